Source: an optimization exercise on an open RTL-to-GDS flow (aim: small area, a short achievable clock period and few clock cycles per item). Production flows keep margins and buffers that such runs may drop.
RTL that was checked went through simulation tests only; none was proved equivalent to the original.
Runs are listed by start time; runs that overlapped did not see each other's results, and the first one shown may already differ from the original design.
Some runs may be left out. An edit can pass the tests and still lose a function that they never use.
The RTL of runs 10 to 13 was laid out without a check of its function.
No activity file was given, so power comes from the tool's default toggle rates.

**flow/run.sh**
```bash
#!/bin/bash
# synth_recipe.tcl (not shown) runs the flow's synth.tcl, then flattens the netlist and writes it again
# the make line also repeats each setting of config.mk as NAME=value (left out here)
make -C /OpenROAD-flow-scripts/flow DESIGN_CONFIG=/design/flow/config.mk WORK_HOME=/design/flow/orfs CLKGATE_MAP_FILE= SYNTH_SCRIPT=/design/flow/synth_recipe.tcl finish
```
**flow/config.mk**
```make
export PLATFORM = sky130hd
export DESIGN_NAME = irlib2_codec
export DESIGN_NICKNAME = irlib2_codec
export VERILOG_FILES = /design/flow/design.v
export SDC_FILE = /design/flow/constraint.sdc
export NUM_CORES = 4
export LEC_CHECK = 0
export CAP_MARGIN = 20
export CORE_MARGIN = 2
export CORE_UTILIZATION = 40
export SLEW_MARGIN = 20
```
**flow/constraint.sdc**
```tcl
create_clock -name core_clock -period 10.0 [get_ports {clk}]
set_input_delay 2.0000 -clock core_clock [delete_from_list [all_inputs] [get_ports {clk}]]
set_output_delay 2.0000 -clock core_clock [all_outputs]
set_load 0.01 [all_outputs]
```
**flow/design.v**
```verilog
module irlib2_codec (
  input  wire        clk,
  input  wire        rst,
  input  wire        cmd_valid,
  input  wire [63:0] cmd_word,
  output wire        cmd_ready,
  input  wire [3:0]  rd_addr,
  output reg  [31:0] rd_data,
  input  wire        cap_we,
  input  wire [15:0] cap_idx,
  input  wire        cap_level,
  input  wire [15:0] cap_dur,
  output wire        tok_valid,
  output wire        tok_level,
  output wire [15:0] tok_dur,
  input  wire        tok_ready
);
  localparam integer CAP_DEPTH = 64;
  localparam [15:0] ZERO_DURATION   = 16'd400;
  localparam [15:0] ONE_DURATION    = 16'd800;
  localparam [15:0] HEADER_DURATION = 16'd1600;
  localparam [15:0] TRAILER_GUARD   = 16'd1000;
  localparam [15:0] ZERO_MIN = 16'd300;
  localparam [15:0] ZERO_MAX = 16'd500;
  localparam [15:0] ONE_MIN  = 16'd600;
  localparam [15:0] ONE_MAX  = 16'd1000;
  localparam [15:0] HDR_MIN  = 16'd1200;
  localparam [15:0] HDR_MAX  = 16'd2000;
  localparam [7:0] SEED_DEFAULT = 8'hAE;
  localparam [7:0] FIXED_MARKER = 8'hAA;
  localparam [3:0] CK_OFFSET    = 4'hD;
  localparam [7:0] PROTO_ID     = 8'h01;
  localparam [1:0] E_IDLE = 2'd0, E_HDR = 2'd1, E_SLOT = 2'd2, E_TRL = 2'd3;
  localparam [1:0] D_IDLE = 2'd0, D_AWAIT = 2'd1, D_READ = 2'd2, D_DONE = 2'd3;
  localparam [1:0] ERR_NONE = 2'd0, ERR_HDR = 2'd1, ERR_TRUNC = 2'd2, ERR_AMBIG = 2'd3;
  function [3:0] checksum;
    input [7:0] t;
    input [7:0] w;
    begin
      checksum = CK_OFFSET + t[3:0] + w[3:0];
    end
  endfunction
  reg [1:0]  enc_st;
  reg [39:0] enc_frame;
  reg [5:0]  enc_idx;
  reg [1:0]  dec_st;
  reg [39:0] dec_acc;
  reg [5:0]  dec_idx;
  reg [6:0]  dec_len;
  reg [31:0] dec_value;
  reg [7:0]  dec_addr;
  reg [7:0]  dec_bits;
  reg [7:0]  dec_proto;
  reg [5:0]  dec_slots;
  reg        dec_done;
  reg        dec_ok;
  reg [1:0]  dec_err;
  reg        ckmm;
  reg        cmd_err;
  reg [3:0]  ck_res;
  reg [16:0] cap [0:CAP_DEPTH-1];
  wire enc_busy = (enc_st != E_IDLE);
  wire dec_busy = (dec_st != D_IDLE);
  wire [3:0] op = cmd_word[63:60];
  wire [7:0] f_t = cmd_word[15:8];
  wire [7:0] f_w = cmd_word[7:0];
  wire is_nop    = (cmd_word == 64'd0);
  wire is_enc_tw = (op == 4'h1) && (cmd_word[59:16] == 44'd0);
  wire is_enc_raw= (op == 4'h2) && (cmd_word[59:40] == 20'd0);
  wire is_dec    = (op == 4'h3) && (cmd_word[59:16] == 44'd0);
  wire is_cksum  = (op == 4'h4) && (cmd_word[59:16] == 44'd0);
  wire is_legal  = is_nop | is_enc_tw | is_enc_raw | is_dec | is_cksum;
  wire is_enc    = is_enc_tw | is_enc_raw;
  assign cmd_ready = !(is_enc && enc_busy) && !(is_dec && dec_busy);
  wire accept      = cmd_valid && cmd_ready;
  wire accept_enc  = accept && is_enc;
  wire accept_dec  = accept && is_dec;
  wire accept_ck   = accept && is_cksum;
  wire accept_ill  = accept && !is_legal;
  always @(posedge clk) begin
    if (rst) begin
      ck_res  <= 4'd0;
      cmd_err <= 1'b0;
    end else begin
      if (accept_ck)
        ck_res <= checksum(f_t, f_w);
      if (accept_ill)
        cmd_err <= 1'b1;
    end
  end
  always @(posedge clk) begin
    if (cap_we && (cap_idx < CAP_DEPTH))
      cap[cap_idx[5:0]] <= {cap_level, cap_dur};
  end
  wire [39:0] frame_tw = {SEED_DEFAULT, FIXED_MARKER, f_t, f_w, 4'h0, checksum(f_t, f_w)};
  wire [5:0]  slot_pos = 6'd39 - enc_idx;
  wire        slot_bit = enc_frame[slot_pos];
  assign tok_valid = enc_busy;
  assign tok_level = (enc_st == E_HDR)  ? 1'b1 :
                     (enc_st == E_SLOT) ? enc_idx[0] : 1'b0;
  assign tok_dur   = (enc_st == E_HDR)  ? HEADER_DURATION :
                     (enc_st == E_SLOT) ? (slot_bit ? ONE_DURATION : ZERO_DURATION) :
                                          TRAILER_GUARD;
  wire tok_fire = tok_valid && tok_ready;
  always @(posedge clk) begin
    if (rst) begin
      enc_st    <= E_IDLE;
      enc_frame <= 40'd0;
      enc_idx   <= 6'd0;
    end else if (accept_enc) begin
      enc_frame <= is_enc_tw ? frame_tw : cmd_word[39:0];
      enc_idx   <= 6'd0;
      enc_st    <= E_HDR;
    end else if (tok_fire) begin
      case (enc_st)
        E_HDR:  enc_st <= E_SLOT;
        E_SLOT: begin
          enc_idx <= enc_idx + 6'd1;
          if (enc_idx == 6'd39)
            enc_st <= E_TRL;
        end
        E_TRL:  enc_st <= E_IDLE;
        default: enc_st <= E_IDLE;
      endcase
    end
  end
  wire [5:0]  rd_idx  = (dec_st == D_AWAIT) ? 6'd0 : (dec_idx + 6'd1);
  wire [16:0] entry   = cap[rd_idx];
  wire        e_level = entry[16];
  wire [15:0] e_dur   = entry[15:0];
  wire hdr_ok  = e_level && (e_dur >= HDR_MIN) && (e_dur <= HDR_MAX);
  wire cls0    = (e_dur >= ZERO_MIN) && (e_dur <= ZERO_MAX);
  wire cls1    = (e_dur >= ONE_MIN)  && (e_dur <= ONE_MAX);
  wire present = ({1'b0, dec_idx} + 7'd1) < dec_len;
  wire [15:0] n_field = cmd_word[15:0];
  wire [3:0] rx_ck = checksum(dec_acc[23:16], dec_acc[15:8]);
  task dec_fail;
    input [1:0] code;
    begin
      dec_err   <= code;
      dec_ok    <= 1'b0;
      dec_done  <= 1'b1;
      ckmm      <= 1'b0;
      dec_slots <= dec_idx;
      dec_value <= 32'd0;
      dec_addr  <= 8'd0;
      dec_bits  <= 8'd0;
      dec_proto <= 8'd0;
      dec_st    <= D_IDLE;
    end
  endtask
  always @(posedge clk) begin
    if (rst) begin
      dec_st    <= D_IDLE;
      dec_acc   <= 40'd0;
      dec_idx   <= 6'd0;
      dec_len   <= 7'd0;
      dec_value <= 32'd0;
      dec_addr  <= 8'd0;
      dec_bits  <= 8'd0;
      dec_proto <= 8'd0;
      dec_slots <= 6'd0;
      dec_done  <= 1'b0;
      dec_ok    <= 1'b0;
      dec_err   <= ERR_NONE;
      ckmm      <= 1'b0;
    end else if (accept_dec) begin
      dec_len   <= (n_field > CAP_DEPTH) ? 7'd64 : n_field[6:0];
      dec_idx   <= 6'd0;
      dec_acc   <= 40'd0;
      dec_value <= 32'd0;
      dec_addr  <= 8'd0;
      dec_bits  <= 8'd0;
      dec_proto <= 8'd0;
      dec_slots <= 6'd0;
      dec_done  <= 1'b0;
      dec_ok    <= 1'b0;
      dec_err   <= ERR_NONE;
      ckmm      <= 1'b0;
      dec_st    <= D_AWAIT;
    end else begin
      case (dec_st)
        D_AWAIT: begin
          if (dec_len == 7'd0 || !hdr_ok)
            dec_fail(ERR_HDR);
          else
            dec_st <= D_READ;
        end
        D_READ: begin
          if (!present)
            dec_fail(ERR_TRUNC);
          else if (e_level != dec_idx[0])
            dec_fail(ERR_TRUNC);
          else if (!cls0 && !cls1)
            dec_fail(ERR_AMBIG);
          else begin
            dec_acc <= {dec_acc[38:0], cls1};
            dec_idx <= dec_idx + 6'd1;
            if (dec_idx == 6'd39)
              dec_st <= D_DONE;
          end
        end
        D_DONE: begin
          dec_addr  <= dec_acc[39:32];
          dec_value <= dec_acc[31:0];
          dec_bits  <= 8'd40;
          dec_proto <= PROTO_ID;
          dec_slots <= 6'd40;
          ckmm      <= (dec_acc[3:0] != rx_ck);
          dec_ok    <= 1'b1;
          dec_err   <= ERR_NONE;
          dec_done  <= 1'b1;
          dec_st    <= D_IDLE;
        end
        default: ;
      endcase
    end
  end
  wire [31:0] status = {24'd0, cmd_err, ckmm, dec_err, dec_ok, dec_done, dec_busy, enc_busy};
  always @(*) begin
    case (rd_addr)
      4'h0:    rd_data = status;
      4'h1:    rd_data = dec_value;
      4'h2:    rd_data = {24'd0, dec_addr};
      4'h3:    rd_data = {24'd0, dec_bits};
      4'h4:    rd_data = {24'd0, dec_proto};
      4'h5:    rd_data = {26'd0, dec_slots};
      4'h6:    rd_data = {28'd0, ck_res};
      default: rd_data = 32'd0;
    endcase
  end
endmodule
```
==> results of run 1 <==
[cell type report]
cell class                 count  area share, %
multi-input combinational   2134           24.7
clock buffer                 155           5.52
antenna                        2        0.00844
timing repair buffer         287           4.22
clock inverter                70           1.01
tap                         1742           3.68
inverter                      52          0.340
sequential                  1247           60.5
[logic make-up (layout without fill, tap and decap cells)]
kind of cell             count (synthesis)  count (layout)
XOR/XNOR                                22              22
other                                    1              10
flip-flops                            1247            1247
buffers and inverters                  333             564
adder cells (fa/ha/maj)                 24              24
AO/OA/AOI/OAI                          858             858
multiplexers                           248             248
AND/OR/NAND/NOR                        974             974
[cell usage in the layout (no fill, tap or decap), types with 56 or more instances in the layout]
master / count
a211oi_1: 71
a21oi_1: 120
buf_4: 135
clkbuf_16: 123
clkdlybuf4s50_1: 130
dfxtp_1: 158
edfxtp_1: 1088
mux2i_1: 156
nand2_1: 196
nand3_1: 74
nor2_1: 311
nor3_1: 101
o211ai_1: 56
o21ai_0: 117
[per-layer routing]
metal | GRT usage (%) | up-vias | part of all wire (%)
li1 | - | 14800 | -
met3 | 3.94 | 246 | 8.2
met5 | 0 | - | 0
met2 | 36.3 | 1523 | 46
met4 | 6.36 | 0 | 2.8
met1 | 31.4 | 17200 | 43
[report_power, final]
group / switching [mW] / leakage [nW] / internal (mW)
logic: 0.132 / 5.61 / 0.0473
clock network: 1.97 / 1.90 / 2.51
registers: 0.000200 / 11.1 / 5.65
[flip-flops by register name (all words and copies together), names as in the netlist]
signal / count
dec_slots: 6
dec_bits: 1
dec_acc: 40
dec_addr: 8
dec_len: 7
cmd_err: 1
ckmm: 1
dec_done: 1
enc_idx: 6
enc_st: 2
dec_idx: 6
dec_st: 2
dec_value: 32
dec_err: 2
cap: 1088
ck_res: 4
enc_frame: 40
[path summary, 6_finish.rpt]
kind | depth (start not counted) | end | start | slack [ns]
min | 2 | dec_done$_SDFFE_PP0P_ | dec_done$_SDFFE_PP0P_ | 0.44
min reg2reg | 2 | dec_done$_SDFFE_PP0P_ | dec_done$_SDFFE_PP0P_ | 0.44
max reg2reg | 17 | dec_idx[4]$_SDFFE_PP0P_ | dec_idx[1]$_SDFFE_PP0P_ | 3.48
max | 5 | rd_data[20] | rd_addr[0] | 2.97
[critical path, stage by stage]
cell             delay, ns
clkdlybuf4s50_1       0.83
nor2b_1               0.53
nor3b_2               0.87
and2_1                0.25
clkdlybuf4s50_1       0.54
==> impl_metrics.yaml, run 1 <==
placement:
  routabilityCongestion: 0.848
  portBuffers: 148
  hpwl_mm: 85.2
  dpl_worst_slack_ns: 2.96
  dpl_cell_area_sq_mm: 0.0554
  dpl.cell_count: 5462
synthesis:
  synthTopCellsByArea: "edfxtp_1 63%, dfxtp_1 6.1%, mux2i_1 3.0%"
  synth_comb_area_leader: "compound AO/OA/AOI/OAI gates"
  ys_types: 97
  synthesis.area_sq_mm: 0.0519
  synthMuxAreaShare_pct: 6.00
  ys.flop_type: "edfxtp_1"
  synth_edf_count: 1088
  synth_most_common_cell: "edfxtp_1"
  syn_area_per_cell_sq_um: 14.0
  ys_seq_area_share_pct: 69.1
  synth_common_cells: "1088 x edfxtp_1, 333 x nor2_1, 197 x nand2_1"
  synth_top_cell_area_share_pct: 62.9
  synth_area_leader_cell: "edfxtp_1"
  yosysWarningCount: 1
  yosys.area_share.adder_pct: 0.607
  synth-xor-area-share_pct: 0.458
  synth_seq_cells: 1247
  yosys.area_share.simple_pct: 9.00
  async_flop_share_pct: 0
  synth_compound_area_share_pct: 11.8
  synthCells: 3707
layout:
  fin_area_sq_mm: 0.0593
  instances_no_fill: 5689
  seqCellArea_sq_mm: 0.0359
  utilization_pct: 45.9
  nets: 3972
  multi_input_area_sq_mm: 0.0147
  drive_gt1_share_pct: 12.3
  syn_to_final_growth_pct: 14.2
  n_fill_cell: 11500
timing:
  fmax_ghz: 0.142
  tightest_slew_ns: 1.10
  slew_headroom_pct: 26.6
  timing.hold.ws_ns: 0.438
  grt_setup_unrepaired: "false"
  slew_violations: 0
  finalCritPeriodShare_pct: 70.3
  tns_ns: 0
  finalClockSkew_ns: 0.0726
  finalSetupViolCount: 0
  worst_slack_ns: 2.97
  period_needed_ns: 7.03
  hold_viol_final: 0
grt:
  grt_pass1_wl_mm: 222
  grt_max_degree: 138
  track_usage_pct: 22.5
  overflow: 0
  grt_antenna_before_repair: 2
  grt_pass1_vias: 32400
pwr:
  vdd_drop_max_uv: 150
  p_per_area_mw_per_mm2: 174
  power_mw: 10.3
  leakagePower_nw: 18.6
clocking:
  cts.sinks: 1247
  cts_made_buffers: 120
  htree_num_levels: 3
  holdBufCountCts: 0
  cts_tree: "built"
  cts_buffer_depth: 3
  cts.repair.resized: 0
  insertion_delay_ns: 0.75
  postCtsSetupBuffers: 0
  cts_root_buffer: "clkbuf_16"
  clk_pin_slew_worst_paths_ns: 0.06
drt:
  postRouteAntennaNets: 0
  viasPerCell: 5.94
  detail_route.first_pass.iterations: 6
  wl_mm: 152
  drt_iter0_markers: 3955
  remaining_drc_errors: 0
  vias: 33800
  wl_per_cell_um: 26.7
floorplan:
  die_w_um: 364
  std_cell_rows: 132
  chipHeight_um: 364
  die-area_sq_mm: 0.133
  io_pins: 157
  coreArea_sq_mm: 0.129
  start_util_pct: 40.2
critical_path:
  cp_max_fo: 24
  critPathKind: "input port to output port"
  worstPathRequired_ns: 8.00
  arrival_ns: 5.03
  end_kind: "output port"
  startpoint_type: "input port"
worst_hold_path:
  min-delay-path-class: "flip-flop to flip-flop"
run:
  cap_viol_max_count: 0
status:
  status: "finished clean"
Testbench counts, summed over its fixed seeds: cycles 24,720, frames 410.
==> run 2: changes to the inputs <==
==> flow/design.v (replaced) <==
module irlib2_codec (
  input  wire        clk,
  input  wire        rst,
  input  wire        cmd_valid,
  input  wire [63:0] cmd_word,
  output wire        cmd_ready,
  input  wire [3:0]  rd_addr,
  output reg  [31:0] rd_data,
  input  wire        cap_we,
  input  wire [15:0] cap_idx,
  input  wire        cap_level,
  input  wire [15:0] cap_dur,
  output wire        tok_valid,
  output wire        tok_level,
  output wire [15:0] tok_dur,
  input  wire        tok_ready
);
  localparam [15:0] ZERO_MIN = 16'd300;
  localparam [15:0] ZERO_MAX = 16'd500;
  localparam [15:0] ONE_MIN  = 16'd600;
  localparam [15:0] ONE_MAX  = 16'd1000;
  localparam [15:0] HDR_MIN  = 16'd1200;
  localparam [15:0] HDR_MAX  = 16'd2000;
  localparam [7:0] SEED_DEFAULT = 8'hAE;
  localparam [7:0] FIXED_MARKER = 8'hAA;
  localparam [3:0] CK_OFFSET    = 4'hD;
  function [3:0] checksum;
    input [3:0] t;
    input [3:0] w;
    begin
      checksum = CK_OFFSET + t + w;
    end
  endfunction
  wire [3:0] op = cmd_word[63:60];
  wire hi_zero  = (cmd_word[59:40] == 20'd0);
  wire mid_zero = (cmd_word[39:16] == 24'd0);
  wire is_nop     = (op == 4'h0) && hi_zero && mid_zero && (cmd_word[15:0] == 16'd0);
  wire is_enc_tw  = (op == 4'h1) && hi_zero && mid_zero;
  wire is_enc_raw = (op == 4'h2) && hi_zero;
  wire is_dec     = (op == 4'h3) && hi_zero && mid_zero;
  wire is_cksum   = (op == 4'h4) && hi_zero && mid_zero;
  wire is_legal   = is_nop | is_enc_tw | is_enc_raw | is_dec | is_cksum;
  wire is_enc     = is_enc_tw | is_enc_raw;
  reg enc_busy;
  assign cmd_ready = !(is_enc && enc_busy);
  wire accept_enc = cmd_valid && is_enc && !enc_busy;
  wire accept_dec = cmd_valid && is_dec;
  wire accept_ck  = cmd_valid && is_cksum;
  wire accept_ill = cmd_valid && !is_legal;
  reg [3:0] ck_res;
  reg       cmd_err;
  always @(posedge clk) begin
    if (rst) begin
      ck_res  <= 4'd0;
      cmd_err <= 1'b0;
    end else begin
      if (accept_ck)
        ck_res <= checksum(cmd_word[11:8], cmd_word[3:0]);
      if (accept_ill)
        cmd_err <= 1'b1;
    end
  end
  wire cls0   = (cap_dur >= ZERO_MIN) && (cap_dur <= ZERO_MAX);
  wire cls1   = (cap_dur >= ONE_MIN)  && (cap_dur <= ONE_MAX);
  wire hdr_in = cap_level && (cap_dur >= HDR_MIN) && (cap_dur <= HDR_MAX);
  wire band   = cls0 | cls1;
  wire good_p0 = !cap_level && band;
  wire good_p1 =  cap_level && band;
  wire e0_p0   = !cap_level && !cls0;
  wire e0_p1   =  cap_level && !cls0;
  wire cap_wr = cap_we && (cap_idx[15:6] == 10'd0);
  reg        hdr_ok;
  reg [40:1] c_good;
  reg [40:1] c_e0;
  always @(posedge clk) begin
    if (cap_wr && cap_idx[5:0] == 6'd0)
      hdr_ok <= hdr_in;
  end
  genvar j;
  generate
    for (j = 1; j <= 40; j = j + 1) begin : g_cap
      always @(posedge clk) begin
        if (cap_wr && cap_idx[5:0] == j) begin
          c_good[j] <= ((j - 1) % 2) ? good_p1 : good_p0;
          c_e0[j]   <= ((j - 1) % 2) ? e0_p1   : e0_p0;
        end
      end
    end
  endgenerate
  reg [5:0] f_idx;
  reg [5:0] f_lim;
  reg       f_amb;
  integer k;
  always @(*) begin
    f_idx = 6'd40;
    f_lim = 6'd40;
    f_amb = 1'b0;
    for (k = 39; k >= 0; k = k - 1) begin
      if (!c_good[k + 1]) begin
        f_idx = k;
        f_lim = k + 1;
        f_amb = c_e0[k + 1];
      end
    end
  end
  wire [15:0] n_field  = cmd_word[15:0];
  wire        n_small  = (n_field[15:6] == 10'd0);
  wire        hdr_fail = (n_field == 16'd0) || !hdr_ok;
  wire        miss     = n_small && (n_field[5:0] <= f_lim);
  wire [1:0] err_nx   = hdr_fail ? 2'd1 :
                        miss     ? 2'd2 :
                        (f_idx != 6'd40) ? {1'b1, f_amb} : 2'd0;
  wire [5:0] slots_nx = hdr_fail ? 6'd0 :
                        miss     ? (n_field[5:0] - 6'd1) : f_idx;
  wire [39:0] frame_nx;
  generate
    for (j = 0; j < 40; j = j + 1) begin : g_frame
      assign frame_nx[39 - j] = c_e0[j + 1];
    end
  endgenerate
  reg        dec_done;
  reg [1:0]  dec_err;      
  reg [5:0]  dec_slots;    
  reg [39:0] dec_frame;    
  always @(posedge clk) begin
    if (rst)
      dec_done <= 1'b0;
    else if (accept_dec)
      dec_done <= 1'b1;
  end
  always @(posedge clk) begin
    if (accept_dec) begin
      dec_err   <= err_nx;
      dec_slots <= slots_nx;
      dec_frame <= frame_nx;
    end
  end
  wire       dec_ok  = dec_done && (dec_err == 2'd0);
  wire [1:0] err_rd  = dec_done ? dec_err : 2'd0;
  wire       ckmm    = dec_ok && (dec_frame[3:0] != checksum(dec_frame[19:16], dec_frame[11:8]));
  reg [5:0]  enc_d;
  reg [40:1] enc_fr;
  wire [3:0]  ck_cmd   = checksum(cmd_word[11:8], cmd_word[3:0]);
  wire [39:0] frame_tw = {SEED_DEFAULT, FIXED_MARKER, cmd_word[15:0], 4'h0, ck_cmd};
  wire [39:0] frame_in = is_enc_tw ? frame_tw : cmd_word[39:0];
  always @(posedge clk) begin
    if (!enc_busy)
      enc_fr <= frame_in;
  end
  always @(posedge clk) begin
    if (rst) begin
      enc_busy <= 1'b0;
    end else if (accept_enc) begin
      enc_busy <= 1'b1;
    end else if (tok_ready && enc_busy && enc_d == 6'd0) begin
      enc_busy <= 1'b0;
    end
  end
  always @(posedge clk) begin
    if (!enc_busy)
      enc_d <= 6'd41;
    else if (tok_ready)
      enc_d <= enc_d - 6'd1;
  end
  wire is_hdr   = (enc_d == 6'd41);
  wire is_trl   = (enc_d == 6'd0);
  wire slot_bit = enc_fr[enc_d];
  assign tok_valid = enc_busy;
  assign tok_level = enc_d[0];
  assign tok_dur   = is_hdr ? 16'd1600 :
                     is_trl ? 16'd1000 :
                     slot_bit ? 16'd800 : 16'd400;
  wire [31:0] status = {24'd0, cmd_err, ckmm, err_rd, dec_ok, dec_done, 1'b0, enc_busy};
  always @(*) begin
    case (rd_addr)
      4'h0:    rd_data = status;
      4'h1:    rd_data = dec_ok ? dec_frame[31:0] : 32'd0;
      4'h2:    rd_data = {24'd0, dec_ok ? dec_frame[39:32] : 8'd0};
      4'h3:    rd_data = {24'd0, 2'b00, dec_ok, 1'b0, dec_ok, 3'b000};
      4'h4:    rd_data = {31'd0, dec_ok};
      4'h5:    rd_data = {26'd0, dec_done ? dec_slots : 6'd0};
      4'h6:    rd_data = {28'd0, ck_res};
      default: rd_data = 32'd0;
    endcase
  end
endmodule
==> run 2 against run 1 <==
Still clean on timing, DRC and antenna. Largest cell class unchanged. Hold slack better by 0.013 ns. Critical endpoint is now rd_data[7]. Flip-flop and latch count is 1065 lower. Wire length is 83% lower. Non-clock buffer count is 135 lower. Sequential share of layout area is 16 points lower. Design area is 80% lower.
==> impl_metrics.yaml, run 2 <==
critical_path:
  startpoint_type: "input port"
  crit_path_end: "rd_data[7]"
  reg2reg_depth: 13
  crit_family: "buffers and inverters"
  arrival_ns: 4.17
  reg2reg_slack_ns: 6.41
  crit_chain: "clkdlybuf4s50_1 > nand2b_1 > nor2_1 > nand2_1 > nor2_1 > buf_4 > a222oi_1 > inv_1 > clkdlybuf4s50_1"
  slowest_delay_ns: 0.49
  r2r-end: "dec_slots[1]$_SDFFCE_PP0P_"
  cp_max_fo: 25
  crit_buf_inv: 4
  rr_startpoint: "c_good[32]$_DFFE_PP_"
  worstPathRequired_ns: 8.00
  critPathKind: "input port to output port"
  slowest_stage: "clkdlybuf4s50_1"
  cp_num_cells: 9
  end_kind: "output port"
  crit_start: "rd_addr[3]"
drt:
  vias: 7502
  drt_iter0_markers: 843
  met2WireLength_mm: 11.5
  viasPerCell: 5.56
  top_layer: "met4"
  routed-wl-met3_mm: 1.60
  remaining_drc_errors: 0
  wl_mm: 26.2
  m1WireLength_mm: 12.7
  detail_route.first_pass.iterations: 5
  postRouteAntennaNets: 0
  wl_per_cell_um: 19.4
clocking:
  cts_buffer_depth: 2
  cts_tree: "built"
  htree_num_levels: 4
  cts_made_buffers: 17
  cts_root_buffer: "clkbuf_16"
  cts.sinks: 182
  cts.repair.resized: 0
  postCtsSetupBuffers: 0
  holdBufCountCts: 0
  insertion_delay_ns: 0.44
  clk_pin_slew_worst_paths_ns: 0.07
synthesis:
  ys.flop_type: "edfxtp_1"
  yosys.area_share.adder_pct: 2.74
  synthMuxAreaShare_pct: 3.67
  async_flop_share_pct: 0
  synthesis.area_sq_mm: 0.00968
  synth-xor-area-share_pct: 1.90
  synth_edf_count: 169
  synth_area_leader_cell: "edfxtp_1"
  ys_seq_area_share_pct: 55.1
  synth_comb_area_leader: "simple AND/OR/NAND/NOR gates"
  synthCells: 898
  synth_top_cell_area_share_pct: 52.4
  yosysWarningCount: 1
  ys_types: 71
  yosys.area_share.simple_pct: 19.4
  syn_area_per_cell_sq_um: 10.8
  synthTopCellsByArea: "edfxtp_1 52%, nor2_1 3.8%, nand2_1 3.4%"
  synth_common_cells: "169 x edfxtp_1, 98 x nor2_1, 87 x nand2_1"
  synth_compound_area_share_pct: 12.1
  synth_seq_cells: 182
  synth_most_common_cell: "edfxtp_1"
floorplan:
  chipHeight_um: 160
  coreArea_sq_mm: 0.0236
  die-area_sq_mm: 0.0255
  io_pins: 157
  std_cell_rows: 56
  die_w_um: 160
  start_util_pct: 41.0
placement:
  dpl_worst_slack_ns: 3.82
  hpwl_mm: 19.2
  routabilityCongestion: 0.884
  dpl.cell_count: 1317
  portBuffers: 148
timing:
  fmax_ghz: 0.162
  period_needed_ns: 6.17
  tightest_slew_ns: 1.02
  finalClockSkew_ns: 0.0128
  slew_violations: 0
  worst_slack_ns: 3.83
  hold_viol_final: 0
  tns_ns: 0
  finalSetupViolCount: 0
  finalCritPeriodShare_pct: 61.7
  slew_headroom_pct: 31.8
  grt_setup_unrepaired: "false"
worst_hold_path:
  min-delay-path-class: "flip-flop to flip-flop"
layout:
  drive_gt1_share_pct: 4.66
  mostFrequentLayoutCells: "169 x edfxtp_1, 148 x clkdlybuf4s50_1, 97 x nor2_1"
  insertedDiodeCount: 0
  layout_commonest_cell: "edfxtp_1"
  syn_to_final_growth_pct: 23.3
  nets: 1143
  instances_no_fill: 1349
grt:
  overflow: 0
  grt_pass1_vias: 7289
  track_usage_pct: 20.6
  grt_max_degree: 50
  grt_antenna_before_repair: 0
  grt_pass1_wl_mm: 41.0
status:
  status: "finished clean"
pwr:
  vdd_drop_max_uv: 93.1
  leakagePower_nw: 4.54
  power_mw: 1.63
  p_per_area_mw_per_mm2: 137
run:
  cap_viol_max_count: 0
==> run 2: cell types whose count changed after synthesis, moves of 48 or more <==
cell / previous run / this run
a211oi_1: 71 / 11
a21oi_1: 120 / 25
buf_2: 122 / 1
clkbuf_1: 107 / 44
dfxtp_1: 159 / 13
edfxtp_1: 1088 / 169
mux2i_1: 156 / 4
nand2_1: 197 / 87
nor2_1: 333 / 98
nor3_1: 102 / 18
o211ai_1: 56 / 6
o21ai_0: 117 / 32
o221ai_1: 51 / 3
==> run 2: cell type report <==
cell class	count	area (sq um)
clock buffer	19	433
clock inverter	13	169
fill	2176	11700
inverter	50	188
multi-input combinational	614	3900
sequential	182	5340
tap	319	399
timing repair buffer	152	1510
==> run 2: worst min-delay path by stage <==
stage	from	to	depth (start not counted)
floorplan	c_e0[29]$_DFFE_PP_	dec_frame[11]$_DFFE_PP_	0
global route	c_e0[29]$_DFFE_PP_	dec_frame[11]$_DFFE_PP_	0
finish	c_e0[40]$_DFFE_PP_	dec_frame[0]$_DFFE_PP_	0
detailed placement	c_e0[29]$_DFFE_PP_	dec_frame[11]$_DFFE_PP_	0
global placement	c_e0[3]$_DFFE_PP_	dec_frame[37]$_DFFE_PP_	0
CTS	c_e0[40]$_DFFE_PP_	dec_frame[0]$_DFFE_PP_	0
==> run 2: cell families after synthesis <==
family / count (synthesis)
mux: 19
simple gates: 380
fa+ha+maj: 20
compound gates: 166
buf+inv: 109
other cells: 1
xor+xnor: 21
flops: 182
==> run 2: layer usage <==
| layer | GRT usage [%] | vias to the layer above |
|---|---|---|
| li1 | - | 3575 |
| met1 | 30.6 | 3617 |
| met2 | 30.6 | 284 |
| met3 | 4.58 | 26 |
| met4 | 5.25 | 0 |
| met5 | 0 | - |
==> run 2: report_power, final <==
part / internal, mW / switching [mW]
clock network: 0.397 / 0.300
logic: 0.0554 / 0.0420
registers: 0.833 / 0.00206
total: 1.29 / 0.344
==> run 2: stage by stage <==
| stage | hold slack (ns) | area [sq um] | utilization [%] |
|---|---|---|---|
| finish | 0.451 | 11900 | 50.5 |
| global route | 0.466 | 11900 | 50.5 |
| CTS | 0.456 | 11900 | 50.5 |
| detailed placement | 0.435 | 11300 | 48.0 |
| global placement | 0.438 | 11300 | 48.0 |
| floorplan | 0.418 | 9710 | - |
Testbench counts for the RTL of run 2, summed over its fixed seeds: cycles 15,389, frames 410.
==> run 3: changes to the inputs <==
--- a/flow/design.v
+++ b/flow/design.v
@@ -42,4 +42,5 @@
   wire is_legal   = is_nop | is_enc_tw | is_enc_raw | is_dec | is_cksum;
   wire is_enc     = is_enc_tw | is_enc_raw;
+  wire [3:0] ck_cmd = checksum(cmd_word[11:8], cmd_word[3:0]);
   reg enc_busy;
   assign cmd_ready = !(is_enc && enc_busy);
@@ -56,5 +57,5 @@
     end else begin
       if (accept_ck)
-        ck_res <= checksum(cmd_word[11:8], cmd_word[3:0]);
+        ck_res <= ck_cmd;
       if (accept_ill)
         cmd_err <= 1'b1;
@@ -88,29 +89,34 @@
     end
   endgenerate
-  reg [5:0] f_idx;
-  reg [5:0] f_lim;
-  reg       f_amb;
-  integer k;
-  always @(*) begin
-    f_idx = 6'd40;
-    f_lim = 6'd40;
-    f_amb = 1'b0;
-    for (k = 39; k >= 0; k = k - 1) begin
-      if (!c_good[k + 1]) begin
-        f_idx = k;
-        f_lim = k + 1;
-        f_amb = c_e0[k + 1];
-      end
+  wire all_good = &c_good;
+  wire [4:0] grp_bad;
+  wire [2:0] loc_idx [0:4];
+  wire [4:0] loc_amb;
+  generate
+    for (j = 0; j < 5; j = j + 1) begin : g_grp
+      wire [7:0] gg = c_good[8*j+8:8*j+1];
+      wire [7:0] ge = c_e0[8*j+8:8*j+1];
+      assign grp_bad[j] = !(&gg);
+      assign loc_idx[j] = !gg[0] ? 3'd0 : !gg[1] ? 3'd1 : !gg[2] ? 3'd2 : !gg[3] ? 3'd3 :
+                          !gg[4] ? 3'd4 : !gg[5] ? 3'd5 : !gg[6] ? 3'd6 : 3'd7;
+      assign loc_amb[j] = !gg[0] ? ge[0] : !gg[1] ? ge[1] : !gg[2] ? ge[2] : !gg[3] ? ge[3] :
+                          !gg[4] ? ge[4] : !gg[5] ? ge[5] : !gg[6] ? ge[6] : ge[7];
     end
-  end
+  endgenerate
+  wire [2:0] f_grp = grp_bad[0] ? 3'd0 : grp_bad[1] ? 3'd1 : grp_bad[2] ? 3'd2 :
+                     grp_bad[3] ? 3'd3 : grp_bad[4] ? 3'd4 : 3'd5;
+  wire [5:0] f_idx = {f_grp, f_grp == 3'd5 ? 3'd0 : loc_idx[f_grp]};
+  wire       f_amb = loc_amb[f_grp];
   wire [15:0] n_field  = cmd_word[15:0];
-  wire        n_small  = (n_field[15:6] == 10'd0);
-  wire        hdr_fail = (n_field == 16'd0) || !hdr_ok;
-  wire        miss     = n_small && (n_field[5:0] <= f_lim);
+  wire        n_big    = (n_field[15:6] != 10'd0);
+  wire        hdr_fail = !hdr_ok || (!n_big && n_field[5:0] == 6'd0);
+  wire [5:0]  m_slots  = n_field[5:0] - 6'd1;
+  wire        m_le_f   = !n_big && (m_slots <= f_idx);
+  wire        miss     = m_le_f && (m_slots != 6'd40);
   wire [1:0] err_nx   = hdr_fail ? 2'd1 :
                         miss     ? 2'd2 :
-                        (f_idx != 6'd40) ? {1'b1, f_amb} : 2'd0;
+                        all_good ? 2'd0 : {1'b1, f_amb};
   wire [5:0] slots_nx = hdr_fail ? 6'd0 :
-                        miss     ? (n_field[5:0] - 6'd1) : f_idx;
+                        m_le_f   ? m_slots : f_idx;
   wire [39:0] frame_nx;
   generate
@@ -141,7 +147,11 @@
   reg [5:0]  enc_d;
   reg [40:1] enc_fr;
-  wire [3:0]  ck_cmd   = checksum(cmd_word[11:8], cmd_word[3:0]);
-  wire [39:0] frame_tw = {SEED_DEFAULT, FIXED_MARKER, cmd_word[15:0], 4'h0, ck_cmd};
-  wire [39:0] frame_in = is_enc_tw ? frame_tw : cmd_word[39:0];
+  wire        tw       = (op == 4'h1);
+  wire [39:0] frame_in;
+  assign frame_in[39:24] = cmd_word[39:24] | ({SEED_DEFAULT, FIXED_MARKER} & {16{tw}});
+  assign frame_in[23:16] = cmd_word[23:16] | (cmd_word[15:8] & {8{tw}});
+  assign frame_in[15:8]  = tw ? cmd_word[7:0] : cmd_word[15:8];
+  assign frame_in[7:4]   = cmd_word[7:4] & {4{!tw}};
+  assign frame_in[3:0]   = tw ? ck_cmd : cmd_word[3:0];
   always @(posedge clk) begin
     if (!enc_busy)
@@ -157,13 +167,16 @@
     end
   end
+  wire [41:0] fr_next = {enc_fr, 2'b00};
+  reg         slot_bit;
   always @(posedge clk) begin
-    if (!enc_busy)
+    if (!enc_busy) begin
       enc_d <= 6'd41;
-    else if (tok_ready)
-      enc_d <= enc_d - 6'd1;
+    end else if (tok_ready) begin
+      enc_d    <= enc_d - 6'd1;
+      slot_bit <= fr_next[enc_d];
+    end
   end
-  wire is_hdr   = (enc_d == 6'd41);
-  wire is_trl   = (enc_d == 6'd0);
-  wire slot_bit = enc_fr[enc_d];
+  wire is_hdr = (enc_d == 6'd41);
+  wire is_trl = (enc_d == 6'd0);
   assign tok_valid = enc_busy;
   assign tok_level = enc_d[0];
==> flow/flow/run.sh (new file) <==
#!/bin/bash
# Standard ORFS flow (standard.sh, standard synthesis unchanged) with
# different layout settings: smaller port buffers, a denser core and a larger
# setup margin for timing repair. Each tool's output stays in orfs/logs/.
set -euo pipefail
bash standard.sh \
  BUFFER_PORTS_ARGS="-buffer_cell sky130_fd_sc_hd__buf_1" \
  CORE_UTILIZATION=45 \
  SETUP_SLACK_MARGIN=5.3 \
  CTS_BUF_LIST=sky130_fd_sc_hd__clkbuf_8 \
  finish > standard.log 2>&1
==> flow/standard.sh (new file) <==
#!/bin/bash
# synth_recipe.tcl (not shown) runs the flow's synth.tcl, then flattens the netlist and writes it again
# the make line also repeats each setting of config.mk as NAME=value (left out here)
make -C /OpenROAD-flow-scripts/flow DESIGN_CONFIG=/design/flow/config.mk WORK_HOME=/design/flow/orfs CLKGATE_MAP_FILE= SYNTH_SCRIPT=/design/flow/synth_recipe.tcl "${@:-finish}"
removed: flow/run.sh
==> run 3 against run 2 <==
Still clean. Sequential power up 0.8%. Largest power group unchanged. Sequential share of layout area up 3.1 points. Clock power down 23%. Wire length down 7.7%. Combinational power down 5.2%. First-iteration DRC count down 32%. Maximum frequency up 12%. Non-clock buffer count up 31. Global-route usage up 2.2 points. Critical path depth down 1.
==> impl_metrics.yaml, run 3 <==
floorplan:
  coreArea_sq_mm: 0.0196
  die_w_um: 146
  chipHeight_um: 146
  std_cell_rows: 51
  start_util_pct: 46.1
  die-area_sq_mm: 0.0212
  io_pins: 157
grt:
  grt_max_degree: 50
  grt_pass1_vias: 6887
  overflow: 0
  track_usage_pct: 22.8
  grt_pass1_wl_mm: 37.5
  grt_antenna_before_repair: 0
critical_path:
  reg2reg_depth: 11
  reg2reg_slack_ns: 6.39
  startpoint_type: "input port"
  arrival_ns: 3.53
  end_kind: "output port"
  critPathKind: "input port to output port"
  rr_startpoint: "c_good[22]$_DFFE_PP_"
  cp_max_fo: 2
  r2r-end: "dec_slots[1]$_SDFFCE_PP0P_"
  worstPathRequired_ns: 8.00
timing:
  period_needed_ns: 5.53
  tightest_slew_ns: 1.07
  finalCritPeriodShare_pct: 55.3
  fmax_ghz: 0.181
  hold_viol_final: 0
  tns_ns: 0
  slew_violations: 0
  worst_slack_ns: 4.47
  slew_headroom_pct: 28.8
  timing.hold.ws_ns: 0.472
  finalClockSkew_ns: 0.0195
  grt_setup_unrepaired: "true"
  finalSetupViolCount: 0
placement:
  routabilityCongestion: 0.911
  dpl.cell_count: 1146
  dpl_worst_slack_ns: 4.10
  hpwl_mm: 17.0
  portBuffers: 148
  dpl_cell_area_sq_mm: 0.0100
layout:
  fin_area_sq_mm: 0.0112
  insertedDiodeCount: 0
  layout_commonest_cell: "edfxtp_1"
  instances_no_fill: 1209
  mostFrequentLayoutCells: "170 x edfxtp_1, 106 x buf_1, 79 x nor2_1"
  syn_to_final_growth_pct: 24.2
  nets: 1058
  drive_gt1_share_pct: 21.5
  n_fill_cell: 1644
status:
  status: "finished clean"
clocking:
  htree_num_levels: 4
  cts.sinks: 183
  cts_made_buffers: 17
  cts_tree: "built"
  cts_root_buffer: "clkbuf_8"
  clk_pin_slew_worst_paths_ns: 0.10
  cts_buffer_depth: 2
  holdBufCountCts: 0
  insertion_delay_ns: 0.47
pwr:
  vdd_drop_max_uv: 92.4
  p_per_area_mw_per_mm2: 131
  leakagePower_nw: 4.10
worst_hold_path:
  min-delay-path-class: "flip-flop to flip-flop"
  holdCritStartpoint: "c_e0[15]$_DFFE_PP_"
  whs_endpoint: "dec_frame[25]$_DFFE_PP_"
  holdPathStages: 0
drt:
  detail_route.first_pass.iterations: 5
  viasPerCell: 5.69
  remaining_drc_errors: 0
  drt_iter0_markers: 577
  vias: 6884
  postRouteAntennaNets: 0
  wl_per_cell_um: 20.0
  wl_mm: 24.2
synthesis:
  ys_types: 75
  synth_most_common_cell: "edfxtp_1"
  async_flop_share_pct: 0
  synth_edf_count: 170
  syn_area_per_cell_sq_um: 12.1
  synth_common_cells: "170 x edfxtp_1, 85 x nor2_1, 55 x nand2_1"
  ys.flop_type: "edfxtp_1"
  synth_top_cell_area_share_pct: 56.5
  ys_seq_area_share_pct: 59.4
  yosysWarningCount: 1
  synth_seq_cells: 183
  synth_area_leader_cell: "edfxtp_1"
  synthTopCellsByArea: "edfxtp_1 57%, nor2_1 3.5%, dfxtp_1 2.9%"
  synthesis.area_sq_mm: 0.00903
  synthCells: 747
run:
  cap_viol_max_count: 0
run 3: per-stage QoR:
stage | utilization (%) | total power, mW
after floorplan | - | 0.903
after global placement | 51.1 | 0.934
after detailed placement | 51.1 | 0.938
after CTS | 56.3 | 1.47
after global routing | 57.2 | 1.52
final | 57.2 | 1.47
run 3: logic make-up (layout without fill, tap and decap cells):
group	after synthesis	after routing	share of synthesized area [%]
compound gates	129	129	10.4
xor+xnor	18	18	1.75
fa+ha+maj	21	21	3.08
buf+inv	63	252	3.01
flops	183	183	59.4
mux	31	31	4.97
other cells	1	8	0.0415
simple gates	301	302	17.3
run 3: worst max-delay path by stage:
stage                     slack (ns)         start     endpoint  depth (start not counted)
final                           4.47  cmd_word[38]    cmd_ready                          8
after CTS                       4.47  cmd_word[27]    cmd_ready                          8
after floorplan                 4.86    rd_addr[0]   rd_data[2]                          6
after global routing            4.39  cmd_word[38]    cmd_ready                          8
after global placement          4.16    rd_addr[3]  rd_data[31]                          5
after detailed placement        4.10    rd_addr[3]   rd_data[1]                          6
run 3: layout make-up:
class                      count  area [sq um]  share of cell area, %
multi-input combinational    509          3750                   33.5
inverter                      37           139                   1.24
clock inverter                15           194                   1.73
timing repair buffer         183          1200                   10.7
sequential                   183          5370                   47.9
tap                          265           332                   2.96
clock buffer                  17           234                   2.09
run 3: power breakdown:
group | leakage, nW | switching [mW] | internal [mW]
clock network | 0.211 | 0.279 | 0.254
logic | 2.27 | 0.0516 | 0.0407
registers | 1.61 | 0.00298 | 0.839
run 3: worst max-delay path: stages:
cell and delay [ns]:
buf_2 0.12, nor4_4 0.26, nand4_1 0.30, nor4_4 0.31
a31oi_1 0.14, nor3_2 0.17, nand2_1 0.08, buf_2 0.15
run 3: timing repair:
item	in CTS	in global routing
resized for setup	104	34
pin swaps	21	18
endpoints found under the setup margin	33	35
gates cloned	2	0
setup buffers	22	7
run 3: layer usage:
layer	share of wire, %	GRT usage, %	vias up
li1	-	-	3169
met1	43	30.9	3390
met5	0	0	-
met3	6.2	4.26	49
met4	2.6	8.73	0
met2	48	36.9	276
Testbench counts for the RTL of run 3, summed over its fixed seeds: cycles 15,389, frames 410.
==> run 4: changes to the inputs <==
--- a/flow/flow/run.sh
+++ b/flow/flow/run.sh
@@ -7,5 +7,4 @@
   BUFFER_PORTS_ARGS="-buffer_cell sky130_fd_sc_hd__buf_1" \
   CORE_UTILIZATION=45 \
-  SETUP_SLACK_MARGIN=5.3 \
-  CTS_BUF_LIST=sky130_fd_sc_hd__clkbuf_8 \
+  SETUP_SLACK_MARGIN=4.5 \
   finish > standard.log 2>&1
==> run 4 against run 3 <==
Hold slack got worse by 0.016 ns. Non-clock buffer count down 29. Synthesized area unchanged. Largest power group unchanged. Synthesized cell count unchanged. Critical path depth unchanged. Sequential power is essentially flat.
==> impl_metrics.yaml, run 4 <==
worst_hold_path:
  min-delay-path-class: "flip-flop to flip-flop"
  whs_endpoint: "dec_frame[27]$_DFFE_PP_"
  holdCritStartpoint: "c_e0[13]$_DFFE_PP_"
  holdPathStages: 0
synthesis:
  ys_seq_area_share_pct: 59.4
  synthTopCellsByArea: "edfxtp_1 57%, nor2_1 3.5%, dfxtp_1 2.9%"
  synth_common_cells: "170 x edfxtp_1, 85 x nor2_1, 55 x nand2_1"
  synthesis.area_sq_mm: 0.00903
  synth_area_leader_cell: "edfxtp_1"
  yosysWarningCount: 1
  synth_edf_count: 170
  ys.flop_type: "edfxtp_1"
  async_flop_share_pct: 0
  syn_area_per_cell_sq_um: 12.1
  synth_seq_cells: 183
  synth_most_common_cell: "edfxtp_1"
  synth_top_cell_area_share_pct: 56.5
  synthCells: 747
  ys_types: 75
timing:
  slew_headroom_pct: 33.9
  fmax_ghz: 0.181
  slew_violations: 0
  hold_viol_final: 0
  finalCritPeriodShare_pct: 55.2
  period_needed_ns: 5.52
  finalSetupViolCount: 0
  tns_ns: 0
  finalClockSkew_ns: 0.0114
  grt_setup_unrepaired: "true"
  tightest_slew_ns: 0.990
critical_path:
  cp_max_fo: 3
  worstPathRequired_ns: 8.00
  end_kind: "output port"
  reg2reg_slack_ns: 6.46
  arrival_ns: 3.52
  critPathKind: "input port to output port"
  startpoint_type: "input port"
  r2r-end: "dec_slots[5]$_SDFFCE_PP0P_"
  reg2reg_depth: 11
  rr_startpoint: "c_good[17]$_DFFE_PP_"
layout:
  drive_gt1_share_pct: 10.1
  mostFrequentLayoutCells: "170 x edfxtp_1, 146 x buf_1, 82 x nor2_1"
  utilization_pct: 53.8
  layout_commonest_cell: "edfxtp_1"
  n_fill_cell: 1747
  insertedDiodeCount: 0
  syn_to_final_growth_pct: 16.8
  nets: 1028
placement:
  routabilityCongestion: 0.807
  hpwl_mm: 15.8
  portBuffers: 148
status:
  status: "finished clean"
drt:
  drt_iter0_markers: 467
  wl_mm: 21.3
  vias: 6423
  detail_route.first_pass.iterations: 5
  routed-wl-met3_mm: 1.03
  postRouteAntennaNets: 0
  met2WireLength_mm: 10.5
  remaining_drc_errors: 0
  top_layer: "met4"
  m1WireLength_mm: 9.46
  viasPerCell: 5.45
  wl_per_cell_um: 18.1
clocking:
  htree_num_levels: 4
  cts_tree: "built"
  clk_pin_slew_worst_paths_ns: 0.07
  cts_buffer_depth: 2
  holdBufCountCts: 0
  cts_root_buffer: "clkbuf_16"
  cts_made_buffers: 17
  insertion_delay_ns: 0.43
  cts.sinks: 183
floorplan:
  io_pins: 157
  die_w_um: 146
  coreArea_sq_mm: 0.0196
  chipHeight_um: 146
  std_cell_rows: 51
  start_util_pct: 46.1
  die-area_sq_mm: 0.0212
pwr:
  p_per_area_mw_per_mm2: 153
  leakagePower_nw: 3.71
  vdd_drop_max_uv: 118
grt:
  grt_pass1_wl_mm: 33.0
  grt_pass1_vias: 6092
  grt_antenna_before_repair: 0
  grt_max_degree: 50
  track_usage_pct: 20.1
  overflow: 0
run:
  cap_viol_max_count: 0
## run 4: what timing repair did
action / in CTS / in global routing
pin swaps: 2 / 2
setup endpoints to repair: 21 / 27
setup buffers: 1 / 0
cloned: 0 / 0
gates resized for setup: 8 / 5
## run 4: logic make-up after synthesis
logic type	Yosys count	synth area share, %
AOI/OAI and AO/OA	129	10.4
DFF	183	59.4
adders and majority gates	21	3.08
muxes	31	4.97
buffers and inverters	63	3.01
and+or+nand+nor	301	17.3
xor gates and xnor gates	18	1.75
other	1	0.0415
## run 4: worst max-delay path, stage by stage
cell	delay, ns
buf_1	0.10
nor4_1	0.28
nand4_1	0.34
nor4_4	0.25
a31oi_1	0.13
nor3_2	0.18
nand2_1	0.09
buf_1	0.15
## run 4: per-stage QoR
step | hold WS [ns] | instance area [sq um] | setup slack [ns] | instances | power [mW]
3_5_place_dp | 0.441 | 9860 | 4.07 | 1146 | 0.935
2_1_floorplan | 0.420 | 9060 | 4.66 | 754 | 0.901
3_3_place_gp | 0.433 | 9860 | 4.06 | 1146 | 0.935
6_report | 0.455 | 10500 | 4.48 | 1179 | 1.61
4_1_cts | 0.455 | 10500 | 4.47 | 1179 | 1.62
5_1_grt | 0.466 | 10500 | 4.34 | 1179 | 1.66
## run 4: report_power, final
part           switching [mW]  internal [mW]  leakage, nW
clock                   0.288          0.405        0.290
combinational          0.0439         0.0322         1.81
sequential            0.00297          0.840         1.61
## run 4: worst max-delay path by stage
stage	from	endpoint	slack [ns]	depth (start not counted)
after CTS	cmd_word[30]	cmd_ready	4.47	8
after global placement	cmd_word[25]	cmd_ready	4.06	8
after floorplan	cmd_word[50]	cmd_ready	4.66	6
after detailed placement	cmd_word[25]	cmd_ready	4.07	8
final	cmd_word[30]	cmd_ready	4.48	8
after global routing	cmd_word[27]	cmd_ready	4.34	8
## run 4: area by class of cell
class	count	area (sq um)	share of cell area [%]
multi-input combinational	508	3490	33.1
sequential	183	5370	50.9
clock buffer	20	447	4.23
tap	265	332	3.14
clock inverter	12	168	1.59
inverter	37	139	1.32
timing repair buffer	154	607	5.75
## run 4: per-layer routing
layer  vias up  GRT usage [%]
li1       3123              -
met5         -              0
met1      3099           26.8
met2       182           33.9
met4         0           5.20
met3        19           3.89
==> run 5: changes to the inputs <==
--- a/flow/flow/run.sh
+++ b/flow/flow/run.sh
@@ -6,5 +6,6 @@
 bash standard.sh \
   BUFFER_PORTS_ARGS="-buffer_cell sky130_fd_sc_hd__buf_1" \
-  CORE_UTILIZATION=45 \
-  SETUP_SLACK_MARGIN=4.5 \
+  CORE_UTILIZATION=55 \
+  SETUP_SLACK_MARGIN=4.4 \
+  CTS_BUF_LIST=sky130_fd_sc_hd__clkbuf_8 \
   finish > standard.log 2>&1
==> run 5 against run 4 <==
Clock power fell by 31%. Register-to-register slack worse by 0.25 ns. Wire length increased by 1.9%. Non-clock buffer count decreased by 1. Critical endpoint unchanged. Hold slack better by 0.0028 ns. First-iteration DRC count up 13%. Combinational power is 2% higher. Flip-flop and latch count unchanged. Clock-buffer cell count is 3 lower. Highest routed layer unchanged. Sequential power hardly changed. Critical path type unchanged.
==> impl_metrics.yaml, run 5 <==
critical_path:
  worstPathRequired_ns: 8.00
  crit_path_end: "cmd_ready"
  end_kind: "output port"
  r2r-end: "dec_slots[1]$_SDFFCE_PP0P_"
  reg2reg_depth: 11
  startpoint_type: "input port"
  crit_start: "cmd_word[22]"
  reg2reg_slack_ns: 6.21
  rr_startpoint: "c_good[36]$_DFFE_PP_"
  arrival_ns: 3.58
  critPathKind: "input port to output port"
  cp_max_fo: 3
floorplan:
  chipHeight_um: 132
  coreArea_sq_mm: 0.0159
  io_pins: 157
  die-area_sq_mm: 0.0175
  std_cell_rows: 46
  die_w_um: 132
  start_util_pct: 56.6
drt:
  postRouteAntennaNets: 0
  viasPerCell: 5.85
  wl_mm: 21.7
  wl_per_cell_um: 19.2
  remaining_drc_errors: 0
  drt_iter0_markers: 527
  vias: 6592
  detail_route.first_pass.iterations: 4
layout:
  nets: 1027
  mostFrequentLayoutCells: "170 x edfxtp_1, 148 x buf_1, 83 x nor2_1"
  layout_commonest_cell: "edfxtp_1"
  drive_gt1_share_pct: 9.33
  insertedDiodeCount: 0
  syn_to_final_growth_pct: 13.1
  utilization_pct: 64.1
  n_fill_cell: 1312
  instances_no_fill: 1127
clocking:
  cts_root_buffer: "clkbuf_8"
  htree_num_levels: 4
  cts_made_buffers: 17
  cts_buffer_depth: 2
  clk_pin_slew_worst_paths_ns: 0.09
  cts.sinks: 183
  insertion_delay_ns: 0.47
  cts_tree: "built"
synthesis:
  yosysWarningCount: 1
  synth_seq_cells: 183
  synth_area_leader_cell: "edfxtp_1"
  ys.flop_type: "edfxtp_1"
  syn_area_per_cell_sq_um: 12.1
  synth_most_common_cell: "edfxtp_1"
  ys_seq_area_share_pct: 59.4
  synth_top_cell_area_share_pct: 56.5
  async_flop_share_pct: 0
  synthesis.area_sq_mm: 0.00903
  synth_edf_count: 170
  synth_common_cells: "170 x edfxtp_1, 85 x nor2_1, 55 x nand2_1"
  ys_types: 75
  synthTopCellsByArea: "edfxtp_1 57%, nor2_1 3.5%, dfxtp_1 2.9%"
  synthCells: 747
run:
  cap_viol_max_count: 0
grt:
  grt_max_degree: 50
  track_usage_pct: 25.4
  grt_pass1_vias: 6446
  grt_pass1_wl_mm: 34.0
  overflow: 0
  grt_antenna_before_repair: 0
placement:
  portBuffers: 148
  dpl.cell_count: 1096
  routabilityCongestion: 0.911
  hpwl_mm: 16.0
worst_hold_path:
  min-delay-path-class: "flip-flop to flip-flop"
pwr:
  power_mw: 1.40
  vdd_drop_max_uv: 73.5
  p_per_area_mw_per_mm2: 137
  leakagePower_nw: 3.60
timing:
  period_needed_ns: 5.58
  tightest_slew_ns: 1.01
  slew_headroom_pct: 32.8
  slew_violations: 0
  tns_ns: 0
  finalCritPeriodShare_pct: 55.8
  hold_viol_final: 0
  fmax_ghz: 0.179
  finalSetupViolCount: 0
  grt_setup_unrepaired: "true"
  finalClockSkew_ns: 0.00925
status:
  status: "finished clean"
[run 5: cell count changes in the layout (fill, tap and decap cells not counted), sizes merged]
| cell | previous run | this run |
|---|---|---|
| bufinv | 3 | 2 |
| clkinv | 2 | 4 |
| clkbuf | 22 | 17 |
| buf | 152 | 153 |
[run 5: what timing repair did]
| item | in CTS | in global routing |
|---|---|---|
| setup endpoints to repair | 1 | 1 |
| gates resized for setup | 4 | 3 |
| hold buffers | 0 | 0 |
| setup buffers | 0 | 1 |
| pin swaps | 2 | 2 |
[run 5: report_power, final]
| part | internal, mW | total, mW | switching, mW |
|---|---|---|---|
| logic | 0.0322 | 0.0776 | 0.0454 |
| registers | 0.839 | 0.842 | 0.00284 |
| clock network | 0.218 | 0.480 | 0.262 |
[run 5: per-stage QoR]
step / cell area, sq um / setup WS, ns / hold slack (ns)
2_1_floorplan: 9060 / 4.50 / 0.420
3_3_place_gp: 9800 / 4.02 / 0.436
3_5_place_dp: 9800 / 3.95 / 0.438
4_1_cts: 10200 / 4.42 / 0.460
5_1_grt: 10200 / 4.28 / 0.475
6_report: 10200 / 4.42 / 0.458
[run 5: how the worst min path moves through the flow]
| stage | cells past startpoint | startpoint | slack (ns) | end |
|---|---|---|---|---|
| floorplan | 0 | c_e0[11]$_DFFE_PP_ | 0.42 | dec_frame[29]$_DFFE_PP_ |
| global placement | 0 | c_e0[38]$_DFFE_PP_ | 0.44 | dec_frame[2]$_DFFE_PP_ |
| detailed placement | 0 | c_e0[38]$_DFFE_PP_ | 0.44 | dec_frame[2]$_DFFE_PP_ |
| CTS | 0 | c_e0[38]$_DFFE_PP_ | 0.46 | dec_frame[2]$_DFFE_PP_ |
| global route | 0 | c_e0[38]$_DFFE_PP_ | 0.47 | dec_frame[2]$_DFFE_PP_ |
| finish | 0 | c_e0[38]$_DFFE_PP_ | 0.46 | dec_frame[2]$_DFFE_PP_ |
[run 5: critical path: stages]
cell,delay [ns]
buf_1,0.09
nor4_1,0.31
nand4_1,0.29
nor4_4,0.34
a31oi_1,0.13
nor3_2,0.19
nand2_1,0.08
buf_1,0.14
[run 5: area by class of cell]
type                    instances  area, sq um  area share [%]
flip-flops and latches        183         5370            52.5
repair buffers                153          593            5.80
well taps                     216          270            2.65
clock buffers                  17          234            2.29
clock inverters                13          133            1.30
inverters                      37          139            1.36
multi-input cells             508         3480            34.1
[run 5: metal layers]
| metal | GRT usage, % | share of wire (%) | vias up |
|---|---|---|---|
| li1 | - | - | 3115 |
| met1 | 35.4 | 45 | 3156 |
| met2 | 40.2 | 46 | 278 |
| met3 | 4.58 | 6.3 | 43 |
| met4 | 9.24 | 2.3 | 0 |
| met5 | 0 | 0 | - |
[run 5: logic make-up after synthesis]
logic type,Yosys count,synth area share (%)
fa+ha+maj,21,3.08
xor+xnor,18,1.75
buf+inv,63,3.01
simple gates,301,17.3
mux,31,4.97
compound gates,129,10.4
other cells,1,0.0415
flops,183,59.4
==> run 6: changes to the inputs <==
--- a/flow/design.v
+++ b/flow/design.v
@@ -6,5 +6,5 @@
   output wire        cmd_ready,
   input  wire [3:0]  rd_addr,
-  output reg  [31:0] rd_data,
+  output wire [31:0] rd_data,
   input  wire        cap_we,
   input  wire [15:0] cap_idx,
@@ -44,5 +44,9 @@
   wire [3:0] ck_cmd = checksum(cmd_word[11:8], cmd_word[3:0]);
   reg enc_busy;
-  assign cmd_ready = !(is_enc && enc_busy);
+  irlib2_ready u_ready (
+    .cmd_hi   (cmd_word[63:16]),
+    .enc_busy (enc_busy),
+    .cmd_ready(cmd_ready)
+  );
   wire accept_enc = cmd_valid && is_enc && !enc_busy;
   wire accept_dec = cmd_valid && is_dec;
@@ -185,7 +189,39 @@
                      slot_bit ? 16'd800 : 16'd400;
   wire [31:0] status = {24'd0, cmd_err, ckmm, err_rd, dec_ok, dec_done, 1'b0, enc_busy};
+  irlib2_rdmux u_rdmux (
+    .rd_addr  (rd_addr),
+    .status   (status[7:0]),
+    .dec_ok   (dec_ok),
+    .dec_done (dec_done),
+    .dec_frame(dec_frame),
+    .dec_slots(dec_slots),
+    .ck_res   (ck_res),
+    .rd_data  (rd_data)
+  );
+endmodule
+module irlib2_ready (
+  input  wire [63:16] cmd_hi,
+  input  wire         enc_busy,
+  output wire         cmd_ready
+);
+  wire [3:0] op       = cmd_hi[63:60];
+  wire       hi_zero  = (cmd_hi[59:40] == 20'd0);
+  wire       mid_zero = (cmd_hi[39:16] == 24'd0);
+  wire       is_enc   = hi_zero && ((op == 4'h2) || (op == 4'h1 && mid_zero));
+  assign cmd_ready = !(is_enc && enc_busy);
+endmodule
+module irlib2_rdmux (
+  input  wire [3:0]  rd_addr,
+  input  wire [7:0]  status,
+  input  wire        dec_ok,
+  input  wire        dec_done,
+  input  wire [39:0] dec_frame,
+  input  wire [5:0]  dec_slots,
+  input  wire [3:0]  ck_res,
+  output reg  [31:0] rd_data
+);
   always @(*) begin
     case (rd_addr)
-      4'h0:    rd_data = status;
+      4'h0:    rd_data = {24'd0, status};
       4'h1:    rd_data = dec_ok ? dec_frame[31:0] : 32'd0;
       4'h2:    rd_data = {24'd0, dec_ok ? dec_frame[39:32] : 8'd0};
--- a/flow/config.mk
+++ b/flow/config.mk
@@ -10,2 +10,3 @@
 export CORE_UTILIZATION = 40
 export SLEW_MARGIN = 20
+export SYNTH_HIERARCHICAL = 1
==> run 6 against run 5 <==
Clock power decreased by 8.5%. Critical path type unchanged. Design area increased by 3.4%. Combinational power increased by 11%. Die area increased by 4.6%. Non-clock buffer count decreased by 1. Sequential share of layout area decreased by 1.7 points. Synthesized cell count increased by 7.4%. Hold slack got worse by 0.012 ns. Clock skew increased by 0.0067 ns. Sequential power about the same. Still clean on timing, DRC and antenna. Power decreased by 2.3%. Largest cell class unchanged.
==> impl_metrics.yaml, run 6 <==
critical_path:
  critPathKind: "input port to output port"
  rr_startpoint: "c_good[7]$_DFFE_PP_"
  reg2reg_depth: 14
  cp_max_fo: 13
  worstPathRequired_ns: 8.00
  r2r-end: "dec_slots[1]$_SDFFCE_PP0P_"
  startpoint_type: "input port"
  reg2reg_slack_ns: 6.31
  end_kind: "output port"
  arrival_ns: 3.38
floorplan:
  coreArea_sq_mm: 0.0167
  start_util_pct: 56.7
  chipHeight_um: 135
  io_pins: 157
  std_cell_rows: 47
  die_w_um: 135
  die-area_sq_mm: 0.0183
grt:
  grt_max_degree: 50
  grt_antenna_before_repair: 0
  overflow: 0
  track_usage_pct: 26.0
  grt_pass1_vias: 6662
  grt_pass1_wl_mm: 35.7
synthesis:
  synth_area_leader_cell: "edfxtp_1"
  async_flop_share_pct: 0
  synth_common_cells: "170 x edfxtp_1, 81 x nor2_1, 46 x nand2_1"
  synth_seq_cells: 183
  synth_top_cell_area_share_pct: 53.9
  synthCells: 802
  syn_area_per_cell_sq_um: 11.8
  synthesis.area_sq_mm: 0.00946
  ys_seq_area_share_pct: 56.7
  synthTopCellsByArea: "edfxtp_1 54%, nor2_1 3.2%, dfxtp_1 2.7%"
  synth_edf_count: 170
  ys.flop_type: "edfxtp_1"
  ys_types: 82
  synth_most_common_cell: "edfxtp_1"
  yosysWarningCount: 8
drt:
  detail_route.first_pass.iterations: 5
  viasPerCell: 5.93
  remaining_drc_errors: 0
  vias: 7024
  wl_mm: 23.4
  postRouteAntennaNets: 0
  drt_iter0_markers: 663
  wl_per_cell_um: 19.7
timing:
  tns_ns: 0
  slew_violations: 0
  hold_viol_final: 0
  slew_headroom_pct: 31.5
  tightest_slew_ns: 1.00
  grt_setup_unrepaired: "false"
  fmax_ghz: 0.186
  finalCritPeriodShare_pct: 53.8
  period_needed_ns: 5.38
  finalClockSkew_ns: 0.0159
  finalSetupViolCount: 0
layout:
  nets: 1079
  drive_gt1_share_pct: 10.1
  syn_to_final_growth_pct: 11.6
  n_fill_cell: 1377
  layout_commonest_cell: "edfxtp_1"
  mostFrequentLayoutCells: "170 x edfxtp_1, 146 x buf_1, 80 x nor2_1"
  instances_no_fill: 1185
  insertedDiodeCount: 0
clocking:
  cts_root_buffer: "clkbuf_8"
  cts_made_buffers: 17
  htree_num_levels: 4
  cts.sinks: 183
  cts_buffer_depth: 2
  insertion_delay_ns: 0.47
  clk_pin_slew_worst_paths_ns: 0.09
  holdBufCountCts: 0
  postCtsSetupBuffers: 0
  cts_tree: "built"
worst_hold_path:
  whs_endpoint: "dec_frame[23]$_DFFE_PP_"
  holdCritStartpoint: "c_e0[17]$_DFFE_PP_"
  min-delay-path-class: "flip-flop to flip-flop"
  holdPathStages: 0
pwr:
  p_per_area_mw_per_mm2: 129
  vdd_drop_max_uv: 82.0
  leakagePower_nw: 3.69
placement:
  dpl.cell_count: 1153
  portBuffers: 148
  routabilityCongestion: 0.957
  hpwl_mm: 17.9
run:
  cap_viol_max_count: 0
status:
  status: "finished clean"
==> run 6: cell types whose count changed after synthesis, moves of 6 or more <==
cell | previous run | this run
inv_1 | 37 | 45
o21ai_0 | 29 | 35
nand2_1 | 55 | 46
a21oi_1 | 19 | 26
==> run 6: cell type report <==
cell class              instances  area (sq um)  share of cell area (%)
clock inverters                15           108                    1.02
multi-input cells             552          3820                    36.1
flip-flops and latches        183          5370                    50.8
repair buffers                152           588                    5.57
inverters                      46           173                    1.64
well taps                     220           275                    2.61
clock buffers                  17           234                    2.22
==> run 6: report_power, final <==
part           switching [mW]  internal, mW
Combinational          0.0522        0.0339
Sequential            0.00315         0.839
Clock                   0.267         0.172
==> run 6: per-stage QoR <==
stage / hold WS, ns / setup WS (ns) / util, % / cell area (sq um) / power (mW)
2_1_floorplan: 0.418 / 4.97 / - / 9510 / 0.905
3_3_place_gp: 0.432 / 4.34 / 61.2 / 10200 / 0.941
3_5_place_dp: 0.428 / 4.30 / 61.2 / 10200 / 0.945
4_1_cts: 0.444 / 4.63 / 63.2 / 10600 / 1.37
5_1_grt: 0.463 / 4.50 / 63.2 / 10600 / 1.41
6_report: 0.446 / 4.62 / 63.2 / 10600 / 1.37
==> run 6: how the worst max path moves through the flow <==
stage | to | cells after the start | start | slack, ns
after floorplan | dec_err[0]$_SDFFCE_PP1P_ | 4 | cmd_word[40] | 4.97
after global placement | rd_data[3] | 5 | rd_addr[1] | 4.34
after detailed placement | rd_data[3] | 5 | rd_addr[1] | 4.30
after CTS | rd_data[27] | 4 | rd_addr[0] | 4.63
after global routing | rd_data[10] | 4 | rd_addr[0] | 4.50
final | rd_data[3] | 5 | rd_addr[0] | 4.62
==> run 6: logic make-up after synthesis <==
| kind of cell | Yosys count | synth area share (%) |
|---|---|---|
| other | 1 | 0.0396 |
| buffers and inverters | 75 | 3.61 |
| adder cells (fa/ha/maj) | 21 | 2.93 |
| flip-flops | 183 | 56.7 |
| AO/OA/AOI/OAI | 149 | 11.2 |
| multiplexers | 30 | 4.60 |
| AND/OR/NAND/NOR | 324 | 19.2 |
| XOR/XNOR | 19 | 1.76 |
==> run 6: repair_timing <==
| action | 4_1_cts | 5_1_grt |
|---|---|---|
| gates resized for setup | 3 | 0 |
| endpoints found under the hold margin | 0 | 0 |
| endpoints found under the setup margin | 9 | 0 |
==> run 6: worst max-delay path, cell delays in order <==
cell and delay (ns):
buf_1 0.22, nor4_1 0.67, a32o_1 0.24, a2111o_1 0.10, buf_1 0.15
==> run 6: metal layers <==
layer | share of wire [%] | up-vias | global-route usage (%)
met1 | 42 | 3390 | 35.9
met2 | 49 | 279 | 42.4
met3 | 7.1 | 34 | 4.04
li1 | - | 3321 | -
met4 | 2.3 | 0 | 8.97
met5 | 0 | - | 0
==> run 6: modules after synthesis (local to each module, per instance) <==
module | flip-flops and latches | cell area [sq um] | times used
irlib2_codec | 183 | 8750 | 1
irlib2_rdmux | 0 | 569 | 1
irlib2_ready | 0 | 146 | 1
Testbench counts for the RTL of run 6, summed over its fixed seeds: cycles 15,389, frames 410.
==> run 7: changes to the inputs <==
--- a/flow/flow/run.sh
+++ b/flow/flow/run.sh
@@ -7,5 +7,5 @@
   BUFFER_PORTS_ARGS="-buffer_cell sky130_fd_sc_hd__buf_1" \
   CORE_UTILIZATION=55 \
-  SETUP_SLACK_MARGIN=4.4 \
+  SETUP_SLACK_MARGIN=5.4 \
   CTS_BUF_LIST=sky130_fd_sc_hd__clkbuf_8 \
   finish > standard.log 2>&1
==> run 7 against run 6 <==
Still clean. Power grew 4.8%. Synthesized cell count is the same. Sequential power is essentially flat. First-iteration DRC count shrank 18%. Core utilization grew 4.6 points. Hold slack gained 0.019 ns. Largest cell class unchanged.
==> impl_metrics.yaml, run 7 <==
clocking:
  cts_tree: "built"
  cts_made_buffers: 17
  cts_root_buffer: "clkbuf_8"
  cts.sinks: 183
  htree_num_levels: 4
  insertion_delay_ns: 0.46
  cts_buffer_depth: 2
  holdBufCountCts: 0
  clk_pin_slew_worst_paths_ns: 0.09
drt:
  wl_per_cell_um: 20.1
  remaining_drc_errors: 0
  detail_route.first_pass.iterations: 5
  drt_iter0_markers: 545
  postRouteAntennaNets: 0
  vias: 7219
  viasPerCell: 6.04
  wl_mm: 24.1
layout:
  insertedDiodeCount: 0
  syn_to_final_growth_pct: 19.7
  instances_no_fill: 1196
  drive_gt1_share_pct: 20.0
  layout_commonest_cell: "edfxtp_1"
  nets: 1091
  mostFrequentLayoutCells: "170 x edfxtp_1, 102 x buf_1, 79 x nor2_1"
synthesis:
  synth_edf_count: 170
  yosys.area_share.simple_pct: 19.2
  synth_common_cells: "170 x edfxtp_1, 81 x nor2_1, 46 x nand2_1"
  ys_seq_area_share_pct: 56.7
  synth_compound_area_share_pct: 11.2
  synth-xor-area-share_pct: 1.76
  synthCells: 802
  async_flop_share_pct: 0
  synthTopCellsByArea: "edfxtp_1 54%, nor2_1 3.2%, dfxtp_1 2.7%"
  synth_most_common_cell: "edfxtp_1"
  synth_comb_area_leader: "simple AND/OR/NAND/NOR gates"
  syn_area_per_cell_sq_um: 11.8
  synthMuxAreaShare_pct: 4.60
  synth_area_leader_cell: "edfxtp_1"
  synth_seq_cells: 183
  ys.flop_type: "edfxtp_1"
  yosys.area_share.adder_pct: 2.93
  synth_top_cell_area_share_pct: 53.9
  yosysWarningCount: 8
  ys_types: 82
  synthesis.area_sq_mm: 0.00946
floorplan:
  std_cell_rows: 47
  io_pins: 157
  die-area_sq_mm: 0.0183
  start_util_pct: 56.7
  coreArea_sq_mm: 0.0167
  chipHeight_um: 135
  die_w_um: 135
timing:
  timing.hold.ws_ns: 0.465
  finalClockSkew_ns: 0.0124
  tightest_slew_ns: 0.999
  finalCritPeriodShare_pct: 49.9
  tns_ns: 0
  worst_slack_ns: 5.01
  finalSetupViolCount: 0
  slew_violations: 0
  fmax_ghz: 0.200
  hold_viol_final: 0
  slew_headroom_pct: 33.4
  period_needed_ns: 4.99
  grt_setup_unrepaired: "true"
placement:
  hpwl_mm: 17.1
  routabilityCongestion: 0.914
  portBuffers: 148
  dpl_worst_slack_ns: 4.08
  dpl.cell_count: 1152
grt:
  track_usage_pct: 26.8
  grt_pass1_vias: 6995
  grt_pass1_wl_mm: 37.1
  grt_max_degree: 50
  grt_antenna_before_repair: 1
  overflow: 0
status:
  status: "finished clean"
worst_hold_path:
  holdCritStartpoint: "c_e0[29]$_DFFE_PP_"
  min-delay-path-class: "flip-flop to flip-flop"
critical_path:
  end_kind: "output port"
  critPathKind: "input port to output port"
  startpoint_type: "input port"
  rr_startpoint: "c_good[7]$_DFFE_PP_"
  cp_max_fo: 7
  crit_start: "rd_addr[1]"
  arrival_ns: 2.99
  worstPathRequired_ns: 8.00
pwr:
  vdd_drop_max_uv: 85.3
  leakagePower_nw: 4.10
  power_mw: 1.43
  p_per_area_mw_per_mm2: 126
run:
  cap_viol_max_count: 0
run 7: cell counts after synthesis:
No cell type changed its count.
run 7: final timing paths:
check                               endpoint  slack, ns  cells past startpoint
hold / removal       dec_frame[11]$_DFFE_PP_       0.46                      0
hold reg to reg      dec_frame[11]$_DFFE_PP_       0.46                      0
setup / recovery                 rd_data[29]       5.01                      5
setup reg to reg  dec_slots[2]$_SDFFCE_PP0P_       6.28                     14
run 7: per-layer routing:
layer,share of wire (%),GRT usage (%),vias up
met5,0,0,-
met4,0.96,5.21,0
met3,7.9,5.05,25
met2,47,42.6,311
met1,45,39.2,3524
li1,-,-,3359
run 7: cell families (layout without fill, tap and decap cells):
| logic type | after synthesis | after routing |
|---|---|---|
| compound gates | 149 | 149 |
| flops | 183 | 183 |
| buf+inv | 75 | 238 |
| fa+ha+maj | 21 | 21 |
| mux | 30 | 30 |
| xor+xnor | 19 | 19 |
| other cells | 1 | 9 |
| simple gates | 324 | 327 |
run 7: metrics by stage:
| step | util [%] | cell area (sq um) |
|---|---|---|
| finish | 67.8 | 11300 |
| global route | 67.8 | 11300 |
| CTS | 67.7 | 11300 |
| detailed placement | 61.9 | 10300 |
| global placement | 61.9 | 10300 |
| floorplan | - | 9690 |
run 7: layout make-up:
| cell class | count | area, sq um |
|---|---|---|
| inverter | 46 | 173 |
| clock inverter | 14 | 149 |
| sequential | 183 | 5370 |
| fill | 1276 | 5370 |
| tap | 220 | 275 |
| clock buffer | 17 | 234 |
| multi-input combinational | 555 | 4060 |
| timing repair buffer | 161 | 1080 |
run 7: worst max-delay path, stage by stage:
cell and delay, ns:
buf_12 0.11, nor2_4 0.20, and4b_4 0.39, and2_4 0.19, buf_6 0.09
run 7: per-module statistics from Yosys, one instance, submodules excluded:
| module | times used | flops+latches |
|---|---|---|
| irlib2_ready | 1 | 0 |
| irlib2_rdmux | 1 | 0 |
| irlib2_codec | 1 | 183 |
run 7: timing repair:
| action | in CTS | in global routing |
|---|---|---|
| pin swaps | 41 | 14 |
| setup buffers | 8 | 0 |
| gates cloned | 4 | 1 |
| endpoints found under the setup margin | 33 | 35 |
| hold endpoints to repair | 0 | 0 |
| gates resized for setup | 122 | 2 |
run 7: where the power goes:
part | internal (mW) | switching [mW] | total, mW
combinational | 0.0461 | 0.0569 | 0.103
clock | 0.223 | 0.265 | 0.488
sequential | 0.839 | 0.00277 | 0.842
total | 1.11 | 0.325 | 1.43
==> run 8: changes to the inputs <==
--- a/flow/flow/run.sh
+++ b/flow/flow/run.sh
@@ -7,5 +7,5 @@
   BUFFER_PORTS_ARGS="-buffer_cell sky130_fd_sc_hd__buf_1" \
   CORE_UTILIZATION=55 \
-  SETUP_SLACK_MARGIN=5.4 \
+  SETUP_SLACK_MARGIN=5.0 \
   CTS_BUF_LIST=sky130_fd_sc_hd__clkbuf_8 \
   finish > standard.log 2>&1
==> run 8 against run 7 <==
Still clean on timing, DRC and antenna. Setup slack got worse by 0.029 ns. Global-route usage increased by 0.40 points. Flip-flop and latch count unchanged. Clock skew increased by 0.00096 ns. Cell count increased by 0.25%. Critical path depth decreased by 1. Die area unchanged. Critical path type unchanged.
==> impl_metrics.yaml, run 8 <==
grt:
  overflow: 0
  track_usage_pct: 27.2
  grt_antenna_before_repair: 0
  grt_pass1_vias: 6938
  grt_pass1_wl_mm: 37.2
  grt_max_degree: 50
floorplan:
  die_w_um: 135
  start_util_pct: 56.7
  std_cell_rows: 47
  io_pins: 157
  coreArea_sq_mm: 0.0167
  chipHeight_um: 135
  die-area_sq_mm: 0.0183
critical_path:
  worstPathRequired_ns: 8.00
  critPathKind: "input port to output port"
  slowest_delay_ns: 0.44
  crit_family: "simple AND/OR/NAND/NOR gates"
  crit_buf_inv: 2
  arrival_ns: 3.02
  end_kind: "output port"
  startpoint_type: "input port"
  cp_max_fo: 6
  slowest_stage: "or3b_4"
  crit_chain: "clkbuf_16 > or3b_4 > o211ai_1 > clkbuf_2"
timing:
  tightest_slew_ns: 1.03
  tns_ns: 0
  finalSetupViolCount: 0
  worst_slack_ns: 4.98
  timing.hold.ws_ns: 0.452
  finalClockSkew_ns: 0.0134
  hold_viol_final: 0
  finalCritPeriodShare_pct: 50.2
  slew_violations: 0
  fmax_ghz: 0.199
  grt_setup_unrepaired: "true"
  slew_headroom_pct: 29.8
  period_needed_ns: 5.02
synthesis:
  synth_area_leader_cell: "edfxtp_1"
  synth_common_cells: "170 x edfxtp_1, 81 x nor2_1, 46 x nand2_1"
  synthCells: 802
  async_flop_share_pct: 0
  syn_area_per_cell_sq_um: 11.8
  ys.flop_type: "edfxtp_1"
  synthesis.area_sq_mm: 0.00946
  synthTopCellsByArea: "edfxtp_1 54%, nor2_1 3.2%, dfxtp_1 2.7%"
  synth_most_common_cell: "edfxtp_1"
  ys_seq_area_share_pct: 56.7
  synth_seq_cells: 183
  synth_top_cell_area_share_pct: 53.9
  synth_edf_count: 170
  ys_types: 82
  yosysWarningCount: 8
layout:
  mostFrequentLayoutCells: "170 x edfxtp_1, 122 x buf_1, 80 x nor2_1"
  nets: 1094
  insertedDiodeCount: 0
  syn_to_final_growth_pct: 16.5
  n_fill_cell: 1304
  drive_gt1_share_pct: 15.5
  fin_area_sq_mm: 0.0110
  utilization_pct: 66.0
  instances_no_fill: 1199
  layout_commonest_cell: "edfxtp_1"
drt:
  detail_route.first_pass.iterations: 5
  viasPerCell: 5.99
  top_layer: "met4"
  drt_iter0_markers: 720
  wl_mm: 24.9
  remaining_drc_errors: 0
  met2WireLength_mm: 12.6
  vias: 7188
  routed-wl-met3_mm: 1.44
  m1WireLength_mm: 10.5
  wl_per_cell_um: 20.8
  postRouteAntennaNets: 0
pwr:
  leakagePower_nw: 3.96
  power_mw: 1.44
  vdd_drop_max_uv: 89.4
  p_per_area_mw_per_mm2: 130
clocking:
  cts_root_buffer: "clkbuf_8"
  cts_made_buffers: 17
  clk_pin_slew_worst_paths_ns: 0.10
  insertion_delay_ns: 0.47
  htree_num_levels: 4
  cts_tree: "built"
  cts_buffer_depth: 2
  cts.sinks: 183
  holdBufCountCts: 0
placement:
  dpl.cell_count: 1154
  routabilityCongestion: 0.920
  portBuffers: 148
  dpl_worst_slack_ns: 4.27
  hpwl_mm: 17.7
  dpl_cell_area_sq_mm: 0.0102
run:
  cap_viol_max_count: 0
status:
  status: "finished clean"
worst_hold_path:
  min-delay-path-class: "flip-flop to flip-flop"
run 8: cell counts after synthesis:
No cell type changed its count.
run 8: what timing repair did:
action,4_1_cts,5_1_grt
endpoints found under the setup margin,33,28
pin swaps,6,14
cloned,2,4
gates resized for setup,49,27
setup buffers,2,6
run 8: cells by family after synthesis:
family	after synthesis	synth area share [%]
simple gates	324	19.2
flops	183	56.7
compound gates	149	11.2
buf+inv	75	3.61
mux	30	4.60
fa+ha+maj	21	2.93
xor+xnor	19	1.76
other cells	1	0.0396
run 8: path summary, 6_finish.rpt:
path / startpoint / end / slack, ns / depth (start not counted)
worst min register to register: c_e0[30]$_DFFE_PP_ / dec_frame[10]$_DFFE_PP_ / 0.45 / 0
worst max register to register: c_good[7]$_DFFE_PP_ / dec_err[1]$_SDFFCE_PP0P_ / 6.22 / 14
worst max-delay path: rd_addr[3] / rd_data[5] / 4.98 / 4
worst min-delay path: c_e0[30]$_DFFE_PP_ / dec_frame[10]$_DFFE_PP_ / 0.45 / 0
run 8: cell type report:
type / instances / area [sq um] / share of cell area [%]
Inverter: 46 / 173 / 1.57
Tap cell: 220 / 275 / 2.50
Multi-Input combinational cell: 554 / 3960 / 35.9
Sequential cell: 183 / 5370 / 48.7
Clock buffer: 17 / 234 / 2.12
Timing Repair Buffer: 165 / 866 / 7.85
Clock inverter: 14 / 150 / 1.36
run 8: where the power goes:
group | switching, mW | leakage (nW) | internal (mW)
Clock | 0.270 | 0.193 | 0.223
Combinational | 0.0575 | 2.16 | 0.0443
Sequential | 0.00285 | 1.61 | 0.839
Total | 0.330 | 3.96 | 1.11
run 8: Yosys stat by module, one instance, submodules excluded:
module,cells inside,flip-flops and latches,area [sq um],copies in the design
irlib2_codec,696,183,8750,1
irlib2_rdmux,87,0,569,1
irlib2_ready,19,0,146,1
run 8: routing by layer:
layer | GRT usage (%) | vias to the layer above
li1 | - | 3359
met1 | 36.9 | 3528
met3 | 4.26 | 33
met2 | 46.1 | 268
met5 | 0 | -
met4 | 7.52 | 0
==> run 9: changes to the inputs <==
--- a/flow/flow/run.sh
+++ b/flow/flow/run.sh
@@ -6,6 +6,8 @@
 bash standard.sh \
   BUFFER_PORTS_ARGS="-buffer_cell sky130_fd_sc_hd__buf_1" \
-  CORE_UTILIZATION=55 \
+  CORE_UTILIZATION=65 \
   SETUP_SLACK_MARGIN=5.0 \
-  CTS_BUF_LIST=sky130_fd_sc_hd__clkbuf_8 \
+  CTS_BUF_LIST=sky130_fd_sc_hd__clkbuf_16 \
+  CTS_CLUSTER_SIZE=30 \
+  CTS_CLUSTER_DIAMETER=100 \
   finish > standard.log 2>&1
==> run 9 against run 8 <==
Still clean on timing, DRC and antenna. Combinational power fell by 5%. Design area rose by 0.14%. Clock skew fell by 0.0039 ns. Flip-flop and latch count unchanged. Die area decreased by 15%. Sequential share of layout area is 0.066 points lower. Global-route usage increased by 5.2 points. Via count increased by 4.1%. Synthesized area unchanged. Maximum frequency shrank 0.26%. Critical path depth rose by 1. Highest routed layer unchanged.
==> impl_metrics.yaml, run 9 <==
layout:
  n_fill_cell: 933
  insertedDiodeCount: 0
  mostFrequentLayoutCells: "170 x edfxtp_1, 122 x buf_1, 80 x nor2_1"
  drive_gt1_share_pct: 14.4
  layout_commonest_cell: "edfxtp_1"
  nets: 1088
  syn_to_final_growth_pct: 16.6
floorplan:
  chipHeight_um: 125
  start_util_pct: 65.9
  io_pins: 157
  coreArea_sq_mm: 0.0144
  die_w_um: 125
  std_cell_rows: 44
  die-area_sq_mm: 0.0155
clocking:
  htree_num_levels: 4
  cts.sinks: 183
  cts_buffer_depth: 2
  cts_tree: "built"
  insertion_delay_ns: 0.43
  clk_pin_slew_worst_paths_ns: 0.07
  cts_root_buffer: "clkbuf_16"
  cts_made_buffers: 17
pwr:
  leakagePower_nw: 3.98
  vdd_drop_max_uv: 128
  pwr-share-comb_pct: 6.0
  p_seq_share_pct: 51.8
  p_sw_uw: 352
  p_int_mw: 1.27
  clkPwrFrac_pct: 42.2
  p_per_area_mw_per_mm2: 147
  switching_share_pct: 21.6
drt:
  vias: 7480
  m1WireLength_mm: 9.54
  routed-wl-met3_mm: 2.18
  met2WireLength_mm: 12.6
  viasPerCell: 6.46
  detail_route.first_pass.iterations: 8
  drt_iter0_markers: 922
  wl_per_cell_um: 21.6
  top_layer: "met4"
  wl_mm: 25.0
  postRouteAntennaNets: 0
  remaining_drc_errors: 0
timing:
  finalClockSkew_ns: 0.00946
  slew_violations: 0
  finalSetupViolCount: 0
  fmax_ghz: 0.199
  finalCritPeriodShare_pct: 50.3
  tightest_slew_ns: 0.922
  slew_headroom_pct: 37.0
  hold_viol_final: 0
  period_needed_ns: 5.03
  worst_slack_ns: 4.97
  tns_ns: 0
  grt_setup_unrepaired: "true"
placement:
  hpwl_mm: 17.8
  portBuffers: 148
  dpl_worst_slack_ns: 4.26
  routabilityCongestion: 0.965
synthesis:
  synthesis.area_sq_mm: 0.00946
  ys_seq_area_share_pct: 56.7
  yosysWarningCount: 8
  synth_common_cells: "170 x edfxtp_1, 81 x nor2_1, 46 x nand2_1"
  synthCells: 802
  synthMuxAreaShare_pct: 4.60
  synth_compound_area_share_pct: 11.2
  synth_seq_cells: 183
  synth_edf_count: 170
  synth_comb_area_leader: "simple AND/OR/NAND/NOR gates"
  synth_most_common_cell: "edfxtp_1"
  yosys.area_share.simple_pct: 19.2
  syn_area_per_cell_sq_um: 11.8
  ys_types: 82
  yosys.area_share.adder_pct: 2.93
  ys.flop_type: "edfxtp_1"
  synth_area_leader_cell: "edfxtp_1"
  synth-xor-area-share_pct: 1.76
  async_flop_share_pct: 0
  synthTopCellsByArea: "edfxtp_1 54%, nor2_1 3.2%, dfxtp_1 2.7%"
  synth_top_cell_area_share_pct: 53.9
critical_path:
  startpoint_type: "input port"
  crit_start: "rd_addr[2]"
  slowest_delay_ns: 0.45
  crit_family: "simple AND/OR/NAND/NOR gates"
  end_kind: "output port"
  crit_buf_inv: 2
  slowest_stage: "or3b_2"
  r2r-end: "dec_err[1]$_SDFFCE_PP0P_"
  arrival_ns: 3.03
  reg2reg_depth: 14
  rr_startpoint: "c_good[6]$_DFFE_PP_"
  critPathKind: "input port to output port"
  cp_max_fo: 15
  worstPathRequired_ns: 8.00
  reg2reg_slack_ns: 6.22
  crit_chain: "buf_12 > or3b_2 > a21boi_1 > a2111o_1 > buf_2"
grt:
  overflow: 0
  track_usage_pct: 32.4
  grt_pass1_wl_mm: 38.6
  grt_antenna_before_repair: 0
  grt_pass1_vias: 7170
  grt_max_degree: 50
run:
  cap_viol_max_count: 0
status:
  status: "finished clean"
worst_hold_path:
  whs_endpoint: "dec_frame[3]$_DFFE_PP_"
  holdPathStages: 0
  min-delay-path-class: "flip-flop to flip-flop"
  holdCritStartpoint: "c_e0[37]$_DFFE_PP_"
-- run 9: cell counts after synthesis --
Identical to the previous run, type by type.
-- run 9: what timing repair did --
action                                  4_1_cts  5_1_grt
endpoints found under the setup margin       33       32
gates cloned                                  2        0
pin swaps                                     9       10
setup buffers                                 3        2
hold buffers                                  0        0
resized for setup                            36       28
-- run 9: how the worst max path moves through the flow --
stage               slack, ns  depth (start not counted)                       end
finish                   4.97                          5                rd_data[0]
global route             4.97                          5                rd_data[3]
CTS                      5.00                          5                rd_data[0]
detailed placement       4.26                          5                rd_data[0]
global placement         4.34                          5                rd_data[0]
floorplan                5.02                          4  dec_err[0]$_SDFFCE_PP1P_
-- run 9: power groups by stage --
stage / clock network [mW] / registers [mW] / logic, mW
detailed placement: 0 / 0.860 / 0.0858
CTS: 0.688 / 0.843 / 0.0931
global placement: 0 / 0.859 / 0.0820
finish: 0.687 / 0.843 / 0.0969
global route: 0.717 / 0.843 / 0.105
floorplan: 0 / 0.858 / 0.0469
-- run 9: modules after synthesis, one instance, submodules excluded --
module	flip-flops and latches	times used	cells inside	cell area (sq um)
irlib2_codec	183	1	696	8750
irlib2_rdmux	0	1	87	569
irlib2_ready	0	1	19	146
-- run 9: kinds of logic (layout without fill, tap and decap cells) --
family / Yosys count / count (layout)
fa+ha+maj: 21 / 21
xor+xnor: 19 / 19
mux: 30 / 30
compound gates: 149 / 149
flops: 183 / 183
buf+inv: 75 / 236
simple gates: 324 / 326
other cells: 1 / 9
-- run 9: layer usage --
metal	GRT usage, %	vias up
met1	42.6	3597
met4	12.1	0
met2	54.7	458
li1	-	3360
met5	0	-
met3	5.50	65
-- run 9: final cells by class --
cell class              instances  area (sq um)  area share [%]
repair buffers                159           756            6.85
flip-flops and latches        183          5370            48.6
clock buffers                  17           425            3.85
inverters                      46           173            1.56
multi-input cells             554          3910            35.5
clock inverters                14           175            1.59
well taps                     184           230            2.09
-- run 9: metrics by stage --
step	hold WS (ns)	std cells	utilization, %	instance area (sq um)	power, mW
4_1_cts	0.447	1155	76.2	10900	1.62
2_1_floorplan	0.418	810	-	9520	0.905
3_5_place_dp	0.435	1119	70.9	10200	0.945
5_1_grt	0.458	1157	76.8	11000	1.67
6_report	0.448	1157	76.8	11000	1.63
3_3_place_gp	0.433	1119	70.9	10200	0.941
==> run 10: changes to the inputs <==
--- a/flow/design.v
+++ b/flow/design.v
@@ -122,5 +122,5 @@
                         all_good ? 2'd0 : {1'b1, f_amb};
   wire [5:0] slots_nx = hdr_fail ? 6'd0 :
-                        m_le_f   ? m_slots : f_idx;
+                        m_le_f   ? m_slots : f_idx;    
   wire [39:0] frame_nx;
   generate
@@ -129,23 +129,26 @@
     end
   endgenerate
+  wire        ok_nx   = (err_nx == 2'd0);
+  wire [7:0]  res_lo  = ok_nx ? frame_nx[7:0] : {err_nx, slots_nx};
   reg        dec_done;
-  reg [1:0]  dec_err;      
-  reg [5:0]  dec_slots;    
-  reg [39:0] dec_frame;    
-  always @(posedge clk) begin
-    if (rst)
+  reg        dec_ok;
+  reg [39:0] dec_res;
+  always @(posedge clk) begin
+    if (rst) begin
       dec_done <= 1'b0;
-    else if (accept_dec)
+      dec_ok   <= 1'b0;
+    end else if (accept_dec) begin
       dec_done <= 1'b1;
-  end
-  always @(posedge clk) begin
-    if (accept_dec) begin
-      dec_err   <= err_nx;
-      dec_slots <= slots_nx;
-      dec_frame <= frame_nx;
-    end
-  end
-  wire       dec_ok  = dec_done && (dec_err == 2'd0);
-  wire [1:0] err_rd  = dec_done ? dec_err : 2'd0;
+      dec_ok   <= ok_nx;
+    end
+  end
+  always @(posedge clk) begin
+    if (accept_dec)
+      dec_res <= {frame_nx[39:8], res_lo};
+  end
+  wire       dec_fail  = dec_done && !dec_ok;
+  wire [1:0] err_rd    = dec_fail ? dec_res[7:6] : 2'd0;
+  wire [5:0] slots_rd  = dec_ok ? 6'd40 : dec_fail ? dec_res[5:0] : 6'd0;
+  wire [39:0] dec_frame = dec_res;
   wire       ckmm    = dec_ok && (dec_frame[3:0] != checksum(dec_frame[19:16], dec_frame[11:8]));
   reg [5:0]  enc_d;
@@ -193,7 +196,6 @@
     .status   (status[7:0]),
     .dec_ok   (dec_ok),
-    .dec_done (dec_done),
     .dec_frame(dec_frame),
-    .dec_slots(dec_slots),
+    .slots_rd (slots_rd),
     .ck_res   (ck_res),
     .rd_data  (rd_data)
@@ -215,7 +217,6 @@
   input  wire [7:0]  status,
   input  wire        dec_ok,
-  input  wire        dec_done,
   input  wire [39:0] dec_frame,
-  input  wire [5:0]  dec_slots,
+  input  wire [5:0]  slots_rd,
   input  wire [3:0]  ck_res,
   output reg  [31:0] rd_data
@@ -228,5 +229,5 @@
       4'h3:    rd_data = {24'd0, 2'b00, dec_ok, 1'b0, dec_ok, 3'b000};
       4'h4:    rd_data = {31'd0, dec_ok};
-      4'h5:    rd_data = {26'd0, dec_done ? dec_slots : 6'd0};
+      4'h5:    rd_data = {26'd0, slots_rd};
       4'h6:    rd_data = {28'd0, ck_res};
       default: rd_data = 32'd0;
--- a/flow/flow/run.sh
+++ b/flow/flow/run.sh
@@ -6,8 +6,6 @@
 bash standard.sh \
   BUFFER_PORTS_ARGS="-buffer_cell sky130_fd_sc_hd__buf_1" \
-  CORE_UTILIZATION=65 \
+  CORE_UTILIZATION=55 \
   SETUP_SLACK_MARGIN=5.0 \
-  CTS_BUF_LIST=sky130_fd_sc_hd__clkbuf_16 \
-  CTS_CLUSTER_SIZE=30 \
-  CTS_CLUSTER_DIAMETER=100 \
+  CTS_BUF_LIST=sky130_fd_sc_hd__clkbuf_8 \
   finish > standard.log 2>&1
==> run 10 against run 9 <==
Flip-flop and latch count decreased by 7. Still clean on timing, DRC and antenna. Wire length decreased by 1.8%. Clock skew increased by 0.0035 ns.
==> impl_metrics.yaml, run 10 <==
status:
  status: "finished clean"
layout:
  layout_commonest_cell: "edfxtp_1"
  n_fill_cell: 1295
  nets: 1104
  drive_gt1_share_pct: 16.1
  syn_to_final_growth_pct: 18.2
  fin_area_sq_mm: 0.0110
  multi_input_area_sq_mm: 0.00407
  instances_no_fill: 1210
  mostFrequentLayoutCells: "162 x edfxtp_1, 108 x buf_1, 76 x nor2_1"
  insertedDiodeCount: 0
  seqCellArea_sq_mm: 0.00514
  utilization_pct: 66.4
placement:
  dpl.cell_count: 1164
  hpwl_mm: 17.4
  routabilityCongestion: 0.937
  portBuffers: 148
  dpl_worst_slack_ns: 4.33
  dpl_cell_area_sq_mm: 0.0101
floorplan:
  io_pins: 157
  chipHeight_um: 134
  die-area_sq_mm: 0.0180
  die_w_um: 134
  coreArea_sq_mm: 0.0166
  start_util_pct: 56.2
  std_cell_rows: 47
timing:
  finalClockSkew_ns: 0.0130
  hold_viol_final: 0
  slew_violations: 0
  timing.hold.ws_ns: 0.457
  tightest_slew_ns: 1.06
  grt_setup_unrepaired: "true"
  slew_headroom_pct: 29.1
  fmax_ghz: 0.197
  tns_ns: 0
  period_needed_ns: 5.07
  finalCritPeriodShare_pct: 50.7
  worst_slack_ns: 4.93
  finalSetupViolCount: 0
clocking:
  insertion_delay_ns: 0.47
  holdBufCountCts: 0
  cts_tree: "built"
  cts.sinks: 176
  clk_pin_slew_worst_paths_ns: 0.09
  cts_made_buffers: 17
  htree_num_levels: 4
  cts_root_buffer: "clkbuf_8"
  cts_buffer_depth: 2
grt:
  overflow: 0
  track_usage_pct: 27.8
  grt_pass1_wl_mm: 38.3
  grt_antenna_before_repair: 0
  grt.busiest_layer: "met2"
  grt_pass1_vias: 7167
  grt_max_degree: 44
  grt_use_met3_pct: 4.84
  met2_usage_pct: 50.4
  use_met1_pct: 34.1
critical_path:
  startpoint_type: "input port"
  crit_chain: "buf_4 > nor4b_4 > nand4_1 > o22ai_2 > nand4_1 > buf_2"
  critPathKind: "input port to output port"
  cp_max_fo: 3
  reg2reg_slack_ns: 5.63
  cpMostUsedCell: "nand4_1"
  slowest_stage: "nor4b_4"
  arrival_ns: 3.07
  end_kind: "output port"
  worstPathRequired_ns: 8.00
  slowest_delay_ns: 0.28
synthesis:
  synth_common_cells: "162 x edfxtp_1, 79 x nor2_1, 55 x nand2_1"
  synth_most_common_cell: "edfxtp_1"
  async_flop_share_pct: 0
  synth_top_cell_area_share_pct: 52.2
  synthCells: 815
  synth_seq_cells: 176
  synthesis.area_sq_mm: 0.00932
  ys_seq_area_share_pct: 55.2
  syn_area_per_cell_sq_um: 11.4
  ys.flop_type: "edfxtp_1"
  synth_area_leader_cell: "edfxtp_1"
  synth_edf_count: 162
  yosysWarningCount: 8
  ys_types: 78
  synthTopCellsByArea: "edfxtp_1 52%, nor2_1 3.2%, dfxtp_1 3.0%"
pwr:
  power_mw: 1.43
  vdd_drop_max_uv: 123
  leakagePower_nw: 4.01
  p_per_area_mw_per_mm2: 130
drt:
  postRouteAntennaNets: 0
  drt_iter0_markers: 689
  wl_per_cell_um: 20.3
  detail_route.first_pass.iterations: 5
  wl_mm: 24.6
  remaining_drc_errors: 0
  viasPerCell: 6.11
  vias: 7395
run:
  cap_viol_max_count: 0
worst_hold_path:
  min-delay-path-class: "flip-flop to flip-flop"
-- run 10: layer usage --
layer	wire length (um)	vias to the layer above
met5	0	-
met4	694	0
met3	1400	55
met2	12800	336
met1	9700	3591
li1	-	3413
-- run 10: power breakdown --
group	switching (mW)	internal (mW)
Combinational	0.0584	0.0460
Sequential	0.00305	0.807
Clock	0.268	0.251
Total	0.329	1.10
-- run 10: per-module statistics from Yosys, one instance, submodules excluded --
module / cells / flip-flops and latches / area, sq um
irlib2_codec: 717 / 176 / 8640
irlib2_rdmux: 79 / 0 / 529
irlib2_ready: 19 / 0 / 146
-- run 10: logic make-up (layout without fill, tap and decap cells) --
| group | after synthesis | after routing | share of synthesized area, % |
|---|---|---|---|
| mux | 30 | 30 | 4.69 |
| simple gates | 333 | 336 | 19.8 |
| other cells | 1 | 9 | 0.0403 |
| buf+inv | 76 | 240 | 3.71 |
| xor+xnor | 16 | 16 | 1.50 |
| fa+ha+maj | 21 | 21 | 2.98 |
| compound gates | 162 | 162 | 12.1 |
| flops | 176 | 176 | 55.2 |
-- run 10: path summary, 6_finish.rpt --
kind / depth (start not counted) / endpoint / startpoint
worst max-delay path: 6 / cmd_ready / cmd_word[17]
worst min-delay path: 0 / dec_res[33]$_DFFE_PP_ / c_e0[7]$_DFFE_PP_
worst max register to register: 13 / dec_res[2]$_DFFE_PP_ / c_good[31]$_DFFE_PP_
worst min register to register: 0 / dec_res[33]$_DFFE_PP_ / c_e0[7]$_DFFE_PP_
-- run 10: worst max-delay path: cells and delay by family --
kind | cells | cell delay (ns)
AOI/OAI and AO/OA | 1 | 0.23
buffers and inverters | 2 | 0.29
and+or+nand+nor | 3 | 0.55
-- run 10: timing repair --
item	in CTS	in global routing
gates cloned	3	1
pin swaps	23	16
endpoints found under the setup margin	33	25
setup buffers	4	6
endpoints found under the hold margin	0	0
resized for setup	89	29
-- run 10: final cells by class --
cell class	instances	area share [%]
clock buffer	17	2.13
clock inverter	15	1.66
inverter	43	1.47
multi-input combinational	574	37.0
sequential	176	46.7
tap	220	2.50
timing repair buffer	165	8.54
==> run 11: changes to the inputs <==
--- a/flow/design.v
+++ b/flow/design.v
@@ -122,5 +122,5 @@
                         all_good ? 2'd0 : {1'b1, f_amb};
   wire [5:0] slots_nx = hdr_fail ? 6'd0 :
-                        m_le_f   ? m_slots : f_idx;    
+                        m_le_f   ? m_slots : f_idx;
   wire [39:0] frame_nx;
   generate
@@ -129,39 +129,33 @@
     end
   endgenerate
-  wire        ok_nx   = (err_nx == 2'd0);
-  wire [7:0]  res_lo  = ok_nx ? frame_nx[7:0] : {err_nx, slots_nx};
   reg        dec_done;
-  reg        dec_ok;
-  reg [39:0] dec_res;
-  always @(posedge clk) begin
-    if (rst) begin
+  reg [1:0]  dec_err;      
+  reg [5:0]  dec_slots;    
+  reg [39:0] dec_frame;    
+  always @(posedge clk) begin
+    if (rst)
       dec_done <= 1'b0;
-      dec_ok   <= 1'b0;
-    end else if (accept_dec) begin
+    else if (accept_dec)
       dec_done <= 1'b1;
-      dec_ok   <= ok_nx;
-    end
-  end
-  always @(posedge clk) begin
-    if (accept_dec)
-      dec_res <= {frame_nx[39:8], res_lo};
-  end
-  wire       dec_fail  = dec_done && !dec_ok;
-  wire [1:0] err_rd    = dec_fail ? dec_res[7:6] : 2'd0;
-  wire [5:0] slots_rd  = dec_ok ? 6'd40 : dec_fail ? dec_res[5:0] : 6'd0;
-  wire [39:0] dec_frame = dec_res;
+  end
+  always @(posedge clk) begin
+    if (accept_dec) begin
+      dec_err   <= err_nx;
+      dec_slots <= slots_nx;
+      dec_frame <= frame_nx;
+    end
+  end
+  wire       dec_ok  = dec_done && (dec_err == 2'd0);
+  wire [1:0] err_rd  = dec_done ? dec_err : 2'd0;
   wire       ckmm    = dec_ok && (dec_frame[3:0] != checksum(dec_frame[19:16], dec_frame[11:8]));
   reg [5:0]  enc_d;
-  reg [40:1] enc_fr;
-  wire        tw       = (op == 4'h1);
-  wire [39:0] frame_in;
-  assign frame_in[39:24] = cmd_word[39:24] | ({SEED_DEFAULT, FIXED_MARKER} & {16{tw}});
-  assign frame_in[23:16] = cmd_word[23:16] | (cmd_word[15:8] & {8{tw}});
-  assign frame_in[15:8]  = tw ? cmd_word[7:0] : cmd_word[15:8];
-  assign frame_in[7:4]   = cmd_word[7:4] & {4{!tw}};
-  assign frame_in[3:0]   = tw ? ck_cmd : cmd_word[3:0];
-  always @(posedge clk) begin
-    if (!enc_busy)
-      enc_fr <= frame_in;
+  reg [39:0] enc_fr;
+  reg        enc_tw;
+  wire tw = (op == 4'h1);
+  always @(posedge clk) begin
+    if (!enc_busy) begin
+      enc_fr <= {cmd_word[39:20], cmd_word[19:16] | (ck_cmd & {4{tw}}), cmd_word[15:0]};
+      enc_tw <= tw;
+    end
   end
   always @(posedge clk) begin
@@ -174,6 +168,14 @@
     end
   end
-  wire [41:0] fr_next = {enc_fr, 2'b00};
-  reg         slot_bit;
+  localparam [15:0] TW_TOP = {SEED_DEFAULT, FIXED_MARKER};
+  wire [5:0] nb     = enc_d - 6'd2;
+  wire [5:0] fr_idx = enc_tw ? nb - 6'd8 : nb;
+  wire       fr_bit = enc_fr[fr_idx];
+  wire [5:0] nb_top = nb - 6'd24;
+  wire       tw_bit = (nb >= 6'd24) ? TW_TOP[nb_top[3:0]] :
+                      (nb >= 6'd8)  ? fr_bit :
+                      (nb >= 6'd4)  ? 1'b0 : enc_fr[{4'b0100, nb[1:0]}];
+  wire       nx_bit = enc_tw ? tw_bit : fr_bit;
+  reg        slot_bit;
   always @(posedge clk) begin
     if (!enc_busy) begin
@@ -181,5 +183,5 @@
     end else if (tok_ready) begin
       enc_d    <= enc_d - 6'd1;
-      slot_bit <= fr_next[enc_d];
+      slot_bit <= nx_bit;
     end
   end
@@ -196,6 +198,7 @@
     .status   (status[7:0]),
     .dec_ok   (dec_ok),
+    .dec_done (dec_done),
     .dec_frame(dec_frame),
-    .slots_rd (slots_rd),
+    .dec_slots(dec_slots),
     .ck_res   (ck_res),
     .rd_data  (rd_data)
@@ -217,6 +220,7 @@
   input  wire [7:0]  status,
   input  wire        dec_ok,
+  input  wire        dec_done,
   input  wire [39:0] dec_frame,
-  input  wire [5:0]  slots_rd,
+  input  wire [5:0]  dec_slots,
   input  wire [3:0]  ck_res,
   output reg  [31:0] rd_data
@@ -229,5 +233,5 @@
       4'h3:    rd_data = {24'd0, 2'b00, dec_ok, 1'b0, dec_ok, 3'b000};
       4'h4:    rd_data = {31'd0, dec_ok};
-      4'h5:    rd_data = {26'd0, slots_rd};
+      4'h5:    rd_data = {26'd0, dec_done ? dec_slots : 6'd0};
       4'h6:    rd_data = {28'd0, ck_res};
       default: rd_data = 32'd0;
==> run 11 against run 10 <==
Combinational power is 15% lower. Synthesized cell count is 3.3% lower. Via count is 4.0% lower. Critical path depth is 1 lower. Sequential power is 4.3% higher. Power is 3.2% lower.
==> impl_metrics.yaml, run 11 <==
critical_path:
  worstPathRequired_ns: 8.00
  critPathKind: "input port to output port"
  end_kind: "output port"
  startpoint_type: "input port"
  arrival_ns: 3.06
  cp_max_fo: 8
floorplan:
  std_cell_rows: 47
  chipHeight_um: 135
  die-area_sq_mm: 0.0181
  die_w_um: 135
  coreArea_sq_mm: 0.0166
  start_util_pct: 56.3
  io_pins: 157
grt:
  overflow: 0
  grt_pass1_vias: 7013
  grt_antenna_before_repair: 0
  grt_max_degree: 50
  grt_pass1_wl_mm: 36.5
  track_usage_pct: 26.6
clocking:
  holdBufCountCts: 0
  insertion_delay_ns: 0.46
  cts_buffer_depth: 2
  clk_pin_slew_worst_paths_ns: 0.10
  htree_num_levels: 4
  cts_root_buffer: "clkbuf_8"
  cts.sinks: 184
  cts_tree: "built"
  cts_made_buffers: 17
synthesis:
  ys_types: 71
  synth_top_cell_area_share_pct: 54.8
  synthesis.area_sq_mm: 0.00938
  synth_edf_count: 171
  synth_seq_cells: 184
  yosysWarningCount: 8
  synthCells: 788
  synth_common_cells: "171 x edfxtp_1, 80 x nor2_1, 46 x inv_1"
  ys_seq_area_share_pct: 57.5
  synth_most_common_cell: "edfxtp_1"
  synthTopCellsByArea: "edfxtp_1 55%, ha_1 3.3%, nor2_1 3.2%"
  synth_area_leader_cell: "edfxtp_1"
  ys.flop_type: "edfxtp_1"
  syn_area_per_cell_sq_um: 11.9
  async_flop_share_pct: 0
status:
  status: "finished clean"
layout:
  layout_commonest_cell: "edfxtp_1"
  utilization_pct: 65.8
  syn_to_final_growth_pct: 16.7
  nets: 1087
  drive_gt1_share_pct: 13.9
  mostFrequentLayoutCells: "171 x edfxtp_1, 108 x buf_1, 79 x nor2_1"
  n_fill_cell: 1323
  insertedDiodeCount: 0
timing:
  worst_slack_ns: 4.94
  slew_violations: 0
  fmax_ghz: 0.198
  hold_viol_final: 0
  tns_ns: 0
  period_needed_ns: 5.06
  tightest_slew_ns: 0.936
  finalCritPeriodShare_pct: 50.6
  finalSetupViolCount: 0
  slew_headroom_pct: 37.3
  finalClockSkew_ns: 0.0126
  grt_setup_unrepaired: "true"
pwr:
  vdd_drop_max_uv: 98.7
  leakagePower_nw: 3.96
  p_per_area_mw_per_mm2: 127
drt:
  wl_per_cell_um: 20.0
  detail_route.first_pass.iterations: 7
  m1WireLength_mm: 9.15
  wl_mm: 23.8
  drt_iter0_markers: 384
  top_layer: "met4"
  postRouteAntennaNets: 0
  routed-wl-met3_mm: 1.49
  met2WireLength_mm: 12.3
  viasPerCell: 5.98
  remaining_drc_errors: 0
  vias: 7102
run:
  cap_viol_max_count: 0
worst_hold_path:
  min-delay-path-class: "flip-flop to flip-flop"
placement:
  portBuffers: 148
  routabilityCongestion: 0.885
  dpl_worst_slack_ns: 4.24
  hpwl_mm: 16.9
==> run 11: what timing repair did <==
action                     in CTS  in global routing
pin swaps                       2                 16
setup buffers                   2                  6
cloned                          3                  3
gates resized for setup        53                 48
setup endpoints to repair      33                 31
==> run 11: metrics by stage <==
stage	hold slack, ns	power [mW]	std cells	area [sq um]
3_5_place_dp	0.429	0.937	1141	10100
5_1_grt	0.479	1.43	1187	10900
6_report	0.457	1.39	1187	10900
4_1_cts	0.460	1.39	1178	10700
3_3_place_gp	0.434	0.933	1141	10100
2_1_floorplan	0.420	0.901	796	9410
==> run 11: worst paths after layout <==
path / startpoint / end / slack [ns] / cells past startpoint
worst max-delay path: rd_addr[2] / rd_data[0] / 4.94 / 5
worst min-delay path: c_e0[40]$_DFFE_PP_ / dec_frame[0]$_DFFE_PP_ / 0.46 / 0
worst max register to register: c_good[36]$_DFFE_PP_ / dec_slots[5]$_SDFFCE_PP0P_ / 6.04 / 13
worst min register to register: c_e0[40]$_DFFE_PP_ / dec_frame[0]$_DFFE_PP_ / 0.46 / 0
==> run 11: cells by family (layout without fill, tap and decap cells) <==
| family | count (synthesis) | after routing | synth area share [%] |
|---|---|---|---|
| xor gates and xnor gates | 22 | 22 | 2.05 |
| other | 1 | 9 | 0.0400 |
| buffers and inverters | 72 | 241 | 3.46 |
| muxes | 25 | 25 | 4.35 |
| and+or+nand+nor | 316 | 318 | 18.5 |
| AOI/OAI and AO/OA | 141 | 141 | 10.3 |
| adders and majority gates | 27 | 27 | 3.76 |
| DFF | 184 | 184 | 57.5 |
==> run 11: final cells by class <==
type                       instances  area (sq um)  share of cell area (%)
clock inverter                    15           121                    1.11
sequential                       184          5400                    49.3
clock buffer                      17           234                    2.14
tap                              220           275                    2.51
timing repair buffer             162           912                    8.33
multi-input combinational        542          3830                    35.0
inverter                          47           176                    1.61
==> run 11: metal layers <==
layer / vias to the layer above / GRT usage, %
met3: 64 / 4.92
met4: 0 / 11.6
met2: 278 / 48.6
met5: - / 0
li1: 3324 / -
met1: 3436 / 30.6
==> run 11: power by group <==
part	internal, mW	switching (mW)
sequential	0.842	0.00264
combinational	0.0382	0.0499
clock	0.178	0.276
total	1.06	0.328
==> run 11: per-module statistics from Yosys, one instance, submodules excluded <==
| module | flip-flops and latches | times used | area [sq um] | cells inside |
|---|---|---|---|---|
| irlib2_codec | 184 | 1 | 8660 | 682 |
| irlib2_rdmux | 0 | 1 | 569 | 87 |
| irlib2_ready | 0 | 1 | 146 | 19 |
==> run 11: critical path: stages <==
cell and delay [ns]:
buf_12 0.12, and4bb_4 0.22, and3_4 0.17, a2111o_1 0.40, buf_2 0.15
==> run 12: changes to the inputs <==
--- a/flow/design.v
+++ b/flow/design.v
@@ -6,5 +6,5 @@
   output wire        cmd_ready,
   input  wire [3:0]  rd_addr,
-  output wire [31:0] rd_data,
+  output reg  [31:0] rd_data,
   input  wire        cap_we,
   input  wire [15:0] cap_idx,
@@ -194,14 +194,16 @@
                      slot_bit ? 16'd800 : 16'd400;
   wire [31:0] status = {24'd0, cmd_err, ckmm, err_rd, dec_ok, dec_done, 1'b0, enc_busy};
-  irlib2_rdmux u_rdmux (
-    .rd_addr  (rd_addr),
-    .status   (status[7:0]),
-    .dec_ok   (dec_ok),
-    .dec_done (dec_done),
-    .dec_frame(dec_frame),
-    .dec_slots(dec_slots),
-    .ck_res   (ck_res),
-    .rd_data  (rd_data)
-  );
+  always @(*) begin
+    case (rd_addr)
+      4'h0:    rd_data = status;
+      4'h1:    rd_data = dec_ok ? dec_frame[31:0] : 32'd0;
+      4'h2:    rd_data = {24'd0, dec_ok ? dec_frame[39:32] : 8'd0};
+      4'h3:    rd_data = {24'd0, 2'b00, dec_ok, 1'b0, dec_ok, 3'b000};
+      4'h4:    rd_data = {31'd0, dec_ok};
+      4'h5:    rd_data = {26'd0, dec_done ? dec_slots : 6'd0};
+      4'h6:    rd_data = {28'd0, ck_res};
+      default: rd_data = 32'd0;
+    endcase
+  end
 endmodule
 module irlib2_ready (
@@ -216,25 +218,2 @@
   assign cmd_ready = !(is_enc && enc_busy);
 endmodule
-module irlib2_rdmux (
-  input  wire [3:0]  rd_addr,
-  input  wire [7:0]  status,
-  input  wire        dec_ok,
-  input  wire        dec_done,
-  input  wire [39:0] dec_frame,
-  input  wire [5:0]  dec_slots,
-  input  wire [3:0]  ck_res,
-  output reg  [31:0] rd_data
-);
-  always @(*) begin
-    case (rd_addr)
-      4'h0:    rd_data = {24'd0, status};
-      4'h1:    rd_data = dec_ok ? dec_frame[31:0] : 32'd0;
-      4'h2:    rd_data = {24'd0, dec_ok ? dec_frame[39:32] : 8'd0};
-      4'h3:    rd_data = {24'd0, 2'b00, dec_ok, 1'b0, dec_ok, 3'b000};
-      4'h4:    rd_data = {31'd0, dec_ok};
-      4'h5:    rd_data = {26'd0, dec_done ? dec_slots : 6'd0};
-      4'h6:    rd_data = {28'd0, ck_res};
-      default: rd_data = 32'd0;
-    endcase
-  end
-endmodule
==> run 12 against run 11 <==
Critical path depth rose by 2. Critical endpoint is now rd_data[12]. Wire length is 1.9% lower. Largest power group unchanged. Still clean. Die area decreased by 2.6%. Register-to-register slack got worse by 0.21 ns.
==> impl_metrics.yaml, run 12 <==
floorplan:
  start_util_pct: 55.6
  io_pins: 157
  chipHeight_um: 133
  die_w_um: 133
  std_cell_rows: 47
  coreArea_sq_mm: 0.0164
  die-area_sq_mm: 0.0176
synthesis:
  syn_area_per_cell_sq_um: 12.1
  ys_seq_area_share_pct: 59.1
  synthesis.area_sq_mm: 0.00913
  ys.flop_type: "edfxtp_1"
  ys_types: 74
  synth_area_leader_cell: "edfxtp_1"
  synthTopCellsByArea: "edfxtp_1 56%, nor2_1 3.9%, ha_1 3.3%"
  synth_seq_cells: 184
  synth_top_cell_area_share_pct: 56.3
  synthCells: 753
  synth_edf_count: 171
  async_flop_share_pct: 0
  synth_most_common_cell: "edfxtp_1"
  synth_common_cells: "171 x edfxtp_1, 95 x nor2_1, 60 x nand2_1"
  yosysWarningCount: 7
grt:
  track_usage_pct: 26.9
  overflow: 0
  grt_antenna_before_repair: 0
  grt_max_degree: 50
  grt_pass1_wl_mm: 36.1
  grt_pass1_vias: 6757
clocking:
  cts_buffer_depth: 2
  holdBufCountCts: 0
  cts_root_buffer: "clkbuf_8"
  cts_tree: "built"
  insertion_delay_ns: 0.46
  htree_num_levels: 4
  cts_made_buffers: 17
  cts.sinks: 184
  clk_pin_slew_worst_paths_ns: 0.09
layout:
  syn_to_final_growth_pct: 18.2
  insertedDiodeCount: 0
  nets: 1058
  mostFrequentLayoutCells: "171 x edfxtp_1, 107 x buf_1, 92 x nor2_1"
  layout_commonest_cell: "edfxtp_1"
  drive_gt1_share_pct: 16.7
  fin_area_sq_mm: 0.0108
timing:
  tightest_slew_ns: 1.10
  fmax_ghz: 0.192
  slew_headroom_pct: 26.4
  hold_viol_final: 0
  finalSetupViolCount: 0
  period_needed_ns: 5.20
  finalCritPeriodShare_pct: 52.0
  tns_ns: 0
  finalClockSkew_ns: 0.0122
  slew_violations: 0
  grt_setup_unrepaired: "true"
pwr:
  vdd_drop_max_uv: 114
  p_per_area_mw_per_mm2: 127
  leakagePower_nw: 3.96
  power_mw: 1.37
drt:
  drt_iter0_markers: 460
  routed-wl-met3_mm: 1.02
  vias: 6859
  wl_per_cell_um: 20.2
  m1WireLength_mm: 9.21
  top_layer: "met4"
  postRouteAntennaNets: 0
  met2WireLength_mm: 12.3
  wl_mm: 23.3
  detail_route.first_pass.iterations: 6
  viasPerCell: 5.92
  remaining_drc_errors: 0
placement:
  hpwl_mm: 16.8
  routabilityCongestion: 0.913
  portBuffers: 148
  dpl_cell_area_sq_mm: 0.00992
critical_path:
  rr_startpoint: "c_good[26]$_DFFE_PP_"
  crit_start: "rd_addr[2]"
  worstPathRequired_ns: 8.00
  arrival_ns: 3.20
  critPathKind: "input port to output port"
  startpoint_type: "input port"
  cp_max_fo: 10
  end_kind: "output port"
status:
  status: "finished clean"
run:
  cap_viol_max_count: 0
worst_hold_path:
  min-delay-path-class: "flip-flop to flip-flop"
  holdCritStartpoint: "c_e0[14]$_DFFE_PP_"
## run 12: cell count changes after synthesis, moves of 10 or more
cell and change:
inv_1 -10, and2_1 -10, nand2_1 +15, nor3_1 +10
nor2_1 +15, o21ai_0 -11
## run 12: area by class of cell
cell class / instances / area (sq um)
fill: 1270 / 5620
sequential: 184 / 5400
multi-input combinational: 519 / 3690
timing repair buffer: 168 / 955
tap: 220 / 275
clock buffer: 17 / 234
inverter: 36 / 135
clock inverter: 14 / 103
## run 12: cells by family (layout without fill, tap and decap cells)
logic type	count (synthesis)	count (layout)	share of synthesized area, %
other	1	8	0.0411
AOI/OAI and AO/OA	115	115	8.92
muxes	30	30	4.98
xor gates and xnor gates	24	24	2.30
and+or+nand+nor	315	316	18.0
buffers and inverters	58	235	2.95
DFF	184	184	59.1
adders and majority gates	26	26	3.73
## run 12: routing by layer
| layer | GRT usage (%) | vias up |
|---|---|---|
| met5 | 0 | - |
| met4 | 13.7 | 0 |
| met3 | 4.10 | 51 |
| met2 | 47.6 | 240 |
| met1 | 31.9 | 3376 |
| li1 | - | 3192 |
## run 12: path summary, 6_finish.rpt
check	slack (ns)	cells after the start	end
min reg2reg	0.45	0	dec_frame[26]$_DFFE_PP_
max reg2reg	5.83	13	dec_slots[3]$_SDFFCE_PP0P_
min	0.45	0	dec_frame[26]$_DFFE_PP_
max	4.80	7	rd_data[12]
## run 12: critical path, stage by stage
cell    delay (ns)
buf_8         0.10
or3_4         0.39
buf_8         0.16
nor2_4        0.14
buf_12        0.15
and2_1        0.12
buf_2         0.12
## run 12: power breakdown
part	switching [mW]	internal, mW
combinational	0.0499	0.0351
sequential	0.00299	0.842
clock	0.267	0.172
total	0.320	1.05
## run 12: per-module statistics from Yosys (local to each module, per instance)
module,copies in the design,flip-flops and latches
irlib2_codec,1,184
irlib2_ready,1,0
## run 12: timing repair
item,in CTS,in global routing
gates resized for setup,87,28
setup buffers,15,0
pin swaps,20,14
endpoints found under the setup margin,33,33
cloned,2,0
## run 12: metrics by stage
| stage | util, % | std cells | setup slack (ns) | hold slack (ns) |
|---|---|---|---|---|
| floorplan | - | 760 | 4.95 | 0.417 |
| global placement | 60.4 | 1110 | 4.38 | 0.435 |
| detailed placement | 60.4 | 1110 | 4.30 | 0.433 |
| CTS | 65.2 | 1158 | 4.83 | 0.458 |
| global route | 65.8 | 1158 | 4.77 | 0.476 |
| finish | 65.8 | 1158 | 4.80 | 0.455 |
==> run 13: changes to the inputs <==
--- a/flow/design.v
+++ b/flow/design.v
@@ -122,5 +122,5 @@
                         all_good ? 2'd0 : {1'b1, f_amb};
   wire [5:0] slots_nx = hdr_fail ? 6'd0 :
-                        m_le_f   ? m_slots : f_idx;
+                        m_le_f   ? m_slots : f_idx;    
   wire [39:0] frame_nx;
   generate
@@ -129,23 +129,26 @@
     end
   endgenerate
+  wire        ok_nx   = (err_nx == 2'd0);
+  wire [7:0]  res_lo  = ok_nx ? frame_nx[7:0] : {err_nx, slots_nx};
   reg        dec_done;
-  reg [1:0]  dec_err;      
-  reg [5:0]  dec_slots;    
-  reg [39:0] dec_frame;    
-  always @(posedge clk) begin
-    if (rst)
+  reg        dec_ok;
+  reg [39:0] dec_res;
+  always @(posedge clk) begin
+    if (rst) begin
       dec_done <= 1'b0;
-    else if (accept_dec)
+      dec_ok   <= 1'b0;
+    end else if (accept_dec) begin
       dec_done <= 1'b1;
-  end
-  always @(posedge clk) begin
-    if (accept_dec) begin
-      dec_err   <= err_nx;
-      dec_slots <= slots_nx;
-      dec_frame <= frame_nx;
-    end
-  end
-  wire       dec_ok  = dec_done && (dec_err == 2'd0);
-  wire [1:0] err_rd  = dec_done ? dec_err : 2'd0;
+      dec_ok   <= ok_nx;
+    end
+  end
+  always @(posedge clk) begin
+    if (accept_dec)
+      dec_res <= {frame_nx[39:8], res_lo};
+  end
+  wire        dec_fail  = dec_done && !dec_ok;
+  wire [1:0]  err_rd    = dec_fail ? dec_res[7:6] : 2'd0;
+  wire [5:0]  slots_rd  = dec_ok ? 6'd40 : dec_fail ? dec_res[5:0] : 6'd0;
+  wire [39:0] dec_frame = dec_res;
   wire       ckmm    = dec_ok && (dec_frame[3:0] != checksum(dec_frame[19:16], dec_frame[11:8]));
   reg [5:0]  enc_d;
@@ -201,5 +204,5 @@
       4'h3:    rd_data = {24'd0, 2'b00, dec_ok, 1'b0, dec_ok, 3'b000};
       4'h4:    rd_data = {31'd0, dec_ok};
-      4'h5:    rd_data = {26'd0, dec_done ? dec_slots : 6'd0};
+      4'h5:    rd_data = {26'd0, slots_rd};
       4'h6:    rd_data = {28'd0, ck_res};
       default: rd_data = 32'd0;
==> run 13 against run 12 <==
Non-clock buffer count unchanged. Still clean on timing, DRC and antenna. First-iteration DRC count increased by 45%. Sequential share of layout area decreased by 3.0 points. Critical path depth decreased by 1.
==> impl_metrics.yaml, run 13 <==
status:
  status: "finished clean"
clocking:
  holdBufCountCts: 0
  cts_made_buffers: 17
  cts_tree: "built"
  cts.sinks: 177
  cts_buffer_depth: 2
  cts_root_buffer: "clkbuf_8"
  clk_pin_slew_worst_paths_ns: 0.10
  htree_num_levels: 4
  insertion_delay_ns: 0.47
pwr:
  p_sw_uw: 350
  p_int_mw: 1.03
  vdd_drop_max_uv: 77.5
  switching_share_pct: 25.3
  leakagePower_nw: 4.02
  p_per_area_mw_per_mm2: 126
  p_seq_share_pct: 58.7
  power_mw: 1.38
  pwr-share-comb_pct: 7.1
  clkPwrFrac_pct: 34.2
grt:
  grt_pass1_wl_mm: 37.0
  grt.busiest_layer: "met2"
  use_met1_pct: 40.2
  grt_max_degree: 45
  grt_use_met3_pct: 4.65
  track_usage_pct: 27.1
  grt_pass1_vias: 6983
  overflow: 0
  met2_usage_pct: 41.7
  grt_antenna_before_repair: 0
placement:
  portBuffers: 148
  dpl_worst_slack_ns: 3.97
  dpl_cell_area_sq_mm: 0.0101
  hpwl_mm: 17.6
  routabilityCongestion: 0.917
  dpl.cell_count: 1161
synthesis:
  synth_area_leader_cell: "edfxtp_1"
  ys.flop_type: "edfxtp_1"
  synth_most_common_cell: "edfxtp_1"
  synth_top_cell_area_share_pct: 52.4
  async_flop_share_pct: 0
  ys_seq_area_share_pct: 55.4
  synthesis.area_sq_mm: 0.00934
  synthCells: 813
  synth_edf_count: 163
  synth_common_cells: "163 x edfxtp_1, 84 x nor2_1, 56 x nand2_1"
  syn_area_per_cell_sq_um: 11.5
  synthTopCellsByArea: "edfxtp_1 52%, nor2_1 3.4%, ha_1 3.2%"
  ys_types: 75
  synth_seq_cells: 177
  yosysWarningCount: 7
critical_path:
  startpoint_type: "input port"
  cp_max_fo: 3
  end_kind: "output port"
  arrival_ns: 3.07
  critPathKind: "input port to output port"
  worstPathRequired_ns: 8.00
layout:
  n_fill_cell: 1312
  mostFrequentLayoutCells: "163 x edfxtp_1, 107 x buf_1, 82 x nor2_1"
  nets: 1112
  syn_to_final_growth_pct: 18.0
  insertedDiodeCount: 0
  utilization_pct: 66.4
  instances_no_fill: 1213
  fin_area_sq_mm: 0.0110
  layout_commonest_cell: "edfxtp_1"
  drive_gt1_share_pct: 15.8
timing:
  period_needed_ns: 5.07
  grt_setup_unrepaired: "true"
  slew_headroom_pct: 30.8
  hold_viol_final: 0
  slew_violations: 0
  worst_slack_ns: 4.93
  finalSetupViolCount: 0
  timing.hold.ws_ns: 0.461
  finalClockSkew_ns: 0.0158
  finalCritPeriodShare_pct: 50.7
  tightest_slew_ns: 1.04
  tns_ns: 0
  fmax_ghz: 0.197
drt:
  vias: 7424
  detail_route.first_pass.iterations: 5
  postRouteAntennaNets: 0
  viasPerCell: 6.12
  wl_per_cell_um: 20.5
  wl_mm: 24.9
  drt_iter0_markers: 669
  remaining_drc_errors: 0
floorplan:
  coreArea_sq_mm: 0.0166
  start_util_pct: 56.3
  io_pins: 157
  die_w_um: 134
  die-area_sq_mm: 0.0180
  std_cell_rows: 47
  chipHeight_um: 134
run:
  cap_viol_max_count: 0
worst_hold_path:
  min-delay-path-class: "flip-flop to flip-flop"
[run 13: cell families after synthesis]
| kind of cell | synth area share, % |
|---|---|
| buffers and inverters | 3.75 |
| flip-flops | 55.4 |
| AND/OR/NAND/NOR | 19.5 |
| XOR/XNOR | 1.96 |
| multiplexers | 4.01 |
| other | 0.0402 |
| adder cells (fa/ha/maj) | 3.65 |
| AO/OA/AOI/OAI | 11.7 |
[run 13: worst paths after layout]
check                       startpoint                     to  slack [ns]  cells after the start
setup / recovery          cmd_word[30]              cmd_ready        4.93                      6
hold / removal      c_e0[29]$_DFFE_PP_  dec_res[11]$_DFFE_PP_        0.46                      0
setup reg to reg  c_good[25]$_DFFE_PP_   dec_res[2]$_DFFE_PP_        5.97                     12
hold reg to reg     c_e0[29]$_DFFE_PP_  dec_res[11]$_DFFE_PP_        0.46                      0
[run 13: per-module statistics from Yosys, one instance, submodules excluded]
| module | copies in the design | area [sq um] | cells | flip-flops and latches |
|---|---|---|---|---|
| irlib2_ready | 1 | 146 | 19 | 0 |
| irlib2_codec | 1 | 9190 | 794 | 177 |
[run 13: what timing repair did]
item | in CTS | in global routing
gates cloned | 2 | 2
endpoints found under the setup margin | 33 | 37
setup buffers | 3 | 13
pin swaps | 8 | 15
gates resized for setup | 51 | 81
[run 13: final cells by class]
type                    instances  area (sq um)  share of cell area (%)
well taps                     220           275                    2.50
clock inverters                15           136                    1.24
flip-flops and latches        177          5180                    47.0
clock buffers                  17           234                    2.12
repair buffers                168           956                    8.68
inverters                      53           211                    1.92
multi-input cells             563          4020                    36.5
[run 13: worst max-delay path: stages]
cell and delay, ns:
buf_1 0.10, nor4_1 0.35, nand3_1 0.18, o22ai_2 0.13, nand4_1 0.13, buf_2 0.17
[run 13: layer usage]
metal  up-vias  wire (um)
met3        35       1950
met5         -          0
li1       3431          -
met2       387      11300
met4         0        416
met1      3571      11200
[run 13: power groups by stage]
stage	clock [mW]	combinational [mW]	sequential (mW)
2_1_floorplan	0	0.0415	0.828
3_3_place_gp	0	0.0774	0.828
3_5_place_dp	0	0.0812	0.829
4_1_cts	0.477	0.0852	0.812
5_1_grt	0.504	0.105	0.813
6_report	0.473	0.0980	0.812
==> run 14: changes to the inputs <==
--- a/flow/design.v
+++ b/flow/design.v
@@ -6,5 +6,5 @@
   output wire        cmd_ready,
   input  wire [3:0]  rd_addr,
-  output reg  [31:0] rd_data,
+  output wire [31:0] rd_data,
   input  wire        cap_we,
   input  wire [15:0] cap_idx,
@@ -197,16 +197,13 @@
                      slot_bit ? 16'd800 : 16'd400;
   wire [31:0] status = {24'd0, cmd_err, ckmm, err_rd, dec_ok, dec_done, 1'b0, enc_busy};
-  always @(*) begin
-    case (rd_addr)
-      4'h0:    rd_data = status;
-      4'h1:    rd_data = dec_ok ? dec_frame[31:0] : 32'd0;
-      4'h2:    rd_data = {24'd0, dec_ok ? dec_frame[39:32] : 8'd0};
-      4'h3:    rd_data = {24'd0, 2'b00, dec_ok, 1'b0, dec_ok, 3'b000};
-      4'h4:    rd_data = {31'd0, dec_ok};
-      4'h5:    rd_data = {26'd0, slots_rd};
-      4'h6:    rd_data = {28'd0, ck_res};
-      default: rd_data = 32'd0;
-    endcase
-  end
+  irlib2_rdmux u_rdmux (
+    .rd_addr  (rd_addr),
+    .status   (status[7:0]),
+    .dec_ok   (dec_ok),
+    .dec_frame(dec_frame),
+    .slots_rd (slots_rd),
+    .ck_res   (ck_res),
+    .rd_data  (rd_data)
+  );
 endmodule
 module irlib2_ready (
@@ -221,2 +218,24 @@
   assign cmd_ready = !(is_enc && enc_busy);
 endmodule
+module irlib2_rdmux (
+  input  wire [3:0]  rd_addr,
+  input  wire [7:0]  status,
+  input  wire        dec_ok,
+  input  wire [39:0] dec_frame,
+  input  wire [5:0]  slots_rd,
+  input  wire [3:0]  ck_res,
+  output reg  [31:0] rd_data
+);
+  always @(*) begin
+    case (rd_addr)
+      4'h0:    rd_data = {24'd0, status};
+      4'h1:    rd_data = dec_ok ? dec_frame[31:0] : 32'd0;
+      4'h2:    rd_data = {24'd0, dec_ok ? dec_frame[39:32] : 8'd0};
+      4'h3:    rd_data = {24'd0, 2'b00, dec_ok, 1'b0, dec_ok, 3'b000};
+      4'h4:    rd_data = {31'd0, dec_ok};
+      4'h5:    rd_data = {26'd0, slots_rd};
+      4'h6:    rd_data = {28'd0, ck_res};
+      default: rd_data = 32'd0;
+    endcase
+  end
+endmodule
--- a/flow/flow/run.sh
+++ b/flow/flow/run.sh
@@ -8,4 +8,4 @@
   CORE_UTILIZATION=55 \
   SETUP_SLACK_MARGIN=5.0 \
-  CTS_BUF_LIST=sky130_fd_sc_hd__clkbuf_8 \
+  CTS_ARGS="-sink_clustering_enable -repair_clock_nets -dont_use_dummy_load -sink_clustering_size 24 -sink_clustering_max_diameter 60 -buf_list sky130_fd_sc_hd__clkbuf_8" \
   finish > standard.log 2>&1
==> run 14 against run 13 <==
Still clean on timing, DRC and antenna. Maximum frequency grew 0.69%. Hold slack got worse by 0.015 ns. Global-route usage is 1.1 points lower. Register-to-register slack lost 0.59 ns. Design area decreased by 4.2%. Largest cell class unchanged. Largest power group unchanged. Highest routed layer unchanged.
==> impl_metrics.yaml, run 14 <==
floorplan:
  chipHeight_um: 134
  die_w_um: 134
  coreArea_sq_mm: 0.0165
  std_cell_rows: 47
  io_pins: 157
  start_util_pct: 56.1
  die-area_sq_mm: 0.0179
critical_path:
  worstPathRequired_ns: 8.00
  crit_buf_inv: 2
  cp_max_fo: 3
  crit_chain: "buf_1 > nor4_2 > nand4_1 > o22ai_1 > nand4_1 > buf_2"
  rr_startpoint: "c_good[1]$_DFFE_PP_"
  crit_family: "simple AND/OR/NAND/NOR gates"
  arrival_ns: 3.03
  reg2reg_slack_ns: 5.38
  r2r-end: "dec_res[2]$_DFFE_PP_"
  cpMostUsedCell: "nand4_1"
  end_kind: "output port"
  startpoint_type: "input port"
  critPathKind: "input port to output port"
  slowest_stage: "nor4_2"
  slowest_delay_ns: 0.30
  reg2reg_depth: 13
synthesis:
  ys_types: 73
  synthMuxAreaShare_pct: 4.18
  synth_area_leader_cell: "edfxtp_1"
  syn_area_per_cell_sq_um: 11.4
  synth_comb_area_leader: "simple AND/OR/NAND/NOR gates"
  synth_compound_area_share_pct: 10.9
  synthCells: 812
  synth_most_common_cell: "edfxtp_1"
  synth_seq_cells: 177
  synth_edf_count: 163
  synth_common_cells: "163 x edfxtp_1, 88 x nor2_1, 45 x inv_1, 45 x nand2_1, 38 x o21ai_0"
  synthTopCellsByArea: "edfxtp_1 53%, nor2_1 3.6%, ha_1 3.4%"
  ys.flop_type: "edfxtp_1"
  yosys.area_share.simple_pct: 19.4
  synth_top_cell_area_share_pct: 52.8
  async_flop_share_pct: 0
  ys_seq_area_share_pct: 55.8
  synthesis.area_sq_mm: 0.00928
  synth-xor-area-share_pct: 2.08
  yosys.area_share.adder_pct: 3.80
  yosysWarningCount: 8
timing:
  finalSetupViolCount: 0
  finalCritPeriodShare_pct: 50.3
  tns_ns: 0
  slew_headroom_pct: 32.3
  hold_viol_final: 0
  tightest_slew_ns: 1.01
  timing.hold.ws_ns: 0.446
  fmax_ghz: 0.199
  finalClockSkew_ns: 0.0339
  period_needed_ns: 5.03
  grt_setup_unrepaired: "true"
  slew_violations: 0
drt:
  drt_iter0_markers: 549
  detail_route.first_pass.iterations: 5
  vias: 7209
  remaining_drc_errors: 0
  viasPerCell: 6.06
  postRouteAntennaNets: 0
  wl_mm: 22.9
  wl_per_cell_um: 19.3
placement:
  hpwl_mm: 16.3
  portBuffers: 148
  routabilityCongestion: 0.971
  dpl_cell_area_sq_mm: 0.00999
pwr:
  clkPwrFrac_pct: 28.6
  p_seq_share_pct: 64.2
  leakagePower_nw: 3.81
  switching_share_pct: 21.2
  p_int_uw: 997
  p_sw_uw: 268
  power_mw: 1.26
  pwr-share-comb_pct: 7.1
  p_per_area_mw_per_mm2: 120
  vdd_drop_max_uv: 74.1
worst_hold_path:
  min-delay-path-class: "flip-flop to flip-flop"
  whs_endpoint: "dec_res[34]$_DFFE_PP_"
  holdCritStartpoint: "c_e0[6]$_DFFE_PP_"
  holdPathStages: 0
grt:
  grt_max_degree: 45
  track_usage_pct: 25.9
  overflow: 0
  grt_pass1_wl_mm: 35.6
  grt_antenna_before_repair: 0
  grt_pass1_vias: 6740
clocking:
  cts_root_buffer: "clkbuf_8"
  cts_tree: "built"
  insertion_delay_ns: 0.45
  cts_made_buffers: 17
  cts_buffer_depth: 2
  clk_pin_slew_worst_paths_ns: 0.09
  cts.sinks: 177
  htree_num_levels: 4
layout:
  syn_to_final_growth_pct: 13.8
  insertedDiodeCount: 0
  nets: 1104
  mostFrequentLayoutCells: "163 x edfxtp_1, 124 x buf_1, 84 x nor2_1"
  fin_area_sq_mm: 0.0106
  layout_commonest_cell: "edfxtp_1"
  drive_gt1_share_pct: 10.3
run:
  cap_viol_max_count: 0
status:
  status: "finished clean"
==> run 14: cell count changes after synthesis, moves of 7 or more <==
| cell | before | now |
|---|---|---|
| and2_1 | 23 | 35 |
| a21oi_1 | 30 | 37 |
| nand2_1 | 56 | 45 |
| inv_1 | 53 | 45 |
| nand3_1 | 13 | 28 |
| o21ai_0 | 25 | 38 |
| nor3_1 | 18 | 11 |
==> run 14: metrics by stage <==
| step | utilization, % | cells | setup slack (ns) |
|---|---|---|---|
| final | 63.9 | 1189 | 4.97 |
| after global routing | 63.9 | 1189 | 4.95 |
| after CTS | 62.8 | 1186 | 4.99 |
| after detailed placement | 60.5 | 1162 | 4.44 |
| after global placement | 60.5 | 1162 | 4.52 |
| after floorplan | - | 820 | 5.08 |
==> run 14: worst max path at each step <==
stage                 start          end  slack (ns)  depth (start not counted)
6_report       cmd_word[16]    cmd_ready        4.97                          6
3_3_place_gp     rd_addr[0]  rd_data[29]        4.52                          4
2_1_floorplan    rd_addr[3]   rd_data[3]        5.08                          5
5_1_grt        cmd_word[63]    cmd_ready        4.95                          5
3_5_place_dp     rd_addr[0]  rd_data[30]        4.44                          4
4_1_cts          rd_addr[0]   rd_data[0]        4.99                          5
==> run 14: final cells by class <==
class,count,area [sq um]
Multi-Input combinational cell,571,3920
Tap cell,220,275
Sequential cell,177,5170
Clock buffer,17,234
Inverter,46,173
Fill cell,1357,5970
Timing Repair Buffer,158,774
==> run 14: power by group through the flow <==
stage,combinational (mW),sequential [mW],clock (mW)
5_1_grt,0.0989,0.813,0.397
3_3_place_gp,0.0753,0.828,0
4_1_cts,0.0846,0.813,0.372
2_1_floorplan,0.0421,0.828,0
3_5_place_dp,0.0786,0.829,0
6_report,0.0903,0.813,0.362
==> run 14: cells by family (layout without fill, tap and decap cells) <==
family                     Yosys count  count (layout)
adders and majority gates           27              27
DFF                                177             177
buffers and inverters               75             221
and+or+nand+nor                    329             332
xor gates and xnor gates            22              22
AOI/OAI and AO/OA                  155             155
other                                1               9
muxes                               26              26
==> run 14: repair_timing <==
item,CTS,global route
hold buffers,0,0
setup endpoints to repair,33,27
setup buffers,4,3
gates resized for setup,37,36
cloned,3,0
pin swaps,10,19
==> run 14: worst reg2reg max path: stages, from the launching register on <==
cell      delay [ns]
edfxtp_1        0.43
nand4_1         0.24
or2_0           0.43
nor4_1          0.88
nand4_1         0.31
o211ai_1        0.36
nand2b_1        0.10
ha_1            0.30
nand3b_1        0.08
a21o_1          0.16
a21o_1          0.24
and2_0          0.29
a2111o_1        0.38
a21oi_1         0.25
==> run 14: Yosys stat by module (local to each module, per instance) <==
module | flip-flops and latches | copies in the design | cells inside
irlib2_codec | 177 | 1 | 714
irlib2_rdmux | 0 | 1 | 79
irlib2_ready | 0 | 1 | 19
==> run 14: routing by layer <==
| metal | vias to the layer above | wire, um | global-route usage [%] |
|---|---|---|---|
| met5 | - | 0 | 0 |
| met4 | 0 | 272 | 7.03 |
| met3 | 30 | 2070 | 5.14 |
| met2 | 367 | 10400 | 39.2 |
| met1 | 3464 | 10100 | 38.6 |
| li1 | 3348 | - | - |
Testbench counts for the RTL of run 14, summed over its fixed seeds: cycles 15,389, frames 410.
==> run 15: changes to the inputs <==
--- a/flow/flow/run.sh
+++ b/flow/flow/run.sh
@@ -8,4 +8,4 @@
   CORE_UTILIZATION=55 \
   SETUP_SLACK_MARGIN=5.0 \
-  CTS_ARGS="-sink_clustering_enable -repair_clock_nets -dont_use_dummy_load -sink_clustering_size 24 -sink_clustering_max_diameter 60 -buf_list sky130_fd_sc_hd__clkbuf_8" \
+  CTS_BUF_LIST=sky130_fd_sc_hd__clkbuf_8 \
   finish > standard.log 2>&1
==> run 15 against run 14 <==
Clock-buffer cell count is the same. Clock skew shrank 0.019 ns. Flip-flop and latch count is the same. Register-to-register slack lost 0.07 ns. Global-route usage grew 0.054 points. Largest cell class unchanged.
==> impl_metrics.yaml, run 15 <==
placement:
  hpwl_mm: 16.3
  dpl_cell_area_sq_mm: 0.00999
  routabilityCongestion: 0.971
  portBuffers: 148
layout:
  insertedDiodeCount: 0
  layout_commonest_cell: "edfxtp_1"
  drive_gt1_share_pct: 11.4
  fin_area_sq_mm: 0.0107
  multi_input_area_sq_mm: 0.00392
  seqCellArea_sq_mm: 0.00517
  syn_to_final_growth_pct: 15.7
  n_fill_cell: 1341
  nets: 1104
  mostFrequentLayoutCells: "163 x edfxtp_1, 124 x buf_1, 84 x nor2_1"
drt:
  postRouteAntennaNets: 0
  viasPerCell: 6.02
  remaining_drc_errors: 0
  wl_per_cell_um: 19.1
  wl_mm: 23.0
  detail_route.first_pass.iterations: 5
  vias: 7240
  drt_iter0_markers: 589
critical_path:
  worstPathRequired_ns: 8.00
  reg2reg_depth: 13
  slowest_stage: "nor4_2"
  startpoint_type: "input port"
  end_kind: "output port"
  critPathKind: "input port to output port"
  cpMostUsedCell: "nand4_1"
  arrival_ns: 3.01
  crit_chain: "buf_1 > nor4_2 > nand4_1 > o22ai_1 > nand4_1 > buf_2"
  cp_max_fo: 3
  slowest_delay_ns: 0.30
timing:
  finalSetupViolCount: 0
  tightest_slew_ns: 1.04
  period_needed_ns: 5.01
  slew_headroom_pct: 30.1
  finalCritPeriodShare_pct: 50.1
  slew_violations: 0
  tns_ns: 0
  grt_setup_unrepaired: "true"
  hold_viol_final: 0
  finalClockSkew_ns: 0.0150
  fmax_ghz: 0.200
clocking:
  cts.sinks: 177
  insertion_delay_ns: 0.46
  holdBufCountCts: 0
  cts_root_buffer: "clkbuf_8"
  cts_buffer_depth: 2
  cts_tree: "built"
  htree_num_levels: 4
  clk_pin_slew_worst_paths_ns: 0.10
  cts_made_buffers: 17
pwr:
  leakagePower_nw: 3.90
  vdd_drop_max_uv: 74.9
  p_per_area_mw_per_mm2: 132
synthesis:
  synth_seq_cells: 177
  syn_area_per_cell_sq_um: 11.4
  yosys.area_share.adder_pct: 3.80
  synth_comb_area_leader: "simple AND/OR/NAND/NOR gates"
  ys_types: 73
  yosys.area_share.simple_pct: 19.4
  synth_area_leader_cell: "edfxtp_1"
  synth_common_cells: "163 x edfxtp_1, 88 x nor2_1, 45 x inv_1, 45 x nand2_1, 38 x o21ai_0"
  synthesis.area_sq_mm: 0.00928
  ys_seq_area_share_pct: 55.8
  synthMuxAreaShare_pct: 4.18
  synth-xor-area-share_pct: 2.08
  ys.flop_type: "edfxtp_1"
  synth_top_cell_area_share_pct: 52.8
  synthTopCellsByArea: "edfxtp_1 53%, nor2_1 3.6%, ha_1 3.4%"
  synthCells: 812
  synth_most_common_cell: "edfxtp_1"
  synth_edf_count: 163
  async_flop_share_pct: 0
  yosysWarningCount: 8
  synth_compound_area_share_pct: 10.9
grt:
  track_usage_pct: 26.0
  grt_max_degree: 45
  grt_pass1_wl_mm: 35.8
  overflow: 0
  grt_antenna_before_repair: 0
  grt_pass1_vias: 6789
floorplan:
  start_util_pct: 56.1
  die-area_sq_mm: 0.0179
  coreArea_sq_mm: 0.0165
  die_w_um: 134
  std_cell_rows: 47
  chipHeight_um: 134
  io_pins: 157
run:
  cap_viol_max_count: 0
worst_hold_path:
  min-delay-path-class: "flip-flop to flip-flop"
  holdPathStages: 0
status:
  status: "finished clean"
-- run 15: per-layer routing --
layer / vias to the layer above / track usage, % / routed length (um)
li1: 3365 / - / -
met3: 23 / 4.91 / 2050
met4: 0 / 7.27 / 236
met5: - / 0 / 0
met1: 3498 / 38.6 / 10100
met2: 354 / 39.4 / 10600
-- run 15: repair_timing --
item	in CTS	in global routing
setup buffers	4	3
pin swaps	10	19
gates cloned	3	0
setup endpoints to repair	33	27
resized for setup	37	36
-- run 15: per-module statistics from Yosys (local to each module, per instance) --
| module | flops+latches | cell area [sq um] |
|---|---|---|
| irlib2_codec | 177 | 8600 |
| irlib2_ready | 0 | 146 |
| irlib2_rdmux | 0 | 529 |
-- run 15: kinds of logic (layout without fill, tap and decap cells) --
group,after synthesis,count (layout)
xor+xnor,22,22
buf+inv,75,235
compound gates,155,155
flops,177,177
fa+ha+maj,27,27
mux,26,26
other cells,1,9
simple gates,329,332
-- run 15: final timing paths --
| path | start | to | slack (ns) |
|---|---|---|---|
| max | cmd_word[16] | cmd_ready | 4.99 |
| min | c_e0[6]$_DFFE_PP_ | dec_res[34]$_DFFE_PP_ | 0.45 |
| max reg2reg | c_good[1]$_DFFE_PP_ | dec_res[2]$_DFFE_PP_ | 5.31 |
| min reg2reg | c_e0[6]$_DFFE_PP_ | dec_res[34]$_DFFE_PP_ | 0.45 |
-- run 15: worst max-delay path: cells and delay by family --
family / cells / cell delay, ns
buffers and inverters: 2 / 0.29
and+or+nand+nor: 3 / 0.57
AOI/OAI and AO/OA: 1 / 0.15
-- run 15: per-stage QoR --
step	setup slack, ns	instances	power, mW	hold slack [ns]	util (%)
after global routing	4.95	1203	1.46	0.471	65.0
after CTS	4.99	1200	1.42	0.448	63.9
after detailed placement	4.44	1162	0.908	0.433	60.5
after floorplan	5.08	820	0.870	0.418	-
after global placement	4.52	1162	0.904	0.432	60.5
final	4.99	1203	1.42	0.450	65.0
-- run 15: layout make-up --
type                    instances  share of cell area [%]
flip-flops and latches        177                    48.2
multi-input cells             571                    36.5
repair buffers                158                    7.22
well taps                     220                    2.56
clock buffers                  17                    2.18
clock inverters                14                    1.69
inverters                      46                    1.61
-- run 15: report_power, final --
part / switching, mW / internal, mW
Sequential: 0.00253 / 0.810
Combinational: 0.0538 / 0.0367
Clock: 0.268 / 0.251
==> run 16: changes to the inputs <==
--- a/flow/flow/run.sh
+++ b/flow/flow/run.sh
@@ -8,4 +8,4 @@
   CORE_UTILIZATION=55 \
   SETUP_SLACK_MARGIN=5.0 \
-  CTS_BUF_LIST=sky130_fd_sc_hd__clkbuf_8 \
+  CTS_ARGS="-sink_clustering_enable -repair_clock_nets -dont_use_dummy_load -sink_clustering_size 24 -sink_clustering_max_diameter 60 -buf_list sky130_fd_sc_hd__clkbuf_8 -sink_buffer_max_cap_derate 1.0" \
   finish > standard.log 2>&1
==> run 16 against run 15 <==
Critical path depth stayed put. Clock skew rose by 0.019 ns. Flip-flop and latch count unchanged. Non-clock buffer count unchanged. Clock-buffer cell count stayed put.
==> impl_metrics.yaml, run 16 <==
pwr:
  power_mw: 1.26
  vdd_drop_max_uv: 74.1
  p_per_area_mw_per_mm2: 120
  leakagePower_nw: 3.81
clocking:
  cts_made_buffers: 17
  cts_root_buffer: "clkbuf_8"
  clk_pin_slew_worst_paths_ns: 0.09
  cts_buffer_depth: 2
  cts.sinks: 177
  insertion_delay_ns: 0.45
  cts_tree: "built"
  htree_num_levels: 4
layout:
  multi_input_area_sq_mm: 0.00392
  seqCellArea_sq_mm: 0.00517
  mostFrequentLayoutCells: "163 x edfxtp_1, 124 x buf_1, 84 x nor2_1"
  instances_no_fill: 1189
  nets: 1104
  syn_to_final_growth_pct: 13.8
  insertedDiodeCount: 0
  n_fill_cell: 1357
  layout_commonest_cell: "edfxtp_1"
  utilization_pct: 63.9
  drive_gt1_share_pct: 10.3
grt:
  overflow: 0
  grt_pass1_wl_mm: 35.6
  grt_max_degree: 45
  grt_antenna_before_repair: 0
  track_usage_pct: 25.9
  grt_pass1_vias: 6740
synthesis:
  synthCells: 812
  synth_area_leader_cell: "edfxtp_1"
  syn_area_per_cell_sq_um: 11.4
  yosysWarningCount: 8
  synthTopCellsByArea: "edfxtp_1 53%, nor2_1 3.6%, ha_1 3.4%"
  synth_top_cell_area_share_pct: 52.8
  synth_seq_cells: 177
  synthesis.area_sq_mm: 0.00928
  synth_common_cells: "163 x edfxtp_1, 88 x nor2_1, 45 x inv_1, 45 x nand2_1, 38 x o21ai_0"
  ys_seq_area_share_pct: 55.8
  synth_edf_count: 163
  ys.flop_type: "edfxtp_1"
  ys_types: 73
  synth_most_common_cell: "edfxtp_1"
  async_flop_share_pct: 0
timing:
  worst_slack_ns: 4.97
  hold_viol_final: 0
  finalCritPeriodShare_pct: 50.3
  finalSetupViolCount: 0
  period_needed_ns: 5.03
  tightest_slew_ns: 1.01
  tns_ns: 0
  finalClockSkew_ns: 0.0339
  fmax_ghz: 0.199
  slew_headroom_pct: 32.3
  grt_setup_unrepaired: "true"
  slew_violations: 0
critical_path:
  slowest_stage: "nor4_2"
  slowest_delay_ns: 0.30
  crit_start: "cmd_word[16]"
  reg2reg_depth: 13
  end_kind: "output port"
  critPathKind: "input port to output port"
  startpoint_type: "input port"
  worstPathRequired_ns: 8.00
  crit_chain: "buf_1 > nor4_2 > nand4_1 > o22ai_1 > nand4_1 > buf_2"
  cp_max_fo: 3
  reg2reg_slack_ns: 5.38
  crit_family: "simple AND/OR/NAND/NOR gates"
  arrival_ns: 3.03
  r2r-end: "dec_res[2]$_DFFE_PP_"
  cpMostUsedCell: "nand4_1"
  crit_buf_inv: 2
  rr_startpoint: "c_good[1]$_DFFE_PP_"
floorplan:
  chipHeight_um: 134
  coreArea_sq_mm: 0.0165
  io_pins: 157
  die_w_um: 134
  std_cell_rows: 47
  die-area_sq_mm: 0.0179
  start_util_pct: 56.1
drt:
  detail_route.first_pass.iterations: 5
  vias: 7209
  postRouteAntennaNets: 0
  drt_iter0_markers: 549
  wl_per_cell_um: 19.3
  wl_mm: 22.9
  viasPerCell: 6.06
  remaining_drc_errors: 0
placement:
  portBuffers: 148
  dpl_worst_slack_ns: 4.44
  hpwl_mm: 16.3
  dpl.cell_count: 1162
  routabilityCongestion: 0.971
worst_hold_path:
  whs_endpoint: "dec_res[34]$_DFFE_PP_"
  min-delay-path-class: "flip-flop to flip-flop"
  holdCritStartpoint: "c_e0[6]$_DFFE_PP_"
  holdPathStages: 0
status:
  status: "finished clean"
run:
  cap_viol_max_count: 0
[run 16: cell counts after synthesis]
Identical to the previous run, type by type.
[run 16: how the worst max path moves through the flow]
stage	to	depth (start not counted)	slack (ns)
detailed placement	rd_data[30]	4	4.44
finish	cmd_ready	6	4.97
CTS	rd_data[0]	5	4.99
floorplan	rd_data[3]	5	5.08
global placement	rd_data[29]	4	4.52
global route	cmd_ready	5	4.95
[run 16: Yosys stat by module (local to each module, per instance)]
| module | area, sq um | flip-flops and latches | times used |
|---|---|---|---|
| irlib2_rdmux | 529 | 0 | 1 |
| irlib2_ready | 146 | 0 | 1 |
| irlib2_codec | 8600 | 177 | 1 |
[run 16: final cells by class]
| type | instances | area share [%] |
|---|---|---|
| tap | 220 | 2.61 |
| timing repair buffer | 158 | 7.34 |
| inverter | 46 | 1.64 |
| sequential | 177 | 49.0 |
| multi-input combinational | 571 | 37.2 |
| clock buffer | 17 | 2.22 |
[run 16: timing repair]
action / in CTS / in global routing
resized for setup: 37 / 36
hold buffers: 0 / 0
setup endpoints to repair: 33 / 27
pin swaps: 10 / 19
gates cloned: 3 / 0
setup buffers: 4 / 3
endpoints found under the hold margin: 0 / 0
[run 16: power breakdown]
part           switching [mW]  internal, mW
clock                   0.212         0.150
combinational          0.0536        0.0367
sequential            0.00255         0.810
total                   0.268         0.997
[run 16: logic make-up after synthesis]
logic type      count (synthesis)  share of synthesized area (%)
compound gates                155                           10.9
xor+xnor                       22                           2.08
fa+ha+maj                      27                           3.80
buf+inv                        75                           3.74
flops                         177                           55.8
mux                            26                           4.18
other cells                     1                         0.0404
simple gates                  329                           19.4
[run 16: metrics by stage]
stage	instance area (sq um)	hold slack, ns
floorplan	9310	0.418
global placement	9990	0.432
detailed placement	9990	0.433
CTS	10400	0.439
global route	10600	0.467
finish	10600	0.446
[run 16: metal layers]
metal | share of wire, % | wire length, um | GRT usage, % | vias up
met5 | 0 | 0 | 0 | -
met4 | 1.2 | 272 | 7.03 | 0
met3 | 9.0 | 2070 | 5.14 | 30
met2 | 46 | 10400 | 39.2 | 367
met1 | 44 | 10100 | 38.6 | 3464
li1 | - | - | - | 3348
==> run 17: changes to the inputs <==
--- a/flow/flow/run.sh
+++ b/flow/flow/run.sh
@@ -8,4 +8,4 @@
   CORE_UTILIZATION=55 \
   SETUP_SLACK_MARGIN=5.0 \
-  CTS_ARGS="-sink_clustering_enable -repair_clock_nets -dont_use_dummy_load -sink_clustering_size 24 -sink_clustering_max_diameter 60 -buf_list sky130_fd_sc_hd__clkbuf_8 -sink_buffer_max_cap_derate 1.0" \
+  CTS_ARGS="-sink_clustering_enable -repair_clock_nets -dont_use_dummy_load -sink_clustering_size 24 -sink_clustering_max_diameter 60 -buf_list sky130_fd_sc_hd__clkbuf_8 -sink_buffer_max_cap_derate 0.3" \
   finish > standard.log 2>&1
==> run 17 against run 16 <==
Synthesized area stayed put. Largest power group unchanged. Hold slack is the same. Combinational power is essentially flat. Maximum frequency unchanged. Power did not move. Non-clock buffer count did not move. Flip-flop and latch count is the same.
==> impl_metrics.yaml, run 17 <==
timing:
  worst_slack_ns: 4.97
  period_needed_ns: 5.03
  fmax_ghz: 0.199
  finalSetupViolCount: 0
  finalClockSkew_ns: 0.0339
  tns_ns: 0
  hold_viol_final: 0
  tightest_slew_ns: 1.01
  grt_setup_unrepaired: "true"
  slew_violations: 0
  finalCritPeriodShare_pct: 50.3
  slew_headroom_pct: 32.3
critical_path:
  cp_max_fo: 3
  critPathKind: "input port to output port"
  end_kind: "output port"
  arrival_ns: 3.03
  slowest_delay_ns: 0.30
  startpoint_type: "input port"
  worstPathRequired_ns: 8.00
  crit_chain: "buf_1 > nor4_2 > nand4_1 > o22ai_1 > nand4_1 > buf_2"
  cpMostUsedCell: "nand4_1"
  slowest_stage: "nor4_2"
synthesis:
  ys_seq_area_share_pct: 55.8
  synth_common_cells: "163 x edfxtp_1, 88 x nor2_1, 45 x inv_1, 45 x nand2_1, 38 x o21ai_0"
  ys_types: 73
  ys.flop_type: "edfxtp_1"
  synth_top_cell_area_share_pct: 52.8
  yosysWarningCount: 8
  synth_area_leader_cell: "edfxtp_1"
  synth_most_common_cell: "edfxtp_1"
  syn_area_per_cell_sq_um: 11.4
  synth_seq_cells: 177
  synthesis.area_sq_mm: 0.00928
  synth_edf_count: 163
  synthCells: 812
  synthTopCellsByArea: "edfxtp_1 53%, nor2_1 3.6%, ha_1 3.4%"
  async_flop_share_pct: 0
placement:
  routabilityCongestion: 0.971
  hpwl_mm: 16.3
  dpl_worst_slack_ns: 4.44
  portBuffers: 148
grt:
  track_usage_pct: 25.9
  grt_max_degree: 45
  grt_antenna_before_repair: 0
  grt_pass1_wl_mm: 35.6
  grt_pass1_vias: 6740
  overflow: 0
clocking:
  htree_num_levels: 4
  insertion_delay_ns: 0.45
  cts.sinks: 177
  cts_root_buffer: "clkbuf_8"
  cts_buffer_depth: 2
  clk_pin_slew_worst_paths_ns: 0.09
  cts_tree: "built"
  cts_made_buffers: 17
pwr:
  power_mw: 1.26
  vdd_drop_max_uv: 74.1
  leakagePower_nw: 3.81
  p_per_area_mw_per_mm2: 120
drt:
  remaining_drc_errors: 0
  wl_per_cell_um: 19.3
  drt_iter0_markers: 549
  viasPerCell: 6.06
  detail_route.first_pass.iterations: 5
  wl_mm: 22.9
  vias: 7209
  postRouteAntennaNets: 0
floorplan:
  std_cell_rows: 47
  die-area_sq_mm: 0.0179
  start_util_pct: 56.1
  coreArea_sq_mm: 0.0165
  chipHeight_um: 134
  die_w_um: 134
  io_pins: 157
layout:
  drive_gt1_share_pct: 10.3
  insertedDiodeCount: 0
  syn_to_final_growth_pct: 13.8
  layout_commonest_cell: "edfxtp_1"
  mostFrequentLayoutCells: "163 x edfxtp_1, 124 x buf_1, 84 x nor2_1"
  nets: 1104
  n_fill_cell: 1357
status:
  status: "finished clean"
worst_hold_path:
  min-delay-path-class: "flip-flop to flip-flop"
run:
  cap_viol_max_count: 0
==> run 17: path summary, 6_finish.rpt <==
kind	end	cells after the start	slack (ns)	startpoint
min	dec_res[34]$_DFFE_PP_	0	0.45	c_e0[6]$_DFFE_PP_
max	cmd_ready	6	4.97	cmd_word[16]
min reg2reg	dec_res[34]$_DFFE_PP_	0	0.45	c_e0[6]$_DFFE_PP_
max reg2reg	dec_res[2]$_DFFE_PP_	13	5.38	c_good[1]$_DFFE_PP_
==> run 17: kinds of logic (layout without fill, tap and decap cells) <==
group / Yosys count / in the layout / share of synthesized area [%]
xor gates and xnor gates: 22 / 22 / 2.08
other: 1 / 9 / 0.0404
AOI/OAI and AO/OA: 155 / 155 / 10.9
adders and majority gates: 27 / 27 / 3.80
and+or+nand+nor: 329 / 332 / 19.4
muxes: 26 / 26 / 4.18
DFF: 177 / 177 / 55.8
buffers and inverters: 75 / 221 / 3.74
==> run 17: what timing repair did <==
item	CTS	global route
setup buffers	4	3
pin swaps	10	19
resized for setup	37	36
hold buffers	0	0
cloned	3	0
setup endpoints to repair	33	27
==> run 17: routing by layer <==
layer  global-route usage (%)  wire [um]
met1                     38.6      10100
met2                     39.2      10400
met3                     5.14       2070
met4                     7.03        272
met5                        0          0
==> run 17: per-stage QoR <==
| stage | hold WS (ns) | utilization (%) | instance area (sq um) | cells |
|---|---|---|---|---|
| finish | 0.446 | 63.9 | 10600 | 1189 |
| global route | 0.467 | 63.9 | 10600 | 1189 |
| CTS | 0.439 | 62.8 | 10400 | 1186 |
| detailed placement | 0.433 | 60.5 | 9990 | 1162 |
| global placement | 0.432 | 60.5 | 9990 | 1162 |
| floorplan | 0.418 | - | 9310 | 820 |
==> run 17: critical path: cells and delay by family <==
family          cells  cell delay [ns]
buf+inv             2             0.29
simple gates        3             0.59
compound gates      1             0.15
==> run 17: area by class of cell <==
cell class	count	area [sq um]	share of cell area [%]
inverters	46	173	1.64
clock buffers	17	234	2.22
well taps	220	275	2.61
repair buffers	158	774	7.34
flip-flops and latches	177	5170	49.0
multi-input cells	571	3920	37.2
==> run 17: where the power goes <==
part	internal (mW)	switching, mW	total (mW)
Combinational	0.0367	0.0536	0.0903
Clock	0.150	0.212	0.362
Sequential	0.810	0.00255	0.813
Total	0.997	0.268	1.26
==> run 17: modules after synthesis, one instance, submodules excluded <==
module        flops+latches  cell area (sq um)
irlib2_rdmux              0                529
irlib2_codec            177               8600
irlib2_ready              0                146
==> run 18: changes to the inputs <==
==> flow/flow/run.sh (replaced) <==
#!/bin/bash
# Standard ORFS flow (standard.sh, standard synthesis unchanged) with
# different layout settings: smaller port buffers, a denser core and a larger
# setup margin for timing repair. Each tool's output stays in orfs/logs/.
set -euo pipefail
bash standard.sh \
  BUFFER_PORTS_ARGS="-buffer_cell sky130_fd_sc_hd__buf_1" \
  CORE_UTILIZATION=55 \
  SETUP_SLACK_MARGIN=5.15 \
  CTS_ARGS="-sink_clustering_enable -repair_clock_nets -dont_use_dummy_load -sink_clustering_size 24 -sink_clustering_max_diameter 60 -buf_list sky130_fd_sc_hd__clkbuf_8" \
  finish > standard.log 2>&1
==> run 18 against run 17 <==
Maximum frequency rose by 0.49%. Global-route usage rose by 1.4 points. Non-clock buffer count increased by 12. Critical path depth decreased by 1. Largest power group unchanged.
==> impl_metrics.yaml, run 18 <==
status:
  status: "finished clean"
layout:
  multi_input_area_sq_mm: 0.00400
  mostFrequentLayoutCells: "163 x edfxtp_1, 103 x buf_1, 84 x nor2_1"
  insertedDiodeCount: 0
  n_fill_cell: 1281
  syn_to_final_growth_pct: 17.7
  seqCellArea_sq_mm: 0.00517
  nets: 1116
  drive_gt1_share_pct: 15.6
  layout_commonest_cell: "edfxtp_1"
critical_path:
  arrival_ns: 3.01
  reg2reg_slack_ns: 5.71
  end_kind: "output port"
  cp_max_fo: 7
  reg2reg_depth: 14
  startpoint_type: "input port"
  critPathKind: "input port to output port"
  rr_startpoint: "c_good[2]$_DFFE_PP_"
  r2r-end: "dec_res[0]$_DFFE_PP_"
  worstPathRequired_ns: 8.00
timing:
  grt_setup_unrepaired: "true"
  timing.hold.ws_ns: 0.461
  finalSetupViolCount: 0
  slew_violations: 0
  period_needed_ns: 5.01
  finalCritPeriodShare_pct: 50.1
  fmax_ghz: 0.200
  tns_ns: 0
  tightest_slew_ns: 1.04
  finalClockSkew_ns: 0.0415
  slew_headroom_pct: 30.6
  hold_viol_final: 0
synthesis:
  synth_area_leader_cell: "edfxtp_1"
  synth_edf_count: 163
  synthTopCellsByArea: "edfxtp_1 53%, nor2_1 3.6%, ha_1 3.4%"
  yosysWarningCount: 8
  synthesis.area_sq_mm: 0.00928
  ys_seq_area_share_pct: 55.8
  synth_seq_cells: 177
  synthCells: 812
  ys.flop_type: "edfxtp_1"
  ys_types: 73
  synth_most_common_cell: "edfxtp_1"
  syn_area_per_cell_sq_um: 11.4
  synth_top_cell_area_share_pct: 52.8
  synth_common_cells: "163 x edfxtp_1, 88 x nor2_1, 45 x inv_1, 45 x nand2_1, 38 x o21ai_0"
  async_flop_share_pct: 0
grt:
  grt_antenna_before_repair: 0
  overflow: 0
  grt_pass1_vias: 7243
  grt_max_degree: 45
  grt_pass1_wl_mm: 37.7
  track_usage_pct: 27.3
pwr:
  leakagePower_nw: 4.03
  clkPwrFrac_pct: 28.6
  p_per_area_mw_per_mm2: 117
  switching_share_pct: 21.5
  vdd_drop_max_uv: 79.7
  pwr-share-comb_pct: 7.9
  p_int_mw: 1.00
  p_sw_uw: 275
  p_seq_share_pct: 63.5
placement:
  hpwl_mm: 16.5
  routabilityCongestion: 0.940
  portBuffers: 148
drt:
  vias: 7250
  met2WireLength_mm: 11.2
  wl_mm: 23.9
  top_layer: "met4"
  detail_route.first_pass.iterations: 5
  viasPerCell: 6.04
  drt_iter0_markers: 805
  routed-wl-met3_mm: 1.95
  wl_per_cell_um: 19.9
  m1WireLength_mm: 10.3
  remaining_drc_errors: 0
  postRouteAntennaNets: 0
floorplan:
  die-area_sq_mm: 0.0179
  std_cell_rows: 47
  chipHeight_um: 134
  die_w_um: 134
  coreArea_sq_mm: 0.0165
  start_util_pct: 56.1
  io_pins: 157
clocking:
  clk_pin_slew_worst_paths_ns: 0.10
  cts_root_buffer: "clkbuf_8"
  insertion_delay_ns: 0.46
  cts_made_buffers: 17
  holdBufCountCts: 0
  cts_buffer_depth: 2
  htree_num_levels: 4
  cts.sinks: 177
  cts_tree: "built"
worst_hold_path:
  whs_endpoint: "dec_res[15]$_DFFE_PP_"
  holdCritStartpoint: "c_e0[25]$_DFFE_PP_"
  min-delay-path-class: "flip-flop to flip-flop"
  holdPathStages: 0
run:
  cap_viol_max_count: 0
run 18: timing repair:
action | 4_1_cts | 5_1_grt
setup buffers | 12 | 3
cloned | 5 | 2
setup endpoints to repair | 33 | 36
resized for setup | 97 | 36
pin swaps | 38 | 26
run 18: layer usage:
layer / vias to the layer above / track usage [%]
met5: - / 0
met1: 3478 / 38.2
met3: 49 / 5.59
met2: 353 / 43.6
met4: 0 / 8.10
li1: 3370 / -
run 18: cell families (layout without fill, tap and decap cells):
| logic type | Yosys count | count (layout) | synth area share [%] |
|---|---|---|---|
| compound gates | 155 | 155 | 10.9 |
| xor+xnor | 22 | 22 | 2.08 |
| fa+ha+maj | 27 | 27 | 3.80 |
| buf+inv | 75 | 233 | 3.74 |
| flops | 177 | 177 | 55.8 |
| mux | 26 | 26 | 4.18 |
| other cells | 1 | 9 | 0.0404 |
| simple gates | 329 | 332 | 19.4 |
run 18: per-stage QoR:
step           setup WS [ns]  cell area (sq um)  std cells  power, mW  utilization, %
6_report                4.99              10900       1201       1.28            66.1
5_1_grt                 4.97              10900       1201       1.33            66.1
4_1_cts                 5.03              10700       1196       1.28            64.7
3_5_place_dp            4.38              10000       1162      0.909            60.6
3_3_place_gp            4.49              10000       1162      0.904            60.6
2_1_floorplan           5.15               9330        820      0.871               -
run 18: power groups by stage:
stage | sequential, mW | combinational, mW | clock [mW]
floorplan | 0.828 | 0.0426 | 0
global placement | 0.828 | 0.0758 | 0
detailed placement | 0.829 | 0.0795 | 0
CTS | 0.813 | 0.0955 | 0.376
global route | 0.813 | 0.109 | 0.403
finish | 0.812 | 0.100 | 0.366
run 18: per-module statistics from Yosys (local to each module, per instance):
module        copies in the design  cells inside
irlib2_codec                     1           714
irlib2_rdmux                     1            79
irlib2_ready                     1            19
run 18: worst max-delay path by stage:
stage	cells past startpoint	end	start	slack [ns]
after floorplan	4	rd_data[1]	rd_addr[3]	5.15
final	5	rd_data[4]	rd_addr[2]	4.99
after global routing	11	rd_data[6]	dec_res[17]$_DFFE_PP_	4.97
after CTS	5	rd_data[0]	rd_addr[0]	5.03
after global placement	4	rd_data[28]	rd_addr[0]	4.49
after detailed placement	4	rd_data[30]	rd_addr[0]	4.38
run 18: final cells by class:
class / count / area share, %
tap: 220 / 2.52
sequential: 177 / 47.4
inverter: 46 / 1.58
timing repair buffer: 170 / 9.72
multi-input combinational: 571 / 36.7
clock buffer: 17 / 2.14
run 18: critical path: stages:
cell and delay, ns:
buf_12 0.11, or3b_4 0.45, buf_4 0.16, o32ai_2 0.10, buf_2 0.18
==> run 19: changes to the inputs <==
--- a/flow/flow/run.sh
+++ b/flow/flow/run.sh
@@ -6,6 +6,6 @@
 bash standard.sh \
   BUFFER_PORTS_ARGS="-buffer_cell sky130_fd_sc_hd__buf_1" \
-  CORE_UTILIZATION=55 \
-  SETUP_SLACK_MARGIN=5.15 \
+  CORE_UTILIZATION=62 \
+  SETUP_SLACK_MARGIN=5.0 \
   CTS_ARGS="-sink_clustering_enable -repair_clock_nets -dont_use_dummy_load -sink_clustering_size 24 -sink_clustering_max_diameter 60 -buf_list sky130_fd_sc_hd__clkbuf_8" \
   finish > standard.log 2>&1
==> run 19 against run 18 <==
Still clean on timing, DRC and antenna. Register-to-register slack got worse by 0.17 ns. Cell count decreased by 3.8%. Synthesized area unchanged. Hold slack lost 0.0026 ns. Wire length decreased by 5.8%. Die area down 11%. Sequential share of layout area increased by 1.9 points. Synthesized cell count did not move. Core utilization rose by 5.8 points.
==> impl_metrics.yaml, run 19 <==
status:
  status: "finished clean"
timing:
  slew_violations: 0
  fmax_ghz: 0.200
  finalCritPeriodShare_pct: 50.1
  period_needed_ns: 5.01
  finalClockSkew_ns: 0.0426
  slew_headroom_pct: 35.0
  tns_ns: 0
  hold_viol_final: 0
  finalSetupViolCount: 0
  grt_setup_unrepaired: "true"
  tightest_slew_ns: 0.974
placement:
  routabilityCongestion: 0.946
  dpl.cell_count: 1127
  dpl_cell_area_sq_mm: 0.00995
  portBuffers: 148
  hpwl_mm: 16.0
clocking:
  insertion_delay_ns: 0.46
  cts_root_buffer: "clkbuf_8"
  htree_num_levels: 4
  clk_pin_slew_worst_paths_ns: 0.09
  cts_buffer_depth: 2
  holdBufCountCts: 0
  cts_made_buffers: 17
  cts.sinks: 177
  cts_tree: "built"
critical_path:
  reg2reg_depth: 14
  r2r-end: "dec_res[1]$_DFFE_PP_"
  startpoint_type: "input port"
  crit_chain: "clkbuf_16 > mux2_2 > a22o_1 > a211o_1 > buf_2"
  slowest_stage: "mux2_2"
  crit_start: "rd_addr[0]"
  crit_path_end: "rd_data[0]"
  critPathKind: "input port to output port"
  rr_startpoint: "c_good[2]$_DFFE_PP_"
  arrival_ns: 3.01
  reg2reg_slack_ns: 5.54
  cp_num_cells: 5
  worstPathRequired_ns: 8.00
  end_kind: "output port"
  slowest_delay_ns: 0.33
  cp_max_fo: 5
  crit_buf_inv: 2
  crit_family: "compound AO/OA/AOI/OAI gates"
synthesis:
  synth_edf_count: 163
  ys.flop_type: "edfxtp_1"
  async_flop_share_pct: 0
  synth_most_common_cell: "edfxtp_1"
  synth_common_cells: "163 x edfxtp_1, 88 x nor2_1, 45 x inv_1, 45 x nand2_1, 38 x o21ai_0"
  ys_types: 73
  yosysWarningCount: 8
  synthTopCellsByArea: "edfxtp_1 53%, nor2_1 3.6%, ha_1 3.4%"
  ys_seq_area_share_pct: 55.8
  synth_seq_cells: 177
  synth_area_leader_cell: "edfxtp_1"
  synthesis.area_sq_mm: 0.00928
  synth_top_cell_area_share_pct: 52.8
  syn_area_per_cell_sq_um: 11.4
  synthCells: 812
worst_hold_path:
  min-delay-path-class: "flip-flop to flip-flop"
layout:
  mostFrequentLayoutCells: "163 x edfxtp_1, 118 x buf_1, 86 x nor2_1"
  instances_no_fill: 1155
  fin_area_sq_mm: 0.0105
  layout_commonest_cell: "edfxtp_1"
  syn_to_final_growth_pct: 13.1
  drive_gt1_share_pct: 10.8
  insertedDiodeCount: 0
  nets: 1106
  utilization_pct: 71.9
grt:
  grt_pass1_vias: 6922
  overflow: 0
  grt.busiest_layer: "met2"
  use_met1_pct: 42.0
  grt_pass1_wl_mm: 35.5
  track_usage_pct: 28.8
  grt_use_met3_pct: 4.47
  met2_usage_pct: 45.6
  grt_antenna_before_repair: 0
  grt_max_degree: 45
drt:
  drt_iter0_markers: 808
  remaining_drc_errors: 0
  wl_per_cell_um: 19.5
  wl_mm: 22.5
  vias: 7197
  viasPerCell: 6.23
  detail_route.first_pass.iterations: 6
  postRouteAntennaNets: 0
pwr:
  vdd_drop_max_uv: 86.7
  clkPwrFrac_pct: 28.9
  p_seq_share_pct: 64.0
  switching_share_pct: 21.5
  power_mw: 1.27
  p_int_uw: 996
  leakagePower_nw: 3.83
  p_sw_uw: 274
  pwr-share-comb_pct: 7.2
  p_per_area_mw_per_mm2: 121
floorplan:
  coreArea_sq_mm: 0.0146
  start_util_pct: 63.6
  die_w_um: 126
  io_pins: 157
  die-area_sq_mm: 0.0160
  chipHeight_um: 126
  std_cell_rows: 44
run:
  cap_viol_max_count: 0
[run 19: cell families after synthesis]
family | after synthesis | synth area share, %
xor+xnor | 22 | 2.08
simple gates | 329 | 19.4
buf+inv | 75 | 3.74
mux | 26 | 4.18
compound gates | 155 | 10.9
flops | 177 | 55.8
other cells | 1 | 0.0404
fa+ha+maj | 27 | 3.80
[run 19: per-stage QoR]
stage	setup WS, ns	hold slack, ns
after floorplan	5.08	0.418
after global placement	4.46	0.432
after detailed placement	4.37	0.439
after CTS	5.00	0.462
after global routing	4.98	0.477
final	4.99	0.458
[run 19: what timing repair did]
action,4_1_cts,5_1_grt
pin swaps,8,17
gates resized for setup,42,30
setup endpoints to repair,33,29
setup buffers,5,2
cloned,2,2
[run 19: modules after synthesis, one instance, submodules excluded]
| module | cells | cell area (sq um) | flip-flops and latches | times used |
|---|---|---|---|---|
| irlib2_codec | 714 | 8600 | 177 | 1 |
| irlib2_ready | 19 | 146 | 0 | 1 |
| irlib2_rdmux | 79 | 529 | 0 | 1 |
[run 19: worst min-delay path by stage]
stage                                  start                     to  slack [ns]  cells after the start
after floorplan           c_e0[29]$_DFFE_PP_  dec_res[11]$_DFFE_PP_        0.42                      0
after global placement    c_e0[29]$_DFFE_PP_  dec_res[11]$_DFFE_PP_        0.43                      0
after detailed placement  c_e0[12]$_DFFE_PP_  dec_res[28]$_DFFE_PP_        0.44                      0
after CTS                 c_e0[32]$_DFFE_PP_   dec_res[8]$_DFFE_PP_        0.46                      0
after global routing      c_e0[16]$_DFFE_PP_  dec_res[24]$_DFFE_PP_        0.48                      0
final                     c_e0[14]$_DFFE_PP_  dec_res[26]$_DFFE_PP_        0.46                      0
[run 19: area by class of cell]
type / instances / area [sq um]
clock buffer: 17 / 234
fill: 1075 / 4100
inverter: 46 / 173
multi-input combinational: 571 / 3930
sequential: 177 / 5170
tap: 184 / 230
timing repair buffer: 160 / 754
[run 19: routing by layer]
metal / part of all wire, % / wire length [um]
met5: 0 / 0
met4: 1.3 / 301
met3: 8.5 / 1910
met2: 46 / 10500
met1: 44 / 9870
[run 19: power by group through the flow]
| stage | Clock [mW] | Combinational, mW | Sequential [mW] |
|---|---|---|---|
| floorplan | 0 | 0.0421 | 0.828 |
| global placement | 0 | 0.0760 | 0.828 |
| detailed placement | 0 | 0.0794 | 0.829 |
| CTS | 0.372 | 0.0858 | 0.812 |
| global route | 0.396 | 0.0993 | 0.813 |
| finish | 0.367 | 0.0909 | 0.812 |
==> run 20: changes to the inputs <==
--- a/flow/flow/run.sh
+++ b/flow/flow/run.sh
@@ -6,5 +6,5 @@
 bash standard.sh \
   BUFFER_PORTS_ARGS="-buffer_cell sky130_fd_sc_hd__buf_1" \
-  CORE_UTILIZATION=62 \
+  CORE_UTILIZATION=67 \
   SETUP_SLACK_MARGIN=5.0 \
   CTS_ARGS="-sink_clustering_enable -repair_clock_nets -dont_use_dummy_load -sink_clustering_size 24 -sink_clustering_max_diameter 60 -buf_list sky130_fd_sc_hd__clkbuf_8" \
==> run 20 against run 19 <==
Critical path depth is the same. Global-route usage grew 1.7 points. Core utilization grew 6.3 points. Still clean on timing, DRC and antenna. Clock-buffer cell count is the same. First-iteration DRC count grew 19%. Maximum frequency shrank 0.61%. Register-to-register slack lost 0.09 ns. Clock power shrank 2%.
==> impl_metrics.yaml, run 20 <==
drt:
  detail_route.first_pass.iterations: 6
  viasPerCell: 6.37
  wl_per_cell_um: 19.9
  vias: 7272
  postRouteAntennaNets: 0
  wl_mm: 22.7
  drt_iter0_markers: 964
  remaining_drc_errors: 0
layout:
  syn_to_final_growth_pct: 13.1
  instances_no_fill: 1141
  mostFrequentLayoutCells: "163 x edfxtp_1, 118 x buf_1, 84 x nor2_1"
  layout_commonest_cell: "edfxtp_1"
  utilization_pct: 78.3
  drive_gt1_share_pct: 11.2
  insertedDiodeCount: 0
  nets: 1100
timing:
  grt_setup_unrepaired: "true"
  finalSetupViolCount: 0
  tightest_slew_ns: 1.08
  finalCritPeriodShare_pct: 50.4
  tns_ns: 0
  timing.hold.ws_ns: 0.446
  finalClockSkew_ns: 0.0289
  hold_viol_final: 0
  period_needed_ns: 5.04
  slew_headroom_pct: 28.2
  fmax_ghz: 0.198
  slew_violations: 0
synthesis:
  synthTopCellsByArea: "edfxtp_1 53%, nor2_1 3.6%, ha_1 3.4%"
  yosysWarningCount: 8
  ys_types: 73
  synthCells: 812
  synth_seq_cells: 177
  syn_area_per_cell_sq_um: 11.4
  synthesis.area_sq_mm: 0.00928
  synth_most_common_cell: "edfxtp_1"
  synth_area_leader_cell: "edfxtp_1"
  synth_top_cell_area_share_pct: 52.8
  synth_edf_count: 163
  async_flop_share_pct: 0
  synth_common_cells: "163 x edfxtp_1, 88 x nor2_1, 45 x inv_1, 45 x nand2_1, 38 x o21ai_0"
  ys.flop_type: "edfxtp_1"
  ys_seq_area_share_pct: 55.8
critical_path:
  r2r-end: "dec_res[1]$_DFFE_PP_"
  arrival_ns: 3.04
  startpoint_type: "input port"
  end_kind: "output port"
  worstPathRequired_ns: 8.00
  cp_max_fo: 15
  reg2reg_slack_ns: 5.45
  reg2reg_depth: 14
  critPathKind: "input port to output port"
  rr_startpoint: "c_good[3]$_DFFE_PP_"
grt:
  grt_max_degree: 45
  grt_pass1_wl_mm: 33.9
  track_usage_pct: 30.4
  grt_antenna_before_repair: 0
  overflow: 0
  grt_pass1_vias: 6707
floorplan:
  chipHeight_um: 122
  std_cell_rows: 42
  coreArea_sq_mm: 0.0134
  die_w_um: 122
  start_util_pct: 69.2
  die-area_sq_mm: 0.0148
  io_pins: 157
run:
  cap_viol_max_count: 0
pwr:
  power_mw: 1.26
  p_per_area_mw_per_mm2: 120
  vdd_drop_max_uv: 106
  clkPwrFrac_pct: 28.5
  pwr-share-comb_pct: 7.1
  switching_share_pct: 21.2
  p_int_uw: 995
  leakagePower_nw: 3.80
  p_sw_uw: 268
  p_seq_share_pct: 64.3
clocking:
  htree_num_levels: 4
  cts_buffer_depth: 2
  cts_root_buffer: "clkbuf_8"
  clk_pin_slew_worst_paths_ns: 0.07
  cts.sinks: 177
  cts_made_buffers: 17
  insertion_delay_ns: 0.46
  cts_tree: "built"
worst_hold_path:
  holdPathStages: 0
  whs_endpoint: "dec_res[22]$_DFFE_PP_"
  min-delay-path-class: "flip-flop to flip-flop"
  holdCritStartpoint: "c_e0[18]$_DFFE_PP_"
placement:
  hpwl_mm: 16.0
  portBuffers: 148
  routabilityCongestion: 0.968
  dpl.cell_count: 1117
status:
  status: "finished clean"
## run 20: cell counts after synthesis
No cell type changed its count.
## run 20: repair_timing
item                       in CTS  in global routing
hold buffers                    0                  0
setup buffers                   0                  4
resized for setup              20                 77
setup endpoints to repair      32                 34
pin swaps                       5                 22
cloned                          0                  3
## run 20: per-layer routing
metal | vias to the layer above | GRT usage (%) | part of all wire, % | routed length (um)
met2 | 459 | 48.5 | 46 | 10500
met4 | 0 | 10.8 | 2.2 | 506
met1 | 3424 | 43.5 | 41 | 9350
met3 | 57 | 4.31 | 10 | 2320
li1 | 3332 | - | - | -
met5 | - | 0 | 0 | 0
## run 20: worst max-delay path by stage
stage          startpoint          end  slack (ns)  cells after the start
3_5_place_dp   rd_addr[0]  rd_data[30]        4.39                      4
6_report       rd_addr[1]  rd_data[23]        4.96                      5
2_1_floorplan  rd_addr[3]   rd_data[3]        5.08                      5
5_1_grt        rd_addr[1]  rd_data[24]        4.91                      5
3_3_place_gp   rd_addr[0]  rd_data[27]        4.51                      4
4_1_cts        rd_addr[2]  rd_data[30]        4.96                      5
## run 20: stage by stage
step	setup slack (ns)	area, sq um
3_5_place_dp	4.39	9930
4_1_cts	4.96	10200
6_report	4.96	10500
5_1_grt	4.91	10500
2_1_floorplan	5.08	9310
3_3_place_gp	4.51	9930
## run 20: cell families after synthesis
kind of cell	after synthesis	share of synthesized area (%)
AO/OA/AOI/OAI	155	10.9
AND/OR/NAND/NOR	329	19.4
multiplexers	26	4.18
XOR/XNOR	22	2.08
buffers and inverters	75	3.74
other	1	0.0404
adder cells (fa/ha/maj)	27	3.80
flip-flops	177	55.8
## run 20: power groups by stage
stage          clock network, mW  registers [mW]  logic [mW]
2_1_floorplan                  0           0.828      0.0421
3_3_place_gp                   0           0.828      0.0749
3_5_place_dp                   0           0.829      0.0791
4_1_cts                    0.364           0.813      0.0816
5_1_grt                    0.391           0.813      0.0972
6_report                   0.361           0.813      0.0901
## run 20: final cells by class
cell class                 count  area, sq um
fill                         888         2910
multi-input combinational    571         3940
inverter                      46          173
clock buffer                  17          234
sequential                   177         5170
timing repair buffer         154          744
tap                          176          220
## run 20: modules after synthesis, one instance, submodules excluded
module | cell area (sq um) | flops+latches | cells inside
irlib2_codec | 8600 | 177 | 714
irlib2_rdmux | 529 | 0 | 79
irlib2_ready | 146 | 0 | 19
## run 20: critical path, stage by stage
cell and delay, ns:
buf_12 0.13, nor2_4 0.19, and4b_2 0.42, and2_4 0.21
buf_6 0.09
==> run 21: changes to the inputs <==
--- a/flow/flow/run.sh
+++ b/flow/flow/run.sh
@@ -6,6 +6,6 @@
 bash standard.sh \
   BUFFER_PORTS_ARGS="-buffer_cell sky130_fd_sc_hd__buf_1" \
-  CORE_UTILIZATION=67 \
-  SETUP_SLACK_MARGIN=5.0 \
+  CORE_UTILIZATION=62 \
+  SETUP_SLACK_MARGIN=4.9 \
   CTS_ARGS="-sink_clustering_enable -repair_clock_nets -dont_use_dummy_load -sink_clustering_size 24 -sink_clustering_max_diameter 60 -buf_list sky130_fd_sc_hd__clkbuf_8" \
   finish > standard.log 2>&1
==> run 21 against run 20 <==
Register-to-register slack gained 0.16 ns. Sequential power about the same. Still clean. Critical endpoint is now rd_data[3]. Setup slack worse by 0.096 ns.
==> impl_metrics.yaml, run 21 <==
grt:
  grt_pass1_wl_mm: 34.6
  grt_pass1_vias: 6830
  grt_max_degree: 45
  grt_antenna_before_repair: 0
  track_usage_pct: 27.8
  overflow: 0
placement:
  dpl_cell_area_sq_mm: 0.00995
  dpl_worst_slack_ns: 4.37
  dpl.cell_count: 1127
  portBuffers: 148
  hpwl_mm: 16.0
  routabilityCongestion: 0.946
pwr:
  p_int_uw: 991
  leakagePower_nw: 3.64
  p_per_area_mw_per_mm2: 123
  clkPwrFrac_pct: 29.0
  vdd_drop_max_uv: 89.9
  p_seq_share_pct: 64.4
  pwr-share-comb_pct: 6.6
  power_mw: 1.26
  switching_share_pct: 21.4
  p_sw_uw: 270
floorplan:
  coreArea_sq_mm: 0.0146
  die-area_sq_mm: 0.0160
  io_pins: 157
  die_w_um: 126
  start_util_pct: 63.6
  chipHeight_um: 126
  std_cell_rows: 44
timing:
  slew_headroom_pct: 34.2
  worst_slack_ns: 4.87
  tns_ns: 0
  fmax_ghz: 0.195
  tightest_slew_ns: 0.982
  finalClockSkew_ns: 0.0423
  finalCritPeriodShare_pct: 51.3
  timing.hold.ws_ns: 0.458
  hold_viol_final: 0
  slew_violations: 0
  period_needed_ns: 5.13
  finalSetupViolCount: 0
  grt_setup_unrepaired: "true"
synthesis:
  synthCells: 812
  async_flop_share_pct: 0
  synth_seq_cells: 177
  ys_seq_area_share_pct: 55.8
  synth_most_common_cell: "edfxtp_1"
  synth_edf_count: 163
  synth_top_cell_area_share_pct: 52.8
  yosysWarningCount: 8
  synth_area_leader_cell: "edfxtp_1"
  ys_types: 73
  synthTopCellsByArea: "edfxtp_1 53%, nor2_1 3.6%, ha_1 3.4%"
  synthesis.area_sq_mm: 0.00928
  ys.flop_type: "edfxtp_1"
  syn_area_per_cell_sq_um: 11.4
  synth_common_cells: "163 x edfxtp_1, 88 x nor2_1, 45 x inv_1, 45 x nand2_1, 38 x o21ai_0"
critical_path:
  end_kind: "output port"
  slowest_delay_ns: 0.46
  slowest_stage: "or3b_4"
  cp_max_fo: 12
  critPathKind: "input port to output port"
  worstPathRequired_ns: 8.00
  crit_chain: "buf_2 > or3b_4 > nor3_2 > a211o_1 > buf_1"
  startpoint_type: "input port"
  arrival_ns: 3.13
clocking:
  htree_num_levels: 4
  insertion_delay_ns: 0.46
  holdBufCountCts: 0
  cts_made_buffers: 17
  cts.sinks: 177
  cts_root_buffer: "clkbuf_8"
  cts_tree: "built"
  cts_buffer_depth: 2
  clk_pin_slew_worst_paths_ns: 0.09
drt:
  wl_per_cell_um: 18.9
  drt_iter0_markers: 800
  wl_mm: 21.6
  remaining_drc_errors: 0
  viasPerCell: 6.19
  detail_route.first_pass.iterations: 6
  vias: 7084
  postRouteAntennaNets: 0
worst_hold_path:
  min-delay-path-class: "flip-flop to flip-flop"
layout:
  utilization_pct: 70.1
  mostFrequentLayoutCells: "163 x edfxtp_1, 143 x buf_1, 87 x nor2_1"
  fin_area_sq_mm: 0.0102
  drive_gt1_share_pct: 6.04
  insertedDiodeCount: 0
  nets: 1095
  instances_no_fill: 1144
  layout_commonest_cell: "edfxtp_1"
  syn_to_final_growth_pct: 10.2
run:
  cap_viol_max_count: 0
status:
  status: "finished clean"
-- run 21: cell counts after synthesis --
Identical to the previous run, type by type.
-- run 21: modules after synthesis (local to each module, per instance) --
| module | times used | cell area [sq um] | cells inside | flip-flops and latches |
|---|---|---|---|---|
| irlib2_codec | 1 | 8600 | 714 | 177 |
| irlib2_rdmux | 1 | 529 | 79 | 0 |
| irlib2_ready | 1 | 146 | 19 | 0 |
-- run 21: kinds of logic after synthesis --
group	synth area share (%)
AO/OA/AOI/OAI	10.9
XOR/XNOR	2.08
adder cells (fa/ha/maj)	3.80
buffers and inverters	3.74
flip-flops	55.8
multiplexers	4.18
other	0.0404
AND/OR/NAND/NOR	19.4
-- run 21: what timing repair did --
action | in CTS | in global routing
gates resized for setup | 10 | 5
setup buffers | 0 | 0
hold endpoints to repair | 0 | 0
pin swaps | 1 | 1
setup endpoints to repair | 32 | 32
-- run 21: layout make-up --
cell class                 instances  area (sq um)
timing repair buffer             152           598
multi-input combinational        568          3810
fill                            1088          4370
inverter                          46           173
tap                              184           230
clock buffer                      17           234
sequential                       177          5170
-- run 21: path summary, 6_finish.rpt --
path | slack (ns) | from | to | cells past startpoint
max reg2reg | 5.61 | c_good[2]$_DFFE_PP_ | dec_res[2]$_DFFE_PP_ | 13
max | 4.87 | rd_addr[2] | rd_data[3] | 5
min reg2reg | 0.46 | c_e0[14]$_DFFE_PP_ | dec_res[26]$_DFFE_PP_ | 0
min | 0.46 | c_e0[14]$_DFFE_PP_ | dec_res[26]$_DFFE_PP_ | 0
-- run 21: power groups by stage --
| stage | Clock [mW] | Combinational, mW | Sequential (mW) |
|---|---|---|---|
| after floorplan | 0 | 0.0421 | 0.828 |
| after global placement | 0 | 0.0760 | 0.828 |
| after detailed placement | 0 | 0.0794 | 0.829 |
| after CTS | 0.372 | 0.0807 | 0.812 |
| after global routing | 0.396 | 0.0909 | 0.813 |
| final | 0.366 | 0.0831 | 0.812 |
-- run 21: critical path, delay by kind of cell --
family | cells | cell delay (ns)
and+or+nand+nor | 2 | 0.67
AOI/OAI and AO/OA | 1 | 0.13
buffers and inverters | 2 | 0.33
-- run 21: per-layer routing --
layer,vias up,track usage (%),part of all wire (%)
li1,3309,-,-
met1,3415,40.7,45
met2,329,44.1,46
met3,31,4.56,7.1
met4,0,7.30,1.5
met5,-,0,0
==> run 22: changes to the inputs <==
==> flow/flow/run.sh (replaced) <==
#!/bin/bash
# Layout flow: the standard ORFS flow (standard.sh, with the standard
# synthesis unchanged) run with different layout settings:
#  - every port still gets a buffer, but the smallest one (buf_1); timing
#    repair upsizes the ones on critical paths,
#  - a denser core (62% utilisation),
#  - a 5.0 ns setup margin for timing repair, so it works towards a 5 ns period,
#  - clock tree of clkbuf_8 buffers without dummy balancing loads.
# ORFS writes each tool's full log under orfs/logs/; the make output goes to
# standard.log.
set -euo pipefail
bash standard.sh \
  BUFFER_PORTS_ARGS="-buffer_cell sky130_fd_sc_hd__buf_1" \
  CORE_UTILIZATION=62 \
  SETUP_SLACK_MARGIN=5.0 \
  CTS_ARGS="-sink_clustering_enable -repair_clock_nets -dont_use_dummy_load -sink_clustering_size 24 -sink_clustering_max_diameter 60 -buf_list sky130_fd_sc_hd__clkbuf_8" \
  finish > standard.log 2>&1
==> run 22 against run 21 <==
Still clean. Critical path depth is the same. Synthesized area is the same. Clock-buffer cell count unchanged. Flip-flop and latch count unchanged. Combinational power rose by 9.4%. First-iteration DRC count increased by 1.0%. Maximum frequency up 2.5%. Critical path type unchanged. Critical endpoint is now rd_data[0]. Largest cell class unchanged.
==> impl_metrics.yaml, run 22 <==
timing:
  period_needed_ns: 5.01
  grt_setup_unrepaired: "true"
  timing.hold.ws_ns: 0.458
  tns_ns: 0
  hold_viol_final: 0
  finalSetupViolCount: 0
  slew_headroom_pct: 35.0
  fmax_ghz: 0.200
  tightest_slew_ns: 0.974
  slew_violations: 0
  finalCritPeriodShare_pct: 50.1
  finalClockSkew_ns: 0.0426
pwr:
  power_mw: 1.27
  leakagePower_nw: 3.83
  p_per_area_mw_per_mm2: 121
  vdd_drop_max_uv: 86.7
synthesis:
  synth_edf_count: 163
  ys_seq_area_share_pct: 55.8
  ys_types: 73
  synthCells: 812
  async_flop_share_pct: 0
  synth_most_common_cell: "edfxtp_1"
  synthTopCellsByArea: "edfxtp_1 53%, nor2_1 3.6%, ha_1 3.4%"
  synth_seq_cells: 177
  syn_area_per_cell_sq_um: 11.4
  synth_top_cell_area_share_pct: 52.8
  synth_common_cells: "163 x edfxtp_1, 88 x nor2_1, 45 x inv_1, 45 x nand2_1, 38 x o21ai_0"
  synth_area_leader_cell: "edfxtp_1"
  yosysWarningCount: 8
  ys.flop_type: "edfxtp_1"
  synthesis.area_sq_mm: 0.00928
layout:
  drive_gt1_share_pct: 10.8
  n_fill_cell: 1075
  syn_to_final_growth_pct: 13.1
  mostFrequentLayoutCells: "163 x edfxtp_1, 118 x buf_1, 86 x nor2_1"
  insertedDiodeCount: 0
  nets: 1106
  utilization_pct: 71.9
  layout_commonest_cell: "edfxtp_1"
critical_path:
  slowest_delay_ns: 0.33
  end_kind: "output port"
  crit_chain: "clkbuf_16 > mux2_2 > a22o_1 > a211o_1 > buf_2"
  slowest_stage: "mux2_2"
  crit_family: "compound AO/OA/AOI/OAI gates"
  reg2reg_slack_ns: 5.54
  cp_max_fo: 5
  startpoint_type: "input port"
  worstPathRequired_ns: 8.00
  crit_buf_inv: 2
  critPathKind: "input port to output port"
  arrival_ns: 3.01
floorplan:
  start_util_pct: 63.6
  die_w_um: 126
  io_pins: 157
  coreArea_sq_mm: 0.0146
  chipHeight_um: 126
  die-area_sq_mm: 0.0160
  std_cell_rows: 44
clocking:
  htree_num_levels: 4
  cts.sinks: 177
  insertion_delay_ns: 0.46
  cts_made_buffers: 17
  cts_root_buffer: "clkbuf_8"
  cts_buffer_depth: 2
  cts_tree: "built"
  clk_pin_slew_worst_paths_ns: 0.09
drt:
  detail_route.first_pass.iterations: 6
  vias: 7197
  wl_mm: 22.5
  drt_iter0_markers: 808
  remaining_drc_errors: 0
  postRouteAntennaNets: 0
  viasPerCell: 6.23
  wl_per_cell_um: 19.5
placement:
  hpwl_mm: 16.0
  portBuffers: 148
  routabilityCongestion: 0.946
grt:
  grt_pass1_vias: 6922
  overflow: 0
  grt_antenna_before_repair: 0
  grt_pass1_wl_mm: 35.5
  grt_max_degree: 45
  track_usage_pct: 28.8
status:
  status: "finished clean"
run:
  cap_viol_max_count: 0
worst_hold_path:
  min-delay-path-class: "flip-flop to flip-flop"
==> run 22: cell types whose count changed in the layout (fill, tap and decap cells not counted), sizes merged <==
cell	previous run	this run
buf	151	152
clkbuf	18	25
and4b	2	5
==> run 22: where the power goes <==
group / switching [mW] / total (mW) / internal [mW]
clock: 0.217 / 0.367 / 0.150
sequential: 0.00237 / 0.812 / 0.810
combinational: 0.0546 / 0.0909 / 0.0363
total: 0.274 / 1.27 / 0.996
==> run 22: final cells by class <==
cell class              instances  area (sq um)  share of cell area (%)
repair buffers                160           754                    7.19
multi-input cells             571          3930                    37.4
inverters                      46           173                    1.65
flip-flops and latches        177          5170                    49.3
well taps                     184           230                    2.19
clock buffers                  17           234                    2.23
==> run 22: metal layers <==
layer | vias to the layer above | track usage (%) | wire length, um
met2 | 380 | 45.6 | 10500
met3 | 30 | 4.47 | 1910
met4 | 0 | 8.08 | 301
met5 | - | 0 | 0
met1 | 3443 | 42.0 | 9870
li1 | 3344 | - | -
==> run 22: logic make-up (layout without fill, tap and decap cells) <==
logic type / count (synthesis) / count (layout) / synth area share, %
and+or+nand+nor: 329 / 332 / 19.4
xor gates and xnor gates: 22 / 22 / 2.08
AOI/OAI and AO/OA: 155 / 155 / 10.9
other: 1 / 9 / 0.0404
DFF: 177 / 177 / 55.8
buffers and inverters: 75 / 223 / 3.74
muxes: 26 / 26 / 4.18
adders and majority gates: 27 / 27 / 3.80
==> run 22: through the flow <==
stage / instance area, sq um / setup WS, ns / std cells
final: 10500 / 4.99 / 1155
after global placement: 9950 / 4.46 / 1127
after detailed placement: 9950 / 4.37 / 1127
after floorplan: 9310 / 5.08 / 820
after global routing: 10500 / 4.98 / 1155
after CTS: 10300 / 5.00 / 1151
==> run 22: worst paths after layout <==
kind                             from               endpoint  cells after the start
setup / recovery           rd_addr[0]             rd_data[0]                      5
hold / removal     c_e0[14]$_DFFE_PP_  dec_res[26]$_DFFE_PP_                      0
setup reg to reg  c_good[2]$_DFFE_PP_   dec_res[1]$_DFFE_PP_                     14
hold reg to reg    c_e0[14]$_DFFE_PP_  dec_res[26]$_DFFE_PP_                      0
==> run 22: per-module statistics from Yosys (local to each module, per instance) <==
module / cells inside / flip-flops and latches
irlib2_codec: 714 / 177
irlib2_rdmux: 79 / 0
irlib2_ready: 19 / 0
==> run 22: repair_timing <==
item / in CTS / in global routing
endpoints found under the setup margin: 33 / 29
pin swaps: 8 / 17
hold buffers: 0 / 0
setup buffers: 5 / 2
gates cloned: 2 / 2
hold endpoints to repair: 0 / 0
resized for setup: 42 / 30
==> run 23: changes to the inputs <==
--- a/flow/flow/run.sh
+++ b/flow/flow/run.sh
@@ -15,3 +15,4 @@
   SETUP_SLACK_MARGIN=5.0 \
   CTS_ARGS="-sink_clustering_enable -repair_clock_nets -dont_use_dummy_load -sink_clustering_size 24 -sink_clustering_max_diameter 60 -buf_list sky130_fd_sc_hd__clkbuf_8" \
+  SKIP_GATE_CLONING=1 \
   finish > standard.log 2>&1
==> run 23 against run 22 <==
Cell count fell by 0.35%. Register-to-register slack improved by 0.07 ns. Via count fell by 1.9%. Synthesized cell count did not move. Non-clock buffer count fell by 1. Die area did not move. Critical path depth did not move. Clock power barely moved. Sequential power barely moved. Setup slack got worse by 0.025 ns. Core utilization fell by 0.61 points. Critical path type unchanged.
==> impl_metrics.yaml, run 23 <==
status:
  status: "finished clean"
timing:
  hold_viol_final: 0
  slew_violations: 0
  finalSetupViolCount: 0
  slew_headroom_pct: 35.1
  period_needed_ns: 5.03
  grt_setup_unrepaired: "true"
  finalCritPeriodShare_pct: 50.3
  worst_slack_ns: 4.97
  tightest_slew_ns: 0.972
  tns_ns: 0
  finalClockSkew_ns: 0.0407
  fmax_ghz: 0.199
  timing.hold.ws_ns: 0.459
layout:
  mostFrequentLayoutCells: "163 x edfxtp_1, 129 x buf_1, 86 x nor2_1"
  insertedDiodeCount: 0
  drive_gt1_share_pct: 9.20
  nets: 1102
  multi_input_area_sq_mm: 0.00388
  fin_area_sq_mm: 0.0104
  layout_commonest_cell: "edfxtp_1"
  seqCellArea_sq_mm: 0.00517
  utilization_pct: 71.3
  syn_to_final_growth_pct: 12.2
  n_fill_cell: 1074
critical_path:
  crit_family: "compound AO/OA/AOI/OAI gates"
  critPathKind: "input port to output port"
  rr_startpoint: "c_good[2]$_DFFE_PP_"
  crit_buf_inv: 2
  reg2reg_slack_ns: 5.61
  startpoint_type: "input port"
  crit_chain: "buf_12 > mux2_4 > a22o_1 > a211o_1 > buf_2"
  slowest_delay_ns: 0.29
  slowest_stage: "mux2_4"
  reg2reg_depth: 13
  end_kind: "output port"
  cp_max_fo: 6
  arrival_ns: 3.03
  worstPathRequired_ns: 8.00
  r2r-end: "dec_res[2]$_DFFE_PP_"
synthesis:
  async_flop_share_pct: 0
  synth_top_cell_area_share_pct: 52.8
  synth_compound_area_share_pct: 10.9
  synthesis.area_sq_mm: 0.00928
  synth_seq_cells: 177
  ys_seq_area_share_pct: 55.8
  synthMuxAreaShare_pct: 4.18
  yosys.area_share.adder_pct: 3.80
  synthCells: 812
  yosys.area_share.simple_pct: 19.4
  yosysWarningCount: 8
  synth-xor-area-share_pct: 2.08
  ys.flop_type: "edfxtp_1"
  synthTopCellsByArea: "edfxtp_1 53%, nor2_1 3.6%, ha_1 3.4%"
  synth_comb_area_leader: "simple AND/OR/NAND/NOR gates"
  ys_types: 73
  synth_edf_count: 163
  synth_area_leader_cell: "edfxtp_1"
  syn_area_per_cell_sq_um: 11.4
  synth_common_cells: "163 x edfxtp_1, 88 x nor2_1, 45 x inv_1, 45 x nand2_1, 38 x o21ai_0"
  synth_most_common_cell: "edfxtp_1"
clocking:
  cts_buffer_depth: 2
  cts.sinks: 177
  holdBufCountCts: 0
  cts_made_buffers: 17
  cts_root_buffer: "clkbuf_8"
  cts_tree: "built"
  insertion_delay_ns: 0.46
  clk_pin_slew_worst_paths_ns: 0.09
  htree_num_levels: 4
drt:
  vias: 7062
  drt_iter0_markers: 739
  remaining_drc_errors: 0
  postRouteAntennaNets: 0
  viasPerCell: 6.14
  wl_per_cell_um: 18.9
  detail_route.first_pass.iterations: 6
  wl_mm: 21.7
pwr:
  p_per_area_mw_per_mm2: 122
  leakagePower_nw: 3.75
  vdd_drop_max_uv: 87.3
placement:
  portBuffers: 148
  dpl_cell_area_sq_mm: 0.00995
  routabilityCongestion: 0.946
  dpl_worst_slack_ns: 4.37
  hpwl_mm: 16.0
worst_hold_path:
  holdPathStages: 0
  min-delay-path-class: "flip-flop to flip-flop"
  holdCritStartpoint: "c_e0[16]$_DFFE_PP_"
  whs_endpoint: "dec_res[24]$_DFFE_PP_"
grt:
  grt_pass1_vias: 6874
  grt_max_degree: 45
  grt_pass1_wl_mm: 34.8
  grt_antenna_before_repair: 0
  overflow: 0
  track_usage_pct: 28.0
run:
  cap_viol_max_count: 0
floorplan:
  std_cell_rows: 44
  chipHeight_um: 126
  start_util_pct: 63.6
  coreArea_sq_mm: 0.0146
  die-area_sq_mm: 0.0160
  die_w_um: 126
  io_pins: 157
## run 23: cell counts after synthesis
Identical to the previous run, type by type.
## run 23: through the flow
stage	power, mW	instances
finish	1.27	1151
global route	1.31	1151
CTS	1.27	1149
detailed placement	0.908	1127
global placement	0.904	1127
floorplan	0.870	820
## run 23: kinds of logic (layout without fill, tap and decap cells)
| family | Yosys count | count (layout) |
|---|---|---|
| and+or+nand+nor | 329 | 329 |
| DFF | 177 | 177 |
| AOI/OAI and AO/OA | 155 | 155 |
| buffers and inverters | 75 | 222 |
| adders and majority gates | 27 | 27 |
| muxes | 26 | 26 |
| xor gates and xnor gates | 22 | 22 |
| other | 1 | 9 |
## run 23: how the worst max path moves through the flow
stage,start,end,slack [ns],cells after the start
finish,rd_addr[0],rd_data[0],4.97,5
global placement,rd_addr[0],rd_data[28],4.46,4
global route,rd_addr[2],rd_data[0],4.93,5
floorplan,rd_addr[3],rd_data[3],5.08,5
CTS,rd_addr[2],rd_data[24],4.98,6
detailed placement,rd_addr[0],rd_data[24],4.37,4
## run 23: repair_timing
item / CTS / global route
resized for setup: 24 / 39
endpoints found under the setup margin: 33 / 35
pin swaps: 4 / 15
setup buffers: 5 / 2
## run 23: report_power, final
group | internal, mW | total [mW] | leakage [nW] | switching [mW]
Clock | 0.150 | 0.367 | 0.122 | 0.217
Combinational | 0.0345 | 0.0875 | 2.07 | 0.0530
Sequential | 0.810 | 0.812 | 1.56 | 0.00238
## run 23: area by class of cell
type | instances | share of cell area, %
clock buffers | 17 | 2.25
multi-input cells | 568 | 37.3
inverters | 46 | 1.66
well taps | 184 | 2.21
flip-flops and latches | 177 | 49.7
repair buffers | 159 | 6.87
## run 23: modules after synthesis, one instance, submodules excluded
module / cells inside / area (sq um) / flops+latches
irlib2_ready: 19 / 146 / 0
irlib2_rdmux: 79 / 529 / 0
irlib2_codec: 714 / 8600 / 177
## run 23: metal layers
| metal | part of all wire (%) | GRT usage [%] |
|---|---|---|
| met1 | 44 | 40.9 |
| met2 | 46 | 44.5 |
| met3 | 8.0 | 4.56 |
| met4 | 1.5 | 7.37 |
| met5 | 0 | 0 |
==> run 24: changes to the inputs <==
--- a/flow/flow/run.sh
+++ b/flow/flow/run.sh
@@ -15,4 +15,4 @@
   SETUP_SLACK_MARGIN=5.0 \
   CTS_ARGS="-sink_clustering_enable -repair_clock_nets -dont_use_dummy_load -sink_clustering_size 24 -sink_clustering_max_diameter 60 -buf_list sky130_fd_sc_hd__clkbuf_8" \
-  SKIP_GATE_CLONING=1 \
+  GPL_TIMING_DRIVEN=0 \
   finish > standard.log 2>&1
==> run 24 against run 23 <==
Largest power group unchanged. Highest routed layer unchanged. Wire length up 4.0%. Cell count up 2.4%. Largest cell class unchanged. Maximum frequency down 0.15%. Design area up 3.5%. Non-clock buffer count up 28. Clock power about the same.
==> impl_metrics.yaml, run 24 <==
synthesis:
  ys_seq_area_share_pct: 55.8
  synthesis.area_sq_mm: 0.00928
  syn_area_per_cell_sq_um: 11.4
  async_flop_share_pct: 0
  synth_common_cells: "163 x edfxtp_1, 88 x nor2_1, 45 x inv_1, 45 x nand2_1, 38 x o21ai_0"
  ys.flop_type: "edfxtp_1"
  synth_area_leader_cell: "edfxtp_1"
  synthTopCellsByArea: "edfxtp_1 53%, nor2_1 3.6%, ha_1 3.4%"
  yosysWarningCount: 8
  synthCells: 812
  synth_edf_count: 163
  synth_top_cell_area_share_pct: 52.8
  ys_types: 73
  synth_seq_cells: 177
  synth_most_common_cell: "edfxtp_1"
timing:
  tightest_slew_ns: 0.913
  fmax_ghz: 0.198
  slew_violations: 0
  grt_setup_unrepaired: "true"
  tns_ns: 0
  finalSetupViolCount: 0
  period_needed_ns: 5.04
  slew_headroom_pct: 39.2
  finalClockSkew_ns: 0.0311
  finalCritPeriodShare_pct: 50.4
  hold_viol_final: 0
pwr:
  p_per_area_mw_per_mm2: 118
  leakagePower_nw: 3.98
  power_mw: 1.27
  vdd_drop_max_uv: 96.1
placement:
  hpwl_mm: 16.8
  dpl.cell_count: 1155
  dpl_cell_area_sq_mm: 0.0102
  routabilityCongestion: 0.945
  portBuffers: 146
clocking:
  cts_made_buffers: 17
  cts.sinks: 177
  cts_buffer_depth: 2
  insertion_delay_ns: 0.47
  cts_tree: "built"
  cts_root_buffer: "clkbuf_8"
  htree_num_levels: 4
  holdBufCountCts: 0
  clk_pin_slew_worst_paths_ns: 0.09
layout:
  n_fill_cell: 1055
  mostFrequentLayoutCells: "163 x edfxtp_1, 110 x buf_1, 84 x nor2_1"
  fin_area_sq_mm: 0.0108
  insertedDiodeCount: 0
  syn_to_final_growth_pct: 16.1
  layout_commonest_cell: "edfxtp_1"
  instances_no_fill: 1179
  nets: 1130
  multi_input_area_sq_mm: 0.00391
  seqCellArea_sq_mm: 0.00517
  drive_gt1_share_pct: 14.1
drt:
  wl_mm: 22.6
  vias: 7349
  remaining_drc_errors: 0
  postRouteAntennaNets: 0
  detail_route.first_pass.iterations: 5
  viasPerCell: 6.23
  drt_iter0_markers: 722
  wl_per_cell_um: 19.2
critical_path:
  arrival_ns: 3.04
  crit_chain: "buf_8 > or3b_1 > buf_6 > o211ai_1 > buf_2"
  critPathKind: "input port to output port"
  worstPathRequired_ns: 8.00
  startpoint_type: "input port"
  cp_max_fo: 7
  end_kind: "output port"
  crit_family: "buffers and inverters"
  crit_buf_inv: 3
  slowest_delay_ns: 0.39
  slowest_stage: "or3b_1"
floorplan:
  io_pins: 157
  die-area_sq_mm: 0.0160
  std_cell_rows: 44
  coreArea_sq_mm: 0.0146
  die_w_um: 126
  chipHeight_um: 126
  start_util_pct: 63.6
grt:
  grt_pass1_wl_mm: 35.8
  track_usage_pct: 28.8
  grt_antenna_before_repair: 0
  grt_max_degree: 41
  overflow: 0
  grt_pass1_vias: 7010
status:
  status: "finished clean"
worst_hold_path:
  min-delay-path-class: "flip-flop to flip-flop"
run:
  cap_viol_max_count: 0
[run 24: area by class of cell]
type	count	share of cell area [%]
Tap cell	184	2.14
Buffer	29	2.06
Sequential cell	177	48.1
Inverter	46	1.60
Multi-Input combinational cell	568	36.3
Timing Repair Buffer	158	7.66
Clock buffer	17	2.17
[run 24: Yosys stat by module, one instance, submodules excluded]
module / times used / flops+latches
irlib2_codec: 1 / 177
irlib2_ready: 1 / 0
irlib2_rdmux: 1 / 0
[run 24: timing repair]
item | 4_1_cts | 5_1_grt
endpoints found under the setup margin | 29 | 37
gates resized for setup | 62 | 46
pin swaps | 13 | 11
setup buffers | 4 | 0
gates cloned | 3 | 0
[run 24: worst paths after layout]
path | start | end | slack [ns] | cells past startpoint
max | rd_addr[2] | rd_data[2] | 4.96 | 5
min | c_e0[1]$_DFFE_PP_ | dec_res[39]$_DFFE_PP_ | 0.44 | 0
max reg2reg | c_good[2]$_DFFE_PP_ | dec_res[2]$_DFFE_PP_ | 5.55 | 15
min reg2reg | c_e0[1]$_DFFE_PP_ | dec_res[39]$_DFFE_PP_ | 0.44 | 0
[run 24: cell families after synthesis]
group / synth area share [%]
fa+ha+maj: 3.80
mux: 4.18
compound gates: 10.9
flops: 55.8
xor+xnor: 2.08
other cells: 0.0404
buf+inv: 3.74
simple gates: 19.4
[run 24: power breakdown]
group / internal, mW / leakage (nW) / switching [mW] / total [mW]
logic: 0.0385 / 2.30 / 0.0543 / 0.0928
registers: 0.810 / 1.56 / 0.00248 / 0.812
clock network: 0.150 / 0.122 / 0.217 / 0.367
total: 0.998 / 3.98 / 0.274 / 1.27
[run 24: metal layers]
layer  GRT usage [%]  wire (um)
met5               0          0
met4            8.86        485
met3            6.20       1800
met2            45.1      10500
met1            41.1       9760
[run 24: metrics by stage]
step	worst slack, ns	hold slack, ns	utilization (%)
floorplan	5.08	0.418	-
global placement	4.68	0.433	69.1
detailed placement	4.55	0.433	69.8
CTS	4.96	0.440	73.0
global route	4.91	0.450	73.8
finish	4.96	0.439	73.8
[run 24: worst reg2reg max path, cell delays in order, from the launching register on]
cell and delay [ns]:
edfxtp_1 0.43, nand4_1 0.22, or2_0 0.27, clkbuf_1 0.18
nor4_1 0.75, nand4_1 0.29, o211ai_1 0.33, nand2b_1 0.10
ha_1 0.30, nand3b_1 0.08, a21o_1 0.16, a21o_1 0.24
and2_0 0.19, clkbuf_1 0.17, a2111o_1 0.37, a21oi_1 0.22
==> run 25: changes to the inputs <==
--- a/flow/flow/run.sh
+++ b/flow/flow/run.sh
@@ -6,5 +6,6 @@
 #  - a denser core (62% utilisation),
 #  - a 5.0 ns setup margin for timing repair, so it works towards a 5 ns period,
-#  - clock tree of clkbuf_8 buffers without dummy balancing loads.
+#  - clock tree of clkbuf_8 buffers without dummy balancing loads,
+#  - no gate cloning during timing repair.
 # ORFS writes each tool's full log under orfs/logs/; the make output goes to
 # standard.log.
@@ -15,4 +16,4 @@
   SETUP_SLACK_MARGIN=5.0 \
   CTS_ARGS="-sink_clustering_enable -repair_clock_nets -dont_use_dummy_load -sink_clustering_size 24 -sink_clustering_max_diameter 60 -buf_list sky130_fd_sc_hd__clkbuf_8" \
-  GPL_TIMING_DRIVEN=0 \
+  SKIP_GATE_CLONING=1 \
   finish > standard.log 2>&1
==> run 25 against run 24 <==
Still clean on timing, DRC and antenna. Setup slack gained 0.0074 ns. Core utilization is 2.5 points lower. Critical path depth is the same. Non-clock buffer count fell by 28. First-iteration DRC count increased by 2.4%. Clock-buffer cell count did not move. Critical path type unchanged. Largest power group unchanged.
==> impl_metrics.yaml, run 25 <==
synthesis:
  async_flop_share_pct: 0
  synthesis.area_sq_mm: 0.00928
  ys_seq_area_share_pct: 55.8
  ys_types: 73
  synth-xor-area-share_pct: 2.08
  synth_area_leader_cell: "edfxtp_1"
  synth_seq_cells: 177
  synth_most_common_cell: "edfxtp_1"
  yosysWarningCount: 8
  synthTopCellsByArea: "edfxtp_1 53%, nor2_1 3.6%, ha_1 3.4%"
  syn_area_per_cell_sq_um: 11.4
  synth_top_cell_area_share_pct: 52.8
  synth_comb_area_leader: "simple AND/OR/NAND/NOR gates"
  yosys.area_share.adder_pct: 3.80
  synthCells: 812
  synthMuxAreaShare_pct: 4.18
  synth_common_cells: "163 x edfxtp_1, 88 x nor2_1, 45 x inv_1, 45 x nand2_1, 38 x o21ai_0"
  yosys.area_share.simple_pct: 19.4
  synth_compound_area_share_pct: 10.9
  synth_edf_count: 163
  ys.flop_type: "edfxtp_1"
layout:
  nets: 1102
  syn_to_final_growth_pct: 12.2
  drive_gt1_share_pct: 9.20
  utilization_pct: 71.3
  mostFrequentLayoutCells: "163 x edfxtp_1, 129 x buf_1, 86 x nor2_1"
  n_fill_cell: 1074
  instances_no_fill: 1151
  layout_commonest_cell: "edfxtp_1"
  insertedDiodeCount: 0
grt:
  use_met1_pct: 40.9
  grt_max_degree: 45
  grt_use_met3_pct: 4.56
  track_usage_pct: 28.0
  grt_pass1_wl_mm: 34.8
  grt.busiest_layer: "met2"
  grt_pass1_vias: 6874
  grt_antenna_before_repair: 0
  overflow: 0
  met2_usage_pct: 44.5
critical_path:
  slowest_delay_ns: 0.29
  cp_max_fo: 6
  slowest_stage: "mux2_4"
  worstPathRequired_ns: 8.00
  startpoint_type: "input port"
  critPathKind: "input port to output port"
  arrival_ns: 3.03
  end_kind: "output port"
  crit_chain: "buf_12 > mux2_4 > a22o_1 > a211o_1 > buf_2"
placement:
  portBuffers: 148
  hpwl_mm: 16.0
  dpl.cell_count: 1127
  routabilityCongestion: 0.946
status:
  status: "finished clean"
drt:
  viasPerCell: 6.14
  remaining_drc_errors: 0
  postRouteAntennaNets: 0
  drt_iter0_markers: 739
  vias: 7062
  detail_route.first_pass.iterations: 6
  wl_per_cell_um: 18.9
  wl_mm: 21.7
floorplan:
  die_w_um: 126
  die-area_sq_mm: 0.0160
  chipHeight_um: 126
  start_util_pct: 63.6
  coreArea_sq_mm: 0.0146
  io_pins: 157
  std_cell_rows: 44
worst_hold_path:
  min-delay-path-class: "flip-flop to flip-flop"
timing:
  tightest_slew_ns: 0.972
  tns_ns: 0
  period_needed_ns: 5.03
  fmax_ghz: 0.199
  grt_setup_unrepaired: "true"
  finalCritPeriodShare_pct: 50.3
  hold_viol_final: 0
  finalClockSkew_ns: 0.0407
  slew_headroom_pct: 35.1
  slew_violations: 0
  finalSetupViolCount: 0
clocking:
  cts_buffer_depth: 2
  insertion_delay_ns: 0.46
  cts_made_buffers: 17
  cts_root_buffer: "clkbuf_8"
  htree_num_levels: 4
  cts_tree: "built"
  clk_pin_slew_worst_paths_ns: 0.09
  holdBufCountCts: 0
  cts.sinks: 177
pwr:
  p_seq_share_pct: 64.1
  vdd_drop_max_uv: 87.3
  p_int_uw: 995
  pwr-share-comb_pct: 6.9
  switching_share_pct: 21.5
  p_sw_uw: 272
  clkPwrFrac_pct: 29.0
  leakagePower_nw: 3.75
  p_per_area_mw_per_mm2: 122
run:
  cap_viol_max_count: 0
[run 25: cell counts after synthesis]
Identical to the previous run, type by type.
[run 25: final cells by class]
type                            instances  area (sq um)  area share [%]
Inverter                               46           173            1.66
Sequential cell                       177          5170            49.7
Timing Repair Buffer                  159           714            6.87
Multi-Input combinational cell        568          3880            37.3
Clock buffer                           17           234            2.25
Tap cell                              184           230            2.21
[run 25: power by group through the flow]
stage | sequential [mW] | combinational, mW | clock [mW]
after floorplan | 0.828 | 0.0421 | 0
after global placement | 0.828 | 0.0760 | 0
after detailed placement | 0.829 | 0.0794 | 0
after CTS | 0.812 | 0.0832 | 0.372
after global routing | 0.813 | 0.0960 | 0.396
final | 0.812 | 0.0875 | 0.367
[run 25: final timing paths]
| check | slack (ns) | cells past startpoint | start | endpoint |
|---|---|---|---|---|
| worst max-delay path | 4.97 | 5 | rd_addr[0] | rd_data[0] |
| worst min-delay path | 0.46 | 0 | c_e0[16]$_DFFE_PP_ | dec_res[24]$_DFFE_PP_ |
| worst max register to register | 5.61 | 13 | c_good[2]$_DFFE_PP_ | dec_res[2]$_DFFE_PP_ |
| worst min register to register | 0.46 | 0 | c_e0[16]$_DFFE_PP_ | dec_res[24]$_DFFE_PP_ |
[run 25: metrics by stage]
stage,cell area (sq um),hold slack (ns),setup slack [ns],total power [mW]
4_1_cts,10300,0.462,4.98,1.27
6_report,10400,0.459,4.97,1.27
2_1_floorplan,9310,0.418,5.08,0.870
3_3_place_gp,9950,0.432,4.46,0.904
5_1_grt,10400,0.475,4.93,1.31
3_5_place_dp,9950,0.439,4.37,0.908
[run 25: cell families after synthesis]
logic type | after synthesis
AND/OR/NAND/NOR | 329
flip-flops | 177
AO/OA/AOI/OAI | 155
buffers and inverters | 75
adder cells (fa/ha/maj) | 27
multiplexers | 26
XOR/XNOR | 22
other | 1
[run 25: worst max-delay path, delay by kind of cell]
family | cells | cell delay (ns)
AO/OA/AOI/OAI | 2 | 0.49
multiplexers | 1 | 0.29
buffers and inverters | 2 | 0.25
[run 25: metal layers]
metal,vias up,routed length [um],part of all wire [%]
met5,-,0,0
met4,0,332,1.5
met3,30,1730,8.0
met2,357,10000,46
met1,3355,9590,44
li1,3320,-,-
[run 25: Yosys stat by module, one instance, submodules excluded]
module | flip-flops and latches | cells
irlib2_codec | 177 | 714
irlib2_rdmux | 0 | 79
irlib2_ready | 0 | 19
[run 25: repair_timing]
item,4_1_cts,5_1_grt
setup buffers,5,2
gates resized for setup,24,39
pin swaps,4,15
endpoints found under the setup margin,33,35
==> run 26: changes to the inputs <==
--- a/flow/flow/run.sh
+++ b/flow/flow/run.sh
@@ -17,3 +17,4 @@
   CTS_ARGS="-sink_clustering_enable -repair_clock_nets -dont_use_dummy_load -sink_clustering_size 24 -sink_clustering_max_diameter 60 -buf_list sky130_fd_sc_hd__clkbuf_8" \
   SKIP_GATE_CLONING=1 \
+  PLACE_DENSITY=0.75 \
   finish > standard.log 2>&1
==> run 26 against run 25 <==
Still clean on timing, DRC and antenna. Core utilization is 0.64 points lower. Design area is 0.90% lower. Sequential power hardly changed. Combinational power is 3.4% lower. Die area stayed put. Power is 0.24% lower. First-iteration DRC count is 9.7% lower. Critical path type unchanged.
==> impl_metrics.yaml, run 26 <==
timing:
  slew_violations: 0
  finalSetupViolCount: 0
  hold_viol_final: 0
  slew_headroom_pct: 30.1
  period_needed_ns: 5.02
  finalClockSkew_ns: 0.0326
  fmax_ghz: 0.199
  tns_ns: 0
  tightest_slew_ns: 1.05
  finalCritPeriodShare_pct: 50.2
  grt_setup_unrepaired: "true"
synthesis:
  synthesis.area_sq_mm: 0.00928
  yosysWarningCount: 8
  synth_top_cell_area_share_pct: 52.8
  synthCells: 812
  synth_area_leader_cell: "edfxtp_1"
  synth_common_cells: "163 x edfxtp_1, 88 x nor2_1, 45 x inv_1, 45 x nand2_1, 38 x o21ai_0"
  synth_edf_count: 163
  ys.flop_type: "edfxtp_1"
  ys_seq_area_share_pct: 55.8
  synthTopCellsByArea: "edfxtp_1 53%, nor2_1 3.6%, ha_1 3.4%"
  synth_most_common_cell: "edfxtp_1"
  ys_types: 73
  syn_area_per_cell_sq_um: 11.4
  async_flop_share_pct: 0
  synth_seq_cells: 177
drt:
  drt_iter0_markers: 667
  vias: 7133
  wl_per_cell_um: 19.5
  viasPerCell: 6.24
  detail_route.first_pass.iterations: 5
  remaining_drc_errors: 0
  wl_mm: 22.3
  postRouteAntennaNets: 0
pwr:
  vdd_drop_max_uv: 93.4
  p_per_area_mw_per_mm2: 123
  leakagePower_nw: 3.69
  power_mw: 1.26
critical_path:
  critPathKind: "input port to output port"
  r2r-end: "dec_res[2]$_DFFE_PP_"
  reg2reg_depth: 13
  end_kind: "output port"
  worstPathRequired_ns: 8.00
  rr_startpoint: "c_good[1]$_DFFE_PP_"
  cp_max_fo: 14
  startpoint_type: "input port"
  reg2reg_slack_ns: 5.60
  crit_start: "rd_addr[0]"
  arrival_ns: 3.02
clocking:
  cts_tree: "built"
  insertion_delay_ns: 0.46
  cts.sinks: 177
  cts_root_buffer: "clkbuf_8"
  cts_made_buffers: 17
  clk_pin_slew_worst_paths_ns: 0.08
  cts_buffer_depth: 2
  htree_num_levels: 4
  holdBufCountCts: 0
grt:
  grt_max_degree: 45
  overflow: 0
  grt_pass1_wl_mm: 35.1
  grt_antenna_before_repair: 0
  grt_pass1_vias: 6827
  track_usage_pct: 28.3
layout:
  mostFrequentLayoutCells: "163 x edfxtp_1, 133 x buf_1, 85 x nor2_1"
  nets: 1095
  drive_gt1_share_pct: 7.60
  syn_to_final_growth_pct: 11.1
  instances_no_fill: 1144
  layout_commonest_cell: "edfxtp_1"
  fin_area_sq_mm: 0.0103
  utilization_pct: 70.7
  insertedDiodeCount: 0
placement:
  dpl_cell_area_sq_mm: 0.00994
  hpwl_mm: 16.4
  dpl.cell_count: 1125
  portBuffers: 148
  routabilityCongestion: 0.966
floorplan:
  die-area_sq_mm: 0.0160
  chipHeight_um: 126
  coreArea_sq_mm: 0.0146
  io_pins: 157
  start_util_pct: 63.6
  std_cell_rows: 44
  die_w_um: 126
status:
  status: "finished clean"
worst_hold_path:
  holdPathStages: 0
  min-delay-path-class: "flip-flop to flip-flop"
  whs_endpoint: "dec_res[39]$_DFFE_PP_"
  holdCritStartpoint: "c_e0[1]$_DFFE_PP_"
run:
  cap_viol_max_count: 0
run 26: cell counts after synthesis:
No cell type changed its count.
run 26: how the worst max path moves through the flow:
| stage | depth (start not counted) | endpoint |
|---|---|---|
| 6_report | 5 | rd_data[0] |
| 5_1_grt | 5 | cmd_ready |
| 4_1_cts | 5 | rd_data[0] |
| 3_5_place_dp | 4 | rd_data[16] |
| 3_3_place_gp | 4 | rd_data[30] |
| 2_1_floorplan | 5 | rd_data[3] |
run 26: timing repair:
item | CTS | global route
setup endpoints to repair | 33 | 31
pin swaps | 2 | 6
setup buffers | 2 | 0
gates resized for setup | 26 | 14
run 26: stage by stage:
step	hold slack [ns]	worst slack (ns)
after global routing	0.462	4.94
final	0.451	4.98
after detailed placement	0.436	4.41
after floorplan	0.418	5.08
after global placement	0.436	4.53
after CTS	0.450	5.00
run 26: kinds of logic after synthesis:
group,share of synthesized area (%)
xor+xnor,2.08
fa+ha+maj,3.80
mux,4.18
flops,55.8
simple gates,19.4
compound gates,10.9
buf+inv,3.74
other cells,0.0404
run 26: layer usage:
metal	wire, um	up-vias	GRT usage, %
met5	0	-	0
met1	9560	3409	41.9
met3	2020	41	4.51
li1	-	3320	-
met4	391	0	8.21
met2	10300	363	44.2
run 26: modules after synthesis, one instance, submodules excluded:
module        flip-flops and latches  cells inside  cell area [sq um]
irlib2_codec                     177           714               8600
irlib2_rdmux                       0            79                529
irlib2_ready                       0            19                146
run 26: where the power goes:
group	switching, mW	internal, mW	total [mW]
logic	0.0521	0.0324	0.0845
clock network	0.217	0.150	0.367
registers	0.00255	0.810	0.813
run 26: cell type report:
class	count	area (sq um)
Tap cell	184	230
Sequential cell	177	5170
Clock buffer	17	234
Inverter	46	173
Fill cell	1075	4280
Multi-Input combinational cell	568	3840
Timing Repair Buffer	152	654
run 26: critical path: stages:
cell     delay [ns]
buf_12         0.12
mux2_4         0.29
a22o_1         0.20
a211o_1        0.26
buf_2          0.14
==> run 27: changes to the inputs <==
--- a/flow/flow/run.sh
+++ b/flow/flow/run.sh
@@ -7,5 +7,6 @@
 #  - a 5.0 ns setup margin for timing repair, so it works towards a 5 ns period,
 #  - clock tree of clkbuf_8 buffers without dummy balancing loads,
-#  - no gate cloning during timing repair.
+#  - no gate cloning during timing repair,
+#  - global placement at a target density of 0.75.
 # ORFS writes each tool's full log under orfs/logs/; the make output goes to
 # standard.log.
==> run 27 against run 26 <==
Clock skew unchanged. Sequential power about the same. Hold slack unchanged. Critical path depth unchanged. Synthesized area unchanged. Via count unchanged. Design area unchanged. Global-route usage unchanged. Non-clock buffer count unchanged. Critical endpoint unchanged. Highest routed layer unchanged.
==> impl_metrics.yaml, run 27 <==
layout:
  drive_gt1_share_pct: 7.60
  utilization_pct: 70.7
  insertedDiodeCount: 0
  layout_commonest_cell: "edfxtp_1"
  mostFrequentLayoutCells: "163 x edfxtp_1, 133 x buf_1, 85 x nor2_1"
  n_fill_cell: 1075
  nets: 1095
  syn_to_final_growth_pct: 11.1
timing:
  fmax_ghz: 0.199
  tns_ns: 0
  worst_slack_ns: 4.98
  period_needed_ns: 5.02
  finalClockSkew_ns: 0.0326
  slew_headroom_pct: 30.1
  finalSetupViolCount: 0
  hold_viol_final: 0
  grt_setup_unrepaired: "true"
  finalCritPeriodShare_pct: 50.2
  slew_violations: 0
  tightest_slew_ns: 1.05
placement:
  hpwl_mm: 16.4
  portBuffers: 148
  routabilityCongestion: 0.966
  dpl_worst_slack_ns: 4.41
clocking:
  cts_made_buffers: 17
  clk_pin_slew_worst_paths_ns: 0.08
  cts_tree: "built"
  insertion_delay_ns: 0.46
  cts_root_buffer: "clkbuf_8"
  holdBufCountCts: 0
  cts.sinks: 177
  htree_num_levels: 4
  cts_buffer_depth: 2
grt:
  overflow: 0
  grt_max_degree: 45
  grt_pass1_wl_mm: 35.1
  track_usage_pct: 28.3
  grt_use_met3_pct: 4.51
  grt_antenna_before_repair: 0
  met2_usage_pct: 44.2
  grt_pass1_vias: 6827
  use_met1_pct: 41.9
  grt.busiest_layer: "met2"
worst_hold_path:
  min-delay-path-class: "flip-flop to flip-flop"
  holdCritStartpoint: "c_e0[1]$_DFFE_PP_"
synthesis:
  ys.flop_type: "edfxtp_1"
  synthCells: 812
  syn_area_per_cell_sq_um: 11.4
  synth_area_leader_cell: "edfxtp_1"
  synth_top_cell_area_share_pct: 52.8
  synth_most_common_cell: "edfxtp_1"
  ys_types: 73
  synth_common_cells: "163 x edfxtp_1, 88 x nor2_1, 45 x inv_1, 45 x nand2_1, 38 x o21ai_0"
  yosysWarningCount: 8
  synth_seq_cells: 177
  synthTopCellsByArea: "edfxtp_1 53%, nor2_1 3.6%, ha_1 3.4%"
  synth_edf_count: 163
  synthesis.area_sq_mm: 0.00928
  ys_seq_area_share_pct: 55.8
  async_flop_share_pct: 0
pwr:
  pwr-share-comb_pct: 6.7
  vdd_drop_max_uv: 93.4
  clkPwrFrac_pct: 29.0
  p_sw_uw: 271
  switching_share_pct: 21.5
  leakagePower_nw: 3.69
  p_int_uw: 993
  p_seq_share_pct: 64.3
  p_per_area_mw_per_mm2: 123
critical_path:
  cp_max_fo: 14
  rr_startpoint: "c_good[1]$_DFFE_PP_"
  end_kind: "output port"
  worstPathRequired_ns: 8.00
  crit_buf_inv: 2
  slowest_stage: "mux2_4"
  arrival_ns: 3.02
  slowest_delay_ns: 0.29
  crit_family: "compound AO/OA/AOI/OAI gates"
  startpoint_type: "input port"
  crit_chain: "buf_12 > mux2_4 > a22o_1 > a211o_1 > buf_2"
  critPathKind: "input port to output port"
  crit_start: "rd_addr[0]"
drt:
  drt_iter0_markers: 667
  wl_per_cell_um: 19.5
  wl_mm: 22.3
  vias: 7133
  viasPerCell: 6.24
  postRouteAntennaNets: 0
  remaining_drc_errors: 0
  detail_route.first_pass.iterations: 5
floorplan:
  coreArea_sq_mm: 0.0146
  std_cell_rows: 44
  chipHeight_um: 126
  die-area_sq_mm: 0.0160
  die_w_um: 126
  io_pins: 157
  start_util_pct: 63.6
run:
  cap_viol_max_count: 0
status:
  status: "finished clean"
run 27: cell counts after synthesis:
Identical to the previous run, type by type.
run 27: power by group through the flow:
stage / Clock [mW] / Sequential (mW) / Combinational [mW]
2_1_floorplan: 0 / 0.828 / 0.0421
6_report: 0.367 / 0.813 / 0.0845
5_1_grt: 0.402 / 0.813 / 0.0920
3_5_place_dp: 0 / 0.829 / 0.0792
3_3_place_gp: 0 / 0.828 / 0.0762
4_1_cts: 0.370 / 0.813 / 0.0819
run 27: per-layer routing:
layer | routed length, um | share of wire, %
met5 | 0 | 0
met4 | 391 | 1.8
met3 | 2020 | 9.1
met2 | 10300 | 46
met1 | 9560 | 43
run 27: logic make-up after synthesis:
group,share of synthesized area [%]
muxes,4.18
buffers and inverters,3.74
DFF,55.8
AOI/OAI and AO/OA,10.9
adders and majority gates,3.80
xor gates and xnor gates,2.08
and+or+nand+nor,19.4
other,0.0404
run 27: final cells by class:
type	instances	area (sq um)	share of cell area (%)
flip-flops and latches	177	5170	50.2
multi-input cells	568	3840	37.3
repair buffers	152	654	6.35
clock buffers	17	234	2.27
well taps	184	230	2.23
inverters	46	173	1.67
run 27: per-module statistics from Yosys (local to each module, per instance):
module,cell area [sq um],cells
irlib2_ready,146,19
irlib2_codec,8600,714
irlib2_rdmux,529,79
run 27: repair_timing:
item / 4_1_cts / 5_1_grt
setup buffers: 2 / 0
pin swaps: 2 / 6
gates resized for setup: 26 / 14
setup endpoints to repair: 33 / 31
run 27: path summary, 6_finish.rpt:
check	cells after the start	slack, ns	end
setup reg to reg	13	5.60	dec_res[2]$_DFFE_PP_
hold reg to reg	0	0.45	dec_res[39]$_DFFE_PP_
hold / removal	0	0.45	dec_res[39]$_DFFE_PP_
setup / recovery	5	4.98	rd_data[0]
run 27: through the flow:
stage | hold slack, ns | cells | total power, mW | cell area [sq um]
floorplan | 0.418 | 820 | 0.870 | 9310
global placement | 0.436 | 1125 | 0.905 | 9940
detailed placement | 0.436 | 1125 | 0.908 | 9940
CTS | 0.450 | 1144 | 1.26 | 10300
global route | 0.462 | 1144 | 1.31 | 10300
finish | 0.451 | 1144 | 1.26 | 10300
==> run 28: changes to the inputs <==
--- a/flow/flow/run.sh
+++ b/flow/flow/run.sh
@@ -14,5 +14,5 @@
 bash standard.sh \
   BUFFER_PORTS_ARGS="-buffer_cell sky130_fd_sc_hd__buf_1" \
-  CORE_UTILIZATION=62 \
+  CORE_UTILIZATION=58 \
   SETUP_SLACK_MARGIN=5.0 \
   CTS_ARGS="-sink_clustering_enable -repair_clock_nets -dont_use_dummy_load -sink_clustering_size 24 -sink_clustering_max_diameter 60 -buf_list sky130_fd_sc_hd__clkbuf_8" \
==> run 28 against run 27 <==
Wire length shrank 4.9%. Critical path type unchanged. Core utilization shrank 4.0 points. Combinational power grew 2%.
==> impl_metrics.yaml, run 28 <==
pwr:
  p_int_uw: 994
  p_sw_uw: 269
  clkPwrFrac_pct: 28.9
  p_seq_share_pct: 64.3
  pwr-share-comb_pct: 6.8
  power_mw: 1.26
  p_per_area_mw_per_mm2: 120
  switching_share_pct: 21.3
  vdd_drop_max_uv: 77.5
  leakagePower_nw: 3.78
drt:
  detail_route.first_pass.iterations: 5
  viasPerCell: 5.88
  remaining_drc_errors: 0
  wl_per_cell_um: 18.0
  postRouteAntennaNets: 0
  drt_iter0_markers: 606
  vias: 6934
  wl_mm: 21.2
status:
  status: "finished clean"
floorplan:
  chipHeight_um: 130
  coreArea_sq_mm: 0.0158
  std_cell_rows: 46
  io_pins: 157
  start_util_pct: 58.8
  die_w_um: 130
  die-area_sq_mm: 0.0170
timing:
  grt_setup_unrepaired: "true"
  finalSetupViolCount: 0
  period_needed_ns: 5.02
  fmax_ghz: 0.199
  tns_ns: 0
  finalClockSkew_ns: 0.0339
  tightest_slew_ns: 0.995
  timing.hold.ws_ns: 0.444
  worst_slack_ns: 4.98
  slew_violations: 0
  slew_headroom_pct: 33.6
  hold_viol_final: 0
  finalCritPeriodShare_pct: 50.2
worst_hold_path:
  holdPathStages: 0
  min-delay-path-class: "flip-flop to flip-flop"
clocking:
  cts_buffer_depth: 2
  cts_tree: "built"
  htree_num_levels: 4
  cts.sinks: 177
  cts_made_buffers: 17
  insertion_delay_ns: 0.48
  clk_pin_slew_worst_paths_ns: 0.08
  cts_root_buffer: "clkbuf_8"
  holdBufCountCts: 0
critical_path:
  cp_max_fo: 8
  worstPathRequired_ns: 8.00
  slowest_delay_ns: 0.33
  startpoint_type: "input port"
  slowest_stage: "mux2_2"
  crit_buf_inv: 2
  end_kind: "output port"
  crit_chain: "buf_12 > mux2_2 > a22o_1 > a211o_1 > buf_2"
  reg2reg_depth: 14
  reg2reg_slack_ns: 5.57
  cp_num_cells: 5
  arrival_ns: 3.02
  crit_family: "compound AO/OA/AOI/OAI gates"
  critPathKind: "input port to output port"
synthesis:
  synth_top_cell_area_share_pct: 52.8
  ys_types: 73
  synth_area_leader_cell: "edfxtp_1"
  synthTopCellsByArea: "edfxtp_1 53%, nor2_1 3.6%, ha_1 3.4%"
  synth_most_common_cell: "edfxtp_1"
  ys_seq_area_share_pct: 55.8
  synth_seq_cells: 177
  syn_area_per_cell_sq_um: 11.4
  synthesis.area_sq_mm: 0.00928
  synth_edf_count: 163
  synth_common_cells: "163 x edfxtp_1, 88 x nor2_1, 45 x inv_1, 45 x nand2_1, 38 x o21ai_0"
  async_flop_share_pct: 0
  ys.flop_type: "edfxtp_1"
  synthCells: 812
  yosysWarningCount: 8
layout:
  n_fill_cell: 1236
  utilization_pct: 66.7
  nets: 1099
  layout_commonest_cell: "edfxtp_1"
  syn_to_final_growth_pct: 13.4
  insertedDiodeCount: 0
  mostFrequentLayoutCells: "163 x edfxtp_1, 123 x buf_1, 85 x nor2_1"
  drive_gt1_share_pct: 10.2
grt:
  grt_max_degree: 45
  grt_antenna_before_repair: 0
  grt_pass1_wl_mm: 32.6
  overflow: 0
  track_usage_pct: 25.4
  grt_pass1_vias: 6420
placement:
  routabilityCongestion: 0.898
  dpl_worst_slack_ns: 4.39
  portBuffers: 148
  hpwl_mm: 15.2
run:
  cap_viol_max_count: 0
## run 28: worst paths after layout
check                     endpoint                start
max                     rd_data[0]           rd_addr[0]
min          dec_res[11]$_DFFE_PP_   c_e0[29]$_DFFE_PP_
max reg2reg   dec_res[1]$_DFFE_PP_  c_good[4]$_DFFE_PP_
min reg2reg  dec_res[11]$_DFFE_PP_   c_e0[29]$_DFFE_PP_
## run 28: area by class of cell
class / count / area (sq um) / area share [%]
clock buffers: 17 / 234 / 2.22
inverters: 46 / 173 / 1.64
multi-input cells: 568 / 3920 / 37.2
flip-flops and latches: 177 / 5170 / 49.2
well taps: 216 / 270 / 2.57
repair buffers: 156 / 749 / 7.13
## run 28: worst reg2reg max path, cell delays in order (launching register included)
cell and delay, ns:
edfxtp_1 0.41, nand4_1 0.23, or2_0 0.41, nor4_1 0.76
nand4_1 0.27, o211ai_1 0.30, nand2b_1 0.12, ha_1 0.30
nand3b_1 0.08, a21o_1 0.16, a21o_1 0.25, and2_0 0.30
o21ai_0 0.18, o21ai_0 0.10, a211oi_1 0.34
## run 28: power groups by stage
| stage | Combinational [mW] | Clock, mW | Sequential [mW] |
|---|---|---|---|
| after floorplan | 0.0421 | 0 | 0.828 |
| after global placement | 0.0758 | 0 | 0.829 |
| after detailed placement | 0.0773 | 0 | 0.829 |
| after CTS | 0.0800 | 0.370 | 0.813 |
| after global routing | 0.0943 | 0.398 | 0.813 |
| final | 0.0858 | 0.365 | 0.812 |
## run 28: cells by family after synthesis
family | share of synthesized area (%)
AOI/OAI and AO/OA | 10.9
xor gates and xnor gates | 2.08
adders and majority gates | 3.80
buffers and inverters | 3.74
DFF | 55.8
muxes | 4.18
other | 0.0404
and+or+nand+nor | 19.4
## run 28: modules after synthesis (local to each module, per instance)
module / area (sq um) / copies in the design / cells
irlib2_codec: 8600 / 1 / 714
irlib2_rdmux: 529 / 1 / 79
irlib2_ready: 146 / 1 / 19
## run 28: metal layers
layer  wire (um)  global-route usage (%)  share of wire (%)
met1        9620                    37.1                 45
met2        9590                    39.1                 45
met3        1590                    4.28                7.5
met4         403                    8.57                1.9
met5           0                       0                  0
## run 28: stage by stage
stage	instance area (sq um)	cells
after floorplan	9310	820
after global placement	9980	1157
after detailed placement	9980	1157
after CTS	10300	1174
after global routing	10500	1180
final	10500	1180
## run 28: what timing repair did
action | in CTS | in global routing
resized for setup | 21 | 65
pin swaps | 6 | 11
setup buffers | 0 | 6
endpoints found under the setup margin | 33 | 34
==> run 29: changes to the inputs <==
--- a/flow/flow/run.sh
+++ b/flow/flow/run.sh
@@ -14,8 +14,8 @@
 bash standard.sh \
   BUFFER_PORTS_ARGS="-buffer_cell sky130_fd_sc_hd__buf_1" \
-  CORE_UTILIZATION=58 \
+  CORE_UTILIZATION=62 \
   SETUP_SLACK_MARGIN=5.0 \
   CTS_ARGS="-sink_clustering_enable -repair_clock_nets -dont_use_dummy_load -sink_clustering_size 24 -sink_clustering_max_diameter 60 -buf_list sky130_fd_sc_hd__clkbuf_8" \
   SKIP_GATE_CLONING=1 \
-  PLACE_DENSITY=0.75 \
+  PLACE_DENSITY=0.85 \
   finish > standard.log 2>&1
==> run 29 against run 28 <==
Maximum frequency increased by 0.15%. Clock power down 1%. Clock-buffer cell count is the same. Critical path depth stayed put. Still clean. Wire length up 2.6%. First-iteration DRC count up 45%. Die area decreased by 6.3%. Setup slack gained 0.0073 ns. Synthesized cell count did not move. Highest routed layer unchanged. Critical endpoint unchanged.
==> impl_metrics.yaml, run 29 <==
status:
  status: "finished clean"
synthesis:
  synthesis.area_sq_mm: 0.00928
  yosys.area_share.simple_pct: 19.4
  ys_seq_area_share_pct: 55.8
  synth_seq_cells: 177
  synth_top_cell_area_share_pct: 52.8
  synth_most_common_cell: "edfxtp_1"
  synth-xor-area-share_pct: 2.08
  synth_compound_area_share_pct: 10.9
  yosys.area_share.adder_pct: 3.80
  synthCells: 812
  synth_area_leader_cell: "edfxtp_1"
  syn_area_per_cell_sq_um: 11.4
  yosysWarningCount: 8
  synth_comb_area_leader: "simple AND/OR/NAND/NOR gates"
  async_flop_share_pct: 0
  ys.flop_type: "edfxtp_1"
  ys_types: 73
  synth_edf_count: 163
  synthMuxAreaShare_pct: 4.18
  synth_common_cells: "163 x edfxtp_1, 88 x nor2_1, 45 x inv_1, 45 x nand2_1, 38 x o21ai_0"
  synthTopCellsByArea: "edfxtp_1 53%, nor2_1 3.6%, ha_1 3.4%"
clocking:
  cts_tree: "built"
  cts_made_buffers: 17
  clk_pin_slew_worst_paths_ns: 0.07
  htree_num_levels: 4
  cts.sinks: 177
  insertion_delay_ns: 0.47
  cts_root_buffer: "clkbuf_8"
  cts_buffer_depth: 2
timing:
  hold_viol_final: 0
  finalSetupViolCount: 0
  fmax_ghz: 0.200
  slew_violations: 0
  tns_ns: 0
  finalClockSkew_ns: 0.0199
  finalCritPeriodShare_pct: 50.1
  timing.hold.ws_ns: 0.444
  period_needed_ns: 5.01
  grt_setup_unrepaired: "true"
  slew_headroom_pct: 36.0
  tightest_slew_ns: 0.956
critical_path:
  r2r-end: "dec_res[2]$_DFFE_PP_"
  reg2reg_depth: 13
  arrival_ns: 3.01
  reg2reg_slack_ns: 5.49
  end_kind: "output port"
  worstPathRequired_ns: 8.00
  startpoint_type: "input port"
  cp_max_fo: 11
  rr_startpoint: "c_good[2]$_DFFE_PP_"
  critPathKind: "input port to output port"
  crit_start: "rd_addr[0]"
layout:
  mostFrequentLayoutCells: "163 x edfxtp_1, 128 x buf_1, 86 x nor2_1"
  nets: 1100
  layout_commonest_cell: "edfxtp_1"
  insertedDiodeCount: 0
  utilization_pct: 71.5
  syn_to_final_growth_pct: 12.5
  fin_area_sq_mm: 0.0104
  instances_no_fill: 1149
  drive_gt1_share_pct: 8.81
drt:
  wl_per_cell_um: 18.9
  vias: 7252
  drt_iter0_markers: 879
  postRouteAntennaNets: 0
  remaining_drc_errors: 0
  detail_route.first_pass.iterations: 6
  viasPerCell: 6.31
  wl_mm: 21.8
floorplan:
  std_cell_rows: 44
  chipHeight_um: 126
  die-area_sq_mm: 0.0160
  die_w_um: 126
  io_pins: 157
  coreArea_sq_mm: 0.0146
  start_util_pct: 63.6
run:
  cap_viol_max_count: 0
worst_hold_path:
  holdCritStartpoint: "c_e0[2]$_DFFE_PP_"
  whs_endpoint: "dec_res[38]$_DFFE_PP_"
  holdPathStages: 0
  min-delay-path-class: "flip-flop to flip-flop"
placement:
  routabilityCongestion: 0.904
  dpl.cell_count: 1126
  portBuffers: 148
  dpl_cell_area_sq_mm: 0.00995
  hpwl_mm: 15.5
pwr:
  p_per_area_mw_per_mm2: 121
  vdd_drop_max_uv: 105
  leakagePower_nw: 3.75
grt:
  grt_pass1_vias: 6708
  track_usage_pct: 26.8
  grt_pass1_wl_mm: 33.2
  grt_max_degree: 41
  overflow: 0
  grt_antenna_before_repair: 0
-- run 29: cell counts after synthesis --
No cell type changed its count.
-- run 29: report_power, final --
group | switching [mW] | internal, mW
Clock | 0.211 | 0.150
Sequential | 0.00280 | 0.810
Combinational | 0.0537 | 0.0363
Total | 0.267 | 0.996
-- run 29: modules after synthesis, one instance, submodules excluded --
| module | cell area [sq um] | cells | flip-flops and latches |
|---|---|---|---|
| irlib2_codec | 8600 | 714 | 177 |
| irlib2_rdmux | 529 | 79 | 0 |
| irlib2_ready | 146 | 19 | 0 |
-- run 29: cell type report --
| type | instances | area (sq um) |
|---|---|---|
| Clock buffer | 17 | 234 |
| Fill cell | 1020 | 4150 |
| Inverter | 46 | 173 |
| Multi-Input combinational cell | 568 | 3890 |
| Sequential cell | 177 | 5170 |
| Tap cell | 184 | 230 |
| Timing Repair Buffer | 157 | 738 |
-- run 29: how the worst max path moves through the flow --
stage,cells after the start,end,slack (ns)
6_report,5,rd_data[0],4.99
5_1_grt,6,cmd_ready,4.96
4_1_cts,6,cmd_ready,5.01
3_5_place_dp,4,rd_data[12],4.38
3_3_place_gp,4,rd_data[28],4.53
2_1_floorplan,5,rd_data[3],5.08
-- run 29: per-layer routing --
metal / global-route usage [%] / wire length (um)
met5: 0 / 0
met4: 7.89 / 393
met3: 4.68 / 2170
met2: 44.4 / 10400
met1: 36.8 / 8800
-- run 29: kinds of logic (layout without fill, tap and decap cells) --
| family | after synthesis | in the layout |
|---|---|---|
| buffers and inverters | 75 | 220 |
| adder cells (fa/ha/maj) | 27 | 27 |
| multiplexers | 26 | 26 |
| AND/OR/NAND/NOR | 329 | 329 |
| other | 1 | 9 |
| XOR/XNOR | 22 | 22 |
| AO/OA/AOI/OAI | 155 | 155 |
| flip-flops | 177 | 177 |
-- run 29: critical path: stages --
cell     delay, ns
buf_12        0.11
mux2_2        0.33
a22o_1        0.21
a211o_1       0.22
buf_2         0.14
-- run 29: timing repair --
action,in CTS,in global routing
setup endpoints to repair,33,20
setup buffers,5,1
gates resized for setup,32,38
hold buffers,0,0
pin swaps,7,11
-- run 29: per-stage QoR --
stage	power, mW	worst slack (ns)
after global placement	0.904	4.53
after detailed placement	0.907	4.38
after global routing	1.30	4.96
after CTS	1.26	5.01
final	1.26	4.99
after floorplan	0.870	5.08

afterwards: timing with drivers on the ports:
The flow's constraints put no driver on any port. The routed layouts listed below were extracted and timed again, unchanged, in two steps.
Step 1 sets driving cells, clkbuf_16 on the clock port and buf_2 on the other inputs (assumed; they add their load-dependent delay and slew).
Step 2 also shifts input and output timing later by t, the mid clock arrival at the registers, as if the neighbouring blocks saw the same clock.
a / b / c = ideal ports / drivers / drivers and shift; a / b = the first two.
run | t (ns) | slack for setup (ns) | clock arrival spread, ns | worst register clock-pin slew, ns | worst data-port slew with drivers (ns)
run 1 | 0.787 | 2.972 / 2.940 / 2.940 | 0.074 / 0.074 | 0.07 / 0.07 | 0.08
run 2 | 0.479 | 3.830 / 3.799 / 3.799 | 0.016 / 0.016 | 0.07 / 0.07 | 0.05
run 3 | 0.495 | 4.472 / 4.434 / 4.434 | 0.020 / 0.020 | 0.10 / 0.10 | 0.07
run 4 | 0.467 | 4.476 / 4.455 / 4.455 | 0.011 / 0.012 | 0.07 / 0.07 | 0.06
run 5 | 0.495 | 4.424 / 4.400 / 4.400 | 0.010 / 0.011 | 0.09 / 0.09 | 0.05
run 6 | 0.496 | 4.620 / 4.600 / 4.600 | 0.017 / 0.017 | 0.10 / 0.10 | 0.06
run 7 | 0.485 | 5.010 / 4.925 / 4.925 | 0.016 / 0.017 | 0.10 / 0.10 | 0.11
run 8 | 0.502 | 4.980 / 4.882 / 4.882 | 0.013 / 0.013 | 0.10 / 0.10 | 0.15
run 9 | 0.470 | 4.967 / 4.917 / 4.917 | 0.010 / 0.010 | 0.07 / 0.07 | 0.07
run 10 | 0.496 | 4.928 / 4.906 / 4.738 | 0.017 / 0.017 | 0.10 / 0.10 | 0.12
run 11 | 0.496 | 4.942 / 4.843 / 4.843 | 0.015 / 0.015 | 0.10 / 0.10 | 0.11
run 12 | 0.492 | 4.805 / 4.762 / 4.762 | 0.013 / 0.013 | 0.10 / 0.10 | 0.06
run 13 | 0.506 | 4.934 / 4.907 / 4.734 | 0.018 / 0.017 | 0.11 / 0.11 | 0.15
run 14 | 0.475 | 4.968 / 4.949 / 4.796 | 0.034 / 0.034 | 0.09 / 0.09 | 0.07
run 15 | 0.492 | 4.989 / 4.961 / 4.764 | 0.015 / 0.015 | 0.10 / 0.10 | 0.07
run 16 | 0.475 | 4.968 / 4.949 / 4.796 | 0.034 / 0.034 | 0.09 / 0.09 | 0.07
run 17 | 0.475 | 4.968 / 4.949 / 4.796 | 0.034 / 0.034 | 0.09 / 0.09 | 0.07
run 18 | 0.481 | 4.993 / 4.917 / 4.818 | 0.042 / 0.042 | 0.10 / 0.10 | 0.14
run 19 | 0.481 | 4.992 / 4.879 / 4.879 | 0.042 / 0.043 | 0.10 / 0.10 | 0.11
run 20 | 0.482 | 4.961 / 4.911 / 4.769 | 0.032 / 0.033 | 0.09 / 0.09 | 0.10
run 21 | 0.482 | 4.866 / 4.843 / 4.805 | 0.043 / 0.043 | 0.10 / 0.10 | 0.05
run 22 | 0.481 | 4.992 / 4.879 / 4.879 | 0.042 / 0.043 | 0.10 / 0.10 | 0.11
run 23 | 0.483 | 4.967 / 4.917 / 4.897 | 0.041 / 0.041 | 0.10 / 0.10 | 0.06
run 24 | 0.495 | 4.960 / 4.921 / 4.786 | 0.042 / 0.042 | 0.10 / 0.10 | 0.05
run 25 | 0.483 | 4.967 / 4.917 / 4.897 | 0.041 / 0.041 | 0.10 / 0.10 | 0.06
run 26 | 0.485 | 4.980 / 4.919 / 4.776 | 0.033 / 0.033 | 0.10 / 0.10 | 0.06
run 27 | 0.485 | 4.980 / 4.919 / 4.776 | 0.033 / 0.033 | 0.10 / 0.10 | 0.06
run 28 | 0.498 | 4.982 / 4.916 / 4.764 | 0.035 / 0.035 | 0.10 / 0.10 | 0.06
run 29 | 0.499 | 4.989 / 4.923 / 4.755 | 0.025 / 0.024 | 0.09 / 0.09 | 0.06
After both steps every run listed still meets setup and hold. For run 29, which loses most, drivers alone change the setup slack by -0.066 ns; drivers and shift together by -0.234 ns.
